From an optimization exercise on the open Yosys and OpenROAD flow, aimed at a short achievable clock period; shortcuts taken in it are not production practice. Where RTL was checked, it was by simulation tests only, not by an equivalence proof against the original. The runs stand in the order in which they began. Some may have run side by side, so a run need not build on the results above it, and the first need not be the original design. Some runs may be left out. An edit can pass the tests and still lose a function that they never use. For runs 3 to 12, only the layout was checked, not whether the RTL still works. The clock port is modelled as an ideal driver; clocking choices that lean on that would not hold on a real chip. Power figures rest on the tool's default switching activity, not on a simulated workload.

`design/flow/run.sh`:
```
#!/bin/bash
# synth_recipe.tcl (not shown) runs the flow's synth.tcl, then flattens the netlist and writes it again
# the make line also repeats each setting of config.mk as NAME=value (left out here)
make -C /OpenROAD-flow-scripts/flow DESIGN_CONFIG=/design/flow/config.mk WORK_HOME=/design/flow/orfs CLKGATE_MAP_FILE= SYNTH_SCRIPT=/design/flow/synth_recipe.tcl finish
```
`design/flow/config.mk`:
```
export PLATFORM = sky130hd
export DESIGN_NAME = nb_engine
export DESIGN_NICKNAME = nb_engine
export VERILOG_FILES = /design/flow/design.v
export SDC_FILE = /design/flow/constraint.sdc
export NUM_CORES = 4
export LEC_CHECK = 0
export CAP_MARGIN = 20
export CORE_MARGIN = 2
export CORE_UTILIZATION = 40
export SLEW_MARGIN = 20
```
`design/flow/constraint.sdc`:
```
create_clock -name core_clock -period 4.5 [get_ports {clk}]
set_input_delay 0.9000 -clock core_clock [delete_from_list [all_inputs] [get_ports {clk}]]
set_output_delay 0.9000 -clock core_clock [all_outputs]
set_load 0.01 [all_outputs]
```
`design/flow/design.v`:
```
module nb_engine (
    input  wire         clk,
    input  wire         rst,
    input  wire         cmd_valid,
    output wire         cmd_ready,
    input  wire [127:0] cmd_desc,
    output wire         busy,
    input  wire         src_valid,
    output wire         src_ready,
    input  wire [31:0]  src_data,
    output wire         dst_valid,
    output wire [31:0]  dst_data,
    input  wire [15:0]  cfg_wait_bound,
    input  wire         cfg_rfin_clk_low,
    output wire         bus_clk,
    output wire         bus_nrd,
    output wire         bus_start,
    output wire         bus_doe,
    output wire [7:0]   bus_dout,
    input  wire [7:0]   bus_din,
    input  wire         bus_nwait,
    output wire         irq_inhibit,
    input  wire [15:0]  owm_in,
    output wire         owm_we,
    output wire [15:0]  owm_wdata,
    output wire [1:0]   status_code,
    output wire [1:0]   status_where,
    output wire [31:0]  status_index,
    output wire [39:0]  status_addr
);
    localparam [15:0] M_BUS = 16'h01FF;
    localparam [7:0] OPC_POKE = 8'h01;
    localparam [7:0] OPC_PEEK = 8'h02;
    localparam [1:0] CODE_OK      = 2'd0;
    localparam [1:0] CODE_TIMEOUT = 2'd1;
    localparam [1:0] CODE_CONTRACT = 2'd2;
    localparam [1:0] WHERE_ADDR  = 2'd0;
    localparam [1:0] WHERE_WDATA = 2'd1;
    localparam [1:0] WHERE_RFIN  = 2'd2;
    localparam [1:0] WHERE_NONE  = 2'd3;
    localparam [5:0]
        S_IDLE    = 6'd0,
        S_END     = 6'd1,
        S_A_NRD   = 6'd2,
        S_A_START = 6'd3,
        S_A_DIR   = 6'd4,
        S_A_WAIT  = 6'd5,
        S_A_CE1   = 6'd6,
        S_A_CE2   = 6'd7,
        S_A_CE3   = 6'd8,
        S_A_DRV   = 6'd9,
        S_A_HI    = 6'd10,
        S_A_LO    = 6'd11,
        S_A_CX1   = 6'd12,
        S_A_CX2   = 6'd13,
        S_W_NRD   = 6'd14,
        S_W_START = 6'd15,
        S_W_DIR   = 6'd16,
        S_W_CE1   = 6'd17,
        S_W_CE2   = 6'd18,
        S_W_CE3   = 6'd19,
        S_W_DRV   = 6'd20,
        S_W_HI    = 6'd21,
        S_W_LO    = 6'd22,
        S_W_CX1   = 6'd23,
        S_W_CX2   = 6'd24,
        S_W_WAIT  = 6'd25,
        S_R_DIR   = 6'd26,
        S_R_NRD   = 6'd27,
        S_R_LO    = 6'd28,
        S_R_HI    = 6'd29,
        S_R_SMP   = 6'd30,
        S_F_CLK   = 6'd31,
        S_F_NRD   = 6'd32,
        S_F_DIR   = 6'd33,
        S_F_WAIT  = 6'd34;
    reg [5:0]  seq;
    reg        busy_r;
    reg        op_peek;        
    reg [39:0] a;              
    reg [31:0] n;              
    reg [31:0] i;              
    reg [31:0] w;              
    reg [2:0]  k;              
    reg [15:0] polls;          
    reg [15:0] owm_saved;
    reg        clk_r, nrd_r, start_r, doe_r;
    reg [7:0]  dout_r;
    reg        irq_r;
    reg        owm_we_r;
    reg [15:0] owm_wdata_r;
    reg        dst_valid_r;
    reg [1:0]  st_code, st_where;
    reg [31:0] st_index;
    reg [39:0] st_addr;
    wire [7:0]  d_opc  = cmd_desc[127:120];
    wire [23:0] d_rsv  = cmd_desc[119:96];
    wire [31:0] d_n    = cmd_desc[95:64];
    wire [39:0] d_addr = cmd_desc[39:0];
    wire        d_ok   = (d_rsv == 24'd0) && (d_opc == OPC_POKE || d_opc == OPC_PEEK);
    wire [39:0] a_inc = a + 40'd1;
    wire [31:0] i_inc = i + 32'd1;
    wire is_wait = (seq == S_A_WAIT) || (seq == S_W_WAIT) || (seq == S_F_WAIT);
    wire [15:0] polls_inc = polls + 16'd1;
    wire timeout = (cfg_wait_bound != 16'd0) && (polls_inc == cfg_wait_bound);
    wire [5:0] rfin_first = cfg_rfin_clk_low ? S_F_CLK : S_F_NRD;
    reg [7:0] a_byte;
    always @(*) begin
        case (k)
            3'd0:    a_byte = a[7:0];
            3'd1:    a_byte = a[15:8];
            3'd2:    a_byte = a[23:16];
            3'd3:    a_byte = a[31:24];
            default: a_byte = a[39:32];
        endcase
    end
    reg [7:0] w_byte;
    always @(*) begin
        case (k[1:0])
            2'd0:    w_byte = w[7:0];
            2'd1:    w_byte = w[15:8];
            2'd2:    w_byte = w[23:16];
            default: w_byte = w[31:24];
        endcase
    end
    assign cmd_ready    = !busy_r;
    assign busy         = busy_r;
    assign src_ready    = (seq == S_W_NRD);
    assign dst_valid    = dst_valid_r;
    assign dst_data     = w;
    assign bus_clk      = clk_r;
    assign bus_nrd      = nrd_r;
    assign bus_start    = start_r;
    assign bus_doe      = doe_r;
    assign bus_dout     = dout_r;
    assign irq_inhibit  = irq_r;
    assign owm_we       = owm_we_r;
    assign owm_wdata    = owm_wdata_r;
    assign status_code  = st_code;
    assign status_where = st_where;
    assign status_index = st_index;
    assign status_addr  = st_addr;
    always @(posedge clk) begin
        if (rst) begin
            seq         <= S_IDLE;
            busy_r      <= 1'b0;
            clk_r       <= 1'b0;
            nrd_r       <= 1'b1;
            start_r     <= 1'b0;
            doe_r       <= 1'b1;
            dout_r      <= 8'd0;
            irq_r       <= 1'b0;
            owm_we_r    <= 1'b0;
            dst_valid_r <= 1'b0;
            st_code     <= CODE_OK;
            st_where    <= WHERE_ADDR;
            st_index    <= 32'd0;
            st_addr     <= 40'd0;
        end else begin
            dst_valid_r <= 1'b0;
            owm_we_r    <= 1'b0;
            if (!is_wait)
                polls <= 16'd0;
            case (seq)
                S_IDLE: begin
                    if (cmd_valid) begin
                        if (d_ok) begin
                            busy_r  <= 1'b1;
                            op_peek <= (d_opc == OPC_PEEK);
                            a       <= d_addr;
                            n       <= d_n;
                            i       <= 32'd0;
                            if (d_opc == OPC_POKE && d_n == 32'd0)
                                seq <= S_END;
                            else
                                seq <= S_A_NRD;
                        end else begin
                            st_code  <= CODE_CONTRACT;
                            st_where <= WHERE_NONE;
                            st_index <= 32'd0;
                            st_addr  <= 40'd0;
                        end
                    end
                end
                S_END: begin
                    busy_r   <= 1'b0;
                    st_code  <= CODE_OK;
                    st_where <= WHERE_ADDR;
                    st_index <= 32'd0;
                    st_addr  <= 40'd0;
                    seq      <= S_IDLE;
                end
                S_A_NRD:   begin nrd_r   <= 1'b1; seq <= S_A_START; end
                S_A_START: begin start_r <= 1'b1; seq <= S_A_DIR;   end
                S_A_DIR:   begin doe_r   <= 1'b1; seq <= S_A_WAIT;  end
                S_A_WAIT: begin
                    if (bus_nwait) begin
                        seq <= S_A_CE1;
                    end else if (timeout) begin
                        st_code  <= CODE_TIMEOUT;
                        st_where <= WHERE_ADDR;
                        st_index <= i;
                        st_addr  <= a;
                        busy_r   <= 1'b0;
                        seq      <= S_IDLE;
                    end else begin
                        polls <= polls_inc;
                    end
                end
                S_A_CE1: begin irq_r <= 1'b1; seq <= S_A_CE2; end
                S_A_CE2: begin owm_saved <= owm_in; seq <= S_A_CE3; end
                S_A_CE3: begin
                    owm_we_r    <= 1'b1;
                    owm_wdata_r <= M_BUS;
                    k           <= 3'd0;
                    seq         <= S_A_DRV;
                end
                S_A_DRV: begin
                    dout_r  <= a_byte;
                    start_r <= (k == 3'd0);
                    seq     <= S_A_HI;
                end
                S_A_HI: begin clk_r <= 1'b1; seq <= S_A_LO; end
                S_A_LO: begin
                    clk_r <= 1'b0;
                    if (k == 3'd4) begin
                        seq <= S_A_CX1;
                    end else begin
                        k   <= k + 3'd1;
                        seq <= S_A_DRV;
                    end
                end
                S_A_CX1: begin
                    owm_we_r    <= 1'b1;
                    owm_wdata_r <= owm_saved;
                    seq         <= S_A_CX2;
                end
                S_A_CX2: begin
                    irq_r <= 1'b0;
                    if (!op_peek)
                        seq <= S_W_NRD;
                    else if (i < n)
                        seq <= S_R_DIR;
                    else
                        seq <= rfin_first;
                end
                S_W_NRD: begin
                    if (src_valid) begin
                        w     <= src_data;
                        nrd_r <= 1'b1;
                        seq   <= S_W_START;
                    end
                end
                S_W_START: begin start_r <= 1'b0; seq <= S_W_DIR; end
                S_W_DIR:   begin doe_r   <= 1'b1; seq <= S_W_CE1; end
                S_W_CE1:   begin irq_r   <= 1'b1; seq <= S_W_CE2; end
                S_W_CE2:   begin owm_saved <= owm_in; seq <= S_W_CE3; end
                S_W_CE3: begin
                    owm_we_r    <= 1'b1;
                    owm_wdata_r <= M_BUS;
                    k           <= 3'd0;
                    seq         <= S_W_DRV;
                end
                S_W_DRV: begin
                    dout_r  <= w_byte;
                    start_r <= 1'b0;
                    seq     <= S_W_HI;
                end
                S_W_HI: begin clk_r <= 1'b1; seq <= S_W_LO; end
                S_W_LO: begin
                    clk_r <= 1'b0;
                    if (k == 3'd3) begin
                        seq <= S_W_CX1;
                    end else begin
                        k   <= k + 3'd1;
                        seq <= S_W_DRV;
                    end
                end
                S_W_CX1: begin
                    owm_we_r    <= 1'b1;
                    owm_wdata_r <= owm_saved;
                    seq         <= S_W_CX2;
                end
                S_W_CX2: begin irq_r <= 1'b0; seq <= S_W_WAIT; end
                S_W_WAIT: begin
                    if (bus_nwait) begin
                        a <= a_inc;
                        i <= i_inc;
                        if (i_inc < n)
                            seq <= (a_inc[7:0] == 8'd0) ? S_A_NRD : S_W_NRD;
                        else
                            seq <= S_END;
                    end else if (timeout) begin
                        st_code  <= CODE_TIMEOUT;
                        st_where <= WHERE_WDATA;
                        st_index <= i;
                        st_addr  <= a;
                        busy_r   <= 1'b0;
                        seq      <= S_IDLE;
                    end else begin
                        polls <= polls_inc;
                    end
                end
                S_R_DIR: begin doe_r <= 1'b0; seq <= S_R_NRD; end
                S_R_NRD: begin nrd_r <= 1'b0; k <= 3'd0; seq <= S_R_LO; end
                S_R_LO:  begin clk_r <= 1'b0; seq <= S_R_HI; end
                S_R_HI:  begin clk_r <= 1'b1; seq <= S_R_SMP; end
                S_R_SMP: begin
                    case (k[1:0])
                        2'd0:    w[7:0]   <= bus_din;
                        2'd1:    w[15:8]  <= bus_din;
                        2'd2:    w[23:16] <= bus_din;
                        default: w[31:24] <= bus_din;
                    endcase
                    if (k == 3'd3) begin
                        dst_valid_r <= 1'b1;
                        a <= a_inc;
                        i <= i_inc;
                        if (i_inc < n && a_inc[7:0] != 8'd0)
                            seq <= S_R_DIR;
                        else
                            seq <= rfin_first;
                    end else begin
                        k   <= k + 3'd1;
                        seq <= S_R_LO;
                    end
                end
                S_F_CLK: begin clk_r <= 1'b0; seq <= S_F_NRD; end
                S_F_NRD: begin nrd_r <= 1'b1; seq <= S_F_DIR; end
                S_F_DIR: begin doe_r <= 1'b1; seq <= S_F_WAIT; end
                S_F_WAIT: begin
                    if (bus_nwait) begin
                        seq <= (i < n) ? S_A_NRD : S_END;
                    end else if (timeout) begin
                        st_code  <= CODE_TIMEOUT;
                        st_where <= WHERE_RFIN;
                        st_index <= i;
                        st_addr  <= a;
                        busy_r   <= 1'b0;
                        seq      <= S_IDLE;
                    end else begin
                        polls <= polls_inc;
                    end
                end
                default: seq <= S_IDLE;
            endcase
        end
    end
endmodule
```
==> results of run 1 <==
-- worst max-delay path: stages (launching register included) --
cell and delay, ps:
edfxtp_1 430, and4_1 290, nand4_1 120, buf_4 180, nor4_4 340, and4_1 260
and4_1 280, nand3_1 110, xnor2_1 160, ha_1 300, nand4_1 130, a211oi_1 220
o21ai_0 120, a31oi_1 180, a211o_1 260, nor2_1 160, or3_1 400, a31oi_1 130
-- cell type report --
class | instances | area, µm² | share of cell area, %
flip-flops and latches | 286 | 7610 | 37.6
multi-input cells | 1193 | 7260 | 35.9
repair buffers | 354 | 3500 | 17.3
clock buffers | 48 | 900 | 4.44
well taps | 511 | 639 | 3.16
inverters | 56 | 210 | 1.04
clock inverters | 9 | 123 | 0.606
diodes | 1 | 2.50 | 0.0124
-- layout by cell type (no fill, tap or decap), types with 10 or more instances in the layout --
cell type and n:
clkdlybuf4s50_1 322, nor3_1 20, inv_1 56, and4_1 10
xnor2_1 52, o211ai_1 15, a222oi_1 16, or3_1 13
and3_1 12, nand3_1 124, a31oi_1 13, o21ai_0 80
nor4_1 22, dfxtp_1 98, a21oi_1 107, nand4_1 28
a221oi_1 11, edfxtp_1 188, nor2_1 96, nor4_2 10
nand2_1 284, clkbuf_1 11, ha_1 70, and2_1 45
clkbuf_16 31, buf_4 29, xor2_1 56
-- report_power, final --
part           leakage [µW]  switching, µW  internal [µW]
clock              0.000502           1050           1540
sequential          0.00255           10.0           2790
combinational       0.00420            139            185
-- cells by family (layout without fill, tap and decap cells) --
family	Yosys count	count (layout)	synth area share, %
xor+xnor	108	108	6.17
other cells	0	1	0
fa+ha+maj	70	70	5.71
compound gates	306	306	12.5
buf+inv	147	467	3.81
flops	286	286	49.6
mux	2	2	0.131
simple gates	707	707	22.1
-- synth_stat cells (45+ instances only) --
cell type,number,area share [%]
nand2_1,285,7.0
edfxtp_1,188,37
nand3_1,124,4.0
a21oi_1,107,3.5
dfxtp_1,98,13
nor2_1,98,2.4
o21ai_0,80,2.6
ha_1,70,5.7
clkbuf_1,68,1.7
inv_1,56,1.4
xor2_1,56,3.2
xnor2_1,52,3.0
and2_1,45,1.8
-- registers in the layout, indices dropped and copies added, names as in the netlist, 2 cells and up --
signal	cells
w	32
st_addr	40
dout_r	8
a	40
st_index	32
seq	6
polls	16
st_where	2
owm_wdata_r	16
st_code	2
n	32
k	3
i	32
owm_saved	16
-- metal layers --
layer | wire [µm] | GRT usage (%) | vias up
met5 | 11 | 0 | -
met4 | 942 | 4.94 | 2
li1 | - | - | 6476
met2 | 21300 | 37.2 | 475
met3 | 3990 | 6.20 | 66
met1 | 21700 | 33.3 | 6409
-- path summary, 6_finish.rpt --
check                                     to  slack, ps         start
worst max-delay path                  seq[5]        340         i[10]
worst min-delay path            st_index[22]        450  st_index[22]
worst max register to register        seq[5]        340         i[10]
worst min register to register  st_index[22]        450  st_index[22]
-- timing repair --
action,4_1_cts,5_1_grt
setup buffers,0,1
gates resized for setup,0,2
setup endpoints to repair,0,3
-- stage by stage --
| stage | hold slack [ps] | worst slack [ps] | cell area, µm² | TNS, ps | power, µW |
|---|---|---|---|---|---|
| after floorplan | 476 | -160 | 15400 | -11500 | 2960 |
| after global placement | 441 | 378 | 19200 | 0 | 3180 |
| after detailed placement | 445 | 311 | 19200 | 0 | 3180 |
| after CTS | 453 | 261 | 20200 | 0 | 5770 |
| after global routing | 473 | 53.7 | 20200 | 0 | 5880 |
| final | 448 | 340 | 20200 | 0 | 5710 |
==> reports/qor.csv, run 1 <==
metric;value;unit
maxSlewViolCount;0;
final_nets;2198;
ys_ff_latch;286;
drtIter0Drc;1069;
worstPathRequired;4990;ps
die-height;200;µm
hpwl;36000;µm
synth_edf_count;188;
final_core_util;53.8;%
tritoncts;built;
place_inst;2398;
chipWidth;200;µm
cts_made_buffers;31;
drc;0;
core;0.0377;mm²
cts_buffer_depth;3;
yosys_warnings;1;
drive_above_1_share;5.76;%
cts_root_buffer;clkbuf_16;
area_delta_synth_final;32.1;%
io_pins;348;
n_fill_cell;3514;
routed_wl;48000;µm
worstMarginPinSlew;1070;ps
path_class;flop to flop;
dr.pass1.iters;9;
fp.dieArea;0.0399;mm²
setup_viol_count_final;0;
grtUsageTotal;23.8;%
peakVddDrop;0.000313;V
critPathCaptureType;flop;
routedWlPerCell;19.5;µm
p_leak;0.00725;µW
period_share;92.4;%
overflow;0;
final_cell_count_no_fill;2458;
powerDensity;282;mW/mm²
clk_latency;580;ps
place.gp.congestion;0.923;
worstPathArrival;4650;ps
setup.worst_path.start_class;flop;
ys_async_sr_fraction;0;%
cp_max_fo;6;
maxCapViolCount;0;
syn_inst;1626;
hold_path_depth;2;
synth.distinct_cells;69;
viasPerCell;5.46;
ff2ff_path_depth;17;
yosys_most_used_dff;edfxtp_1;
port_buffers;323;
cts.htree.levels;1;
ys_seq_area_share;49.6;%
antenna_found_initial;2;
period_needed;4160;ps
grt_pass1_wl;73900;µm
row_count;71;
rsz0062_at_grt;no;
cts.sinks;286;
slew_headroom;28.6;%
outcome;timing/DRC/antenna clean;
cts_hold_buf;0;
fin_skew;16.3;ps
avgSynthCellArea;9.43;µm²
antenna_left;0;
clk_pin_slew;60;ps
netlist_area;0.0153;mm²
vias;13428;
finalHoldViolCount;0;
hold_path_class;flop to flop;
clock.fmax;240;MHz
grt_pass1_vias;13366;
initial_core_util;40.7;%
grt_max_degree;74;
synth_fp_nets;1902;
==> run 2, diff against run 1 <==
==> design/flow/design.v (replaced) <==
module nb_engine (
    input  wire         clk,
    input  wire         rst,
    input  wire         cmd_valid,
    output wire         cmd_ready,
    input  wire [127:0] cmd_desc,
    output wire         busy,
    input  wire         src_valid,
    output wire         src_ready,
    input  wire [31:0]  src_data,
    output wire         dst_valid,
    output wire [31:0]  dst_data,
    input  wire [15:0]  cfg_wait_bound,
    input  wire         cfg_rfin_clk_low,
    output wire         bus_clk,
    output wire         bus_nrd,
    output wire         bus_start,
    output wire         bus_doe,
    output wire [7:0]   bus_dout,
    input  wire [7:0]   bus_din,
    input  wire         bus_nwait,
    output wire         irq_inhibit,
    input  wire [15:0]  owm_in,
    output wire         owm_we,
    output wire [15:0]  owm_wdata,
    output wire [1:0]   status_code,
    output wire [1:0]   status_where,
    output wire [31:0]  status_index,
    output wire [39:0]  status_addr
);
    localparam [15:0] M_BUS = 16'h01FF;
    localparam [7:0] OPC_POKE = 8'h01;
    localparam [7:0] OPC_PEEK = 8'h02;
    reg s_idle, s_end;
    reg s_a_nrd, s_a_start, s_a_dir, s_a_wait, s_a_ce1, s_a_ce2, s_a_ce3;
    reg s_a_drv, s_a_hi, s_a_lo, s_a_cx1, s_a_cx2;
    reg s_w_nrd, s_w_start, s_w_dir, s_w_ce1, s_w_ce2, s_w_ce3;
    reg s_w_drv, s_w_hi, s_w_lo, s_w_cx1, s_w_cx2, s_w_wait;
    reg s_r_dir, s_r_nrd, s_r_lo, s_r_hi, s_r_smp;
    reg s_f_clk, s_f_nrd, s_f_dir, s_f_wait;
    reg        busy_r, rdy_r;
    reg        op_peek;
    reg        rfin_clk;       
    reg [39:0] a;
    reg [39:0] a1;             
    reg        pg;             
    reg [31:0] i;
    reg [31:0] i1;             
    reg [31:0] left;           
    reg [31:0] left1;          
    reg        more0;          
    reg        more1;          
    reg [31:0] w;
    reg [4:0]  k;              
    reg [15:0] owm_saved;
    reg [15:0] bq;
    reg        b1;             
    reg        bnz;            
    reg [15:0] r;
    reg        tmo;
    reg        clk_r, nrd_r, start_r, doe_r;
    reg [7:0]  dout_r;
    reg        irq_r;
    reg        owm_we_r;
    reg [15:0] owm_wdata_r;
    reg        dst_valid_r;
    reg [1:0]  st_code, st_where;
    reg [31:0] st_index;
    reg [39:0] st_addr;
    wire [7:0]  d_opc  = cmd_desc[127:120];
    wire [23:0] d_rsv  = cmd_desc[119:96];
    wire [31:0] d_n    = cmd_desc[95:64];
    wire [39:0] d_addr = cmd_desc[39:0];
    wire        d_poke = (d_opc == OPC_POKE);
    wire        d_peek = (d_opc == OPC_PEEK);
    wire        d_ok   = (d_rsv == 24'd0) && (d_poke || d_peek);
    wire accept   = s_idle & cmd_valid & d_ok;
    wire contract = s_idle & cmd_valid & ~d_ok;
    wire in_wait  = s_a_wait | s_w_wait | s_f_wait;
    wire go       = in_wait & bus_nwait;
    wire tmo_ev   = tmo & ~bus_nwait;           
    wire wdone    = s_w_wait & bus_nwait;
    wire rdone    = s_r_smp & k[3];
    wire inc      = wdone | rdone;
    wire to_rfin  = (s_a_cx2 & op_peek & ~more0) | (rdone & ~(more1 & ~pg));
    wire wait_next_fresh = s_a_dir | s_w_cx2 | s_f_dir;
    reg [7:0] a_byte;
    always @(*) begin
        a_byte = ({8{k[0]}} & a[7:0])   | ({8{k[1]}} & a[15:8]) |
                 ({8{k[2]}} & a[23:16]) | ({8{k[3]}} & a[31:24]) |
                 ({8{k[4]}} & a[39:32]);
    end
    reg [7:0] w_byte;
    always @(*) begin
        w_byte = ({8{k[0]}} & w[7:0])   | ({8{k[1]}} & w[15:8]) |
                 ({8{k[2]}} & w[23:16]) | ({8{k[3]}} & w[31:24]);
    end
    assign cmd_ready    = rdy_r;
    assign busy         = busy_r;
    assign src_ready    = s_w_nrd;
    assign dst_valid    = dst_valid_r;
    assign dst_data     = w;
    assign bus_clk      = clk_r;
    assign bus_nrd      = nrd_r;
    assign bus_start    = start_r;
    assign bus_doe      = doe_r;
    assign bus_dout     = dout_r;
    assign irq_inhibit  = irq_r;
    assign owm_we       = owm_we_r;
    assign owm_wdata    = owm_wdata_r;
    assign status_code  = st_code;
    assign status_where = st_where;
    assign status_index = st_index;
    assign status_addr  = st_addr;
    always @(posedge clk) begin
        rfin_clk <= cfg_rfin_clk_low;
        bq       <= cfg_wait_bound;
        b1       <= (bq == 16'd1);
        bnz      <= (bq != 16'd0);
        r   <= in_wait ? r - 16'd1 : bq;
        tmo <= ~rst & bnz & ((wait_next_fresh & b1) |
                             (in_wait & ~bus_nwait & ~tmo & (r == 16'd2)));
        a1    <= a + 40'd1;
        pg    <= (a[7:0] == 8'hFF);
        i1    <= i + 32'd1;
        left1 <= left - 32'd1;
        more0 <= (left != 32'd0);
        more1 <= (left[31:1] != 31'd0);
        if (s_idle) begin
            op_peek <= d_peek;
            a       <= d_addr;
            left    <= d_n;
            i       <= 32'd0;
        end else if (inc) begin
            a    <= a1;
            i    <= i1;
            left <= left1;
        end
        if (s_w_nrd)
            w <= src_data;
        if (s_r_smp) begin
            if (k[0]) w[7:0]   <= bus_din;
            if (k[1]) w[15:8]  <= bus_din;
            if (k[2]) w[23:16] <= bus_din;
            if (k[3]) w[31:24] <= bus_din;
        end
        if (s_a_ce3 | s_w_ce3 | s_r_nrd)
            k <= 5'b00001;
        else if ((s_a_lo & ~k[4]) | (s_w_lo & ~k[3]) | (s_r_smp & ~k[3]))
            k <= {k[3:0], 1'b0};
        if (s_a_ce2 | s_w_ce2)
            owm_saved <= owm_in;
        if (s_a_ce3 | s_w_ce3)
            owm_wdata_r <= M_BUS;
        else if (s_a_cx1 | s_w_cx1)
            owm_wdata_r <= owm_saved;
    end
    always @(posedge clk) begin
        if (rst) begin
            s_idle <= 1'b1; s_end <= 1'b0;
            s_a_nrd <= 1'b0; s_a_start <= 1'b0; s_a_dir <= 1'b0; s_a_wait <= 1'b0;
            s_a_ce1 <= 1'b0; s_a_ce2 <= 1'b0; s_a_ce3 <= 1'b0;
            s_a_drv <= 1'b0; s_a_hi <= 1'b0; s_a_lo <= 1'b0; s_a_cx1 <= 1'b0; s_a_cx2 <= 1'b0;
            s_w_nrd <= 1'b0; s_w_start <= 1'b0; s_w_dir <= 1'b0;
            s_w_ce1 <= 1'b0; s_w_ce2 <= 1'b0; s_w_ce3 <= 1'b0;
            s_w_drv <= 1'b0; s_w_hi <= 1'b0; s_w_lo <= 1'b0; s_w_cx1 <= 1'b0; s_w_cx2 <= 1'b0;
            s_w_wait <= 1'b0;
            s_r_dir <= 1'b0; s_r_nrd <= 1'b0; s_r_lo <= 1'b0; s_r_hi <= 1'b0; s_r_smp <= 1'b0;
            s_f_clk <= 1'b0; s_f_nrd <= 1'b0; s_f_dir <= 1'b0; s_f_wait <= 1'b0;
            busy_r      <= 1'b0;
            rdy_r       <= 1'b1;
            clk_r       <= 1'b0;
            nrd_r       <= 1'b1;
            start_r     <= 1'b0;
            doe_r       <= 1'b1;
            dout_r      <= 8'd0;
            irq_r       <= 1'b0;
            owm_we_r    <= 1'b0;
            dst_valid_r <= 1'b0;
            st_code     <= 2'd0;
            st_where    <= 2'd0;
            st_index    <= 32'd0;
            st_addr     <= 40'd0;
        end else begin
            s_idle    <= (s_idle & ~accept) | s_end | tmo_ev;
            s_end     <= (accept & d_poke & (d_n == 32'd0)) |
                         (wdone & ~more1) |
                         (s_f_wait & bus_nwait & ~more0);
            s_a_nrd   <= (accept & ~(d_poke & (d_n == 32'd0))) |
                         (wdone & more1 & pg) |
                         (s_f_wait & bus_nwait & more0);
            s_a_start <= s_a_nrd;
            s_a_dir   <= s_a_start;
            s_a_wait  <= s_a_dir | (s_a_wait & ~bus_nwait & ~tmo);
            s_a_ce1   <= s_a_wait & bus_nwait;
            s_a_ce2   <= s_a_ce1;
            s_a_ce3   <= s_a_ce2;
            s_a_drv   <= s_a_ce3 | (s_a_lo & ~k[4]);
            s_a_hi    <= s_a_drv;
            s_a_lo    <= s_a_hi;
            s_a_cx1   <= s_a_lo & k[4];
            s_a_cx2   <= s_a_cx1;
            s_w_nrd   <= (s_a_cx2 & ~op_peek) | (wdone & more1 & ~pg) |
                         (s_w_nrd & ~src_valid);
            s_w_start <= s_w_nrd & src_valid;
            s_w_dir   <= s_w_start;
            s_w_ce1   <= s_w_dir;
            s_w_ce2   <= s_w_ce1;
            s_w_ce3   <= s_w_ce2;
            s_w_drv   <= s_w_ce3 | (s_w_lo & ~k[3]);
            s_w_hi    <= s_w_drv;
            s_w_lo    <= s_w_hi;
            s_w_cx1   <= s_w_lo & k[3];
            s_w_cx2   <= s_w_cx1;
            s_w_wait  <= s_w_cx2 | (s_w_wait & ~bus_nwait & ~tmo);
            s_r_dir   <= (s_a_cx2 & op_peek & more0) | (rdone & more1 & ~pg);
            s_r_nrd   <= s_r_dir;
            s_r_lo    <= s_r_nrd | (s_r_smp & ~k[3]);
            s_r_hi    <= s_r_lo;
            s_r_smp   <= s_r_hi;
            s_f_clk   <= to_rfin & rfin_clk;
            s_f_nrd   <= (to_rfin & ~rfin_clk) | s_f_clk;
            s_f_dir   <= s_f_nrd;
            s_f_wait  <= s_f_dir | (s_f_wait & ~bus_nwait & ~tmo);
            if (accept) begin
                busy_r <= 1'b1;
                rdy_r  <= 1'b0;
            end else if (s_end | tmo_ev) begin
                busy_r <= 1'b0;
                rdy_r  <= 1'b1;
            end
            if (s_a_hi | s_w_hi | s_r_hi)
                clk_r <= 1'b1;
            else if (s_a_lo | s_w_lo | s_r_lo | s_f_clk)
                clk_r <= 1'b0;
            if (s_r_nrd)
                nrd_r <= 1'b0;
            else if (s_a_nrd | (s_w_nrd & src_valid) | s_f_nrd)
                nrd_r <= 1'b1;
            if (s_a_start)
                start_r <= 1'b1;
            else if (s_a_drv)
                start_r <= k[0];
            else if (s_w_start | s_w_drv)
                start_r <= 1'b0;
            if (s_r_dir)
                doe_r <= 1'b0;
            else if (s_a_dir | s_w_dir | s_f_dir)
                doe_r <= 1'b1;
            if (s_a_drv)
                dout_r <= a_byte;
            else if (s_w_drv)
                dout_r <= w_byte;
            if (s_a_ce1 | s_w_ce1)
                irq_r <= 1'b1;
            else if (s_a_cx2 | s_w_cx2)
                irq_r <= 1'b0;
            owm_we_r    <= s_a_ce3 | s_w_ce3 | s_a_cx1 | s_w_cx1;
            dst_valid_r <= rdone;
            if (tmo_ev) begin
                st_code  <= 2'd1;
                st_where <= s_a_wait ? 2'd0 : s_w_wait ? 2'd1 : 2'd2;
                st_index <= i;
                st_addr  <= a;
            end else if (contract) begin
                st_code  <= 2'd2;
                st_where <= 2'd3;
                st_index <= 32'd0;
                st_addr  <= 40'd0;
            end else if (s_end) begin
                st_code  <= 2'd0;
                st_where <= 2'd0;
                st_index <= 32'd0;
                st_addr  <= 40'd0;
            end
        end
    end
endmodule
--- a/design/flow/config.mk
+++ b/design/flow/config.mk
@@ -6,6 +6,8 @@
 export NUM_CORES = 4
 export LEC_CHECK = 0
+export ABC_CLOCK_PERIOD_IN_PS = 1500
 export CAP_MARGIN = 20
 export CORE_MARGIN = 2
 export CORE_UTILIZATION = 40
+export SETUP_SLACK_MARGIN = 2.5
 export SLEW_MARGIN = 20
==> run 2 against run 1 <==
Compared with the run above:
- still clean
- worst setup slack improved by 1900 ps
- sequential power rose by 55%
- maximum frequency rose by 80%
- non-clock buffer count rose by 36
- synthesized area rose by 7.9%
- clock power rose by 42%
- first-iteration DRC count fell by 14%
- synthesized cell count fell by 7.7%
- largest cell class unchanged
==> reports/qor.csv, run 2 <==
metric;value;unit;change
outcome;timing/DRC/antenna clean;;
p_leak;0.00871;µW;+20%
worstPathArrival;2820;ps;-1830 ps
antenna_left;0;;unchanged
critPathMaxStageDelay;570;ps;+140 ps
row_count;74;;+4.2%
internal_power;6640;µW;+47%
viasPerCell;5.22;;-4.4%
period_needed;2310;ps;-1850 ps
vias;12728;;-5.2%
synth_fp_nets;1713;;-9.9%
syn_inst;1501;;-7.7%
netlist_area;0.0165;mm²;+7.9%
overflow;0;;unchanged
final_cell_count_no_fill;2436;;-0.90%
io_pins;348;;unchanged
yosys_most_used_dff;dfxtp_1;;
fp.dieArea;0.0430;mm²;+7.8%
dr.pass1.iters;5;;-4
tritoncts;built;;
rsz0062_at_grt;yes;;
cts_buffer_depth;3;;unchanged
drive_above_1_share;28.1;%;+22 points
clock.fmax;433;MHz;+80%
critPathCaptureType;flop;;
powerDensity;383;mW/mm²;+36%
initial_core_util;40.5;%;-0.18 points
combPwrFrac;6.2;%;+0.5 points
n_fill_cell;3604;;+2.6%
finalHoldViolCount;0;;unchanged
fin_skew;24.8;ps;+8.46 ps
ys_seq_area_share;59.2;%;+9.6 points
synth_top_area_share;43.1;%;+6.2 points
place_inst;2284;;-4.8%
clkPwrFrac;43.1;%;-2.2 points
final_nets;2077;;-5.5%
grtUsageTotal;22.1;%;-1.7 points
area_delta_synth_final;34.9;%;
path_class;input pin to flop;;
core;0.0408;mm²;+8.4%
swShare;22.3;%;+1.3 points
reg2reg_slack;2500;ps;+2160 ps
yosys-top-cells-count;dfxtp_1, nand2_1, nor2_1;;
yosys.area.top_type;dfxtp_1;;
cp_common_cell;buf_12;;
yosysMostFrequentCell;dfxtp_1;;
cts_hold_buf;0;;unchanged
whs;433;ps;-14.5 ps
clk_latency;580;ps;about the same
grt_pass1_wl;75000;µm;+1.4%
clk_pin_slew;60;ps;about the same
worstMarginPinSlew;820;ps;-251 ps
ff2ff_path_depth;7;;-10
drtIter0Drc;919;;-14%
final_cell_mix;dfxtp_1, nand2_1, clkdlybuf4s50_1;;
hpwl;30600;µm;-15%
ys_async_sr_fraction;0;%;unchanged
slew_headroom;45.2;%;+17 points
cts.sinks;445;;+56%
worstPathRequired;5010;ps;+20 ps
avgSynthCellArea;11.0;µm²;+17%
cp_max_fo;5;;-1
final_common_cell;dfxtp_1;;
synthTopCellsByArea;dfxtp_1, edfxtp_1, mux2_2;;
p_seq_share;50.7;%;+1.6 points
final_core_util;54.7;%;+0.91 points
hold_path_depth;2;;unchanged
place.gp.congestion;0.833;;-9.8%
routedWlPerCell;20.1;µm;+2.9%
routed_wl;48900;µm;+2.0%
synth.distinct_cells;59;;-14%
cts_made_buffers;47;;+52%
crit_chain;buf_2, nor4_1, nand2_1, or4_4, a21oi_4, buf_6, buf_12, buf_12, clkbuf_16, a22o_1;;
grt_pass1_vias;12756;;-4.6%
die-height;207;µm;+3.8%
cts.htree.levels;2;;+1
setup.worst_path.start_class;input pin;;
chipWidth;207;µm;+3.8%
setup_viol_count_final;0;;unchanged
antenna_found_initial;5;;+3
grt_max_degree;73;;-1.4%
synth_edf_count;89;;-53%
setup_tns;0;ps;unchanged
p_sw;1900;µW;+59%
drc;0;;unchanged
period_share;51.3;%;-41 points
maxCapViolCount;0;;unchanged
cpMaxStageDelayCell;or4_4;;
peakVddDrop;0.000260;V;-17%
port_buffers;323;;unchanged
yosys_warnings;1;;unchanged
hold_path_class;flop to flop;;
ys_ff_latch;445;;+56%
maxSlewViolCount;0;;unchanged
cts_root_buffer;clkbuf_16;;
[run 2: changes by cell type after synthesis, sizes merged, moves of 30 or more]
| cell | change |
|---|---|
| ha | -64 |
| mux2 | +72 |
| dfxtp | +258 |
| and2 | -37 |
| edfxtp | -99 |
| a22o | +77 |
| a21oi | -30 |
| nand3 | -78 |
| nand2 | -106 |
| inv | -31 |
| o21ai | -56 |
| mux2i | +32 |
[run 2: final timing paths]
path | startpoint | end
max reg2reg | s_idle | st_addr[24]
min | i1[4] | i[4]
max | cmd_desc[118] | st_addr[2]
min reg2reg | i1[4] | i[4]
[run 2: cells by family after synthesis]
logic type | Yosys count | share of synthesized area [%]
xor+xnor | 109 | 5.77
simple gates | 484 | 14.3
flops | 445 | 59.2
buf+inv | 105 | 2.90
compound gates | 246 | 10.4
fa+ha+maj | 6 | 0.454
mux | 106 | 6.96
[run 2: repair_timing]
item,CTS,global route
endpoints found under the hold margin,0,0
endpoints found under the setup margin,409,131
gates cloned,13,5
setup buffers,28,18
pin swaps,27,29
resized for setup,816,71
[run 2: metal layers]
metal | GRT usage [%] | routed length, µm | vias to the layer above
li1 | - | - | 6089
met1 | 29.7 | 22000 | 6178
met2 | 34.4 | 22600 | 376
met3 | 4.69 | 2910 | 81
met4 | 9.11 | 1360 | 4
met5 | 0 | 27 | -
[run 2: through the flow]
stage | power [µW] | instance area (µm²) | setup slack (ps)
after global routing | 8840 | 22300 | 2160
after CTS | 8600 | 21800 | 2260
after floorplan | 4550 | 16600 | 2110
after global placement | 4870 | 20200 | 1180
final | 8550 | 22300 | 2190
after detailed placement | 4880 | 20200 | 1150
[run 2: layout make-up]
cell class	instances	area, µm²	area share (%)
Clock inverter	10	82.6	0.370
Tap cell	532	666	2.98
Clock buffer	75	1350	6.06
Multi-Input combinational cell	956	6710	30.1
Antenna cell	3	7.51	0.0336
Inverter	25	93.8	0.420
Timing Repair Buffer	390	3480	15.6
Sequential cell	445	9930	44.5
[run 2: critical path, delay by kind of cell]
kind	cells	cell delay (ps)
simple gates	3	960
buf+inv	5	640
compound gates	2	310
[run 2: power groups by stage]
| stage | Clock [µW] | Combinational, µW | Sequential [µW] |
|---|---|---|---|
| floorplan | 0 | 170 | 4380 |
| global placement | 0 | 473 | 4400 |
| detailed placement | 0 | 479 | 4400 |
| CTS | 3770 | 504 | 4320 |
| global route | 3920 | 567 | 4340 |
| finish | 3690 | 531 | 4330 |
==> run 3, diff against run 2 <==
--- a/design/flow/design.v
+++ b/design/flow/design.v
@@ -43,16 +43,13 @@
     reg        rfin_clk;       
     reg [39:0] a;
-    reg [39:0] a1;             
     reg        pg;             
     reg [31:0] i;
-    reg [31:0] i1;             
     reg [31:0] left;           
-    reg [31:0] left1;          
     reg        more0;          
     reg        more1;          
+    reg        wdone_d;        
     reg [31:0] w;
     reg [4:0]  k;              
     reg [15:0] owm_saved;
-    reg [15:0] bq;
     reg        b1;             
     reg        bnz;            
@@ -82,5 +79,5 @@
     wire wdone    = s_w_wait & bus_nwait;
     wire rdone    = s_r_smp & k[3];
-    wire inc      = wdone | rdone;
+    wire inc      = wdone_d | rdone;
     wire to_rfin  = (s_a_cx2 & op_peek & ~more0) | (rdone & ~(more1 & ~pg));
     wire wait_next_fresh = s_a_dir | s_w_cx2 | s_f_dir;
@@ -115,14 +112,11 @@
     always @(posedge clk) begin
         rfin_clk <= cfg_rfin_clk_low;
-        bq       <= cfg_wait_bound;
-        b1       <= (bq == 16'd1);
-        bnz      <= (bq != 16'd0);
-        r   <= in_wait ? r - 16'd1 : bq;
+        b1       <= (cfg_wait_bound == 16'd1);
+        bnz      <= (cfg_wait_bound != 16'd0);
+        r   <= in_wait ? r - 16'd1 : cfg_wait_bound;
         tmo <= ~rst & bnz & ((wait_next_fresh & b1) |
                              (in_wait & ~bus_nwait & ~tmo & (r == 16'd2)));
-        a1    <= a + 40'd1;
+        wdone_d <= wdone;
         pg    <= (a[7:0] == 8'hFF);
-        i1    <= i + 32'd1;
-        left1 <= left - 32'd1;
         more0 <= (left != 32'd0);
         more1 <= (left[31:1] != 31'd0);
@@ -133,7 +127,7 @@
             i       <= 32'd0;
         end else if (inc) begin
-            a    <= a1;
-            i    <= i1;
-            left <= left1;
+            a    <= a + 40'd1;
+            i    <= i + 32'd1;
+            left <= left - 32'd1;
         end
         if (s_w_nrd)
==> run 3 against run 2 <==
Compared with the run above:
- register-to-register slack worse by 380 ps
- non-clock buffer count up 44
- largest power group unchanged
- maximum frequency down 3.0%
- sequential cell count down 119
- count of clock-buffer cells in the layout down 19
- highest routed layer unchanged
- synthesized area down 16%
- global-route usage up 1.9 points
- worst setup slack worse by 71 ps
- largest cell class unchanged
- hold slack better by 10 ps
- sequential share of layout area down 6.3 points
- clock skew down 10 ps
==> reports/qor.csv, run 3 <==
metric;value;unit;change
synth.distinct_cells;60;;+1.7%
clk_pin_slew;60;ps;about the same
worstPathArrival;2630;ps;-190 ps
yosys_warnings;1;;unchanged
netlist_area;0.0139;mm²;-16%
setup_tns;0;ps;unchanged
setup_viol_count_final;0;;unchanged
drc;0;;unchanged
rsz0062_at_grt;yes;;
worstMarginPinSlew;895;ps;+74.5 ps
syn_inst;1418;;-5.5%
ys_async_sr_fraction;0;%;unchanged
ys_ff_latch;326;;-27%
critPathMaxStageDelay;570;ps;about the same
drtIter0Drc;874;;-4.9%
setup.worst_path.start_class;flop;;
final_common_cell;dfxtp_1;;
period_needed;2380;ps;+71.3 ps
drive_above_1_share;26.2;%;-1.8 points
ys_seq_area_share;53.2;%;-6.0 points
antenna_left;0;;unchanged
clock.fmax;420;MHz;-3.0%
finalHoldViolCount;0;;unchanged
powerDensity;342;mW/mm²;-11%
area_delta_synth_final;41.2;%;
reg2reg_slack;2120;ps;-380 ps
cpMaxStageDelayCell;or4_4;;
synth_top_area_share;34.0;%;-9.0 points
overflow;0;;unchanged
yosys-top-cells-count;dfxtp_1, nand2_1, nor2_1;;
fin_skew;14.6;ps;-10.2 ps
port_buffers;323;;unchanged
dr.pass1.iters;5;;unchanged
final_cell_mix;dfxtp_1, nand2_1, clkdlybuf4s50_1;;
viasPerCell;5.32;;+1.8%
min_from;s_w_ce2;;
hold_path_depth;1;;-1
worstPathRequired;4750;ps;-260 ps
peakVddDrop;0.000249;V;-4.2%
final_nets;2014;;-3.0%
crit_family;simple AND/OR/NAND/NOR gates;;
cts.sinks;326;;-27%
worst_slack;2120;ps;-71.3 ps
synthTopCellsByArea;dfxtp_1, edfxtp_1, nand2_1;;
place.gp.congestion;0.843;;+1.3%
grtUsageTotal;24.0;%;+1.9 points
critPathBufInv;1;;-4
grt_max_degree;74;;+1.4%
synth_edf_count;89;;unchanged
place_ws;1470;ps;+324 ps
avgSynthCellArea;9.83;µm²;-11%
final_core_util;57.1;%;+2.4 points
worstReg2RegStart;left[6];;
ff2ff_path_depth;6;;-1
hold_path_class;flop to flop;;
cts_root_buffer;clkbuf_16;;
io_pins;348;;unchanged
crit_chain;or4_4, buf_6, or4b_4, nor3_2, xnor2_1, o21ai_1;;
cts_buffer_depth;3;;unchanged
yosys_most_used_dff;dfxtp_1;;
antenna_found_initial;5;;unchanged
grt_pass1_wl;67900;µm;-9.4%
row_count;68;;-8.1%
die-height;191;µm;-8.1%
period_share;52.9;%;+1.6 points
critPathCaptureType;flop;;
slew_headroom;40.3;%;-5.0 points
hpwl;29400;µm;-4.2%
p_leak;0.00773;µW;-11%
outcome;timing/DRC/antenna clean;;
vias;12161;;-4.5%
initial_core_util;40.4;%;-0.083 points
grt_pass1_vias;11910;;-6.6%
yosysMostFrequentCell;dfxtp_1;;
maxSlewViolCount;0;;unchanged
clk_latency;520;ps;-60 ps
tritoncts;built;;
cts.htree.levels;2;;unchanged
routedWlPerCell;19.6;µm;-2.4%
cts_made_buffers;37;;-21%
yosys.area.top_type;dfxtp_1;;
r2r-end;left[19];;
path_class;flop to flop;;
power;6720;µW;-21%
synth_fp_nets;1629;;-4.9%
fp.dieArea;0.0363;mm²;-15%
cp_max_fo;6;;+1
holdPathEnd;s_w_ce3;;
routed_wl;44800;µm;-8.4%
core;0.0345;mm²;-16%
chipWidth;191;µm;-8.1%
maxCapViolCount;0;;unchanged
-- run 3: cell count changes in the layout (fill, tap and decap cells not counted), moves of 11 or more --
cell / before / now
a21oi_1: 75 / 40
buf_2: 132 / 113
buf_4: 57 / 88
clkbuf_1: 22 / 11
clkbuf_16: 53 / 41
clkbuf_2: 0 / 24
clkdlybuf4s15_2: 2 / 25
dfxtp_1: 260 / 180
dfxtp_2: 93 / 51
mux2_2: 72 / 5
nor2_1: 94 / 107
o21ai_0: 27 / 76
o21ai_1: 0 / 24
xnor2_1: 70 / 57
-- run 3: layout make-up --
| cell class | count | area [µm²] |
|---|---|---|
| Inverter | 17 | 63.8 |
| Clock inverter | 9 | 124 |
| Tap cell | 455 | 569 |
| Fill cell | 3051 | 14800 |
| Multi-Input combinational cell | 987 | 6620 |
| Timing Repair Buffer | 434 | 3670 |
| Clock buffer | 56 | 1120 |
| Antenna cell | 3 | 7.51 |
| Sequential cell | 326 | 7500 |
-- run 3: worst max path at each step --
stage                   start     endpoint  slack, ps  cells past startpoint
global route          left[6]     left[24]       2060                      8
global placement    bus_nwait  st_addr[24]       1490                      5
detailed placement  bus_nwait  st_addr[28]       1470                      5
floorplan            left[19]     left[29]       2230                      6
finish                left[6]     left[19]       2120                      6
CTS                   left[8]     left[15]       2170                      5
-- run 3: logic make-up after synthesis --
group,Yosys count,share of synthesized area [%]
and+or+nand+nor,543,19.6
DFF,326,53.2
AOI/OAI and AO/OA,289,13.9
buffers and inverters,108,3.12
adders and majority gates,5,0.449
muxes,42,3.06
xor gates and xnor gates,105,6.60
-- run 3: through the flow --
stage          hold slack (ps)  cells  cell area [µm²]
6_report                   444   2287            19700
5_1_grt                    461   2286            19700
4_1_cts                    450   2244            19500
3_5_place_dp               443   2114            17600
3_3_place_gp               436   2113            17600
2_1_floorplan              413   1418            14100
-- run 3: what timing repair did --
action,4_1_cts,5_1_grt
setup buffers,56,40
hold buffers,0,0
cloned,9,0
resized for setup,636,159
setup endpoints to repair,336,190
pin swaps,33,45
-- run 3: per-layer routing --
metal,vias up,track usage [%],share of wire (%)
met3,69,4.47,6.4
met5,-,0,0.062
met1,5772,31.4,44
met4,4,7.22,2.5
li1,5925,-,-
met2,391,40.3,47
-- run 3: worst register-to-register path: stages, from the launching register on --
cell,delay [ps]
edfxtp_1,410
or4_4,570
buf_6,140
or4b_4,570
nor3_2,170
xnor2_1,160
o21ai_1,70
-- run 3: power breakdown --
group          leakage, µW  internal, µW  switching [µW]
Sequential         0.00287          3080            78.3
Combinational      0.00424           282             205
Clock             0.000611          1880            1190
Total              0.00773          5250            1480
==> run 4, diff against run 3 <==
--- a/design/flow/design.v
+++ b/design/flow/design.v
@@ -39,11 +39,14 @@
     reg s_r_dir, s_r_nrd, s_r_lo, s_r_hi, s_r_smp;
     reg s_f_clk, s_f_nrd, s_f_dir, s_f_wait;
-    reg        busy_r, rdy_r;
+    reg        busy_r, rdy_r, srdy_r;
     reg        op_peek;
     reg        rfin_clk;       
     reg [39:0] a;
-    reg        pg;             
+    reg        ca0;            
+    reg        ca1;            
     reg [31:0] i;
-    reg [31:0] left;           
+    reg        ci0;            
+    reg [31:0] left;
+    reg        zl0;            
     reg        more0;          
     reg        more1;          
@@ -55,4 +58,5 @@
     reg        bnz;            
     reg [15:0] r;
+    reg        r2;             
     reg        tmo;
     reg        clk_r, nrd_r, start_r, doe_r;
@@ -69,31 +73,35 @@
     wire [31:0] d_n    = cmd_desc[95:64];
     wire [39:0] d_addr = cmd_desc[39:0];
-    wire        d_poke = (d_opc == OPC_POKE);
-    wire        d_peek = (d_opc == OPC_PEEK);
-    wire        d_ok   = (d_rsv == 24'd0) && (d_poke || d_peek);
+    wire        d_opc_hi0 = (d_opc[7:2] == 6'd0);
+    wire        d_poke = d_opc_hi0 & ~d_opc[1] &  d_opc[0];
+    wire        d_peek = d_opc_hi0 &  d_opc[1] & ~d_opc[0];
+    wire        d_ok   = (d_rsv == 24'd0) & d_opc_hi0 & (d_opc[1] ^ d_opc[0]);
+    wire        d_n0   = (d_n == 32'd0);
     wire accept   = s_idle & cmd_valid & d_ok;
     wire contract = s_idle & cmd_valid & ~d_ok;
     wire in_wait  = s_a_wait | s_w_wait | s_f_wait;
-    wire go       = in_wait & bus_nwait;
     wire tmo_ev   = tmo & ~bus_nwait;           
     wire wdone    = s_w_wait & bus_nwait;
     wire rdone    = s_r_smp & k[3];
     wire inc      = wdone_d | rdone;
-    wire to_rfin  = (s_a_cx2 & op_peek & ~more0) | (rdone & ~(more1 & ~pg));
+    wire to_rfin  = (s_a_cx2 & op_peek & ~more0) | (rdone & ~(more1 & ~ca0));
     wire wait_next_fresh = s_a_dir | s_w_cx2 | s_f_dir;
-    reg [7:0] a_byte;
-    always @(*) begin
-        a_byte = ({8{k[0]}} & a[7:0])   | ({8{k[1]}} & a[15:8]) |
-                 ({8{k[2]}} & a[23:16]) | ({8{k[3]}} & a[31:24]) |
-                 ({8{k[4]}} & a[39:32]);
-    end
-    reg [7:0] w_byte;
-    always @(*) begin
-        w_byte = ({8{k[0]}} & w[7:0])   | ({8{k[1]}} & w[15:8]) |
-                 ({8{k[2]}} & w[23:16]) | ({8{k[3]}} & w[31:24]);
-    end
+    wire [7:0] a_byte = ({8{k[0]}} & a[7:0])   | ({8{k[1]}} & a[15:8]) |
+                        ({8{k[2]}} & a[23:16]) | ({8{k[3]}} & a[31:24]) |
+                        ({8{k[4]}} & a[39:32]);
+    wire [7:0] w_byte = ({8{k[0]}} & w[7:0])   | ({8{k[1]}} & w[15:8]) |
+                        ({8{k[2]}} & w[23:16]) | ({8{k[3]}} & w[31:24]);
+    wire st_ld   = tmo_ev & ~rst;
+    wire st_hold = ~(rst | contract | s_end | tmo_ev);
+    wire [3:0] w_smp = {4{s_r_smp}} & k[3:0];
+    wire [31:0] w_nx =
+        ({32{s_w_nrd}} & src_data) |
+        ({{8{w_smp[3]}}, {8{w_smp[2]}}, {8{w_smp[1]}}, {8{w_smp[0]}}} & {4{bus_din}}) |
+        ({32{~s_w_nrd}} & ~{{8{w_smp[3]}}, {8{w_smp[2]}}, {8{w_smp[1]}}, {8{w_smp[0]}}} & w);
+    wire owm_m = s_a_ce3 | s_w_ce3;
+    wire owm_s = s_a_cx1 | s_w_cx1;
     assign cmd_ready    = rdy_r;
     assign busy         = busy_r;
-    assign src_ready    = s_w_nrd;
+    assign src_ready    = srdy_r;
     assign dst_valid    = dst_valid_r;
     assign dst_data     = w;
@@ -115,8 +123,12 @@
         bnz      <= (cfg_wait_bound != 16'd0);
         r   <= in_wait ? r - 16'd1 : cfg_wait_bound;
+        r2  <= in_wait ? (r == 16'd3) : (cfg_wait_bound == 16'd2);
         tmo <= ~rst & bnz & ((wait_next_fresh & b1) |
-                             (in_wait & ~bus_nwait & ~tmo & (r == 16'd2)));
+                             (in_wait & ~bus_nwait & ~tmo & r2));
         wdone_d <= wdone;
-        pg    <= (a[7:0] == 8'hFF);
+        ca0   <= (a[7:0] == 8'hFF);
+        ca1   <= (a[23:8] == 16'hFFFF);
+        ci0   <= (i[15:0] == 16'hFFFF);
+        zl0   <= (left[15:0] == 16'd0);
         more0 <= (left != 32'd0);
         more1 <= (left[31:1] != 31'd0);
@@ -127,16 +139,17 @@
             i       <= 32'd0;
         end else if (inc) begin
-            a    <= a + 40'd1;
-            i    <= i + 32'd1;
-            left <= left - 32'd1;
+            a[7:0]    <= a[7:0] + 8'd1;
+            if (ca0)
+                a[23:8] <= a[23:8] + 16'd1;
+            if (ca0 & ca1)
+                a[39:24] <= a[39:24] + 16'd1;
+            i[15:0]   <= i[15:0] + 16'd1;
+            if (ci0)
+                i[31:16] <= i[31:16] + 16'd1;
+            left[15:0] <= left[15:0] - 16'd1;
+            if (zl0)
+                left[31:16] <= left[31:16] - 16'd1;
         end
-        if (s_w_nrd)
-            w <= src_data;
-        if (s_r_smp) begin
-            if (k[0]) w[7:0]   <= bus_din;
-            if (k[1]) w[15:8]  <= bus_din;
-            if (k[2]) w[23:16] <= bus_din;
-            if (k[3]) w[31:24] <= bus_din;
-        end
+        w <= w_nx;
         if (s_a_ce3 | s_w_ce3 | s_r_nrd)
             k <= 5'b00001;
@@ -145,8 +158,14 @@
         if (s_a_ce2 | s_w_ce2)
             owm_saved <= owm_in;
-        if (s_a_ce3 | s_w_ce3)
-            owm_wdata_r <= M_BUS;
-        else if (s_a_cx1 | s_w_cx1)
-            owm_wdata_r <= owm_saved;
+        owm_wdata_r <= ({16{owm_m}} & M_BUS) | ({16{owm_s}} & owm_saved) |
+                       ({16{~(owm_m | owm_s)}} & owm_wdata_r);
+    end
+    always @(posedge clk) begin
+        st_index <= ({32{st_ld}} & i) | ({32{st_hold}} & st_index);
+        st_addr  <= ({40{st_ld}} & a) | ({40{st_hold}} & st_addr);
+        st_code  <= ({2{st_ld}} & 2'd1) | ({2{contract & ~rst}} & 2'd2) |
+                    ({2{st_hold}} & st_code);
+        st_where <= ({2{st_ld}} & {s_f_wait, s_w_wait}) |
+                    ({2{contract & ~rst}} & 2'd3) | ({2{st_hold}} & st_where);
     end
     always @(posedge clk) begin
@@ -172,15 +191,11 @@
             owm_we_r    <= 1'b0;
             dst_valid_r <= 1'b0;
-            st_code     <= 2'd0;
-            st_where    <= 2'd0;
-            st_index    <= 32'd0;
-            st_addr     <= 40'd0;
         end else begin
             s_idle    <= (s_idle & ~accept) | s_end | tmo_ev;
-            s_end     <= (accept & d_poke & (d_n == 32'd0)) |
+            s_end     <= (accept & d_poke & d_n0) |
                          (wdone & ~more1) |
                          (s_f_wait & bus_nwait & ~more0);
-            s_a_nrd   <= (accept & ~(d_poke & (d_n == 32'd0))) |
-                         (wdone & more1 & pg) |
+            s_a_nrd   <= (accept & ~(d_poke & d_n0)) |
+                         (wdone & more1 & ca0) |
                          (s_f_wait & bus_nwait & more0);
             s_a_start <= s_a_nrd;
@@ -195,5 +210,5 @@
             s_a_cx1   <= s_a_lo & k[4];
             s_a_cx2   <= s_a_cx1;
-            s_w_nrd   <= (s_a_cx2 & ~op_peek) | (wdone & more1 & ~pg) |
+            s_w_nrd   <= (s_a_cx2 & ~op_peek) | (wdone & more1 & ~ca0) |
                          (s_w_nrd & ~src_valid);
             s_w_start <= s_w_nrd & src_valid;
@@ -208,5 +223,5 @@
             s_w_cx2   <= s_w_cx1;
             s_w_wait  <= s_w_cx2 | (s_w_wait & ~bus_nwait & ~tmo);
-            s_r_dir   <= (s_a_cx2 & op_peek & more0) | (rdone & more1 & ~pg);
+            s_r_dir   <= (s_a_cx2 & op_peek & more0) | (rdone & more1 & ~ca0);
             s_r_nrd   <= s_r_dir;
             s_r_lo    <= s_r_nrd | (s_r_smp & ~k[3]);
@@ -250,23 +265,10 @@
             else if (s_a_cx2 | s_w_cx2)
                 irq_r <= 1'b0;
-            owm_we_r    <= s_a_ce3 | s_w_ce3 | s_a_cx1 | s_w_cx1;
+            owm_we_r    <= owm_m | owm_s;
             dst_valid_r <= rdone;
-            if (tmo_ev) begin
-                st_code  <= 2'd1;
-                st_where <= s_a_wait ? 2'd0 : s_w_wait ? 2'd1 : 2'd2;
-                st_index <= i;
-                st_addr  <= a;
-            end else if (contract) begin
-                st_code  <= 2'd2;
-                st_where <= 2'd3;
-                st_index <= 32'd0;
-                st_addr  <= 40'd0;
-            end else if (s_end) begin
-                st_code  <= 2'd0;
-                st_where <= 2'd0;
-                st_index <= 32'd0;
-                st_addr  <= 40'd0;
-            end
         end
     end
+    always @(posedge clk)
+        srdy_r <= ~rst & ((s_a_cx2 & ~op_peek) | (wdone & more1 & ~ca0) |
+                          (s_w_nrd & ~src_valid));
 endmodule
--- a/design/flow/config.mk
+++ b/design/flow/config.mk
@@ -6,5 +6,5 @@
 export NUM_CORES = 4
 export LEC_CHECK = 0
-export ABC_CLOCK_PERIOD_IN_PS = 1500
+export ABC_CLOCK_PERIOD_IN_PS = 100
 export CAP_MARGIN = 20
 export CORE_MARGIN = 2
==> run 4 against run 3 <==
Compared with the run above:
- critical path type is now input pin to flop
- synthesized area up 0.12%
- critical path depth up 3
- global-route usage up 0.13 points
- hold slack worse by 10 ps
- critical endpoint is now st_addr[31]
- still clean on timing, DRC and antenna
- routed wire length up 0.90%
- total power about the same
- highest routed layer is now met4
==> reports/qor.csv, run 4 <==
metric;value;unit;change
yosys_most_used_dff;dfxtp_1;;
chipWidth;191;µm;about the same
area_delta_synth_final;39.7;%;
cts_buffer_depth;3;;unchanged
synth_fp_nets;1738;;+6.7%
port_buffers;323;;unchanged
grt_pass1_vias;12259;;+2.9%
rsz0062_at_grt;yes;;
worstReg2RegStart;left[1];;
drc;0;;unchanged
ff2ff_path_depth;6;;unchanged
avgSynthCellArea;9.16;µm²;-6.8%
synth_top_area_share;34.7;%;+0.68 points
antenna_found_initial;0;;-5
p_leak;0.00746;µW;-3.4%
clk_pin_slew;60;ps;about the same
setup_viol_count_final;0;;unchanged
syn_inst;1523;;+7.4%
worstPathRequired;4950;ps;+200 ps
ys_async_sr_fraction;0;%;unchanged
clk_latency;520;ps;about the same
overflow;0;;unchanged
io_pins;348;;unchanged
ys_ff_latch;331;;+1.5%
ys_seq_area_share;53.9;%;+0.66 points
grtUsageTotal;24.1;%;+0.13 points
hpwl;30200;µm;+2.8%
final_core_util;56.6;%;-0.52 points
outcome;timing/DRC/antenna clean;;
cts_made_buffers;38;;+2.7%
power;6720;µW;about the same
worstMarginPinSlew;925;ps;+30.0 ps
netlist_area;0.0140;mm²;+0.12%
final_cell_mix;nand2_1, dfxtp_1, clkdlybuf4s50_1;;
cts_root_buffer;clkbuf_16;;
slew_headroom;37.9;%;-2.4 points
synth_edf_count;89;;unchanged
setup_tns;0;ps;unchanged
yosys-top-cells-count;nand2_1, dfxtp_1, o21ai_0;;
die-height;191;µm;about the same
worstSetupEndpoint;st_addr[31];;
final_nets;2080;;+3.3%
yosys.area.top_type;dfxtp_1;;
worst_slack;2320;ps;+201 ps
powerDensity;345;mW/mm²;+0.82%
peakVddDrop;0.000264;V;+6.2%
routedWlPerCell;19.2;µm;-1.8%
maxSlewViolCount;0;;unchanged
routed_wl;45200;µm;+0.90%
fin_area;0.0195;mm²;-0.90%
setup.worst_path.start_class;input pin;;
placed_area;0.0176;mm²;+0.12%
path_class;input pin to flop;;
worstPathArrival;2630;ps;about the same
dr.pass1.iters;7;;+2
row_count;68;;unchanged
period_share;48.4;%;-4.5 points
fin_skew;14.3;ps;-0.258 ps
cp_max_fo;4;;-2
yosysMostFrequentCell;nand2_1;;
grt_max_degree;80;;+8.1%
place.gp.congestion;0.894;;+6.0%
cts.sinks;331;;+1.5%
multi_input_area;0.00647;mm²;-2.2%
clock.fmax;459;MHz;+9.2%
antenna_left;0;;unchanged
diodes;0;;-3
cts.htree.levels;2;;unchanged
seq_area;0.00760;mm²;+1.3%
drive_above_1_share;22.0;%;-4.2 points
startpoint;cmd_desc[124];;
tritoncts;built;;
place_ws;1300;ps;-167 ps
grt_pass1_wl;69100;µm;+1.8%
yosys_warnings;1;;unchanged
synthTopCellsByArea;dfxtp_1, edfxtp_1, nand2_1;;
r2r-end;left[12];;
period_needed;2180;ps;-201 ps
synth.distinct_cells;61;;+1.7%
hold_path_class;flop to flop;;
core;0.0345;mm²;unchanged
viasPerCell;5.42;;+1.9%
maxCapViolCount;0;;unchanged
drtIter0Drc;983;;+12%
fp.dieArea;0.0364;mm²;+0.12%
vias;12732;;+4.7%
reg2reg_slack;2520;ps;+400 ps
critPathCaptureType;flop;;
final_common_cell;nand2_1;;
initial_core_util;40.5;%;+0.047 points
n_fill_cell;3136;;+2.8%
finalHoldViolCount;0;;unchanged
==> run 4: cell types whose count changed in the layout (fill, tap and decap cells not counted), moves of 31 or more <==
cell,previous run,this run
nand2_1,175,323
mux2i_1,37,3
o21ai_0,76,128
buf_4,88,49
a22oi_1,25,56
a22o_1,72,7
==> run 4: routing by layer <==
metal / global-route usage, % / wire [µm]
met3: 4.05 / 2960
met4: 6.56 / 1040
met1: 33.3 / 20500
met2: 38.9 / 20700
met5: 0 / 0
==> run 4: worst min path at each step <==
stage / startpoint / to / slack (ps) / cells past startpoint
2_1_floorplan: s_r_dir / doe_r / 410 / 1
3_3_place_gp: owm_saved[1] / owm_wdata_r[1] / 430 / 1
3_5_place_dp: s_r_dir / doe_r / 440 / 1
4_1_cts: s_r_dir / doe_r / 440 / 1
5_1_grt: s_r_dir / doe_r / 450 / 1
6_report: s_r_dir / doe_r / 430 / 1
==> run 4: worst max-delay path, stage by stage <==
cell     delay (ps)
buf_6            90
or4_4           540
buf_6           140
nor4_4          170
a31oi_4         210
buf_8           200
buf_6           130
buf_16          130
o21ai_1         110
==> run 4: cell type report <==
class	count	share of cell area, %
Timing Repair Buffer	392	17.9
Inverter	30	0.578
Clock buffer	58	6.00
Tap cell	455	2.92
Multi-Input combinational cell	1072	33.2
Clock inverter	11	0.398
Sequential cell	331	39.0
==> run 4: logic make-up after synthesis <==
family / Yosys count / synth area share [%]
AOI/OAI and AO/OA: 335 / 15.1
and+or+nand+nor: 643 / 21.6
xor gates and xnor gates: 78 / 4.90
buffers and inverters: 121 / 3.26
muxes: 6 / 0.457
DFF: 331 / 53.9
adders and majority gates: 9 / 0.807
==> run 4: repair_timing <==
| action | 4_1_cts | 5_1_grt |
|---|---|---|
| setup buffers | 24 | 28 |
| resized for setup | 606 | 137 |
| endpoints found under the setup margin | 350 | 218 |
| pin swaps | 21 | 33 |
| cloned | 7 | 0 |
| hold buffers | 0 | 0 |
==> run 4: through the flow <==
step	hold slack [ps]	std cells
finish	433	2349
global route	452	2349
CTS	441	2321
detailed placement	435	2221
global placement	431	2221
floorplan	413	1523
==> run 4: power breakdown <==
group | leakage [µW] | total, µW | internal [µW] | switching [µW]
Clock | 0.000613 | 3050 | 1850 | 1210
Sequential | 0.00288 | 3200 | 3110 | 91.5
Combinational | 0.00396 | 460 | 266 | 194
Total | 0.00746 | 6720 | 5220 | 1490
==> run 5, diff against run 4 <==
--- a/design/flow/config.mk
+++ b/design/flow/config.mk
@@ -6,5 +6,5 @@
 export NUM_CORES = 4
 export LEC_CHECK = 0
-export ABC_CLOCK_PERIOD_IN_PS = 100
+export ABC_CLOCK_PERIOD_IN_PS = 1500
 export CAP_MARGIN = 20
 export CORE_MARGIN = 2
==> run 5 against run 4 <==
Compared with the run above:
- largest cell class unchanged
- worst setup slack did not move
- highest routed layer unchanged
- global-route usage did not move
- sequential power barely moved
- clock skew did not move
- count of clock-buffer cells in the layout did not move
- utilization did not move
- total power did not move
- combinational power barely moved
- sequential cell count did not move
- first-iteration DRC count did not move
- synthesized cell count did not move
- synthesized area did not move
- still clean on timing, DRC and antenna
==> reports/qor.csv, run 5 <==
metric;value;unit;change
viasPerCell;5.42;;unchanged
synth_edf_count;89;;unchanged
overflow;0;;unchanged
outcome;timing/DRC/antenna clean;;
slew_headroom;37.9;%;unchanged
ys_async_sr_fraction;0;%;unchanged
yosysMostFrequentCell;nand2_1;;
synth.distinct_cells;61;;unchanged
cts.sinks;331;;unchanged
worstMarginPinSlew;925;ps;unchanged
routed_wl;45200;µm;unchanged
netlist_area;0.0140;mm²;unchanged
grt_pass1_vias;12259;;unchanged
maxCapViolCount;0;;unchanged
tritoncts;built;;
fp.dieArea;0.0364;mm²;unchanged
setup.worst_path.start_class;input pin;;
yosys-top-cells-count;nand2_1, dfxtp_1, o21ai_0;;
row_count;68;;unchanged
cts_made_buffers;38;;unchanged
area_delta_synth_final;39.7;%;unchanged
setup_viol_count_final;0;;unchanged
drtIter0Drc;983;;unchanged
final_core_util;56.6;%;unchanged
cp_max_fo;4;;unchanged
ys_ff_latch;331;;unchanged
die-height;191;µm;unchanged
place_inst;2221;;unchanged
clk_pin_slew;60;ps;about the same
antenna_left;0;;unchanged
synth_fp_nets;1738;;unchanged
drive_above_1_share;22.0;%;unchanged
drc;0;;unchanged
hold_path_class;flop to flop;;
yosys_most_used_dff;dfxtp_1;;
antenna_found_initial;0;;unchanged
synth_top_area_share;34.7;%;unchanged
initial_core_util;40.5;%;unchanged
powerDensity;345;mW/mm²;unchanged
yosys.area.top_type;dfxtp_1;;
cts_buffer_depth;3;;unchanged
path_class;input pin to flop;;
final_nets;2080;;unchanged
worstPathArrival;2630;ps;about the same
final_cell_count_no_fill;2349;;unchanged
grt_max_degree;80;;unchanged
cts.htree.levels;2;;unchanged
io_pins;348;;unchanged
syn_inst;1523;;unchanged
dr.pass1.iters;7;;unchanged
avgSynthCellArea;9.16;µm²;unchanged
maxSlewViolCount;0;;unchanged
period_share;48.4;%;unchanged
whs;433;ps;unchanged
place.gp.congestion;0.894;;unchanged
rsz0062_at_grt;yes;;
grtUsageTotal;24.1;%;unchanged
finalHoldViolCount;0;;unchanged
core;0.0345;mm²;unchanged
final_cell_mix;nand2_1, dfxtp_1, clkdlybuf4s50_1;;
fin_skew;14.3;ps;unchanged
diodes;0;;unchanged
routedWlPerCell;19.2;µm;unchanged
peakVddDrop;0.000264;V;unchanged
cts_root_buffer;clkbuf_16;;
p_leak;0.00746;µW;unchanged
clock.fmax;459;MHz;unchanged
grt_pass1_wl;69100;µm;unchanged
chipWidth;191;µm;unchanged
vias;12732;;unchanged
clk_latency;520;ps;about the same
setup_tns;0;ps;unchanged
worstPathRequired;4950;ps;about the same
final_common_cell;nand2_1;;
ys_seq_area_share;53.9;%;unchanged
synthTopCellsByArea;dfxtp_1, edfxtp_1, nand2_1;;
cts_hold_buf;0;;unchanged
port_buffers;323;;unchanged
critPathCaptureType;flop;;
yosys_warnings;1;;unchanged
period_needed;2180;ps;unchanged
hpwl;30200;µm;unchanged
## run 5: cell counts in the layout (fill, tap and decap cells not counted)
Identical to the previous run, type by type.
## run 5: power by group
group          total (µW)  internal [µW]  switching, µW
Clock                3050           1850           1210
Combinational         460            266            194
Sequential           3200           3110           91.5
## run 5: cell type report
cell class / count / area [µm²]
clock buffers: 58 / 1170
clock inverters: 11 / 77.6
fillers: 3136 / 15000
inverters: 30 / 113
multi-input cells: 1072 / 6470
flip-flops and latches: 331 / 7600
well taps: 455 / 569
repair buffers: 392 / 3500
## run 5: final timing paths
path	slack [ps]	to	cells after the start	start
setup / recovery	2320	st_addr[31]	9	cmd_desc[124]
hold / removal	430	doe_r	1	s_r_dir
setup reg to reg	2520	left[12]	6	left[1]
hold reg to reg	430	doe_r	1	s_r_dir
## run 5: worst max-delay path, stage by stage
cell	delay, ps
buf_6	90
or4_4	540
buf_6	140
nor4_4	170
a31oi_4	210
buf_8	200
buf_6	130
buf_16	130
o21ai_1	110
## run 5: cell families after synthesis
group / count (synthesis) / share of synthesized area [%]
buf+inv: 121 / 3.26
simple gates: 643 / 21.6
flops: 331 / 53.9
xor+xnor: 78 / 4.90
mux: 6 / 0.457
compound gates: 335 / 15.1
fa+ha+maj: 9 / 0.807
## run 5: metrics by stage
stage	worst slack (ps)	total power, µW	area [µm²]
3_3_place_gp	1360	3650	17600
6_report	2320	6720	19500
4_1_cts	2280	6750	19400
2_1_floorplan	2010	3380	14000
5_1_grt	2260	6950	19500
3_5_place_dp	1300	3650	17600
## run 5: metal layers
metal	track usage [%]	vias up	share of wire, %
met5	0	-	0
met4	6.56	0	2.3
met3	4.05	76	6.5
met2	38.9	438	46
met1	33.3	6076	45
li1	-	6142	-
## run 5: what timing repair did
action / CTS / global route
gates resized for setup: 606 / 137
pin swaps: 21 / 33
endpoints found under the setup margin: 350 / 218
endpoints found under the hold margin: 0 / 0
setup buffers: 24 / 28
gates cloned: 7 / 0
==> run 6, diff against run 5 <==
==> design/flow/flow/run.sh (new file) <==
#!/bin/bash
# Own layout flow: the standard ORFS flow, with the port buffers
# inserted as regular buffers and a clock tree with larger sink clusters.
set -euo pipefail
export BUFFER_PORTS_ARGS="-buffer_cell sky130_fd_sc_hd__buf_4"
export CTS_ARGS="-sink_clustering_enable -repair_clock_nets -sink_clustering_size 24 -sink_clustering_max_diameter 100 -root_buf sky130_fd_sc_hd__clkbuf_16 -buf_list sky130_fd_sc_hd__clkbuf_16"
bash standard.sh > standard.log 2>&1
==> design/flow/standard.sh (new file) <==
#!/bin/bash
# synth_recipe.tcl (not shown) runs the flow's synth.tcl, then flattens the netlist and writes it again
# the make line also repeats each setting of config.mk as NAME=value (left out here)
make -C /OpenROAD-flow-scripts/flow DESIGN_CONFIG=/design/flow/config.mk WORK_HOME=/design/flow/orfs CLKGATE_MAP_FILE= SYNTH_SCRIPT=/design/flow/synth_recipe.tcl "${@:-finish}"
removed: design/flow/run.sh
==> run 6 against run 5 <==
Compared with the run above:
- global-route usage down 1.7 points
- hold slack better by 16 ps
- die area is the same
- largest power group unchanged
- worst setup slack better by 17 ps
- sequential power is essentially flat
- register-to-register slack worse by 20 ps
- critical endpoint is now s_a_nrd
- sequential share of layout area increased by 2.4 points
- synthesized area unchanged
- first-iteration DRC count shrank 17%
- routed wire length fell by 5.2%
- synthesized cell count stayed put
- still clean on timing, DRC and antenna
- final area down 6.7%
==> reports/qor.csv, run 6 <==
metric;value;unit;change
tritoncts;built;;
path_class;input pin to flop;;
whs;450;ps;+16.2 ps
maxCapViolCount;0;;unchanged
setup.worst_path.start_class;input pin;;
cts_hold_buf;0;;unchanged
powerDensity;289;mW/mm²;-16%
cts_buffer_depth;3;;unchanged
slew_headroom;42.9;%;+5.1 points
synth_edf_count;89;;unchanged
clock.fmax;462;MHz;+0.78%
yosys_most_used_dff;dfxtp_1;;
synth.area.mux_share;0.457;%;unchanged
fin_skew;21.2;ps;+6.91 ps
cp_max_fo;3;;-1
drc;0;;unchanged
synth_fp_nets;1738;;unchanged
period_needed;2160;ps;-17.0 ps
setup_tns;0;ps;unchanged
vias;12361;;-2.9%
synth_comb_area_leader;simple AND/OR/NAND/NOR gates;;
clk_pin_slew;100;ps;+40 ps
outcome;timing/DRC/antenna clean;;
reg2reg_slack;2500;ps;-20 ps
grt_pass1_wl;64100;µm;-7.2%
place_inst;2219;;-0.090%
antenna_left;0;;unchanged
final_cell_count_no_fill;2289;;-2.6%
final_cell_mix;buf_4, nand2_1, dfxtp_1;;
yosys.area_share.simple;21.6;%;unchanged
ys_seq_area_share;53.9;%;unchanged
clk_latency;520;ps;about the same
yosys.area.top_type;dfxtp_1;;
rsz0062_at_grt;yes;;
synthTopCellsByArea;dfxtp_1, edfxtp_1, nand2_1;;
finalHoldViolCount;0;;unchanged
syn_inst;1523;;unchanged
final_common_cell;buf_4;;
synth_top_area_share;34.7;%;unchanged
fin_area;0.0182;mm²;-6.7%
port_buffers;323;;unchanged
worstPathRequired;4910;ps;-40 ps
initial_core_util;40.5;%;unchanged
cts.htree.levels;1;;-1
dr.pass1.iters;8;;+1
grt_max_degree;109;;+36%
io_pins;348;;unchanged
drive_above_1_share;27.0;%;+5.0 points
final_nets;2042;;-1.8%
routedWlPerCell;18.7;µm;-2.8%
hpwl;29800;µm;-1.1%
peakVddDrop;0.000218;V;-17%
synthAdderAreaFrac;0.807;%;unchanged
cts_made_buffers;17;;-55%
placed_area;0.0168;mm²;-4.6%
ys_async_sr_fraction;0;%;unchanged
antenna_found_initial;1;;+1
avgSynthCellArea;9.16;µm²;unchanged
hold_path_class;flop to flop;;
setup_viol_count_final;0;;unchanged
synth_xor_area_share;4.90;%;unchanged
yosys_warnings;1;;unchanged
place.gp.congestion;0.869;;-2.8%
cts_root_buffer;clkbuf_16;;
core;0.0345;mm²;unchanged
worstMarginPinSlew;849;ps;-75.3 ps
synth_compound_area_share;15.1;%;unchanged
maxSlewViolCount;0;;unchanged
grt_pass1_vias;11585;;-5.5%
viasPerCell;5.40;;-0.37%
chipWidth;191;µm;unchanged
routed_wl;42900;µm;-5.2%
cts.sinks;331;;unchanged
fp.dieArea;0.0364;mm²;unchanged
overflow;0;;unchanged
yosysMostFrequentCell;nand2_1;;
p_leak;0.00713;µW;-4.5%
period_share;48.1;%;-0.38 points
critPathCaptureType;flop;;
grtUsageTotal;22.4;%;-1.7 points
synth.distinct_cells;61;;unchanged
row_count;68;;unchanged
drtIter0Drc;816;;-17%
yosys-top-cells-count;nand2_1, dfxtp_1, o21ai_0;;
worstPathArrival;2580;ps;-50 ps
ys_ff_latch;331;;unchanged
netlist_area;0.0140;mm²;unchanged
die-height;191;µm;unchanged
area_delta_synth_final;30.4;%;
## run 6: cell counts after synthesis
No cell type changed its count.
## run 6: layer usage
metal  wire length, µm  part of all wire [%]  track usage (%)
met1             19200                    45             31.6
met2             19600                    46             35.6
met3              3070                   7.2             3.72
met4               955                   2.2             5.93
met5                 0                     0                0
## run 6: cell type report
class,instances,area (µm²)
Antenna cell,1,2.50
Clock buffer,17,425
Clock inverter,8,32.5
Fill cell,3206,16300
Inverter,30,118
Multi-Input combinational cell,1074,6490
Sequential cell,331,7530
Tap cell,455,569
Timing Repair Buffer,373,3020
## run 6: repair_timing
item                                    in CTS  in global routing
setup buffers                               18                 16
endpoints found under the setup margin     233                144
pin swaps                                   21                 38
cloned                                       7                  3
resized for setup                           59                 95
## run 6: worst paths after layout
kind,cells past startpoint,from,to
setup / recovery,5,cmd_desc[123],s_a_nrd
hold / removal,1,s_r_dir,doe_r
setup reg to reg,5,left[18],left[31]
hold reg to reg,1,s_r_dir,doe_r
## run 6: logic make-up after synthesis
logic type | count (synthesis)
compound gates | 335
fa+ha+maj | 9
xor+xnor | 78
mux | 6
buf+inv | 121
simple gates | 643
flops | 331
## run 6: worst max-delay path, stage by stage
cell	delay, ps
buf_6	90
or4_4	560
or3_4	350
or4_4	450
a31o_1	220
## run 6: report_power, final
part | switching (µW) | total [µW] | internal [µW]
Combinational | 184 | 411 | 227
Clock | 954 | 1650 | 693
Sequential | 91.9 | 3200 | 3110
## run 6: per-stage QoR
stage                     setup slack [ps]  power [µW]  utilization, %
after global routing                  2310        5460            52.8
after floorplan                       2010        3380               -
after detailed placement              1210        3610            48.7
after global placement                1200        3600            48.7
after CTS                             2340        5280            51.5
final                                 2340        5260            52.8
==> run 7, diff against run 6 <==
==> design/flow/flow/run.sh (replaced) <==
#!/bin/bash
# Own layout flow: the standard ORFS flow, with the port buffers
# inserted as regular buffers instead of the library's default pick.
set -euo pipefail
export BUFFER_PORTS_ARGS="-buffer_cell sky130_fd_sc_hd__buf_4"
bash standard.sh > standard.log 2>&1
==> run 7 against run 6 <==
Compared with the run above:
- worst setup slack worse by 20 ps
- non-clock buffer count decreased by 2
- cell count grew 1.8%
- die area unchanged
- highest routed layer unchanged
- synthesized area unchanged
- critical path depth did not move
- sequential share of layout area is 1.6 points lower
- first-iteration DRC count increased by 5.6%
- via count rose by 1.7%
- combinational power decreased by 2%
- routed wire length rose by 1.7%
==> reports/qor.csv, run 7 <==
metric;value;unit;change
port_buffers;323;;unchanged
finalHoldViolCount;0;;unchanged
outcome;timing/DRC/antenna clean;;
cts_made_buffers;37;;+20
antenna_found_initial;1;;unchanged
viasPerCell;5.40;;about the same
area_delta_synth_final;35.7;%;
crit_family;simple AND/OR/NAND/NOR gates;;
routed_wl;43600;µm;+1.7%
power;6640;µW;+26%
avgSynthCellArea;9.16;µm²;unchanged
busiest_layer;met2;;
row_count;68;;unchanged
maxCapViolCount;0;;unchanged
worst_slack;2320;ps;-20.0 ps
drive_above_1_share;27.7;%;+0.69 points
crit_chain;buf_6, or4_4, or3_4, or4_4, a31o_1;;
final_common_cell;buf_4;;
synthTopCellsByArea;dfxtp_1, edfxtp_1, nand2_1;;
syn_inst;1523;;unchanged
io_pins;348;;unchanged
place.gp.congestion;0.869;;unchanged
cts_buffer_depth;3;;unchanged
critPathMaxStageDelay;560;ps;about the same
die-height;191;µm;unchanged
yosys-top-cells-count;nand2_1, dfxtp_1, o21ai_0;;
setup.worst_path.start_class;input pin;;
tritoncts;built;;
fin_skew;12.1;ps;-9.10 ps
path_class;input pin to flop;;
period_share;48.5;%;+0.44 points
ys_ff_latch;331;;unchanged
setup_viol_count_final;0;;unchanged
place_ws;1210;ps;unchanged
hpwl;29800;µm;unchanged
cp_common_cell;or4_4;;
rsz0062_at_grt;yes;;
grtUsageTotal;22.8;%;+0.39 points
grt_max_degree;109;;unchanged
critPathBufInv;1;;unchanged
final_cell_mix;buf_4, nand2_1, dfxtp_1;;
antenna_left;0;;unchanged
yosys_most_used_dff;dfxtp_1;;
internal_power;5160;µW;+28%
p_sw;1490;µW;+21%
routedWlPerCell;18.7;µm;about the same
overflow;0;;unchanged
p_seq_share;48.3;%;-13 points
combPwrFrac;6.1;%;-1.7 points
period_needed;2180;ps;+20.0 ps
fp.dieArea;0.0364;mm²;unchanged
met1_usage;31.0;%;-0.53 points
swShare;22.4;%;-1.0 points
powerDensity;351;mW/mm²;+21%
drc;0;;unchanged
yosys_warnings;1;;unchanged
cts_root_buffer;clkbuf_16;;
drtIter0Drc;862;;+5.6%
yosys.area.top_type;dfxtp_1;;
clock.fmax;458;MHz;-0.91%
cts_hold_buf;0;;unchanged
ys_async_sr_fraction;0;%;unchanged
grt_pass1_vias;11853;;+2.3%
grt_util_met2;35.7;%;+0.17 points
final_nets;2060;;+0.88%
chipWidth;191;µm;unchanged
worstMarginPinSlew;866;ps;+16.3 ps
critPathCaptureType;flop;;
grt_pass1_wl;64900;µm;+1.3%
peakVddDrop;0.000245;V;+12%
vias;12571;;+1.7%
synth_fp_nets;1738;;unchanged
maxSlewViolCount;0;;unchanged
p_leak;0.00747;µW;+4.8%
hold_path_class;flop to flop;;
core;0.0345;mm²;unchanged
setup_tns;0;ps;unchanged
clkPwrFrac;45.7;%;+14 points
cts.sinks;331;;unchanged
cts.htree.levels;2;;+1
slew_headroom;41.8;%;-1.1 points
clk_latency;520;ps;about the same
clk_pin_slew;60;ps;-40 ps
yosysMostFrequentCell;nand2_1;;
ys_seq_area_share;53.9;%;unchanged
cpMaxStageDelayCell;or4_4;;
synth_edf_count;89;;unchanged
initial_core_util;40.5;%;unchanged
dr.pass1.iters;5;;-3
synth_top_area_share;34.7;%;unchanged
synth.distinct_cells;61;;unchanged
use_met3;4.67;%;+0.96 points
netlist_area;0.0140;mm²;unchanged
cp_max_fo;3;;unchanged
worstPathRequired;4910;ps;about the same
worstPathArrival;2590;ps;about the same
-- run 7: worst reg2reg max path: stages, from the launching register on --
cell and delay [ps]:
edfxtp_1 410, or4_4 600, or3_4 350, or4_1 410, nand3_1 100
-- run 7: logic make-up after synthesis --
family	Yosys count	synth area share, %
simple gates	643	21.6
fa+ha+maj	9	0.807
mux	6	0.457
xor+xnor	78	4.90
compound gates	335	15.1
flops	331	53.9
buf+inv	121	3.26
-- run 7: power groups by stage --
stage | registers (µW) | clock network, µW | logic (µW)
floorplan | 3220 | 0 | 162
global placement | 3260 | 0 | 342
detailed placement | 3260 | 0 | 345
CTS | 3200 | 3090 | 380
global route | 3210 | 3210 | 442
finish | 3210 | 3030 | 404
-- run 7: area by class of cell --
class,instances,area (µm²)
Tap cell,455,569
Multi-Input combinational cell,1074,6490
Fill cell,3108,15500
Sequential cell,331,7530
Antenna cell,1,2.50
Timing Repair Buffer,371,3000
Inverter,30,115
Clock buffer,53,1100
Clock inverter,15,129
-- run 7: per-layer routing --
layer,share of wire [%],wire (µm)
met5,0,0
met4,3.4,1480
met3,7.6,3300
met2,45,19600
met1,44,19200
-- run 7: worst paths after layout --
check | start | end | slack [ps] | cells past startpoint
hold / removal | s_r_dir | doe_r | 450 | 1
setup / recovery | cmd_desc[123] | s_a_nrd | 2320 | 5
setup reg to reg | left[10] | left[15] | 2510 | 4
hold reg to reg | s_r_dir | doe_r | 450 | 1
-- run 7: stage by stage --
stage	hold WS (ps)	instance area (µm²)	utilization (%)	instances
global placement	432	16800	48.7	2219
global route	464	18900	55.0	2330
detailed placement	438	16800	48.7	2219
CTS	450	18400	53.5	2309
floorplan	413	14000	-	1523
finish	445	18900	55.0	2330
-- run 7: repair_timing --
action / CTS / global route
endpoints found under the setup margin: 229 / 173
gates resized for setup: 56 / 95
pin swaps: 17 / 33
endpoints found under the hold margin: 0 / 0
setup buffers: 16 / 18
gates cloned: 6 / 2
==> run 8, diff against run 7 <==
--- a/design/flow/design.v
+++ b/design/flow/design.v
@@ -40,4 +40,5 @@
     reg s_f_clk, s_f_nrd, s_f_dir, s_f_wait;
     reg        busy_r, rdy_r, srdy_r;
+    reg        ld_r;           
     reg        op_peek;
     reg        rfin_clk;       
@@ -73,11 +74,10 @@
     wire [31:0] d_n    = cmd_desc[95:64];
     wire [39:0] d_addr = cmd_desc[39:0];
-    wire        d_opc_hi0 = (d_opc[7:2] == 6'd0);
-    wire        d_poke = d_opc_hi0 & ~d_opc[1] &  d_opc[0];
-    wire        d_peek = d_opc_hi0 &  d_opc[1] & ~d_opc[0];
-    wire        d_ok   = (d_rsv == 24'd0) & d_opc_hi0 & (d_opc[1] ^ d_opc[0]);
-    wire        d_n0   = (d_n == 32'd0);
-    wire accept   = s_idle & cmd_valid & d_ok;
-    wire contract = s_idle & cmd_valid & ~d_ok;
+    wire        d_peek, accept, contract, acc_end, acc_addr;
+    nb_engine_dec u_dec (
+        .opc(d_opc), .rsv(d_rsv), .n(d_n), .valid(cmd_valid), .idle(s_idle),
+        .peek(d_peek), .accept(accept), .contract(contract),
+        .acc_end(acc_end), .acc_addr(acc_addr)
+    );
     wire in_wait  = s_a_wait | s_w_wait | s_f_wait;
     wire tmo_ev   = tmo & ~bus_nwait;           
@@ -99,4 +99,26 @@
         ({{8{w_smp[3]}}, {8{w_smp[2]}}, {8{w_smp[1]}}, {8{w_smp[0]}}} & {4{bus_din}}) |
         ({32{~s_w_nrd}} & ~{{8{w_smp[3]}}, {8{w_smp[2]}}, {8{w_smp[1]}}, {8{w_smp[0]}}} & w);
+    reg [7:0]  a0_inc;
+    reg [15:0] a1_inc, a2_inc, i0_inc, i1_inc, l0_dec, l1_dec, r_dec;
+    integer j;
+    always @(*) begin
+        for (j = 0; j < 8; j = j + 1)
+            a0_inc[j] = a[j] ^ (&(a[7:0] | ~(8'hFF >> (8 - j))));
+        for (j = 0; j < 16; j = j + 1) begin
+            a1_inc[j] = a[8 + j]  ^ (&(a[23:8]  | ~(16'hFFFF >> (16 - j))));
+            a2_inc[j] = a[24 + j] ^ (&(a[39:24] | ~(16'hFFFF >> (16 - j))));
+            i0_inc[j] = i[j]      ^ (&(i[15:0]  | ~(16'hFFFF >> (16 - j))));
+            i1_inc[j] = i[16 + j] ^ (&(i[31:16] | ~(16'hFFFF >> (16 - j))));
+            l0_dec[j] = left[j]      ^ ~(|(left[15:0]  & (16'hFFFF >> (16 - j))));
+            l1_dec[j] = left[16 + j] ^ ~(|(left[31:16] & (16'hFFFF >> (16 - j))));
+            r_dec[j]  = r[j] ^ ~(|(r & (16'hFFFF >> (16 - j))));
+        end
+    end
+    wire        ld_c  = ld_r;
+    wire        inc_c = ~ld_r & inc;
+    wire        hold_c = ~ld_r & ~inc;
+    wire [39:0] a_inc = {(ca0 & ca1) ? a2_inc : a[39:24], ca0 ? a1_inc : a[23:8], a0_inc};
+    wire [31:0] i_inc = {ci0 ? i1_inc : i[31:16], i0_inc};
+    wire [31:0] l_dec = {zl0 ? l1_dec : left[31:16], l0_dec};
     wire owm_m = s_a_ce3 | s_w_ce3;
     wire owm_s = s_a_cx1 | s_w_cx1;
@@ -122,5 +144,5 @@
         b1       <= (cfg_wait_bound == 16'd1);
         bnz      <= (cfg_wait_bound != 16'd0);
-        r   <= in_wait ? r - 16'd1 : cfg_wait_bound;
+        r   <= in_wait ? r_dec : cfg_wait_bound;
         r2  <= in_wait ? (r == 16'd3) : (cfg_wait_bound == 16'd2);
         tmo <= ~rst & bnz & ((wait_next_fresh & b1) |
@@ -133,22 +155,8 @@
         more0 <= (left != 32'd0);
         more1 <= (left[31:1] != 31'd0);
-        if (s_idle) begin
-            op_peek <= d_peek;
-            a       <= d_addr;
-            left    <= d_n;
-            i       <= 32'd0;
-        end else if (inc) begin
-            a[7:0]    <= a[7:0] + 8'd1;
-            if (ca0)
-                a[23:8] <= a[23:8] + 16'd1;
-            if (ca0 & ca1)
-                a[39:24] <= a[39:24] + 16'd1;
-            i[15:0]   <= i[15:0] + 16'd1;
-            if (ci0)
-                i[31:16] <= i[31:16] + 16'd1;
-            left[15:0] <= left[15:0] - 16'd1;
-            if (zl0)
-                left[31:16] <= left[31:16] - 16'd1;
-        end
+        op_peek <= (ld_c & d_peek) | (~ld_c & op_peek);
+        a       <= ({40{ld_c}} & d_addr) | ({40{inc_c}} & a_inc) | ({40{hold_c}} & a);
+        i       <= ({32{inc_c}} & i_inc) | ({32{hold_c}} & i);
+        left    <= ({32{ld_c}} & d_n) | ({32{inc_c}} & l_dec) | ({32{hold_c}} & left);
         w <= w_nx;
         if (s_a_ce3 | s_w_ce3 | s_r_nrd)
@@ -156,6 +164,6 @@
         else if ((s_a_lo & ~k[4]) | (s_w_lo & ~k[3]) | (s_r_smp & ~k[3]))
             k <= {k[3:0], 1'b0};
-        if (s_a_ce2 | s_w_ce2)
-            owm_saved <= owm_in;
+        owm_saved <= ({16{s_a_ce2 | s_w_ce2}} & owm_in) |
+                     ({16{~(s_a_ce2 | s_w_ce2)}} & owm_saved);
         owm_wdata_r <= ({16{owm_m}} & M_BUS) | ({16{owm_s}} & owm_saved) |
                        ({16{~(owm_m | owm_s)}} & owm_wdata_r);
@@ -193,8 +201,8 @@
         end else begin
             s_idle    <= (s_idle & ~accept) | s_end | tmo_ev;
-            s_end     <= (accept & d_poke & d_n0) |
+            s_end     <= acc_end |
                          (wdone & ~more1) |
                          (s_f_wait & bus_nwait & ~more0);
-            s_a_nrd   <= (accept & ~(d_poke & d_n0)) |
+            s_a_nrd   <= acc_addr |
                          (wdone & more1 & ca0) |
                          (s_f_wait & bus_nwait & more0);
@@ -270,5 +278,29 @@
     end
     always @(posedge clk)
+        ld_r <= rst | (~busy_r & ~accept) | s_end | tmo_ev;
+    always @(posedge clk)
         srdy_r <= ~rst & ((s_a_cx2 & ~op_peek) | (wdone & more1 & ~ca0) |
                           (s_w_nrd & ~src_valid));
 endmodule
+module nb_engine_dec (
+    input  wire [7:0]  opc,
+    input  wire [23:0] rsv,
+    input  wire [31:0] n,
+    input  wire        valid,
+    input  wire        idle,
+    output wire        peek,
+    output wire        accept,
+    output wire        contract,
+    output wire        acc_end,     
+    output wire        acc_addr     
+);
+    wire opc_hi0 = (opc[7:2] == 6'd0);
+    wire poke    = opc_hi0 & ~opc[1] &  opc[0];
+    wire ok      = (rsv == 24'd0) & opc_hi0 & (opc[1] ^ opc[0]);
+    wire n0      = (n == 32'd0);
+    assign peek     = opc_hi0 & opc[1] & ~opc[0];
+    assign accept   = idle & valid & ok;
+    assign contract = idle & valid & ~ok;
+    assign acc_end  = accept & poke & n0;
+    assign acc_addr = accept & ~(poke & n0);
+endmodule
--- a/design/flow/config.mk
+++ b/design/flow/config.mk
@@ -6,5 +6,4 @@
 export NUM_CORES = 4
 export LEC_CHECK = 0
-export ABC_CLOCK_PERIOD_IN_PS = 1500
 export CAP_MARGIN = 20
 export CORE_MARGIN = 2
@@ -12,2 +11,4 @@
 export SETUP_SLACK_MARGIN = 2.5
 export SLEW_MARGIN = 20
+export SYNTH_HIERARCHICAL = 1
+export SYNTH_MINIMUM_KEEP_SIZE = 0
==> run 8 against run 7 <==
Compared with the run above:
- still clean on timing, DRC and antenna
- synthesized area fell by 4.9%
- worst setup slack lost 650 ps
- routed wire length down 9.3%
- global-route usage down 1.1 points
- via count decreased by 6.6%
- critical endpoint is now st_where[0]
- highest routed layer unchanged
==> reports/qor.csv, run 8 <==
metric;value;unit;change
clk_latency;530;ps;about the same
p_seq_share;48.2;%;about the same
cpMaxStageDelayCell;or4_4;;
rsz0062_at_grt;yes;;
area_delta_synth_final;34.3;%;
worstPathArrival;3270;ps;+680 ps
slew_headroom;38.9;%;-2.9 points
cts_hold_buf;0;;unchanged
cts_made_buffers;37;;unchanged
synthTopCellsByArea;dfxtp_1, a22o_1, nand2_1;;
drc;0;;unchanged
clock.fmax;353;MHz;-23%
clkPwrFrac;46.2;%;+0.5 points
cts_root_buffer;clkbuf_16;;
die-height;186;µm;-2.4%
syn_inst;1406;;-7.7%
critPathMaxStageDelay;520;ps;-40 ps
maxSlewViolCount;0;;unchanged
tritoncts;built;;
antenna_found_initial;0;;-1
ys_async_sr_fraction;0;%;unchanged
diodes;0;;-1
routed_wl;39500;µm;-9.3%
yosys.area.top_type;dfxtp_1;;
grt_max_degree;78;;-28%
routedWlPerCell;18.1;µm;-3.2%
period_needed;2830;ps;+649 ps
p_leak;0.00749;µW;+0.24%
worst_slack;1670;ps;-649 ps
overflow;0;;unchanged
yosys-top-cells-count;dfxtp_1, nand2_1, nor2_1;;
final_nets;1951;;-5.3%
synth.distinct_cells;65;;+6.6%
setup_tns;0;ps;unchanged
ys_seq_area_share;51.4;%;-2.5 points
critPathCaptureType;flop;;
swShare;22.1;%;-0.31 points
combPwrFrac;5.6;%;-0.5 points
setup.worst_path.start_class;input pin;;
avgSynthCellArea;9.44;µm²;+3.0%
viasPerCell;5.38;;-0.22%
n_fill_cell;3033;;-2.4%
startpoint;cmd_desc[123];;
critPathBufInv;4;;+3
drive_above_1_share;27.0;%;-0.68 points
cts.sinks;332;;+0.30%
chipWidth;186;µm;-2.4%
row_count;66;;-2.9%
port_buffers;323;;unchanged
clk_pin_slew;60;ps;about the same
min_from;s_r_dir;;
fp.dieArea;0.0346;mm²;-4.8%
worstPathRequired;4940;ps;+30 ps
synth_edf_count;17;;-81%
final_cell_mix;buf_4, dfxtp_1, nand2_1;;
period_share;62.9;%;+14 points
synth_top_area_share;47.5;%;+13 points
cp_common_cell;or4_4;;
peakVddDrop;0.000289;V;+18%
powerDensity;360;mW/mm²;+2.7%
synth_fp_nets;1644;;-5.4%
cp_max_fo;6;;+3
final_common_cell;buf_4;;
place.gp.congestion;0.830;;-4.5%
yosysMostFrequentCell;dfxtp_1;;
yosys_most_used_dff;dfxtp_1;;
cts_buffer_depth;3;;unchanged
core;0.0326;mm²;-5.3%
grt_pass1_vias;10986;;-7.3%
maxCapViolCount;0;;unchanged
crit_chain;buf_6, or4_4, or4_4, or4_4, nor2b_4, nor3_4, buf_12, buf_12, buf_16, a221o_1;;
antenna_left;0;;unchanged
io_pins;348;;unchanged
dr.pass1.iters;7;;+2
hold_path_class;flop to flop;;
crit_family;simple AND/OR/NAND/NOR gates;;
fin_skew;33.0;ps;+20.9 ps
netlist_area;0.0133;mm²;-4.9%
internal_power;5000;µW;-3.1%
ys_ff_latch;332;;+0.30%
path_class;input pin to flop;;
place_ws;987;ps;-226 ps
outcome;timing/DRC/antenna clean;;
hpwl;27300;µm;-8.5%
worstMarginPinSlew;914;ps;+48.0 ps
p_sw;1420;µW;-4.8%
worstReg2RegStart;a[8];;
initial_core_util;40.7;%;+0.18 points
drtIter0Drc;816;;-5.3%
grt_pass1_wl;59200;µm;-8.8%
yosys_warnings;7;;+6
setup_viol_count_final;0;;unchanged
grtUsageTotal;21.7;%;-1.1 points
finalHoldViolCount;0;;unchanged
vias;11747;;-6.6%
cts.htree.levels;2;;unchanged
==> run 8: cell types whose count changed in the layout (fill, tap and decap cells not counted), sizes merged, moves of 34 or more <==
cell	before	now
nand2	326	168
a22o	7	79
o21ai	151	64
dfxtp	242	315
xnor2	50	16
edfxtp	89	17
==> run 8: cell type report <==
type | count | area, µm² | share of cell area, %
repair buffers | 355 | 2930 | 16.4
flip-flops and latches | 332 | 6850 | 38.4
well taps | 442 | 553 | 3.10
inverters | 40 | 150 | 0.843
clock buffers | 57 | 1120 | 6.31
clock inverters | 9 | 77.6 | 0.436
multi-input cells | 947 | 6130 | 34.4
==> run 8: kinds of logic (layout without fill, tap and decap cells) <==
logic type | count (synthesis) | after routing | synth area share, %
AND/OR/NAND/NOR | 492 | 492 | 18.4
AO/OA/AOI/OAI | 355 | 356 | 18.8
flip-flops | 332 | 332 | 51.4
buffers and inverters | 128 | 461 | 3.73
XOR/XNOR | 49 | 49 | 3.23
adder cells (fa/ha/maj) | 32 | 32 | 3.02
multiplexers | 18 | 18 | 1.39
==> run 8: metrics by stage <==
| step | hold WS, ps | area, µm² | instances | power [µW] | util, % |
|---|---|---|---|---|---|
| finish | 442 | 17800 | 2182 | 6410 | 54.6 |
| global route | 464 | 17800 | 2182 | 6640 | 54.6 |
| CTS | 448 | 17600 | 2174 | 6470 | 53.9 |
| detailed placement | 439 | 16000 | 2090 | 3480 | 49.1 |
| global placement | 431 | 16000 | 2090 | 3470 | 49.1 |
| floorplan | 409 | 13300 | 1406 | 3270 | - |
==> run 8: final timing paths <==
check	slack, ps	to	depth (start not counted)
worst max-delay path	1670	st_where[0]	10
worst min-delay path	440	doe_r	1
worst max register to register	2550	a[20]	5
worst min register to register	440	doe_r	1
==> run 8: power by group through the flow <==
stage / Sequential (µW) / Clock (µW) / Combinational (µW)
after floorplan: 3120 / 0 / 149
final: 3090 / 2960 / 359
after global routing: 3100 / 3150 / 394
after detailed placement: 3150 / 0 / 326
after global placement: 3150 / 0 / 321
after CTS: 3090 / 3030 / 352
==> run 8: layer usage <==
layer | track usage (%) | vias to the layer above | share of wire (%) | routed length (µm)
met5 | 0 | - | 0 | 0
li1 | - | 5756 | - | -
met4 | 8.66 | 0 | 3.3 | 1290
met2 | 34.7 | 408 | 46 | 18100
met1 | 28.9 | 5517 | 44 | 17500
met3 | 4.13 | 66 | 6.8 | 2670
==> run 8: timing repair <==
action                                  CTS  global route
pin swaps                                 9            18
gates resized for setup                  26            38
setup buffers                            12             6
cloned                                    6             2
endpoints found under the setup margin  149           109
==> run 8: worst reg2reg max path, delay by kind of cell (launching register included) <==
family | cells | cell delay [ps]
AND/OR/NAND/NOR | 3 | 1150
flip-flops | 1 | 390
adder cells (fa/ha/maj) | 1 | 180
AO/OA/AOI/OAI | 1 | 160
==> run 8: per-module statistics from Yosys, one instance, submodules excluded <==
module | times used | cells
nb_engine | 1 | 1373
nb_engine_dec | 1 | 33
==> run 9, diff against run 8 <==
--- a/design/flow/design.v
+++ b/design/flow/design.v
@@ -40,5 +40,4 @@
     reg s_f_clk, s_f_nrd, s_f_dir, s_f_wait;
     reg        busy_r, rdy_r, srdy_r;
-    reg        ld_r;           
     reg        op_peek;
     reg        rfin_clk;       
@@ -52,6 +51,7 @@
     reg        more0;          
     reg        more1;          
-    reg        wdone_d;        
-    reg [31:0] w;
+    reg [31:0] w;              
+    reg [31:0] ws;             
+    reg        sel_ld, sel_inc, sel_hold;    
     reg [4:0]  k;              
     reg [15:0] owm_saved;
@@ -74,15 +74,15 @@
     wire [31:0] d_n    = cmd_desc[95:64];
     wire [39:0] d_addr = cmd_desc[39:0];
-    wire        d_peek, accept, contract, acc_end, acc_addr;
-    nb_engine_dec u_dec (
-        .opc(d_opc), .rsv(d_rsv), .n(d_n), .valid(cmd_valid), .idle(s_idle),
-        .peek(d_peek), .accept(accept), .contract(contract),
-        .acc_end(acc_end), .acc_addr(acc_addr)
-    );
+    wire        d_opc_hi0 = (d_opc[7:2] == 6'd0);
+    wire        d_poke = d_opc_hi0 & ~d_opc[1] &  d_opc[0];
+    wire        d_peek = d_opc_hi0 &  d_opc[1] & ~d_opc[0];
+    wire        d_ok   = (d_rsv == 24'd0) & d_opc_hi0 & (d_opc[1] ^ d_opc[0]);
+    wire        d_n0   = (d_n == 32'd0);
+    wire accept   = s_idle & cmd_valid & d_ok;
+    wire contract = s_idle & cmd_valid & ~d_ok;
     wire in_wait  = s_a_wait | s_w_wait | s_f_wait;
     wire tmo_ev   = tmo & ~bus_nwait;           
     wire wdone    = s_w_wait & bus_nwait;
     wire rdone    = s_r_smp & k[3];
-    wire inc      = wdone_d | rdone;
     wire to_rfin  = (s_a_cx2 & op_peek & ~more0) | (rdone & ~(more1 & ~ca0));
     wire wait_next_fresh = s_a_dir | s_w_cx2 | s_f_dir;
@@ -90,13 +90,11 @@
                         ({8{k[2]}} & a[23:16]) | ({8{k[3]}} & a[31:24]) |
                         ({8{k[4]}} & a[39:32]);
-    wire [7:0] w_byte = ({8{k[0]}} & w[7:0])   | ({8{k[1]}} & w[15:8]) |
-                        ({8{k[2]}} & w[23:16]) | ({8{k[3]}} & w[31:24]);
+    wire [7:0] w_byte = ({8{k[0]}} & ws[7:0])   | ({8{k[1]}} & ws[15:8]) |
+                        ({8{k[2]}} & ws[23:16]) | ({8{k[3]}} & ws[31:24]);
     wire st_ld   = tmo_ev & ~rst;
     wire st_hold = ~(rst | contract | s_end | tmo_ev);
-    wire [3:0] w_smp = {4{s_r_smp}} & k[3:0];
-    wire [31:0] w_nx =
-        ({32{s_w_nrd}} & src_data) |
-        ({{8{w_smp[3]}}, {8{w_smp[2]}}, {8{w_smp[1]}}, {8{w_smp[0]}}} & {4{bus_din}}) |
-        ({32{~s_w_nrd}} & ~{{8{w_smp[3]}}, {8{w_smp[2]}}, {8{w_smp[1]}}, {8{w_smp[0]}}} & w);
+    wire [3:0]  w_smp = {4{s_r_smp}} & k[3:0];
+    wire [31:0] w_sel = {{8{w_smp[3]}}, {8{w_smp[2]}}, {8{w_smp[1]}}, {8{w_smp[0]}}};
+    wire [31:0] w_nx  = (w_sel & {4{bus_din}}) | (~w_sel & w);
     reg [7:0]  a0_inc;
     reg [15:0] a1_inc, a2_inc, i0_inc, i1_inc, l0_dec, l1_dec, r_dec;
@@ -115,10 +113,12 @@
         end
     end
-    wire        ld_c  = ld_r;
-    wire        inc_c = ~ld_r & inc;
-    wire        hold_c = ~ld_r & ~inc;
+    wire        ld_c   = sel_ld;
+    wire        inc_c  = sel_inc;
+    wire        hold_c = sel_hold;
     wire [39:0] a_inc = {(ca0 & ca1) ? a2_inc : a[39:24], ca0 ? a1_inc : a[23:8], a0_inc};
     wire [31:0] i_inc = {ci0 ? i1_inc : i[31:16], i0_inc};
     wire [31:0] l_dec = {zl0 ? l1_dec : left[31:16], l0_dec};
+    wire nx_idle_nr = (~busy_r & ~accept) | s_end | tmo_ev;
+    wire nx_idle    = rst | nx_idle_nr;
     wire owm_m = s_a_ce3 | s_w_ce3;
     wire owm_s = s_a_cx1 | s_w_cx1;
@@ -148,5 +148,4 @@
         tmo <= ~rst & bnz & ((wait_next_fresh & b1) |
                              (in_wait & ~bus_nwait & ~tmo & r2));
-        wdone_d <= wdone;
         ca0   <= (a[7:0] == 8'hFF);
         ca1   <= (a[23:8] == 16'hFFFF);
@@ -159,5 +158,9 @@
         i       <= ({32{inc_c}} & i_inc) | ({32{hold_c}} & i);
         left    <= ({32{ld_c}} & d_n) | ({32{inc_c}} & l_dec) | ({32{hold_c}} & left);
-        w <= w_nx;
+        w  <= w_nx;
+        ws <= ({32{s_w_nrd}} & src_data) | ({32{~s_w_nrd}} & ws);
+        sel_ld   <= nx_idle;
+        sel_inc  <= ~rst & (wdone | (s_r_hi & k[3]));
+        sel_hold <= ~rst & ~nx_idle_nr & ~(wdone | (s_r_hi & k[3]));
         if (s_a_ce3 | s_w_ce3 | s_r_nrd)
             k <= 5'b00001;
@@ -201,8 +204,8 @@
         end else begin
             s_idle    <= (s_idle & ~accept) | s_end | tmo_ev;
-            s_end     <= acc_end |
+            s_end     <= (accept & d_poke & d_n0) |
                          (wdone & ~more1) |
                          (s_f_wait & bus_nwait & ~more0);
-            s_a_nrd   <= acc_addr |
+            s_a_nrd   <= (accept & ~(d_poke & d_n0)) |
                          (wdone & more1 & ca0) |
                          (s_f_wait & bus_nwait & more0);
@@ -278,29 +281,5 @@
     end
     always @(posedge clk)
-        ld_r <= rst | (~busy_r & ~accept) | s_end | tmo_ev;
-    always @(posedge clk)
         srdy_r <= ~rst & ((s_a_cx2 & ~op_peek) | (wdone & more1 & ~ca0) |
                           (s_w_nrd & ~src_valid));
 endmodule
-module nb_engine_dec (
-    input  wire [7:0]  opc,
-    input  wire [23:0] rsv,
-    input  wire [31:0] n,
-    input  wire        valid,
-    input  wire        idle,
-    output wire        peek,
-    output wire        accept,
-    output wire        contract,
-    output wire        acc_end,     
-    output wire        acc_addr     
-);
-    wire opc_hi0 = (opc[7:2] == 6'd0);
-    wire poke    = opc_hi0 & ~opc[1] &  opc[0];
-    wire ok      = (rsv == 24'd0) & opc_hi0 & (opc[1] ^ opc[0]);
-    wire n0      = (n == 32'd0);
-    assign peek     = opc_hi0 & opc[1] & ~opc[0];
-    assign accept   = idle & valid & ok;
-    assign contract = idle & valid & ~ok;
-    assign acc_end  = accept & poke & n0;
-    assign acc_addr = accept & ~(poke & n0);
-endmodule
==> design/flow/flow/run.sh (replaced) <==
#!/bin/bash
# Own layout flow: the standard ORFS flow (standard.sh), with
#  - the port buffers inserted as regular buffers (buf_4) instead of the
#    default pick (a delay cell),
#  - the slow OR/NOR-type cells with 3 or 4 series PMOS transistors added to
#    the platform's don't-use list, so that synthesis maps wide ORs to
#    NAND/NOR2 trees. ORFS re-derives DONT_USE_CELLS in each sub-make, so the
#    full list (platform's + ours) goes in through MAKEFLAGS.
set -euo pipefail
export BUFFER_PORTS_ARGS="-buffer_cell sky130_fd_sc_hd__buf_4"
slow=""
for c in or3 or3b or4 or4b or4bb nor3 nor3b nor4 nor4b nor4bb o31a o31ai o32a o32ai o41a o41ai o311a a2111o; do
  for d in 1 2 4; do
    slow="$slow sky130_fd_sc_hd__${c}_${d}"
  done
done
slow="$slow sky130_fd_sc_hd__o311ai_0 sky130_fd_sc_hd__o311ai_1 sky130_fd_sc_hd__o311ai_2 sky130_fd_sc_hd__o311ai_4"
slow="$slow sky130_fd_sc_hd__a2111oi_0 sky130_fd_sc_hd__a2111oi_1 sky130_fd_sc_hd__a2111oi_2 sky130_fd_sc_hd__a2111oi_4"
printf 'include %s/platforms/sky130hd/config.mk\nall:\n\t@echo "$(DONT_USE_CELLS)"\n' "$FLOW_HOME" > platform_dont_use.mk
platform=$(env -u DONT_USE_CELLS -u MAKEFLAGS make -s -f platform_dont_use.mk PLATFORM_DIR="$FLOW_HOME/platforms/sky130hd")
all=$(echo $platform $slow)
export MAKEFLAGS="DONT_USE_CELLS=${all// /\\ }"
echo "MAKEFLAGS=$MAKEFLAGS" > run_env.log
bash standard.sh > standard.log 2>&1
--- a/design/flow/config.mk
+++ b/design/flow/config.mk
@@ -6,4 +6,5 @@
 export NUM_CORES = 4
 export LEC_CHECK = 0
+export ABC_CLOCK_PERIOD_IN_PS = 1500
 export CAP_MARGIN = 20
 export CORE_MARGIN = 2
@@ -11,4 +12,2 @@
 export SETUP_SLACK_MARGIN = 2.5
 export SLEW_MARGIN = 20
-export SYNTH_HIERARCHICAL = 1
-export SYNTH_MINIMUM_KEEP_SIZE = 0
==> run 9 against run 8 <==
Compared with the run above:
- hold slack got worse by 6.3 ps
- total power is 11% higher
- cell count fell by 1.6%
==> reports/qor.csv, run 9 <==
metric;value;unit;change
cpMaxStageDelayCell;edfxtp_1;;
place.gp.congestion;0.781;;-5.9%
netlist_area;0.0144;mm²;+8.7%
routed_wl;41200;µm;+4.4%
port_buffers;323;;unchanged
yosys.area.top_type;dfxtp_1;;
synth.distinct_cells;50;;-23%
antenna_found_initial;2;;+2
row_count;69;;+4.5%
dr.pass1.iters;6;;-1
synthTopCellsByArea;dfxtp_1, edfxtp_1, a22o_1;;
overflow;0;;unchanged
final_nets;1890;;-3.1%
place_ws;1700;ps;+710 ps
cts_hold_buf;0;;unchanged
setup_viol_count_final;0;;unchanged
r2r-end;a[32];;
yosys-top-cells-count;dfxtp_1, nor2_1, a22o_1;;
hold_path_depth;1;;unchanged
yosysMostFrequentCell;dfxtp_1;;
cts_buffer_depth;3;;unchanged
p_leak;0.00772;µW;+3.1%
die-height;194;µm;+4.2%
grt_pass1_wl;63600;µm;+7.5%
chipWidth;194;µm;+4.2%
worstMarginPinSlew;927;ps;+13.8 ps
clk_latency;550;ps;+20 ps
powerDensity;382;mW/mm²;+6.1%
worstPathArrival;1090;ps;-2180 ps
n_fill_cell;3189;;+5.1%
holdPathEnd;doe_r;;
finalHoldViolCount;0;;unchanged
setup.worst_path.start_class;flop;;
fp.dieArea;0.0376;mm²;+8.5%
synth_edf_count;81;;+64
drive_above_1_share;26.3;%;-0.71 points
worstPathRequired;3600;ps;-1340 ps
ys_seq_area_share;56.3;%;+4.9 points
synth_top_area_share;39.4;%;-8.1 points
cts_made_buffers;40;;+8.1%
fin_skew;14.6;ps;-18.4 ps
period_needed;1990;ps;-844 ps
yosys_warnings;1;;-6
hpwl;27600;µm;+1.1%
cts_root_buffer;clkbuf_16;;
cts.sinks;365;;+9.9%
ff2ff_path_depth;8;;+3
min_from;s_r_dir;;
drc;0;;unchanged
path_class;flop to primary output;;
yosys_most_used_dff;dfxtp_1;;
worstReg2RegStart;a[24];;
antenna_left;0;;unchanged
area_delta_synth_final;29.3;%;
crit_chain;buf_6;;
hold_path_class;flop to flop;;
final_common_cell;buf_4;;
clock.fmax;503;MHz;+42%
maxCapViolCount;0;;unchanged
power;7130;µW;+11%
final_cell_mix;buf_4, dfxtp_1, nor2_1;;
setup_tns;0;ps;unchanged
cp_max_fo;1;;-5
grt_max_degree;74;;-5.1%
peakVddDrop;0.000279;V;-3.5%
critPathBufInv;1;;-3
io_pins;348;;unchanged
ys_async_sr_fraction;0;%;unchanged
initial_core_util;40.5;%;-0.12 points
avgSynthCellArea;10.6;µm²;+13%
reg2reg_slack;2570;ps;+20 ps
ys_ff_latch;365;;+9.9%
critPathCaptureType;primary output;;
routedWlPerCell;19.2;µm;+6.1%
worst_slack;2510;ps;+844 ps
crit_family;flip-flops;;
viasPerCell;5.32;;-1.2%
clk_pin_slew;60;ps;about the same
critPathMaxStageDelay;410;ps;-110 ps
slew_headroom;38.1;%;-0.86 points
synth_fp_nets;1595;;-3.0%
period_share;44.2;%;-19 points
vias;11417;;-2.8%
rsz0062_at_grt;yes;;
cts.htree.levels;2;;unchanged
drtIter0Drc;779;;-4.5%
grtUsageTotal;21.3;%;-0.38 points
outcome;timing/DRC/antenna clean;;
maxSlewViolCount;0;;unchanged
core;0.0356;mm²;+9.0%
tritoncts;built;;
syn_inst;1357;;-3.5%
grt_pass1_vias;11269;;+2.6%
==> run 9: cell count changes in the layout (fill, tap and decap cells not counted), moves of 21 or more <==
cell      delta
dfxtp_1     -31
edfxtp_1    +64
nand2_1     -85
nor2_1      +24
a222oi_1    +27
nor4_1      -21
==> run 9: worst max-delay path by stage <==
stage	startpoint	end	slack, ps	depth (start not counted)
floorplan	cmd_desc[121]	st_addr[0]	2380	7
global placement	rst	st_index[0]	1720	5
detailed placement	rst	st_index[8]	1700	5
CTS	flop	dst_data[3]	2470	1
global route	a[24]	a[32]	2450	8
finish	flop	dst_data[3]	2510	1
==> run 9: report_power, final <==
group	total [µW]	switching [µW]	internal (µW)
Combinational	325	137	188
Sequential	3460	65.1	3390
Clock	3340	1330	2010
Total	7130	1530	5590
==> run 9: final cells by class <==
type / count / area (µm²) / share of cell area [%]
timing repair buffer: 334 / 2560 / 13.7
clock inverter: 23 / 221 / 1.19
sequential: 365 / 8140 / 43.7
inverter: 60 / 225 / 1.21
antenna: 1 / 2.50 / 0.0134
tap: 461 / 577 / 3.09
clock buffer: 51 / 1130 / 6.08
multi-input combinational: 851 / 5790 / 31.1
==> run 9: per-stage QoR <==
| step | hold slack [ps] | utilization [%] | cells | instance area (µm²) |
|---|---|---|---|---|
| floorplan | 409 | - | 1357 | 14400 |
| global placement | 419 | 48.0 | 2065 | 17100 |
| detailed placement | 426 | 48.0 | 2065 | 17100 |
| CTS | 412 | 52.2 | 2145 | 18600 |
| global route | 428 | 52.4 | 2145 | 18700 |
| finish | 436 | 52.4 | 2146 | 18700 |
==> run 9: logic make-up (layout without fill, tap and decap cells) <==
family,count (synthesis),after routing,synth area share (%)
AO/OA/AOI/OAI,347,350,17.8
XOR/XNOR,74,74,4.49
adder cells (fa/ha/maj),32,32,2.78
buffers and inverters,144,468,4.40
flip-flops,365,365,56.3
multiplexers,15,15,1.11
other,0,1,0
AND/OR/NAND/NOR,380,380,13.1
==> run 9: what timing repair did <==
item	4_1_cts	5_1_grt
pin swaps	2	4
resized for setup	21	23
setup endpoints to repair	87	48
cloned	3	0
setup buffers	3	0
==> run 9: routing by layer <==
| metal | track usage, % | vias up | part of all wire [%] |
|---|---|---|---|
| li1 | - | 5550 | - |
| met1 | 28.4 | 5475 | 45 |
| met2 | 34.6 | 344 | 46 |
| met3 | 5.44 | 46 | 7.2 |
| met4 | 5.53 | 2 | 1.7 |
| met5 | 0 | - | 0.032 |
==> run 10, diff against run 9 <==
--- a/design/flow/flow/run.sh
+++ b/design/flow/flow/run.sh
@@ -22,3 +22,5 @@
 export MAKEFLAGS="DONT_USE_CELLS=${all// /\\ }"
 echo "MAKEFLAGS=$MAKEFLAGS" > run_env.log
+# after CTS, drive the leaf buffers from four root buffers (flow/root4_cts.tcl)
+export POST_CTS_TCL="$PWD/flow/root4_cts.tcl"
 bash standard.sh > standard.log 2>&1
==> design/flow/flow/root4_cts.tcl (new file) <==
# Rebuild the top of the clock tree that TritonCTS made: keep its leaf
# buffers (each drives a cluster of flip-flops), drop the buffers above them,
# and drive the leaves from four root buffers, one per quadrant of the leaves,
# each placed at the centre of its leaves and fed from the clock port.
set block [ord::get_db_block]
set clk_net [$block findNet clk]
set master [[ord::get_db] findMaster sky130_fd_sc_hd__clkbuf_16]

# the buffers of the clock tree above the leaves, and the leaves
set upper {}
set leaves {}
foreach inst [$block getInsts] {
  set name [$inst getName]
  if {[string match "clkbuf_leaf_*" $name]} {
    lappend leaves $inst
  } elseif {[string match "clkbuf_*_clk" $name] || [string match "clkbuf_*__f_clk" $name]} {
    lappend upper $inst
  }
}
puts "root4_cts: [llength $leaves] leaf buffers, [llength $upper] upper buffers"

# drop the upper buffers and their output nets
foreach inst $upper {
  set out ""
  foreach it [$inst getITerms] {
    if {[$it isOutputSignal]} { set out [$it getNet] }
  }
  foreach it [$inst getITerms] { $it disconnect }
  odb::dbInst_destroy $inst
  if {$out ne "" && $out ne "NULL"} {
    foreach it [$out getITerms] { $it disconnect }
    odb::dbNet_destroy $out
  }
}

# split the leaves into quadrants at the median x and y
set xs {}
set ys {}
foreach l $leaves {
  set bb [$l getBBox]
  lappend xs [expr {([$bb xMin] + [$bb xMax]) / 2}]
  lappend ys [expr {([$bb yMin] + [$bb yMax]) / 2}]
}
set sx [lsort -integer $xs]
set sy [lsort -integer $ys]
set mx [lindex $sx [expr {[llength $sx] / 2}]]
set my [lindex $sy [expr {[llength $sy] / 2}]]
array set group {}
foreach l $leaves x $xs y $ys {
  set q [expr {($x >= $mx ? 1 : 0) + ($y >= $my ? 2 : 0)}]
  lappend group($q) [list $l $x $y]
}

set n 0
foreach q [lsort [array names group]] {
  set members $group($q)
  set cx 0
  set cy 0
  foreach m $members {
    set cx [expr {$cx + [lindex $m 1]}]
    set cy [expr {$cy + [lindex $m 2]}]
  }
  set cx [expr {$cx / [llength $members]}]
  set cy [expr {$cy / [llength $members]}]
  set buf [odb::dbInst_create $block $master "clkbuf_root_$q"]
  set net [odb::dbNet_create $block "clknet_root_$q"]
  $net setSigType CLOCK
  [$buf findITerm A] connect $clk_net
  [$buf findITerm X] connect $net
  foreach m $members {
    [[lindex $m 0] findITerm A] disconnect
    [[lindex $m 0] findITerm A] connect $net
  }
  $buf setLocation [expr {$cx - [$master getWidth] / 2}] [expr {$cy - [$master getHeight] / 2}]
  $buf setPlacementStatus PLACED
  puts "root4_cts: clkbuf_root_$q drives [llength $members] leaves"
  incr n
}
detailed_placement
estimate_parasitics -placement
report_clock_latency
==> run 10 against run 9 <==
Compared with the run above:
- critical path type is now input pin to flop
- clock skew grew 20 ps
- via count up 0.82%
- hold slack got worse by 2.9 ps
- combinational power grew 9.8%
- register-to-register slack better by 20 ps
- die area unchanged
- critical endpoint is now st_addr[30]
- sequential power is essentially flat
==> reports/qor.csv, run 10 <==
metric;value;unit;change
internal_power;5500;µW;-1.7%
period_needed;2030;ps;+42.0 ps
combPwrFrac;5.1;%;+0.5 points
fin_area;0.0189;mm²;+1.2%
n_fill_cell;3172;;-0.53%
synthTopCellsByArea;dfxtp_1, edfxtp_1, a22o_1;;
clkPwrFrac;45.2;%;-1.7 points
port_buffers;323;;unchanged
io_pins;348;;unchanged
clock.fmax;493;MHz;-2.1%
drtIter0Drc;824;;+5.8%
synthAdderAreaFrac;2.78;%;unchanged
cts.sinks;365;;unchanged
viasPerCell;5.33;;+0.22%
ys_seq_area_share;56.3;%;unchanged
setup_viol_count_final;0;;unchanged
setup.worst_path.start_class;input pin;;
slew_headroom;37.9;%;-0.14 points
worstPathArrival;2260;ps;+1170 ps
row_count;69;;unchanged
drive_above_1_share;27.1;%;+0.78 points
finalHoldViolCount;0;;unchanged
synth_top_area_share;39.4;%;unchanged
grtUsageTotal;21.2;%;-0.16 points
vias;11511;;+0.82%
avgSynthCellArea;10.6;µm²;unchanged
syn_inst;1357;;unchanged
antenna_found_initial;2;;unchanged
netlist_area;0.0144;mm²;unchanged
core;0.0356;mm²;unchanged
synth_xor_area_share;4.49;%;unchanged
area_delta_synth_final;30.9;%;
critPathCaptureType;flop;;
worstPathRequired;4730;ps;+1130 ps
reg2reg_slack;2590;ps;+20 ps
tritoncts;built;;
routed_wl;41900;µm;+1.7%
hpwl;27600;µm;unchanged
setup_tns;0;ps;unchanged
worstSetupEndpoint;st_addr[30];;
drc;0;;unchanged
min_from;s_r_dir;;
yosys-top-cells-count;dfxtp_1, nor2_1, a22o_1;;
p_leak;0.00783;µW;+1.3%
power;6960;µW;-2.3%
final_nets;1904;;+0.74%
clk_latency;370;ps;-180 ps
outcome;timing/DRC/antenna clean;;
ys_async_sr_fraction;0;%;unchanged
antenna_left;0;;unchanged
clk_pin_slew;60;ps;about the same
rsz0062_at_grt;yes;;
synth.area.mux_share;1.11;%;unchanged
place.gp.congestion;0.781;;unchanged
placed_area;0.0171;mm²;unchanged
initial_core_util;40.5;%;unchanged
maxSlewViolCount;0;;unchanged
yosys_most_used_dff;dfxtp_1;;
yosys.area.top_type;dfxtp_1;;
cp_max_fo;11;;+10
startpoint;cmd_desc[120];;
powerDensity;369;mW/mm²;-3.5%
peakVddDrop;0.000277;V;-0.66%
synth_fp_nets;1595;;unchanged
ff2ff_path_depth;8;;unchanged
synth_compound_area_share;17.8;%;unchanged
routedWlPerCell;19.4;µm;+1.1%
synth_comb_area_leader;compound AO/OA/AOI/OAI gates;;
grt_max_degree;74;;unchanged
synth.distinct_cells;50;;unchanged
synth_edf_count;81;;unchanged
diodes;0;;-1
chipWidth;194;µm;unchanged
worstReg2RegStart;a[8];;
dr.pass1.iters;6;;unchanged
overflow;0;;unchanged
grt_pass1_wl;63500;µm;-0.22%
ys_ff_latch;365;;unchanged
final_common_cell;buf_4;;
yosys.area_share.simple;13.1;%;unchanged
grt_pass1_vias;11233;;-0.32%
final_cell_mix;buf_4, dfxtp_1, nor2_1;;
worstMarginPinSlew;930;ps;+2.13 ps
period_share;45.1;%;+0.93 points
yosys_warnings;1;;unchanged
path_class;input pin to flop;;
hold_path_class;flop to flop;;
p_sw;1460;µW;-4.6%
fin_skew;34.6;ps;+20.0 ps
swShare;21.0;%;-0.50 points
yosysMostFrequentCell;dfxtp_1;;
r2r-end;a[16];;
die-height;194;µm;unchanged
maxCapViolCount;0;;unchanged
p_seq_share;49.6;%;+1.1 points
fp.dieArea;0.0376;mm²;unchanged
run 10: cell counts after synthesis:
No cell type changed its count.
run 10: power groups by stage:
stage	combinational [µW]	clock [µW]	sequential, µW
after floorplan	151	0	3500
after global placement	303	0	3530
after detailed placement	310	0	3530
after global routing	391	3360	3460
final	357	3150	3460
run 10: routing by layer:
layer / wire, µm / global-route usage (%) / up-vias
met5: 30 / 0 / -
met4: 652 / 4.69 / 4
met3: 3340 / 5.15 / 51
met2: 19600 / 34.7 / 370
met1: 18300 / 28.4 / 5518
li1: - / - / 5568
run 10: logic make-up (layout without fill, tap and decap cells):
logic type,Yosys count,count (layout)
simple gates,380,380
flops,365,365
compound gates,347,350
buf+inv,144,482
xor+xnor,74,74
fa+ha+maj,32,32
mux,15,15
run 10: worst max-delay path, stage by stage:
cell and delay [ps]:
buf_8 100, xor2_1 140, and4_1 170, and4b_4 250, buf_12 140, o21a_4 220
buf_12 150, a22o_1 170
run 10: cell type report, without the clock buffers:
class | count | area, µm² | area share (%)
Inverter | 60 | 225 | 1.19
Multi-Input combinational cell | 851 | 5810 | 30.8
Buffer | 4 | 100 | 0.530
Tap cell | 461 | 577 | 3.06
Timing Repair inverter | 1 | 16.3 | 0.0862
Timing Repair Buffer | 351 | 2840 | 15.0
Clock inverter | 22 | 205 | 1.09
Sequential cell | 365 | 8150 | 43.1
run 10: how the worst min path moves through the flow:
stage,endpoint,cells after the start
floorplan,s_f_clk,2
global placement,s_f_clk,2
detailed placement,doe_r,1
global route,owm_wdata_r[12],1
finish,doe_r,1
run 10: metrics by stage:
stage	utilization, %	setup slack (ps)	cells	hold WS (ps)
2_1_floorplan	-	2380	1357	409
3_3_place_gp	48.0	1720	2065	419
3_5_place_dp	48.0	1700	2065	426
5_1_grt	53.1	2440	2159	450
6_report	53.1	2470	2159	433
==> run 11, diff against run 10 <==
--- a/design/flow/design.v
+++ b/design/flow/design.v
@@ -74,11 +74,21 @@
     wire [31:0] d_n    = cmd_desc[95:64];
     wire [39:0] d_addr = cmd_desc[39:0];
-    wire        d_opc_hi0 = (d_opc[7:2] == 6'd0);
-    wire        d_poke = d_opc_hi0 & ~d_opc[1] &  d_opc[0];
-    wire        d_peek = d_opc_hi0 &  d_opc[1] & ~d_opc[0];
-    wire        d_ok   = (d_rsv == 24'd0) & d_opc_hi0 & (d_opc[1] ^ d_opc[0]);
-    wire        d_n0   = (d_n == 32'd0);
-    wire accept   = s_idle & cmd_valid & d_ok;
-    wire contract = s_idle & cmd_valid & ~d_ok;
+    wire        d_peek, accept, acc_end, acc_addr;
+    wire [3:0]  contract_g;
+    nb_engine_dec u_dec (
+        .opc(d_opc), .rsv(d_rsv), .n(d_n), .valid(cmd_valid), .idle(s_idle),
+        .peek(d_peek), .accept(accept), .contract(),
+        .acc_end(acc_end), .acc_addr(acc_addr)
+    );
+    genvar g;
+    generate
+        for (g = 0; g < 4; g = g + 1) begin : g_dec
+            nb_engine_dec u_dec_st (
+                .opc(d_opc), .rsv(d_rsv), .n(d_n), .valid(cmd_valid), .idle(s_idle),
+                .peek(), .accept(), .contract(contract_g[g]),
+                .acc_end(), .acc_addr()
+            );
+        end
+    endgenerate
     wire in_wait  = s_a_wait | s_w_wait | s_f_wait;
     wire tmo_ev   = tmo & ~bus_nwait;           
@@ -92,6 +102,16 @@
     wire [7:0] w_byte = ({8{k[0]}} & ws[7:0])   | ({8{k[1]}} & ws[15:8]) |
                         ({8{k[2]}} & ws[23:16]) | ({8{k[3]}} & ws[31:24]);
-    wire st_ld   = tmo_ev & ~rst;
-    wire st_hold = ~(rst | contract | s_end | tmo_ev);
+    wire        st_ld = tmo_ev & ~rst;
+    wire [75:0] st_q  = {st_where, st_code, st_index, st_addr};
+    wire [75:0] st_lv = {s_f_wait, s_w_wait, 2'd1, i, a};
+    wire [75:0] st_cv = {2'd3, 2'd2, 72'd0};
+    reg  [75:0] st_nx;
+    integer b;
+    always @(*) begin
+        for (b = 0; b < 76; b = b + 1)
+            st_nx[b] = (st_ld & st_lv[b]) |
+                       (contract_g[b / 19] & ~rst & st_cv[b]) |
+                       (~(rst | contract_g[b / 19] | s_end | tmo_ev) & st_q[b]);
+    end
     wire [3:0]  w_smp = {4{s_r_smp}} & k[3:0];
     wire [31:0] w_sel = {{8{w_smp[3]}}, {8{w_smp[2]}}, {8{w_smp[1]}}, {8{w_smp[0]}}};
@@ -116,7 +136,9 @@
     wire        inc_c  = sel_inc;
     wire        hold_c = sel_hold;
-    wire [39:0] a_inc = {(ca0 & ca1) ? a2_inc : a[39:24], ca0 ? a1_inc : a[23:8], a0_inc};
-    wire [31:0] i_inc = {ci0 ? i1_inc : i[31:16], i0_inc};
-    wire [31:0] l_dec = {zl0 ? l1_dec : left[31:16], l0_dec};
+    wire [39:0] a_inc_c = {(ca0 & ca1) ? a2_inc : a[39:24], ca0 ? a1_inc : a[23:8], a0_inc};
+    wire [31:0] i_inc_c = {ci0 ? i1_inc : i[31:16], i0_inc};
+    wire [31:0] l_dec_c = {zl0 ? l1_dec : left[31:16], l0_dec};
+    reg  [39:0] a_inc;
+    reg  [31:0] i_inc, l_dec;
     wire nx_idle_nr = (~busy_r & ~accept) | s_end | tmo_ev;
     wire nx_idle    = rst | nx_idle_nr;
@@ -159,4 +181,7 @@
         left    <= ({32{ld_c}} & d_n) | ({32{inc_c}} & l_dec) | ({32{hold_c}} & left);
         w  <= w_nx;
+        a_inc <= a_inc_c;
+        i_inc <= i_inc_c;
+        l_dec <= l_dec_c;
         ws <= ({32{s_w_nrd}} & src_data) | ({32{~s_w_nrd}} & ws);
         sel_ld   <= nx_idle;
@@ -173,10 +198,5 @@
     end
     always @(posedge clk) begin
-        st_index <= ({32{st_ld}} & i) | ({32{st_hold}} & st_index);
-        st_addr  <= ({40{st_ld}} & a) | ({40{st_hold}} & st_addr);
-        st_code  <= ({2{st_ld}} & 2'd1) | ({2{contract & ~rst}} & 2'd2) |
-                    ({2{st_hold}} & st_code);
-        st_where <= ({2{st_ld}} & {s_f_wait, s_w_wait}) |
-                    ({2{contract & ~rst}} & 2'd3) | ({2{st_hold}} & st_where);
+        {st_where, st_code, st_index, st_addr} <= st_nx;
     end
     always @(posedge clk) begin
@@ -204,8 +224,8 @@
         end else begin
             s_idle    <= (s_idle & ~accept) | s_end | tmo_ev;
-            s_end     <= (accept & d_poke & d_n0) |
+            s_end     <= acc_end |
                          (wdone & ~more1) |
                          (s_f_wait & bus_nwait & ~more0);
-            s_a_nrd   <= (accept & ~(d_poke & d_n0)) |
+            s_a_nrd   <= acc_addr |
                          (wdone & more1 & ca0) |
                          (s_f_wait & bus_nwait & more0);
@@ -284,2 +304,24 @@
                           (s_w_nrd & ~src_valid));
 endmodule
+module nb_engine_dec (
+    input  wire [7:0]  opc,
+    input  wire [23:0] rsv,
+    input  wire [31:0] n,
+    input  wire        valid,
+    input  wire        idle,
+    output wire        peek,
+    output wire        accept,
+    output wire        contract,
+    output wire        acc_end,     
+    output wire        acc_addr     
+);
+    wire opc_hi0 = (opc[7:2] == 6'd0);
+    wire poke    = opc_hi0 & ~opc[1] &  opc[0];
+    wire ok      = (rsv == 24'd0) & opc_hi0 & (opc[1] ^ opc[0]);
+    wire n0      = (n == 32'd0);
+    assign peek     = opc_hi0 & opc[1] & ~opc[0];
+    assign accept   = idle & valid & ok;
+    assign contract = idle & valid & ~ok;
+    assign acc_end  = accept & poke & n0;
+    assign acc_addr = accept & ~(poke & n0);
+endmodule
--- a/design/flow/config.mk
+++ b/design/flow/config.mk
@@ -6,5 +6,4 @@
 export NUM_CORES = 4
 export LEC_CHECK = 0
-export ABC_CLOCK_PERIOD_IN_PS = 1500
 export CAP_MARGIN = 20
 export CORE_MARGIN = 2
@@ -12,2 +11,4 @@
 export SETUP_SLACK_MARGIN = 2.5
 export SLEW_MARGIN = 20
+export SYNTH_HIERARCHICAL = 1
+export SYNTH_MINIMUM_KEEP_SIZE = 0
==> run 11 against run 10 <==
Compared with the run above:
- still clean
- combinational power about the same
- first-iteration DRC count increased by 48%
- synthesized cell count increased by 13%
- largest power group unchanged
- highest routed layer unchanged
==> reports/qor.csv, run 11 <==
metric;value;unit;change
viasPerCell;5.28;;-0.98%
clkPwrFrac;45.2;%;about the same
p_seq_share;50.7;%;+1.1 points
final_nets;2074;;+8.9%
multi_input_area;0.00616;mm²;+5.9%
netlist_area;0.0171;mm²;+19%
setup.worst_path.start_class;input pin;;
drtIter0Drc;1217;;+48%
finalHoldViolCount;0;;unchanged
port_buffers;323;;unchanged
area_delta_synth_final;26.9;%;
outcome;timing/DRC/antenna clean;;
routedWlPerCell;18.6;µm;-4.1%
cpMaxStageDelayCell;a221o_1;;
avgSynthCellArea;11.1;µm²;+4.7%
syn_inst;1538;;+13%
worstPathRequired;4740;ps;about the same
maxCapViolCount;0;;unchanged
wl_met3;3740;µm;+12%
period_needed;1890;ps;-135 ps
setup_tns;0;ps;unchanged
powerDensity;401;mW/mm²;+8.8%
fin_skew;57.6;ps;+23.0 ps
io_pins;348;;unchanged
cts.sinks;469;;+28%
cp_max_fo;18;;+7
place.gp.congestion;0.809;;+3.6%
tritoncts;built;;
initial_core_util;40.6;%;+0.076 points
chipWidth;211;µm;+8.8%
combPwrFrac;4.1;%;-1.0 points
slew_headroom;30.3;%;-7.7 points
row_count;75;;+8.7%
critPathBufInv;1;;-2
drc;0;;unchanged
core;0.0421;mm²;+18%
die-height;211;µm;+8.8%
worstMarginPinSlew;1050;ps;+117 ps
antenna_found_initial;7;;+5
seq_area;0.0102;mm²;+26%
setup_viol_count_final;0;;unchanged
fp.dieArea;0.0445;mm²;+18%
crit_chain;buf_4, xor2_1, and4_1, nand4_2, nor2b_4, nor2_8, a221o_1;;
highest_layer;met5;;
p_sw;1790;µW;+23%
grt_pass1_vias;12367;;+10%
n_fill_cell;3754;;+18%
hold_path_class;flop to flop;;
m1WireLength;19400;µm;+6.1%
clock.fmax;528;MHz;+7.1%
overflow;0;;unchanged
critPathCaptureType;flop;;
period_share;42.1;%;-3.0 points
grt_max_degree;80;;+8.1%
hpwl;31100;µm;+13%
rsz0062_at_grt;no;;
grt_pass1_wl;69500;µm;+9.5%
p_leak;0.00935;µW;+19%
critPathMaxStageDelay;300;ps;+50 ps
path_class;input pin to flop;;
antenna_left;0;;unchanged
clk_pin_slew;70;ps;about the same
drive_above_1_share;25.5;%;-1.6 points
swShare;20.5;%;-0.45 points
synth_fp_nets;1776;;+11%
final_cell_mix;dfxtp_1, buf_4, nor2_1;;
peakVddDrop;0.000241;V;-13%
maxSlewViolCount;0;;unchanged
clk_latency;400;ps;+30 ps
grtUsageTotal;19.8;%;-1.4 points
routed_wl;45100;µm;+7.5%
dr.pass1.iters;7;;+1
vias;12776;;+11%
crit_family;simple AND/OR/NAND/NOR gates;;
yosys_warnings;7;;+6
wl_met2;20700;µm;+5.6%
worstPathArrival;2130;ps;-130 ps
final_common_cell;dfxtp_1;;
whs;402;ps;-30.9 ps
internal_power;6930;µW;+26%
## run 11: area by class of cell, without the clock buffers
| class | instances | share of cell area, % |
|---|---|---|
| antenna | 4 | 0.0461 |
| buffer | 4 | 0.461 |
| clock inverter | 20 | 0.933 |
| inverter | 111 | 1.92 |
| multi-input combinational | 875 | 28.3 |
| sequential | 469 | 47.1 |
| tap | 539 | 3.10 |
| timing repair buffer | 331 | 12.0 |
| timing repair inverter | 2 | 0.132 |
## run 11: worst paths after layout
check	start	slack, ps	cells past startpoint	to
worst max-delay path	cmd_desc[121]	2610	7	st_where[1]
worst min register to register	l_dec[22]	400	2	left[22]
worst max register to register	sel_inc	2680	3	a[22]
worst min-delay path	l_dec[22]	400	2	left[22]
## run 11: worst min-delay path: stages, from the launching register on
cell and delay (ps):
dfxtp_1 310, a222oi_1 70, inv_1 50
## run 11: metal layers
| layer | track usage, % | vias up |
|---|---|---|
| li1 | - | 6122 |
| met3 | 4.95 | 79 |
| met2 | 32.0 | 397 |
| met5 | 0 | - |
| met1 | 25.9 | 6172 |
| met4 | 6.58 | 6 |
## run 11: per-stage QoR
step	cell area (µm²)	power, µW	worst slack [ps]	utilization, %	cells
3_5_place_dp	19900	4860	2010	47.3	2322
5_1_grt	21700	9030	2530	51.5	2417
2_1_floorplan	17200	4650	2510	-	1538
6_report	21700	8720	2610	51.6	2420
3_3_place_gp	19900	4850	2050	47.3	2322
## run 11: power groups by stage
stage	clock network [µW]	logic (µW)	registers (µW)
2_1_floorplan	0	168	4490
3_3_place_gp	0	342	4510
3_5_place_dp	0	354	4510
5_1_grt	4200	399	4430
6_report	3940	359	4420
==> run 12, diff against run 11 <==
--- a/design/flow/flow/run.sh
+++ b/design/flow/flow/run.sh
@@ -22,5 +22,3 @@
 export MAKEFLAGS="DONT_USE_CELLS=${all// /\\ }"
 echo "MAKEFLAGS=$MAKEFLAGS" > run_env.log
-# after CTS, drive the leaf buffers from four root buffers (flow/root4_cts.tcl)
-export POST_CTS_TCL="$PWD/flow/root4_cts.tcl"
 bash standard.sh > standard.log 2>&1
removed: design/flow/flow/root4_cts.tcl
==> run 12 against run 11 <==
Compared with the run above:
- critical path depth fell by 6
- cell count barely moved
- routed wire length rose by 0.20%
- combinational power fell by 2%
- sequential cell count did not move
- clock power rose by 5%
- synthesized cell count did not move
- clock skew fell by 36 ps
- synthesized area did not move
- hold slack improved by 1.2 ps
- global-route usage rose by 0.15 points
- maximum frequency fell by 6.3%
==> reports/qor.csv, run 12 <==
metric;value;unit;change
outcome;timing/DRC/antenna clean;;
clock.fmax;494;MHz;-6.3%
overflow;0;;unchanged
crit_chain;buf_6;;
viasPerCell;5.28;;about the same
rsz0062_at_grt;yes;;
cts_made_buffers;50;;
grt_max_degree;80;;unchanged
vias;12774;;-0.016%
fp.dieArea;0.0445;mm²;unchanged
io_pins;348;;unchanged
grt_pass1_vias;12382;;+0.12%
netlist_area;0.0171;mm²;unchanged
final_nets;2073;;-0.048%
critPathCaptureType;primary output;;
syn_inst;1538;;unchanged
chipWidth;211;µm;unchanged
routed_wl;45200;µm;+0.20%
hpwl;31100;µm;unchanged
routedWlPerCell;18.7;µm;+0.28%
cts_root_buffer;clkbuf_16;;
crit_family;flip-flops;;
period_needed;2020;ps;+128 ps
final_common_cell;dfxtp_1;;
final_cell_count_no_fill;2418;;-0.083%
initial_core_util;40.6;%;unchanged
cts.htree.levels;2;;
cts_hold_buf;0;;
grt_pass1_wl;69600;µm;+0.16%
worstReg2RegStart;k[1];;
clk_latency;580;ps;+180 ps
place_inst;2322;;unchanged
maxSlewViolCount;0;;unchanged
powerDensity;408;mW/mm²;+1.7%
r2r-end;dout_r[0];;
holdPathEnd;l_dec[0];;
drc;0;;unchanged
n_fill_cell;3747;;-0.19%
setup.worst_path.start_class;flop;;
yosys_warnings;7;;unchanged
avgSynthCellArea;11.1;µm²;unchanged
hold_path_class;flop to flop;;
maxCapViolCount;0;;unchanged
ff2ff_path_depth;4;;+1
critPathBufInv;1;;unchanged
tritoncts;built;;
reg2reg_slack;2550;ps;-130 ps
die-height;211;µm;unchanged
finalHoldViolCount;0;;unchanged
min_from;left[0];;
drive_above_1_share;27.1;%;+1.6 points
synth_fp_nets;1776;;unchanged
antenna_found_initial;8;;+1
final_cell_mix;dfxtp_1, buf_4, nor2_1;;
path_class;flop to primary output;;
grtUsageTotal;19.9;%;+0.15 points
antenna_left;0;;unchanged
clk_pin_slew;60;ps;about the same
area_delta_synth_final;27.4;%;
port_buffers;323;;unchanged
cts_buffer_depth;3;;
core;0.0421;mm²;unchanged
critPathMaxStageDelay;400;ps;+100 ps
cpMaxStageDelayCell;edfxtp_1;;
fin_skew;21.6;ps;-36.0 ps
dr.pass1.iters;8;;+1
setup_tns;0;ps;unchanged
peakVddDrop;0.000255;V;+5.6%
place.gp.congestion;0.809;;unchanged
ctsResizeCount;45;;
period_share;44.9;%;+2.8 points
cts.sinks;469;;unchanged
seq_area;0.0103;mm²;+0.40%
p_leak;0.00938;µW;+0.28%
multi_input_area;0.00616;mm²;about the same
worstMarginPinSlew;1060;ps;+9.61 ps
drtIter0Drc;1115;;-8.4%
hold_path_depth;1;;-1
slew_headroom;29.6;%;-0.64 points
row_count;75;;unchanged
setup_viol_count_final;0;;unchanged
final_core_util;51.7;%;+0.18 points
worstPathRequired;3600;ps;-1140 ps
cp_max_fo;1;;-17
worstPathArrival;1120;ps;-1010 ps
cts_setup_buffers;0;;
## run 12: worst max path at each step
stage | end | cells past startpoint | slack (ps) | start
2_1_floorplan | st_addr[6] | 8 | 2510 | bus_nwait
3_5_place_dp | st_index[19] | 4 | 2010 | rst
4_1_cts | dst_data[15] | 1 | 2420 | flop
5_1_grt | dst_data[15] | 1 | 2420 | flop
3_3_place_gp | st_index[13] | 4 | 2050 | rst
6_report | dst_data[6] | 1 | 2480 | flop
## run 12: area by class of cell
| class | instances | share of cell area (%) |
|---|---|---|
| flip-flops and latches | 469 | 47.2 |
| multi-input cells | 875 | 28.2 |
| repair buffers | 328 | 11.9 |
| clock buffers | 71 | 6.61 |
| well taps | 539 | 3.09 |
| inverters | 111 | 1.91 |
| clock inverters | 22 | 1.06 |
| diodes | 3 | 0.0344 |
## run 12: per-layer routing
layer | up-vias | global-route usage (%) | share of wire [%]
met2 | 401 | 32.0 | 46
met3 | 78 | 5.34 | 8.1
met4 | 10 | 6.87 | 2.6
met5 | - | 0 | 0.15
li1 | 6130 | - | -
met1 | 6155 | 25.9 | 43
## run 12: where the power goes
group	internal (µW)	switching [µW]
logic	198	154
clock network	2470	1660
registers	4350	71.5
## run 12: through the flow
stage / instance area (µm²) / hold slack [ps] / power (µW) / setup WS, ps
after floorplan: 17200 / 375 / 4650 / 2510
after global placement: 19900 / 393 / 4850 / 2050
after detailed placement: 19900 / 390 / 4860 / 2010
after CTS: 21700 / 381 / 9000 / 2420
after global routing: 21800 / 394 / 9220 / 2420
final: 21800 / 403 / 8900 / 2480
==> run 13, diff against run 12 <==
--- a/design/flow/design.v
+++ b/design/flow/design.v
@@ -115,6 +115,4 @@
     end
     wire [3:0]  w_smp = {4{s_r_smp}} & k[3:0];
-    wire [31:0] w_sel = {{8{w_smp[3]}}, {8{w_smp[2]}}, {8{w_smp[1]}}, {8{w_smp[0]}}};
-    wire [31:0] w_nx  = (w_sel & {4{bus_din}}) | (~w_sel & w);
     reg [7:0]  a0_inc;
     reg [15:0] a1_inc, a2_inc, i0_inc, i1_inc, l0_dec, l1_dec, r_dec;
@@ -176,13 +174,18 @@
         more0 <= (left != 32'd0);
         more1 <= (left[31:1] != 31'd0);
-        op_peek <= (ld_c & d_peek) | (~ld_c & op_peek);
+        if (ld_c)
+            op_peek <= d_peek;
         a       <= ({40{ld_c}} & d_addr) | ({40{inc_c}} & a_inc) | ({40{hold_c}} & a);
         i       <= ({32{inc_c}} & i_inc) | ({32{hold_c}} & i);
         left    <= ({32{ld_c}} & d_n) | ({32{inc_c}} & l_dec) | ({32{hold_c}} & left);
-        w  <= w_nx;
+        if (w_smp[0]) w[7:0]   <= bus_din;
+        if (w_smp[1]) w[15:8]  <= bus_din;
+        if (w_smp[2]) w[23:16] <= bus_din;
+        if (w_smp[3]) w[31:24] <= bus_din;
         a_inc <= a_inc_c;
         i_inc <= i_inc_c;
         l_dec <= l_dec_c;
-        ws <= ({32{s_w_nrd}} & src_data) | ({32{~s_w_nrd}} & ws);
+        if (s_w_nrd)
+            ws <= src_data;
         sel_ld   <= nx_idle;
         sel_inc  <= ~rst & (wdone | (s_r_hi & k[3]));
@@ -192,6 +195,6 @@
         else if ((s_a_lo & ~k[4]) | (s_w_lo & ~k[3]) | (s_r_smp & ~k[3]))
             k <= {k[3:0], 1'b0};
-        owm_saved <= ({16{s_a_ce2 | s_w_ce2}} & owm_in) |
-                     ({16{~(s_a_ce2 | s_w_ce2)}} & owm_saved);
+        if (s_a_ce2 | s_w_ce2)
+            owm_saved <= owm_in;
         owm_wdata_r <= ({16{owm_m}} & M_BUS) | ({16{owm_s}} & owm_saved) |
                        ({16{~(owm_m | owm_s)}} & owm_wdata_r);
--- a/design/flow/flow/run.sh
+++ b/design/flow/flow/run.sh
@@ -22,3 +22,5 @@
 export MAKEFLAGS="DONT_USE_CELLS=${all// /\\ }"
 echo "MAKEFLAGS=$MAKEFLAGS" > run_env.log
+# after CTS, drive the leaf buffers from four root buffers (flow/root4_cts.tcl)
+export POST_CTS_TCL="$PWD/flow/root4_cts.tcl"
 bash standard.sh > standard.log 2>&1
==> design/flow/flow/root4_cts.tcl: back to that of run 10 <==
==> run 13 against run 12 <==
Compared with the run above:
- still clean
- final area down 0.24%
- via count up 1.6%
- register-to-register slack about the same
- critical path type is now input pin to flop
==> reports/qor.csv, run 13 <==
metric;value;unit;change
slew_headroom;27.2;%;-2.4 points
p_leak;0.00944;µW;+0.74%
overflow;0;;unchanged
grt_max_degree;66;;-18%
routed_wl;47600;µm;+5.4%
clk_pin_slew;60;ps;about the same
drtIter0Drc;1361;;+22%
place_inst;2308;;-0.60%
syn_inst;1522;;-1.0%
peakVddDrop;0.000264;V;+3.7%
avgSynthCellArea;11.3;µm²;+1.4%
yosys_warnings;7;;unchanged
grtUsageTotal;20.7;%;+0.75 points
period_needed;1970;ps;-47.4 ps
critPathCaptureType;flop;;
final_core_util;51.6;%;-0.12 points
row_count;75;;unchanged
antenna_left;0;;unchanged
finalHoldViolCount;0;;unchanged
cp_max_fo;18;;+17
initial_core_util;40.7;%;+0.12 points
viasPerCell;5.40;;+2.2%
final_common_cell;dfxtp_1;;
cts.sinks;469;;unchanged
worstPathRequired;4770;ps;+1170 ps
rsz0062_at_grt;yes;;
hold_path_class;flop to flop;;
chipWidth;211;µm;+0.15%
netlist_area;0.0172;mm²;+0.31%
drc;0;;unchanged
clk_latency;390;ps;-190 ps
tritoncts;built;;
synth_fp_nets;1760;;-0.90%
die-height;211;µm;+0.15%
path_class;input pin to flop;;
period_share;43.9;%;-1.1 points
dr.pass1.iters;8;;unchanged
outcome;timing/DRC/antenna clean;;
final_cell_mix;dfxtp_1, buf_4, nor2_1;;
reg2reg_slack;2550;ps;about the same
clock.fmax;506;MHz;+2.4%
hpwl;33500;µm;+7.7%
worstPathArrival;2250;ps;+1130 ps
worstMarginPinSlew;1090;ps;+33.4 ps
setup_viol_count_final;0;;unchanged
setup_tns;0;ps;unchanged
place.gp.congestion;0.789;;-2.5%
core;0.0421;mm²;unchanged
port_buffers;323;;unchanged
grt_pass1_vias;12637;;+2.1%
area_delta_synth_final;26.7;%;
whs;418;ps;+14.2 ps
fp.dieArea;0.0446;mm²;+0.30%
setup.worst_path.start_class;input pin;;
powerDensity;398;mW/mm²;-2.4%
fin_skew;25.9;ps;+4.28 ps
final_nets;2062;;-0.53%
routedWlPerCell;19.8;µm;+6.0%
drive_above_1_share;25.9;%;-1.2 points
maxCapViolCount;0;;unchanged
grt_pass1_wl;71700;µm;+3.0%
io_pins;348;;unchanged
vias;12981;;+1.6%
final_cell_count_no_fill;2404;;-0.58%
antenna_found_initial;4;;-4
maxSlewViolCount;0;;unchanged
-- run 13: changes by cell type in the layout (fill, tap and decap cells not counted), sizes merged, moves of 6 or more --
cell   before  now
o21ai       7   16
and4b       0    6
and3       13   23
nor2      212  190
buf       328  337
nand2      64   44
xor2       32   25
a31oi      11   17
a21oi      34   21
-- run 13: final timing paths --
kind	from	to	cells after the start
max reg2reg	s_w_wait	r2	3
min reg2reg	left[0]	l_dec[0]	1
min	left[0]	l_dec[0]	1
max	cmd_desc[121]	st_where[0]	7
-- run 13: layer usage --
layer / vias to the layer above / global-route usage, % / wire, µm
li1: 6122 / - / -
met3: 55 / 6.33 / 4610
met1: 6315 / 27.0 / 20400
met2: 483 / 33.6 / 21800
met4: 6 / 4.57 / 783
met5: - / 0 / 41
-- run 13: power by group --
group / switching (µW) / internal (µW)
sequential: 82.7 / 4350
clock: 1580 / 2260
combinational: 168 / 216
-- run 13: stage by stage --
stage / setup WS [ps] / instance area, µm² / power [µW]
6_report: 2530 / 21700 / 8660
5_1_grt: 2490 / 21700 / 8970
3_3_place_gp: 1960 / 20000 / 4880
3_5_place_dp: 1980 / 20000 / 4900
2_1_floorplan: 2520 / 17200 / 4670
-- run 13: final cells by class, without the clock buffers --
type	count	area (µm²)
diodes	1	2.50
multi-input cells	857	6190
fillers	3789	20400
repair buffers	339	2670
clock inverters	15	136
inverters	111	417
plain buffers	4	100
repair inverters	1	8.76
well taps	539	674
flip-flops and latches	469	10200
-- run 13: critical path: stages --
cell and delay [ps]:
buf_4 160, xor2_1 160, and4_1 220, nand4_2 110
nor2b_4 270, nor2_8 120, a221o_1 310
==> run 14, diff against run 13 <==
--- a/design/flow/flow/run.sh
+++ b/design/flow/flow/run.sh
@@ -3,5 +3,5 @@
 #  - the port buffers inserted as regular buffers (buf_4) instead of the
 #    default pick (a delay cell),
-#  - the slow OR/NOR-type cells with 3 or 4 series PMOS transistors added to
+#  - the delay cells and the slow OR/NOR-type cells with 3 or 4 series PMOS transistors added to
 #    the platform's don't-use list, so that synthesis maps wide ORs to
 #    NAND/NOR2 trees. ORFS re-derives DONT_USE_CELLS in each sub-make, so the
@@ -17,4 +17,9 @@
 slow="$slow sky130_fd_sc_hd__o311ai_0 sky130_fd_sc_hd__o311ai_1 sky130_fd_sc_hd__o311ai_2 sky130_fd_sc_hd__o311ai_4"
 slow="$slow sky130_fd_sc_hd__a2111oi_0 sky130_fd_sc_hd__a2111oi_1 sky130_fd_sc_hd__a2111oi_2 sky130_fd_sc_hd__a2111oi_4"
+# delay cells: repair picks them as wire and port buffers, which only slows
+# paths here (hold slack is large without them)
+for c in clkdlybuf4s15_1 clkdlybuf4s15_2 clkdlybuf4s18_1 clkdlybuf4s18_2 clkdlybuf4s25_1 clkdlybuf4s25_2 clkdlybuf4s50_1 clkdlybuf4s50_2 dlygate4sd1_1 dlygate4sd2_1 dlygate4sd3_1 dlymetal6s2s_1 dlymetal6s4s_1 dlymetal6s6s_1; do
+  slow="$slow sky130_fd_sc_hd__$c"
+done
 printf 'include %s/platforms/sky130hd/config.mk\nall:\n\t@echo "$(DONT_USE_CELLS)"\n' "$FLOW_HOME" > platform_dont_use.mk
 platform=$(env -u DONT_USE_CELLS -u MAKEFLAGS make -s -f platform_dont_use.mk PLATFORM_DIR="$FLOW_HOME/platforms/sky130hd")
==> run 14 against run 13 <==
Compared with the run above:
- global-route usage rose by 0.12 points
- final area rose by 0.17%
- die area barely moved
- synthesized cell count did not move
- synthesized area rose by 0.10%
- critical path type unchanged
- maximum frequency barely moved
- highest routed layer unchanged
- sequential power barely moved
- first-iteration DRC count fell by 21%
- largest cell class unchanged
- hold slack got worse by 18 ps
- critical endpoint is now s_a_nrd
- largest power group unchanged
- clock skew rose by 24 ps
==> reports/qor.csv, run 14 <==
metric;value;unit;change
outcome;timing/DRC/antenna clean;;
peakVddDrop;0.000272;V;+2.9%
die-height;211;µm;about the same
internal_power;6890;µW;+0.94%
yosys_warnings;7;;unchanged
p_seq_share;50.9;%;-0.3 points
grtUsageTotal;20.8;%;+0.12 points
n_fill_cell;3766;;-0.61%
whs;400;ps;-17.9 ps
clk_pin_slew;60;ps;about the same
drive_above_1_share;26.9;%;+0.94 points
row_count;75;;unchanged
final_cell_count_no_fill;2402;;-0.083%
fp.dieArea;0.0446;mm²;about the same
synth_fp_nets;1760;;unchanged
dr.pass1.iters;6;;-2
place_inst;2305;;-0.13%
combPwrFrac;4.4;%;about the same
rsz0062_at_grt;yes;;
place.gp.congestion;0.808;;+2.4%
worstPathArrival;2200;ps;-50 ps
fin_skew;50.1;ps;+24.2 ps
core;0.0421;mm²;unchanged
netlist_area;0.0172;mm²;+0.10%
area_delta_synth_final;26.8;%;about the same
critPathCaptureType;flop;;
initial_core_util;40.8;%;+0.042 points
clkPwrFrac;44.7;%;+0.3 points
cts.sinks;469;;unchanged
clk_latency;400;ps;about the same
clock.fmax;506;MHz;about the same
finalHoldViolCount;0;;unchanged
final_core_util;51.7;%;+0.089 points
vias;12837;;-1.1%
viasPerCell;5.34;;-1.0%
final_common_cell;dfxtp_1;;
antenna_found_initial;4;;unchanged
period_share;43.9;%;about the same
path_class;input pin to flop;;
power;8700;µW;+0.50%
p_sw;1810;µW;-1.1%
routedWlPerCell;19.9;µm;+0.29%
syn_inst;1522;;unchanged
powerDensity;400;mW/mm²;+0.33%
overflow;0;;unchanged
antenna_left;0;;unchanged
worstPathRequired;4720;ps;-50 ps
maxCapViolCount;0;;unchanged
routed_wl;47700;µm;+0.21%
tritoncts;built;;
grt_pass1_vias;12455;;-1.4%
worstMarginPinSlew;1090;ps;+0.675 ps
chipWidth;211;µm;about the same
hpwl;33200;µm;-0.73%
port_buffers;323;;unchanged
slew_headroom;27.3;%;+0.10 points
grt_max_degree;85;;+29%
drtIter0Drc;1069;;-21%
grt_pass1_wl;72300;µm;+0.88%
final_nets;2062;;unchanged
setup.worst_path.start_class;input pin;;
p_leak;0.00946;µW;+0.11%
maxSlewViolCount;0;;unchanged
setup_viol_count_final;0;;unchanged
hold_path_class;flop to flop;;
avgSynthCellArea;11.3;µm²;+0.10%
swShare;20.8;%;-0.34 points
cp_max_fo;7;;-11
setup_tns;0;ps;unchanged
period_needed;1970;ps;+0.0100 ps
drc;0;;unchanged
final_cell_mix;dfxtp_1, buf_4, nor2_1;;
io_pins;348;;unchanged
[run 14: cell types whose count changed in the layout (fill, tap and decap cells not counted), sizes merged]
cell / previous run / this run
clkbuf: 74 / 75
clkinv: 9 / 7
buf: 337 / 336
bufinv: 2 / 3
nor2: 190 / 191
clkinvlp: 2 / 1
inv: 114 / 113
[run 14: power groups by stage]
stage                     Sequential [µW]  Combinational (µW)  Clock (µW)
after detailed placement             4520                 375           0
after floorplan                      4490                 183           0
after global routing                 4440                 424        4150
final                                4430                 385        3890
after global placement               4520                 366           0
[run 14: worst paths after layout]
path / from / to / slack (ps) / cells after the start
setup / recovery: cmd_desc[120] / s_a_nrd / 2530 / 7
hold / removal: i_inc[16] / i[16] / 400 / 1
setup reg to reg: a[8] / a_inc[16] / 2570 / 6
hold reg to reg: i_inc[16] / i[16] / 400 / 1
[run 14: per-layer routing]
metal / vias up / routed length [µm] / global-route usage, %
met4: 8 / 1000 / 5.00
li1: 6129 / - / -
met1: 6199 / 20800 / 27.5
met2: 432 / 21600 / 33.3
met3: 69 / 4300 / 6.38
met5: - / 59 / 0
[run 14: final cells by class, without the clock buffers]
type	count	area, µm²	area share, %
buffer	4	100	0.459
tap	539	674	3.10
clock inverter	11	136	0.626
sequential	469	10300	47.1
timing repair buffer	337	2620	12.0
multi-input combinational	858	6220	28.5
inverter	111	417	1.91
timing repair inverter	2	36.3	0.167
antenna	1	2.50	0.0115
[run 14: metrics by stage]
| stage | instance area (µm²) | worst slack [ps] |
|---|---|---|
| finish | 21800 | 2530 |
| floorplan | 17200 | 2520 |
| detailed placement | 20000 | 1670 |
| global route | 21800 | 2440 |
| global placement | 20000 | 1700 |
[run 14: critical path: stages]
cell and delay, ps:
buf_4 140, nor2b_4 230, and4_1 220, and4bb_2 340, a211oi_1 110, a31oi_1 160
a21oi_1 80
==> run 15, diff against run 14 <==
--- a/design/flow/config.mk
+++ b/design/flow/config.mk
@@ -8,5 +8,5 @@
 export CAP_MARGIN = 20
 export CORE_MARGIN = 2
-export CORE_UTILIZATION = 40
+export CORE_UTILIZATION = 55
 export SETUP_SLACK_MARGIN = 2.5
 export SLEW_MARGIN = 20
==> run 15 against run 14 <==
Compared with the run above:
- hold slack improved by 9.5 ps
- clock power decreased by 8.5%
- clock skew decreased by 15 ps
- highest routed layer unchanged
- still clean
==> reports/qor.csv, run 15 <==
metric;value;unit;change
finalHoldViolCount;0;;unchanged
chipWidth;181;µm;-14%
yosys_warnings;7;;unchanged
clk_pin_slew;60;ps;about the same
placed_area;0.0198;mm²;-0.93%
setup.worst_path.start_class;input pin;;
rsz0062_at_grt;no;;
row_count;64;;-15%
drtIter0Drc;1303;;+22%
final_common_cell;dfxtp_1;;
fp.dieArea;0.0327;mm²;-27%
grt_pass1_wl;69600;µm;-3.8%
internal_power;6640;µW;-3.6%
io_pins;348;;unchanged
initial_core_util;56.0;%;+15 points
swShare;20.6;%;-0.23 points
tritoncts;built;;
worstPathArrival;2230;ps;+30 ps
vias;12935;;+0.76%
hold_path_depth;1;;unchanged
p_sw;1720;µW;-5.0%
overflow;0;;unchanged
port_buffers;323;;unchanged
cts.sinks;469;;unchanged
grt_max_degree;89;;+4.7%
clkPwrFrac;42.6;%;-2.1 points
outcome;timing/DRC/antenna clean;;
cp_max_fo;19;;+12
period_share;43.0;%;-0.92 points
p_leak;0.00934;µW;-1.2%
path_class;input pin to flop;;
final_cell_mix;dfxtp_1, buf_4, nor2_1;;
antenna_left;0;;unchanged
worstReg2RegStart;s_w_wait;;
wl_met3;3940;µm;-8.4%
maxCapViolCount;0;;unchanged
dr.pass1.iters;7;;+1
power;8360;µW;-3.9%
routed_wl;44800;µm;-6.1%
clk_latency;390;ps;about the same
setup_tns;0;ps;unchanged
peakVddDrop;0.000376;V;+38%
wl_met2;20100;µm;-6.8%
avgSynthCellArea;11.3;µm²;unchanged
m1WireLength;19600;µm;-5.6%
syn_inst;1522;;unchanged
reg2reg_slack;2600;ps;+30 ps
routedWlPerCell;19.9;µm;about the same
drc;0;;unchanged
holdPathEnd;i[28];;
worstPathRequired;4800;ps;+80 ps
final_nets;2055;;-0.34%
ff2ff_path_depth;4;;-2
final_core_util;69.6;%;+18 points
critPathCaptureType;flop;;
synth_fp_nets;1760;;unchanged
netlist_area;0.0172;mm²;unchanged
clock.fmax;517;MHz;+2.1%
r2r-end;r[10];;
highest_layer;met5;;
hold_path_class;flop to flop;;
fin_skew;35.5;ps;-14.6 ps
p_seq_share;53.0;%;+2.1 points
combPwrFrac;4.4;%;about the same
worstMarginPinSlew;979;ps;-111 ps
maxSlewViolCount;0;;unchanged
grtUsageTotal;26.6;%;+5.8 points
grt_pass1_vias;12444;;-0.088%
period_needed;1930;ps;-41.2 ps
drive_above_1_share;24.6;%;-2.2 points
viasPerCell;5.74;;+7.3%
setup_viol_count_final;0;;unchanged
powerDensity;392;mW/mm²;-1.9%
core;0.0307;mm²;-27%
antenna_found_initial;7;;+3
hpwl;30500;µm;-8.2%
die-height;181;µm;-14%
slew_headroom;34.8;%;+7.4 points
place.gp.congestion;0.824;;+1.9%
area_delta_synth_final;24.2;%;
fin_area;0.0213;mm²;-2.0%
min_from;i_inc[28];;
==> run 15: cell count changes in the layout (fill, tap and decap cells not counted), moves of 2 or more <==
| cell | delta |
|---|---|
| buf_1 | -4 |
| diode_2 | +5 |
| clkinv_2 | +2 |
| bufinv_16 | -3 |
| buf_4 | +16 |
| clkbuf_1 | +3 |
| dfxtp_2 | -34 |
| buf_6 | -17 |
| dfxtp_1 | +34 |
==> run 15: metal layers <==
layer  global-route usage (%)  up-vias
li1                         -     6125
met1                     36.9     6254
met3                     6.21       63
met4                     9.10        2
met5                        0        -
met2                     41.1      491
==> run 15: metrics by stage <==
stage,cells,setup slack (ps),hold slack (ps)
global route,2255,2500,409
global placement,2160,1750,393
detailed placement,2160,1740,401
floorplan,1522,2520,375
finish,2255,2570,409
==> run 15: worst max path at each step <==
| stage | start | end |
|---|---|---|
| after floorplan | cmd_desc[121] | st_index[17] |
| after global placement | rst | st_addr[11] |
| after detailed placement | rst | st_addr[15] |
| after global routing | s_w_wait | r[10] |
| final | cmd_desc[121] | st_addr[30] |
==> run 15: worst max-delay path: stages <==
cell	delay, ps
buf_4	140
xor2_1	140
and4_1	220
nand4_2	140
nor2b_4	170
nor2_8	310
a22o_1	190
==> run 15: power by group through the flow <==
stage,Clock (µW),Combinational [µW],Sequential (µW)
after floorplan,0,183,4490
after global placement,0,349,4520
final,3560,368,4430
after detailed placement,0,360,4520
after global routing,3800,409,4440
==> run 15: cell type report, without the clock buffers <==
type	instances	area (µm²)
fillers	2406	9320
plain buffers	4	100
clock inverters	8	40.0
well taps	396	495
flip-flops and latches	469	10200
multi-input cells	858	6210
repair buffers	332	2540
inverters	111	417
diodes	6	15.0
repair inverters	2	25.0

[what the ideal ports hide]
How much do the figures lean on ideal ports? The routed layouts below were timed once more, with nothing changed but the port constraints.
Step 1 assumes that a clkbuf_16 drives the clock port and a buf_2 every other input.
Step 2 times the ports against the registers' clock, not the clock port: input delays grow and output delays shrink by t, the midpoint of the rising clock arrivals with the driver on.
Three values: no drivers, after step 1, after step 2; two values: the first two.
run | shift t [ns] | setup WS [ns] | slew at the worst register clock pin (ns)
run 1 | 0.621 | 0.340 / 0.340 / 0.340 | 0.07 / 0.07
run 2 | 0.627 | 2.190 / 2.228 / 1.601 | 0.06 / 0.06
run 3 | 0.566 | 2.119 / 2.119 / 2.024 | 0.06 / 0.06
run 4 | 0.562 | 2.320 / 2.337 / 1.775 | 0.06 / 0.06
run 5 | 0.562 | 2.320 / 2.337 / 1.775 | 0.06 / 0.06
run 6 | 0.557 | 2.337 / 2.354 / 1.797 | 0.10 / 0.10
run 7 | 0.563 | 2.317 / 2.335 / 1.772 | 0.06 / 0.06
run 8 | 0.558 | 1.668 / 1.685 / 1.127 | 0.06 / 0.06
run 9 | 0.597 | 2.513 / 2.462 / 2.061 | 0.07 / 0.07
run 10 | 0.456 | 2.471 / 2.537 / 2.081 | 0.07 / 0.07
run 11 | 0.491 | 2.606 / 2.539 / 2.197 | 0.07 / 0.07
run 12 | 0.627 | 2.478 / 2.423 / 2.030 | 0.06 / 0.06
run 13 | 0.489 | 2.525 / 2.545 / 2.122 | 0.06 / 0.06
run 14 | 0.488 | 2.525 / 2.527 / 2.122 | 0.06 / 0.06
run 15 | 0.479 | 2.566 / 2.584 / 2.176 | 0.06 / 0.06
After both steps setup and hold are still met in every run listed. The setup slack of run 2, which loses most, moves by +0.038 ns with the drivers and by -0.589 ns with both steps.
